Source: an optimization exercise on an open RTL-to-GDS flow (aim: small area, a short achievable clock period and few clock cycles per item). Production flows keep margins and buffers that such runs may drop.
RTL that was checked went through simulation tests only; none was proved equivalent to the original.
Runs are listed by start time; runs that overlapped did not see each other's results, and the first one shown may already differ from the original design.
Not every run is shown, and edits may drop behaviour that the tests do not exercise.
Only the layout flow was run in runs 2 to 7, 9, 18, 20 to 22 and 26 to 28; the RTL was not checked for function there.

==> flow/design.v <==
module oncore_crc (
    input  wire        clk,
    input  wire        rst_n,        
    input  wire [1:0]  cmd,          
    input  wire [4:0]  cmd_order,    
    input  wire [15:0] cmd_poly,     
    input  wire [15:0] cmd_init,     
    input  wire [7:0]  cmd_data,     
    output wire        cmd_ready,
    output reg         res_valid,
    output reg  [15:0] res
);
    localparam [1:0] CMD_NONE   = 2'd0;
    localparam [1:0] CMD_START  = 2'd1;
    localparam [1:0] CMD_BYTE   = 2'd2;
    localparam [1:0] CMD_FINISH = 2'd3;
    reg [15:0] crc;
    reg [15:0] mask;
    reg [15:0] poly;
    reg [3:0]  top;          
    reg [7:0]  shreg;
    reg [2:0]  bitcnt;
    reg        busy;
    assign cmd_ready = !busy;
    wire [16:0] new_mask = (17'd1 << cmd_order) - 17'd1;
    wire        fb       = crc[top] ^ shreg[7];
    wire [15:0] crc_next = ((crc << 1) & mask) ^ (fb ? poly : 16'd0);
    always @(posedge clk) begin
        if (!rst_n) begin
            busy      <= 1'b0;
            res_valid <= 1'b0;
        end else begin
            res_valid <= 1'b0;
            if (busy) begin
                crc    <= crc_next;
                shreg  <= {shreg[6:0], 1'b0};
                bitcnt <= bitcnt - 3'd1;
                if (bitcnt == 3'd0)
                    busy <= 1'b0;
            end else begin
                case (cmd)
                    CMD_START: begin
                        mask <= new_mask[15:0];
                        poly <= cmd_poly & new_mask[15:0];
                        top  <= cmd_order[3:0] - 4'd1;
                        crc  <= cmd_init & new_mask[15:0];
                    end
                    CMD_BYTE: begin
                        shreg  <= cmd_data;
                        bitcnt <= 3'd7;
                        busy   <= 1'b1;
                    end
                    CMD_FINISH: begin
                        res       <= crc;
                        res_valid <= 1'b1;
                    end
                    default: ;
                endcase
            end
        end
    end
endmodule
==> flow/run.sh <==
#!/bin/bash
# synth_recipe.tcl (not shown) runs the flow's synth.tcl, then flattens the netlist and writes it again
# the make line also repeats each setting of config.mk as NAME=value (left out here)
make -C /OpenROAD-flow-scripts/flow DESIGN_CONFIG=/design/flow/config.mk WORK_HOME=/design/flow/orfs CLKGATE_MAP_FILE= SYNTH_SCRIPT=/design/flow/synth_recipe.tcl finish
==> flow/config.mk <==
export PLATFORM = sky130hd
export DESIGN_NAME = oncore_crc
export DESIGN_NICKNAME = oncore_crc
export VERILOG_FILES = /design/flow/design.v
export SDC_FILE = /design/flow/constraint.sdc
export NUM_CORES = 4
export LEC_CHECK = 0
export CAP_MARGIN = 20
export CORE_MARGIN = 2
export CORE_UTILIZATION = 40
export SLEW_MARGIN = 20
==> flow/constraint.sdc <==
create_clock -name core_clock -period 6.0 [get_ports {clk}]
set_input_delay 1.2000 -clock core_clock [delete_from_list [all_inputs] [get_ports {clk}]]
set_output_delay 1.2000 -clock core_clock [all_outputs]
set_load 0.01 [all_outputs]
==> impl_metrics.ini, run 1 <==
[finish]
area_growth_pct = 26.4
design_area_um2 = 4830
nNetsFinal = 430
drive_gt1_frac = 0.0820
n_fill_cell = 823
diodes = 0

[floorplan]
num_rows = 35
io_pins = 67
start_util = 0.414
chipWidth_um = 102
core_area_um2 = 9240
die_h_um = 102
die_area_um2 = 10400

[yosys]
synth_top_cells_by_count = edfxtp_1, nand2_1, xnor2_1
yosys.area.top_type = edfxtp_1
synth_flop_cell = edfxtp_1
synthArstFlopShare = 0
yosysSeqAreaShare = 0.623
ys_warn_count = 1
syn_inst = 308
ys_seq_elements = 80
synthMostInstantiatedCell = edfxtp_1
synth_cell_types = 42
synth_area_um2 = 3820
synth_edf_count = 78
syn_avg_cell_area_um2 = 12.4
synth_nets = 365
yosysTopAreaCellShare = 0.613
synthTopCellsByArea = edfxtp_1, nand2_1, xnor2_1

[timing]
slew_violations = 0
tns_ns = 0
setup_viol_count_final = 0
hold_viol = 0
finalClockSkew_ns = 0.00711
post-route-period-util = 0.641
tightestPinTransition_ns = 1.03
grt_setup_unrepaired = false
relSlewSlack = 0.314
hold-worst-slack_ns = 0.471
max_freq_ghz = 0.260
fin_crit_ns = 3.85

[place]
placed_cell_area_um2 = 4610
port_buffers = 66
post-dp-hpwl_mm = 5.95
routabilityCongestion = 0.768

[min_path]
hold_path.class = reg2reg
holdCritStartpoint = crc[15]$_DFFE_PP_

[drt]
first_pass_iters = 4
vias = 2501
drt-total-wl_mm = 8.29
via_per_inst = 4.93
final_antenna_net_count = 0
drc = 0
avgRoutedWirePerCell_um = 16.3
drt_iter0_drc = 130

[setup_path]
cp.arrival_ns = 3.90
startpoint_type = input pin
worstSetupStartpoint = cmd_order[0]
critical_path_class = in2reg
r2r-start = top[2]$_DFFE_PP_
critical_path.max_stage_delay_ns = 0.69
rrSetupSlack_ns = 2.97
crit_chain = clkdlybuf4s50_1 > inv_1 > ha_1 > nor4_2 > nor4b_1 > a311o_1 > o211a_1 > nor2_1 > o22ai_1
crit_slowest_cell = nor4_2
critPathMaxFanout = 13
endpoint_kind = register
worstPathRequired_ns = 6.05

[clocking]
clock_latency_ns = 0.34
htreeDepth = 3
max-clock-path-buffers = 2
cts_sinks = 80
postCtsResizedCells = 0
cts_buffers = 9
post-cts-setup-buffers = 0
cts_tree = built
root_buffer = clkbuf_8
clk_pin_slew_ns = 0.08
cts_hold_buffers = 0

[global_route]
grt_pass1_vias = 2377
antenna_found_initial = 0
grt_overflow = 0
track_usage = 0.167
grt_pass1_wl_mm = 12.7
grt_max_degree = 36

[run_status]
status = complete, no violations

[run]
cap_viol_max_count = 0
-- metrics by stage --
step                      cells  setup slack, ns   util
after floorplan             308             1.85      -
after global placement      491             1.89  0.499
after detailed placement    491             1.81  0.499
after CTS                   507             2.20  0.522
after global routing        507             1.91  0.523
final                       507             2.15  0.523
-- worst max-delay path, delay by kind of cell --
kind / cells / cell delay, ns
AND/OR/NAND/NOR: 3 / 0.97
buffers and inverters: 2 / 0.63
adder cells (fa/ha/maj): 1 / 0.37
AO/OA/AOI/OAI: 3 / 0.73
-- registers in the layout, summed over array words and instances (netlist names) --
| register | cells |
|---|---|
| res | 16 |
| top | 4 |
| crc | 16 |
| bitcnt | 3 |
| shreg | 8 |
| busy | 1 |
| poly | 16 |
| mask | 15 |
| res_valid | 1 |
-- per-layer routing --
layer / wire, um / global-route usage / vias up
li1: - / - / 1233
met4: 106 / 0.0676 / 0
met5: 0 / 0 / -
met1: 3800 / 0.241 / 1189
met3: 389 / 0.0193 / 9
met2: 3990 / 0.258 / 70
-- cell usage in the layout, fill, tap and decap left out, types with 9 or more instances in the layout --
| cell | synthesis | routed |
|---|---|---|
| nand2_1 | 52 | 52 |
| o21ai_0 | 11 | 11 |
| xnor2_1 | 18 | 18 |
| and2_1 | 9 | 9 |
| clkdlybuf4s50_1 | 0 | 66 |
| clkbuf_8 | 0 | 9 |
| nand3_1 | 11 | 11 |
| nor2_1 | 13 | 13 |
| nor2b_1 | 9 | 9 |
| edfxtp_1 | 78 | 78 |
| inv_1 | 15 | 15 |
-- final cells by class --
class	count	area, um2	area share
clock buffer	10	128	0.0264
clock inverter	6	83.8	0.0173
inverter	15	56.3	0.0117
multi-input combinational	198	1340	0.277
sequential	80	2380	0.493
tap	129	161	0.0334
timing repair buffer	69	683	0.141
-- logic make-up after synthesis --
logic type               count (synthesis)  synth area share
AO/OA/AOI/OAI                           41            0.0697
XOR/XNOR                                22            0.0524
adder cells (fa/ha/maj)                  8            0.0262
buffers and inverters                   30            0.0314
flip-flops                              80             0.623
multiplexers                            13            0.0556
AND/OR/NAND/NOR                        114             0.142
-- path summary, 6_finish.rpt --
path                             to  cells after the start
setup / recovery  crc[10]$_DFFE_PP_                      9
hold / removal    res[15]$_DFFE_PP_                      0
setup reg to reg  crc[12]$_DFFE_PP_                      6
hold reg to reg   res[15]$_DFFE_PP_                      0
Testbench counts, summed over its fixed seeds: cycles 297,608, bytes 32,800.
Power of run 1 is not shown: the default activity estimate is doubtful for this run.
==> run 2: changes to the inputs <==
==> flow/design.v (replaced) <==
module oncore_crc (
    input  wire        clk,
    input  wire        rst_n,        
    input  wire [1:0]  cmd,          
    input  wire [4:0]  cmd_order,    
    input  wire [15:0] cmd_poly,     
    input  wire [15:0] cmd_init,     
    input  wire [7:0]  cmd_data,     
    output wire        cmd_ready,
    output wire        res_valid,
    output wire [15:0] res
);
    localparam [1:0] CMD_START  = 2'd1;
    localparam [1:0] CMD_BYTE   = 2'd2;
    localparam [1:0] CMD_FINISH = 2'd3;
    reg [15:0] crc;          
    reg [15:0] poly;         
    reg [6:0]  q;            
    reg [3:0]  sh;           
    reg [7:0]  data;
    reg        data_v;
    reg [15:0] rsh;
    reg [3:0]  rcnt;         
    reg        rbusy;
    reg        fin_r;        
    wire rfree = !rbusy || (rcnt == 4'd0);
    wire rload = fin_r && rfree;
    assign cmd_ready = !fin_r || rfree;
    assign res_valid = rbusy && (rcnt == 4'd0);
    assign res       = rsh;
    wire       start  = (cmd == CMD_START);
    wire [3:0] sh_new = 4'd0 - cmd_order[3:0];
    wire [3:0] sel = ~cmd_order[3:0] & {4{~cmd_order[4]}};
    wire [15:0] init_z = cmd_order[4] ? cmd_init : {cmd_init[14:0], 1'b0};
    wire [15:0] poly_z = cmd_order[4] ? cmd_poly : {cmd_poly[14:0], 1'b0};
    reg [7:0] qn;
    integer m, j;
    always @* begin
        qn = 8'd1;
        for (m = 1; m < 8; m = m + 1) begin
            qn[m] = 1'b0;
            for (j = 1; j <= m; j = j + 1)
                qn[m] = qn[m] ^ (poly[16-j] & qn[m-j]);
        end
    end
    wire [15:0] crc_next;
    oncore_crc_byte u_byte (.crc(crc), .data(data), .poly(poly), .q(q), .crc_next(crc_next));
    always @(posedge clk) begin
        data   <= cmd_data;
        data_v <= (cmd == CMD_BYTE);
        q      <= qn[7:1];
        if (start) begin
            crc  <= init_z << sel;
            poly <= poly_z << sel;
            sh   <= sh_new;
        end else if (data_v) begin
            crc  <= crc_next;
        end
        rsh  <= rload ? crc : {1'b0, rsh[15:1]};
        rcnt <= rload ? sh : rcnt - 4'd1;
        if (!rst_n) begin
            rbusy <= 1'b0;
            fin_r <= 1'b0;
        end else begin
            rbusy <= rload || (rbusy && rcnt != 4'd0);
            fin_r <= (fin_r && !rfree) || (cmd == CMD_FINISH && cmd_ready);
        end
    end
endmodule
module oncore_crc_byte (
    input  wire [15:0] crc,
    input  wire [7:0]  data,
    input  wire [15:0] poly,
    input  wire [6:0]  q,
    output reg  [15:0] crc_next
);
    reg [7:0] d, fb;
    integer i, k;
    always @* begin
        for (i = 0; i < 8; i = i + 1)
            d[i] = crc[15-i] ^ data[7-i];
        for (i = 0; i < 8; i = i + 1) begin
            fb[i] = d[i];
            for (k = 0; k < i; k = k + 1)
                fb[i] = fb[i] ^ (q[i-k-1] & d[k]);
        end
        crc_next = crc << 8;
        for (k = 0; k < 8; k = k + 1)
            crc_next = crc_next ^ ({16{fb[k]}} & (poly << (7-k)));
    end
endmodule
--- a/flow/config.mk
+++ b/flow/config.mk
@@ -9,3 +9,4 @@
 export CORE_MARGIN = 2
 export CORE_UTILIZATION = 40
+export SETUP_SLACK_MARGIN = 3
 export SLEW_MARGIN = 20
==> impl_metrics.ini, run 2 <==
[run_status]
status = complete, no violations

[timing]
tns_ns = 0
hold_viol = 0
finalClockSkew_ns = 0.00762
setup_viol_count_final = 0
slew_violations = 0
max_freq_ghz = 0.332
post-route-period-util = 0.502
layout_setup_ws_ns = 2.99
tightestPinTransition_ns = 0.847
relSlewSlack = 0.434
grt_setup_unrepaired = true
fin_crit_ns = 3.01

[global_route]
grt_overflow = 0
antenna_found_initial = 0
grt_pass1_wl_mm = 28.0
track_usage = 0.216
grt_max_degree = 53
grt_pass1_vias = 5117

[clocking]
clk_pin_slew_ns = 0.06
cts_sinks = 74
max-clock-path-buffers = 2
cts_tree = built
clock_latency_ns = 0.35
cts_hold_buffers = 0
cts_buffers = 9
root_buffer = clkbuf_16
htreeDepth = 3

[drt]
drt_iter0_drc = 479
drc = 0
avgRoutedWirePerCell_um = 18.2
first_pass_iters = 5
drt-total-wl_mm = 18.4
final_antenna_net_count = 0
vias = 5604
via_per_inst = 5.56

[setup_path]
worstPathRequired_ns = 6.10
critPathMaxFanout = 10
cp.arrival_ns = 3.11
crit_chain = xor2_4 > a211o_1 > a211o_1 > a211o_4 > nand3_1 > xnor2_1 > xnor3_1 > mux2_2
critical-path-top-delay-family = compound AO/OA/AOI/OAI gates
critical_path.max_stage_delay_ns = 0.52
startpoint_type = register
r2r-start = crc[10]$_DFFE_PP_
cpMostUsedCell = a211o_1
endpoint_kind = register
cp_num_buf_inv = 0
worstSetupStartpoint = crc[10]$_DFFE_PP_
critical_path_class = reg2reg
crit_slowest_cell = edfxtp_1

[place]
routabilityCongestion = 0.897
post-dp-hpwl_mm = 12.8
port_buffers = 66
dp_cells = 953
dp_slack_ns = 2.00

[finish]
final_core_util = 0.519
area_growth_pct = 25.9
nNetsFinal = 846
final_cell_mix = nand2_1, clkdlybuf4s50_1, xnor2_1
diodes = 0
drive_gt1_frac = 0.168
final_common_cell = nand2_1
biggestRegsByFlops = crc: 16 flops, poly: 16 flops, rsh: 16 flops
final_cells = 1008

[yosys]
synth_cell_types = 61
synth_area_um2 = 6290
ys_seq_elements = 74
synthTopCellsByArea = edfxtp_1, dfxtp_1, xnor2_1
yosysTopAreaCellShare = 0.172
synthArstFlopShare = 0
synth_edf_count = 36
synth_nets = 778
yosys.area.top_type = edfxtp_1
synthMostInstantiatedCell = nand2_1
yosysSeqAreaShare = 0.293
synth_flop_cell = dfxtp_1
syn_avg_cell_area_um2 = 8.68
synth_top_cells_by_count = nand2_1, xnor2_1, nor2_1
syn_inst = 724
ys_warn_count = 2

[floorplan]
start_util = 0.412
io_pins = 67
die_h_um = 129
core_area_um2 = 15300
num_rows = 45
die_area_um2 = 16700
chipWidth_um = 129

[min_path]
hold_path.class = reg2reg
holdCritStartpoint = rcnt[0]$_DFF_P_

[run]
cap_viol_max_count = 0
## run 2: cell families (layout without fill, tap and decap cells)
group,after synthesis,in the layout,synth area share
AOI/OAI and AO/OA,154,154,0.159
xor gates and xnor gates,111,113,0.204
adders and majority gates,6,6,0.0115
buffers and inverters,72,143,0.0482
DFF,74,74,0.293
muxes,58,58,0.117
and+or+nand+nor,249,249,0.167
## run 2: worst paths after layout
check,end,slack (ns),cells past startpoint
max reg2reg,crc[11]$_DFFE_PP_,2.99,8
max,crc[11]$_DFFE_PP_,2.99,8
min reg2reg,rcnt[0]$_DFF_P_,0.48,1
min,rcnt[0]$_DFF_P_,0.48,1
## run 2: through the flow
stage | hold slack, ns | area [um2]
final | 0.479 | 7920
after global routing | 0.497 | 7920
after CTS | 0.480 | 7600
after floorplan | 0.429 | 6290
after detailed placement | 0.471 | 7010
after global placement | 0.447 | 7010
## run 2: cell type report
class | count | area, um2
fill | 1382 | 7340
tap | 211 | 264
inverter | 19 | 83.8
clock inverter | 6 | 53.8
timing repair buffer | 108 | 1030
clock buffer | 10 | 250
sequential | 74 | 1840
multi-input combinational | 580 | 4390
## run 2: per-layer routing
layer | routed length [um] | vias to the layer above | GRT usage
met2 | 8550 | 248 | 0.344
met5 | 0 | - | 0
met4 | 340 | 0 | 0.0671
met1 | 8250 | 2663 | 0.301
li1 | - | 2668 | -
met3 | 1220 | 25 | 0.0359
## run 2: timing repair
item | CTS | global route
gates cloned | 1 | 2
setup endpoints to repair | 28 | 16
resized for setup | 28 | 29
pin swaps | 5 | 19
setup buffers | 15 | 21
Power of run 2 is not shown: the default activity estimate is doubtful for this run.
==> run 3: changes to the inputs <==
==> flow/flow/run.sh (new file) <==
#!/bin/bash
# Standard layout, but the port buffers that global placement inserts use
# buf_2 instead of the slow clkdlybuf4s50_1 that buffer_ports picks by itself.
set -euo pipefail
export BUFFER_PORTS_ARGS="-buffer_cell sky130_fd_sc_hd__buf_2"
bash standard.sh > standard.log 2>&1
==> flow/standard.sh (new file) <==
#!/bin/bash
# synth_recipe.tcl (not shown) runs the flow's synth.tcl, then flattens the netlist and writes it again
# the make line also repeats each setting of config.mk as NAME=value (left out here)
make -C /OpenROAD-flow-scripts/flow DESIGN_CONFIG=/design/flow/config.mk WORK_HOME=/design/flow/orfs CLKGATE_MAP_FILE= SYNTH_SCRIPT=/design/flow/synth_recipe.tcl "${@:-finish}"
removed: flow/run.sh
==> impl_metrics.ini, run 3 <==
[clocking]
max-clock-path-buffers = 2
cts_buffers = 9
clock_latency_ns = 0.35
clk_pin_slew_ns = 0.06
cts_tree = built
cts_hold_buffers = 0
root_buffer = clkbuf_16
htreeDepth = 3
cts_sinks = 74

[finish]
drive_gt1_frac = 0.208
design_area_um2 = 7320
biggestRegsByFlops = crc: 16 flops, poly: 16 flops, rsh: 16 flops
final_cell_mix = nand2_1, buf_2, xnor2_1
diodes = 0
nNetsFinal = 822
final_common_cell = nand2_1
area_growth_pct = 16.5

[floorplan]
chipWidth_um = 129
die_h_um = 129
num_rows = 45
start_util = 0.412
io_pins = 67
die_area_um2 = 16700
core_area_um2 = 15300

[timing]
tightestPinTransition_ns = 0.893
relSlewSlack = 0.403
tns_ns = 0
hold-worst-slack_ns = 0.468
hold_viol = 0
setup_viol_count_final = 0
post-route-period-util = 0.493
max_freq_ghz = 0.338
slew_violations = 0
fin_crit_ns = 2.96
finalClockSkew_ns = 0.00900
layout_setup_ws_ns = 3.04
grt_setup_unrepaired = true

[global_route]
grt_overflow = 0
grt_pass1_wl_mm = 28.1
grt_max_degree = 53
antenna_found_initial = 0
track_usage = 0.216
grt_pass1_vias = 5183

[setup_path]
worstPathRequired_ns = 6.09
crit_chain = xor2_2 > a211o_1 > a211o_1 > a211o_4 > and2_1 > nand2_1 > xnor3_1 > o2bb2ai_1
endpoint_kind = register
worst_r2r_path_depth = 8
cpMostUsedCell = a211o_1
critical_path.max_stage_delay_ns = 0.50
critical_path_class = reg2reg
critPathMaxFanout = 13
cp.arrival_ns = 3.05
startpoint_type = register
crit_slowest_cell = edfxtp_1

[yosys]
ys_seq_elements = 74
yosysSeqAreaShare = 0.293
syn_avg_cell_area_um2 = 8.68
synth_flop_cell = dfxtp_1
ys_warn_count = 2
synth_cell_types = 61
synthTopCellsByArea = edfxtp_1, dfxtp_1, xnor2_1
synthArstFlopShare = 0
syn_inst = 724
synthMostInstantiatedCell = nand2_1
synth_nets = 778
synth_area_um2 = 6290
yosysTopAreaCellShare = 0.172
yosys.area.top_type = edfxtp_1
synth_edf_count = 36
synth_top_cells_by_count = nand2_1, xnor2_1, nor2_1

[drt]
drt-total-wl_mm = 17.9
final_antenna_net_count = 0
vias = 5561
drt_iter0_drc = 433
drc = 0
via_per_inst = 5.65
avgRoutedWirePerCell_um = 18.2
first_pass_iters = 5

[place]
placed_cell_area_um2 = 6660
port_buffers = 66
post-dp-hpwl_mm = 12.8
dp_slack_ns = 2.08
routabilityCongestion = 0.922

[run]
cap_viol_max_count = 0

[min_path]
hold_path.class = reg2reg
holdPathStages = 1

[run_status]
status = complete, no violations
[run 3: final timing paths]
path	startpoint	to	slack (ns)
worst min register to register	rcnt[0]$_DFF_P_	rcnt[0]$_DFF_P_	0.47
worst max register to register	crc[10]$_DFFE_PP_	crc[2]$_DFFE_PP_	3.04
worst max-delay path	crc[10]$_DFFE_PP_	crc[2]$_DFFE_PP_	3.04
worst min-delay path	rcnt[0]$_DFF_P_	rcnt[0]$_DFF_P_	0.47
[run 3: metrics by stage]
| step | std cells | utilization |
|---|---|---|
| after floorplan | 724 | - |
| after global placement | 949 | 0.436 |
| after detailed placement | 949 | 0.436 |
| after CTS | 977 | 0.470 |
| after global routing | 984 | 0.480 |
| final | 984 | 0.480 |
[run 3: kinds of logic after synthesis]
group | Yosys count | share of synthesized area
DFF | 74 | 0.293
and+or+nand+nor | 249 | 0.167
xor gates and xnor gates | 111 | 0.204
AOI/OAI and AO/OA | 154 | 0.159
adders and majority gates | 6 | 0.0115
muxes | 58 | 0.117
buffers and inverters | 72 | 0.0482
[run 3: final cells by class]
| cell class | count | area, um2 |
|---|---|---|
| timing repair buffer | 84 | 517 |
| clock buffer | 12 | 258 |
| inverter | 19 | 72.6 |
| tap | 211 | 264 |
| multi-input combinational | 580 | 4340 |
| clock inverter | 4 | 25.0 |
| sequential | 74 | 1840 |
| fill | 1463 | 7940 |
[run 3: worst max-delay path: cells and delay by family (launching register included)]
family	cells	cell delay, ns
AO/OA/AOI/OAI	4	1.23
XOR/XNOR	2	0.64
flip-flops	1	0.50
AND/OR/NAND/NOR	2	0.33
[run 3: routing by layer]
metal / GRT usage / routed length [um]
met1: 0.299 / 7910
met2: 0.348 / 8540
met3: 0.0301 / 1040
met4: 0.0703 / 391
met5: 0 / 0
[run 3: repair_timing]
action / in CTS / in global routing
pin swaps: 5 / 4
resized for setup: 19 / 17
setup buffers: 11 / 6
hold endpoints to repair: 0 / 0
endpoints found under the setup margin: 25 / 13
cloned: 1 / 1
Power of run 3 is not shown: the default activity estimate is doubtful for this run.
==> run 4: changes to the inputs <==
==> flow/run.sh (new file) <==
#!/bin/bash
# synth_recipe.tcl (not shown) runs the flow's synth.tcl, then flattens the netlist and writes it again
# the make line also repeats each setting of config.mk as NAME=value (left out here)
make -C /OpenROAD-flow-scripts/flow DESIGN_CONFIG=/design/flow/config.mk WORK_HOME=/design/flow/orfs CLKGATE_MAP_FILE= SYNTH_SCRIPT=/design/flow/synth_recipe.tcl finish
--- a/flow/config.mk
+++ b/flow/config.mk
@@ -8,5 +8,6 @@
 export CAP_MARGIN = 20
 export CORE_MARGIN = 2
-export CORE_UTILIZATION = 40
+export CORE_UTILIZATION = 65
+export CTS_BUF_LIST = sky130_fd_sc_hd__clkbuf_4 sky130_fd_sc_hd__clkbuf_8
 export SETUP_SLACK_MARGIN = 3
 export SLEW_MARGIN = 20
removed: flow/flow/run.sh
removed: flow/standard.sh
==> impl_metrics.ini, run 4 <==
[drt]
final_antenna_net_count = 0
drc = 0
drt_iter0_drc = 717
via_per_inst = 6.52
avgRoutedWirePerCell_um = 21.5
vias = 5976
first_pass_iters = 6
drt-total-wl_mm = 19.7

[clocking]
clock_latency_ns = 0.35
root_buffer = clkbuf_8
htreeDepth = 3
cts_buffers = 9
clk_pin_slew_ns = 0.08
max-clock-path-buffers = 2
cts_tree = built
cts_hold_buffers = 0
cts_sinks = 74

[yosys]
ys_warn_count = 2
synthTopCellsByArea = edfxtp_1, dfxtp_1, xnor2_1
syn_inst = 724
synth_edf_count = 36
synth_comb_area_leader = XOR/XNOR gates
synth_mux_area_frac = 0.117
synth_top_cells_by_count = nand2_1, xnor2_1, nor2_1
synthArstFlopShare = 0
ys_seq_elements = 74
synthAdderAreaFrac = 0.0115
synth_cell_types = 61
synthSimpleGateAreaFrac = 0.167
synthMostInstantiatedCell = nand2_1
synth_compound_area_frac = 0.159
synth_nets = 778
yosysTopAreaCellShare = 0.172
synth_flop_cell = dfxtp_1
synth_xor_area_frac = 0.204
yosys.area.top_type = edfxtp_1
yosysSeqAreaShare = 0.293
syn_avg_cell_area_um2 = 8.68
synth_area_um2 = 6290

[finish]
biggestRegsByFlops = crc: 16 flops, poly: 16 flops, rsh: 16 flops
final_cell_mix = nand2_1, xnor2_1, clkdlybuf4s50_1
n_fill_cell = 577
nNetsFinal = 836
diodes = 0
final_common_cell = nand2_1
multiInputGateArea_um2 = 4320
area_growth_pct = 20.1
drive_gt1_frac = 0.155
ff_latch_area_um2 = 1850

[global_route]
grtUsageMet1 = 0.438
busiest_layer = met2
grt_max_degree = 53
gr-usage-met2 = 0.570
grt_overflow = 0
grt_pass1_wl_mm = 27.7
use_met3 = 0.0814
track_usage = 0.347
antenna_found_initial = 1
grt_pass1_vias = 5281

[place]
port_buffers = 66
post-dp-hpwl_mm = 12.7
routabilityCongestion = 0.941

[setup_path]
startpoint_type = register
crit_slowest_cell = xnor3_2
worstPathRequired_ns = 6.09
critPathMaxFanout = 15
cpMostUsedCell = nand2_1
crit_chain = xor2_2 > nand2_1 > xnor2_1 > xnor3_2 > nand2_1 > xor2_1 > xnor3_1 > mux2_2
cp_num_buf_inv = 0
critical_path_class = reg2reg
critical-path-top-delay-family = XOR/XNOR gates
endpoint_kind = register
critical_path.max_stage_delay_ns = 0.58
cp.arrival_ns = 3.29

[timing]
fin_crit_ns = 3.20
finalClockSkew_ns = 0.0177
slew_violations = 0
relSlewSlack = 0.400
setup_viol_count_final = 0
post-route-period-util = 0.533
tightestPinTransition_ns = 0.899
max_freq_ghz = 0.313
tns_ns = 0
hold_viol = 0
grt_setup_unrepaired = true

[floorplan]
io_pins = 67
num_rows = 35
core_area_um2 = 9330
start_util = 0.674
die_h_um = 102
die_area_um2 = 10500
chipWidth_um = 102

[run_status]
status = complete, no violations

[min_path]
hold_path.class = reg2reg

[run]
cap_viol_max_count = 0
==> run 4: metrics by stage <==
step / cell area, um2 / hold slack [ns] / utilization / instances / setup WS, ns
after CTS: 7270 / 0.502 / 0.779 / 895 / 2.84
final: 7550 / 0.496 / 0.809 / 916 / 2.80
after global routing: 7550 / 0.512 / 0.809 / 916 / 2.81
after detailed placement: 6910 / 0.476 / 0.741 / 871 / 2.04
after global placement: 6910 / 0.452 / 0.741 / 871 / 2.12
after floorplan: 6290 / 0.429 / - / 724 / 2.99
==> run 4: timing repair <==
action / CTS / global route
cloned: 2 / 1
endpoints found under the setup margin: 31 / 20
setup buffers: 6 / 20
pin swaps: 6 / 8
endpoints found under the hold margin: 0 / 0
gates resized for setup: 26 / 25
==> run 4: routing by layer <==
layer,part of all wire,up-vias
met1,0.37,2787
met3,0.11,104
met4,0.056,0
met5,0,-
met2,0.47,435
li1,-,2650
==> run 4: worst paths after layout <==
check / start / slack [ns] / endpoint / cells past startpoint
max: crc[11]$_DFFE_PP_ / 2.80 / crc[11]$_DFFE_PP_ / 8
max reg2reg: crc[11]$_DFFE_PP_ / 2.80 / crc[11]$_DFFE_PP_ / 8
min reg2reg: rcnt[0]$_DFF_P_ / 0.50 / rcnt[0]$_DFF_P_ / 1
min: rcnt[0]$_DFF_P_ / 0.50 / rcnt[0]$_DFF_P_ / 1
==> run 4: cell type report <==
class                   count  area share
clock buffers              10      0.0174
clock inverters             6     0.00862
inverters                  19      0.0111
multi-input cells         579       0.573
flip-flops and latches     74       0.245
well taps                 129      0.0214
repair buffers             98       0.123
repair inverters            1    0.000663
==> run 4: logic make-up (layout without fill, tap and decap cells) <==
group,count (synthesis),in the layout
multiplexers,58,58
flip-flops,74,74
AO/OA/AOI/OAI,154,154
AND/OR/NAND/NOR,249,249
adder cells (fa/ha/maj),6,6
XOR/XNOR,111,112
buffers and inverters,72,134
==> run 4: worst register-to-register path, delay by kind of cell (launching register included) <==
| family | cells | cell delay, ns |
|---|---|---|
| xor gates and xnor gates | 5 | 1.87 |
| DFF | 1 | 0.48 |
| muxes | 1 | 0.28 |
| and+or+nand+nor | 2 | 0.32 |
Power of run 4 is not shown: the default activity estimate is doubtful for this run.
==> run 5: changes to the inputs <==
--- a/flow/design.v
+++ b/flow/design.v
@@ -34,4 +34,5 @@
     wire [15:0] init_z = cmd_order[4] ? cmd_init : {cmd_init[14:0], 1'b0};
     wire [15:0] poly_z = cmd_order[4] ? cmd_poly : {cmd_poly[14:0], 1'b0};
+    wire [15:0] crc_init = init_z << sel;
     reg [7:0] qn;
     integer m, j;
@@ -50,10 +51,9 @@
         data_v <= (cmd == CMD_BYTE);
         q      <= qn[7:1];
+        crc <= ({16{start}} & crc_init) | ({16{data_v}} & crc_next)
+             | ({16{!start && !data_v}} & crc);
         if (start) begin
-            crc  <= init_z << sel;
             poly <= poly_z << sel;
             sh   <= sh_new;
-        end else if (data_v) begin
-            crc  <= crc_next;
         end
         rsh  <= rload ? crc : {1'b0, rsh[15:1]};
==> flow/flow/run.sh (new file) <==
#!/bin/bash
# Standard layout, but the port buffers that global placement inserts use
# buf_2 instead of the slow clkdlybuf4s50_1 that buffer_ports picks by itself.
set -euo pipefail
export BUFFER_PORTS_ARGS="-buffer_cell sky130_fd_sc_hd__buf_2"
bash standard.sh > standard.log 2>&1
==> flow/standard.sh (new file) <==
#!/bin/bash
# synth_recipe.tcl (not shown) runs the flow's synth.tcl, then flattens the netlist and writes it again
# the make line also repeats each setting of config.mk as NAME=value (left out here)
make -C /OpenROAD-flow-scripts/flow DESIGN_CONFIG=/design/flow/config.mk WORK_HOME=/design/flow/orfs CLKGATE_MAP_FILE= SYNTH_SCRIPT=/design/flow/synth_recipe.tcl "${@:-finish}"
--- a/flow/config.mk
+++ b/flow/config.mk
@@ -8,6 +8,5 @@
 export CAP_MARGIN = 20
 export CORE_MARGIN = 2
-export CORE_UTILIZATION = 65
-export CTS_BUF_LIST = sky130_fd_sc_hd__clkbuf_4 sky130_fd_sc_hd__clkbuf_8
-export SETUP_SLACK_MARGIN = 3
+export CORE_UTILIZATION = 40
+export SETUP_SLACK_MARGIN = 3.5
 export SLEW_MARGIN = 20
removed: flow/run.sh
==> impl_metrics.ini, run 5 <==
[run_status]
status = complete, no violations

[global_route]
antenna_found_initial = 0
track_usage = 0.239
grt_pass1_vias = 5804
grt_max_degree = 61
grt_pass1_wl_mm = 30.6
grt_overflow = 0

[timing]
relSlewSlack = 0.429
tightestPinTransition_ns = 0.854
tns_ns = 0
max_freq_ghz = 0.359
setup_viol_count_final = 0
finalClockSkew_ns = 0.00777
post-route-period-util = 0.464
grt_setup_unrepaired = true
hold_viol = 0
slew_violations = 0
fin_crit_ns = 2.79

[yosys]
synth_area_um2 = 6220
ys_seq_elements = 74
yosysTopAreaCellShare = 0.174
synthArstFlopShare = 0
synth_flop_cell = dfxtp_1
yosysSeqAreaShare = 0.271
yosys.area.top_type = dfxtp_1
synth_cell_types = 56
synth_edf_count = 20
synthMostInstantiatedCell = nand2_1
syn_avg_cell_area_um2 = 8.39
synth_nets = 795
synthTopCellsByArea = dfxtp_1, edfxtp_1, xnor2_1
syn_inst = 741
synth_top_cells_by_count = nand2_1, xnor2_1, dfxtp_1
ys_warn_count = 2

[finish]
diodes = 0
drive_gt1_frac = 0.344
area_growth_pct = 31.5
biggestRegsByFlops = crc: 16 flops, poly: 16 flops, rsh: 16 flops
final_common_cell = nand2_1
nNetsFinal = 880
n_fill_cell = 1316
final_cell_mix = nand2_1, buf_2, nor2_1

[setup_path]
cp_num_buf_inv = 0
startpoint_type = register
endpoint_kind = register
crit_chain = xor2_4 > nand2_1 > xnor3_2 > xnor2_4 > nand2_1 > xnor2_1 > xnor3_1 > a221o_1
critPathMaxFanout = 8
cp.arrival_ns = 3.02
crit_slowest_cell = xnor3_2
critical_path_class = reg2reg
cpMostUsedCell = nand2_1
critical-path-top-delay-family = XOR/XNOR gates
worstPathRequired_ns = 6.23
critical_path.max_stage_delay_ns = 0.44

[drt]
drt-total-wl_mm = 20.3
drt_iter0_drc = 441
vias = 6000
avgRoutedWirePerCell_um = 19.9
via_per_inst = 5.89
drc = 0
first_pass_iters = 6
final_antenna_net_count = 0

[floorplan]
die_h_um = 129
num_rows = 45
chipWidth_um = 129
core_area_um2 = 15200
start_util = 0.409
die_area_um2 = 16600
io_pins = 67

[clocking]
cts_buffers = 9
htreeDepth = 3
cts_tree = built
clk_pin_slew_ns = 0.06
cts_sinks = 74
root_buffer = clkbuf_16
clock_latency_ns = 0.35
max-clock-path-buffers = 2

[place]
post-dp-hpwl_mm = 13.0
routabilityCongestion = 0.891
port_buffers = 66

[min_path]
hold_path.class = reg2reg

[run]
cap_viol_max_count = 0
run 5: cell count changes in the layout (fill, tap and decap cells not counted), moves of 9 or more:
| cell | before | now |
|---|---|---|
| buf_4 | 29 | 47 |
| nand2_2 | 1 | 11 |
| o21ai_0 | 42 | 32 |
| clkdlybuf4s50_1 | 60 | 0 |
| dfxtp_4 | 1 | 10 |
| o21ai_1 | 4 | 15 |
| xnor2_1 | 60 | 44 |
| clkbuf_16 | 1 | 12 |
| xnor2_2 | 1 | 18 |
| buf_2 | 0 | 61 |
| edfxtp_1 | 36 | 20 |
run 5: logic make-up after synthesis:
| family | count (synthesis) | synth area share |
|---|---|---|
| AOI/OAI and AO/OA | 157 | 0.167 |
| xor gates and xnor gates | 110 | 0.204 |
| adders and majority gates | 5 | 0.0101 |
| buffers and inverters | 76 | 0.0507 |
| DFF | 74 | 0.271 |
| muxes | 62 | 0.125 |
| and+or+nand+nor | 257 | 0.173 |
run 5: area by class of cell:
cell class,instances,area [um2],share of cell area
clock buffers,11,264,0.0323
clock inverters,5,42.5,0.00521
inverters,22,98.8,0.0121
multi-input cells,593,4860,0.594
flip-flops and latches,74,1730,0.211
well taps,188,235,0.0288
repair buffers,125,940,0.115
repair inverters,1,7.51,0.000919
run 5: per-stage QoR:
stage	cells	setup WS (ns)	instance area, um2	hold slack, ns	util
2_1_floorplan	741	3.37	6340	0.429	-
3_3_place_gp	942	2.43	6590	0.454	0.433
3_5_place_dp	942	2.37	6590	0.453	0.433
4_1_cts	1005	3.36	7790	0.483	0.512
5_1_grt	1019	3.14	8170	0.493	0.538
6_report	1019	3.21	8170	0.475	0.538
run 5: final timing paths:
check / startpoint / end / slack [ns] / cells past startpoint
setup / recovery: crc[14]$_DFF_P_ / crc[14]$_DFF_P_ / 3.21 / 8
hold / removal: rsh[11]$_DFF_P_ / rsh[10]$_DFF_P_ / 0.48 / 1
setup reg to reg: crc[14]$_DFF_P_ / crc[14]$_DFF_P_ / 3.21 / 8
hold reg to reg: rsh[11]$_DFF_P_ / rsh[10]$_DFF_P_ / 0.48 / 1
run 5: layer usage:
layer	global-route usage	vias up	routed length, um
li1	-	2780	-
met1	0.298	2877	8220
met2	0.395	281	9860
met3	0.0449	62	1380
met4	0.121	0	843
met5	0	-	0
run 5: what timing repair did:
| item | in CTS | in global routing |
|---|---|---|
| resized for setup | 109 | 51 |
| pin swaps | 46 | 34 |
| cloned | 3 | 2 |
| hold buffers | 0 | 0 |
| setup buffers | 44 | 12 |
| endpoints found under the setup margin | 32 | 35 |
Power of run 5 is not shown: the default activity estimate is doubtful for this run.
==> run 6: changes to the inputs <==
--- a/flow/config.mk
+++ b/flow/config.mk
@@ -9,4 +9,4 @@
 export CORE_MARGIN = 2
 export CORE_UTILIZATION = 40
-export SETUP_SLACK_MARGIN = 3.5
+export SETUP_SLACK_MARGIN = 3
 export SLEW_MARGIN = 20
==> impl_metrics.ini, run 6 <==
[finish]
diodes = 0
nNetsFinal = 831
final_common_cell = nand2_1
final_cell_mix = nand2_1, xnor2_1, buf_2
biggestRegsByFlops = crc: 16 flops, poly: 16 flops, rsh: 16 flops
drive_gt1_frac = 0.201
area_growth_pct = 14.1

[timing]
post-route-period-util = 0.486
tns_ns = 0
relSlewSlack = 0.437
tightestPinTransition_ns = 0.842
hold_viol = 0
fin_crit_ns = 2.92
grt_setup_unrepaired = false
setup_viol_count_final = 0
max_freq_ghz = 0.343
finalClockSkew_ns = 0.00522
slew_violations = 0

[clocking]
root_buffer = clkbuf_16
htreeDepth = 3
max-clock-path-buffers = 2
cts_hold_buffers = 0
clk_pin_slew_ns = 0.06
clock_latency_ns = 0.34
cts_sinks = 74
cts_tree = built
cts_buffers = 9

[min_path]
holdPathStages = 1
hold-path-endpoint = rsh[13]$_DFF_P_
hold_path.class = reg2reg
holdCritStartpoint = rsh[14]$_DFF_P_

[drt]
via_per_inst = 5.74
final_antenna_net_count = 0
drt-total-wl_mm = 17.8
first_pass_iters = 7
drt_iter0_drc = 445
avgRoutedWirePerCell_um = 18.3
drc = 0
vias = 5567

[floorplan]
num_rows = 45
die_area_um2 = 16600
die_h_um = 129
start_util = 0.409
chipWidth_um = 129
io_pins = 67
core_area_um2 = 15200

[setup_path]
crit_chain = xnor2_4 > a211o_1 > a211o_1 > a211o_4 > nand3_1 > xnor2_1 > xnor3_1 > a221o_1
worst_r2r_path_depth = 8
critPathMaxFanout = 12
critical_path_class = reg2reg
timing.rr.end = crc[8]$_DFF_P_
rrSetupSlack_ns = 3.08
critical_path.max_stage_delay_ns = 0.51
cpMostUsedCell = a211o_1
worstPathRequired_ns = 6.23
cp_num_buf_inv = 0
crit_slowest_cell = dfxtp_1
critical-path-top-delay-family = compound AO/OA/AOI/OAI gates
r2r-start = data[6]$_DFF_P_
cp.arrival_ns = 3.15
startpoint_type = register
endpoint_kind = register

[yosys]
synth_nets = 795
ys_seq_elements = 74
ys_warn_count = 2
yosys.area.top_type = dfxtp_1
synthArstFlopShare = 0
synth_area_um2 = 6220
synth_top_cells_by_count = nand2_1, xnor2_1, dfxtp_1
synth_cell_types = 56
synthTopCellsByArea = dfxtp_1, edfxtp_1, xnor2_1
synth_edf_count = 20
yosysSeqAreaShare = 0.271
syn_inst = 741
yosysTopAreaCellShare = 0.174
syn_avg_cell_area_um2 = 8.39
synthMostInstantiatedCell = nand2_1
synth_flop_cell = dfxtp_1

[global_route]
grt_pass1_wl_mm = 28.4
use_met3 = 0.0432
track_usage = 0.219
gr-usage-met2 = 0.350
grt_pass1_vias = 5351
grt_max_degree = 61
busiest_layer = met2
grt_overflow = 0
antenna_found_initial = 0
grtUsageMet1 = 0.296

[place]
port_buffers = 66
post-dp-hpwl_mm = 12.9
routabilityCongestion = 0.897

[run]
cap_viol_max_count = 0

[run_status]
status = complete, no violations
-- run 6: cell counts after synthesis --
Identical to the previous run, type by type.
-- run 6: cell families (layout without fill, tap and decap cells) --
kind of cell	after synthesis	in the layout	share of synthesized area
AND/OR/NAND/NOR	257	257	0.173
flip-flops	74	74	0.271
multiplexers	62	62	0.125
XOR/XNOR	110	110	0.204
buffers and inverters	76	117	0.0507
AO/OA/AOI/OAI	157	157	0.167
adder cells (fa/ha/maj)	5	5	0.0101
-- run 6: worst max-delay path by stage --
| stage | startpoint | cells after the start | endpoint |
|---|---|---|---|
| 2_1_floorplan | cmd_order[1] | 8 | poly[15]$_DFFE_PP_ |
| 3_3_place_gp | cmd_order[4] | 8 | crc[12]$_DFF_P_ |
| 3_5_place_dp | cmd_order[4] | 8 | crc[12]$_DFF_P_ |
| 4_1_cts | crc[12]$_DFF_P_ | 8 | crc[6]$_DFF_P_ |
| 5_1_grt | crc[11]$_DFF_P_ | 8 | crc[6]$_DFF_P_ |
| 6_report | data[6]$_DFF_P_ | 8 | crc[8]$_DFF_P_ |
-- run 6: area by class of cell --
class	instances	area [um2]
Sequential cell	74	1690
Clock buffer	11	264
Timing Repair Buffer	78	448
Fill cell	1501	8110
Timing Repair inverter	1	5.00
Clock inverter	5	43.8
Tap cell	188	235
Multi-Input combinational cell	591	4320
Inverter	22	87.6
-- run 6: worst register-to-register path: cells and delay by family, from the launching register on --
family,cells,cell delay (ns)
flip-flops,1,0.51
AO/OA/AOI/OAI,4,1.39
XOR/XNOR,3,0.77
AND/OR/NAND/NOR,1,0.13
-- run 6: per-layer routing --
layer  vias up  share of wire
met5         -              0
met4         0          0.027
met3        34          0.064
met2       200           0.48
met1      2667           0.43
li1       2666              -
-- run 6: stage by stage --
stage | cells | cell area, um2 | hold WS (ns) | utilization | setup slack (ns)
final | 970 | 7090 | 0.474 | 0.467 | 3.08
after global routing | 970 | 7090 | 0.497 | 0.467 | 3.00
after CTS | 967 | 7010 | 0.477 | 0.461 | 3.01
after detailed placement | 943 | 6560 | 0.466 | 0.432 | 2.02
after global placement | 943 | 6560 | 0.449 | 0.432 | 2.11
after floorplan | 741 | 6220 | 0.429 | - | 3.02
-- run 6: what timing repair did --
action / CTS / global route
endpoints found under the hold margin: 0 / 0
endpoints found under the setup margin: 25 / 19
setup buffers: 8 / 2
pin swaps: 4 / 3
resized for setup: 18 / 11
gates cloned: 0 / 1
Power of run 6 is not shown: the default activity estimate is doubtful for this run.
==> run 7: changes to the inputs <==
--- a/flow/design.v
+++ b/flow/design.v
@@ -17,5 +17,5 @@
     reg [15:0] poly;         
     reg [6:0]  q;            
-    reg [3:0]  sh;           
+    reg [3:0]  nlo;          
     reg [7:0]  data;
     reg        data_v;
@@ -30,9 +30,19 @@
     assign res       = rsh;
     wire       start  = (cmd == CMD_START);
-    wire [3:0] sh_new = 4'd0 - cmd_order[3:0];
-    wire [3:0] sel = ~cmd_order[3:0] & {4{~cmd_order[4]}};
-    wire [15:0] init_z = cmd_order[4] ? cmd_init : {cmd_init[14:0], 1'b0};
-    wire [15:0] poly_z = cmd_order[4] ? cmd_poly : {cmd_poly[14:0], 1'b0};
-    wire [15:0] crc_init = init_z << sel;
+    function [15:0] align;
+        input [15:0] x;
+        input [4:0]  n;
+        reg   [31:0] y;
+        begin
+            y = {x, 16'b0};
+            y = n[0] ? {1'b0, y[31:1]} : y;
+            y = n[1] ? {2'b0, y[31:2]} : y;
+            y = n[2] ? {4'b0, y[31:4]} : y;
+            y = n[3] ? {8'b0, y[31:8]} : y;
+            align = y[15:0] | (x & {16{n[4]}});
+        end
+    endfunction
+    wire [15:0] crc_init  = align(cmd_init, cmd_order);
+    wire [15:0] poly_init = align(cmd_poly, cmd_order);
     reg [7:0] qn;
     integer m, j;
@@ -54,9 +64,9 @@
              | ({16{!start && !data_v}} & crc);
         if (start) begin
-            poly <= poly_z << sel;
-            sh   <= sh_new;
+            poly <= poly_init;
+            nlo  <= cmd_order[3:0];
         end
         rsh  <= rload ? crc : {1'b0, rsh[15:1]};
-        rcnt <= rload ? sh : rcnt - 4'd1;
+        rcnt <= rload ? nlo : rcnt + 4'd1;
         if (!rst_n) begin
             rbusy <= 1'b0;
==> impl_metrics.ini, run 7 <==
[run_status]
status = complete, no violations

[timing]
max_freq_ghz = 0.344
tightestPinTransition_ns = 0.800
relSlewSlack = 0.465
hold_viol = 0
grt_setup_unrepaired = false
finalClockSkew_ns = 0.00798
setup_viol_count_final = 0
post-route-period-util = 0.484
tns_ns = 0
slew_violations = 0
hold-worst-slack_ns = 0.479
fin_crit_ns = 2.91

[global_route]
track_usage = 0.218
busiest_layer = met2
grt_pass1_vias = 5210
gr-usage-met2 = 0.344
grt_overflow = 0
antenna_found_initial = 0
grtUsageMet1 = 0.290
use_met3 = 0.0472
grt_pass1_wl_mm = 27.6
grt_max_degree = 36

[finish]
final_common_cell = nand2_1
diodes = 0
nNetsFinal = 806
biggestRegsByFlops = crc: 16 flops, poly: 16 flops, rsh: 16 flops
final_cell_mix = nand2_1, nor2_1, xnor2_1
area_growth_pct = 13.2
final_core_util = 0.465
drive_gt1_frac = 0.209
design_area_um2 = 6760

[yosys]
ys_seq_elements = 74
synthMostInstantiatedCell = nand2_1
synth_nets = 771
yosysTopAreaCellShare = 0.181
yosysSeqAreaShare = 0.282
synthTopCellsByArea = dfxtp_1, edfxtp_1, xnor2_1
synthArstFlopShare = 0
synth_cell_types = 53
yosys.area.top_type = dfxtp_1
syn_inst = 717
synth_area_um2 = 5970
synth_top_cells_by_count = nand2_1, nor2_1, xnor2_1
synth_flop_cell = dfxtp_1
ys_warn_count = 2
synth_edf_count = 20
syn_avg_cell_area_um2 = 8.33

[floorplan]
start_util = 0.411
core_area_um2 = 14500
die_area_um2 = 15900
die_h_um = 126
num_rows = 44
chipWidth_um = 126
io_pins = 67

[drt]
drt-total-wl_mm = 17.6
drc = 0
final_antenna_net_count = 0
first_pass_iters = 5
avgRoutedWirePerCell_um = 18.7
drt_iter0_drc = 483
vias = 5468
via_per_inst = 5.81

[setup_path]
critPathMaxFanout = 34
critical-path-top-delay-family = multiplexers
cpMostUsedCell = nor2_1
crit_chain = buf_4 > mux2_2 > nor2_1 > nor2_1 > mux4_2 > a21oi_1 > nor2_1 > a221o_1
critical_path_class = in2reg
cp_num_buf_inv = 1
critical_path.max_stage_delay_ns = 0.47
startpoint_type = input pin
crit_slowest_cell = mux4_2
cp.arrival_ns = 3.14
worstPathRequired_ns = 6.23
endpoint_kind = register

[clocking]
cts_tree = built
cts_sinks = 74
cts_buffers = 9
cts_hold_buffers = 0
max-clock-path-buffers = 2
root_buffer = clkbuf_16
clk_pin_slew_ns = 0.06
htreeDepth = 3
clock_latency_ns = 0.35

[place]
placed_cell_area_um2 = 6320
routabilityCongestion = 0.870
post-dp-hpwl_mm = 12.6
port_buffers = 66

[min_path]
hold_path.class = reg2reg

[run]
cap_viol_max_count = 0
[run 7: worst paths after layout]
kind / cells after the start / startpoint / to / slack, ns
min reg2reg: 1 / rsh[5]$_DFF_P_ / rsh[4]$_DFF_P_ / 0.48
min: 1 / rsh[5]$_DFF_P_ / rsh[4]$_DFF_P_ / 0.48
max: 8 / cmd_order[0] / crc[13]$_DFF_P_ / 3.09
max reg2reg: 8 / crc[11]$_DFF_P_ / crc[6]$_DFF_P_ / 3.11
[run 7: worst register-to-register path: cells and delay by family, from the launching register on]
kind	cells	cell delay, ns
and+or+nand+nor	2	0.22
xor gates and xnor gates	5	1.83
AOI/OAI and AO/OA	1	0.29
DFF	1	0.45
[run 7: stage by stage]
stage / cells / setup WS [ns]
after floorplan: 717 / 3.02
after global placement: 917 / 2.41
after detailed placement: 917 / 2.30
after CTS: 937 / 3.02
after global routing: 941 / 3.00
final: 941 / 3.09
[run 7: cells by family after synthesis]
group	Yosys count	synth area share
AOI/OAI and AO/OA	148	0.172
buffers and inverters	68	0.0474
muxes	53	0.0979
and+or+nand+nor	259	0.185
adders and majority gates	5	0.0105
xor gates and xnor gates	110	0.206
DFF	74	0.282
[run 7: metal layers]
metal / vias up / wire [um]
met5: - / 0
met4: 0 / 510
met3: 41 / 1060
met2: 223 / 8120
met1: 2631 / 7890
li1: 2573 / -
[run 7: cell type report]
class	instances	area (um2)
tap	184	230
inverter	16	67.6
multi-input combinational	575	4070
fill	1421	7780
sequential	74	1690
timing repair buffer	74	408
clock inverter	6	38.8
clock buffer	10	239
timing repair inverter	2	10.0
[run 7: timing repair]
item                       in CTS  in global routing
pin swaps                       1                  2
setup buffers                   3                  3
setup endpoints to repair      17                 15
cloned                          1                  1
resized for setup              14                  8
Power of run 7 is not shown: the default activity estimate is doubtful for this run.
==> run 8: changes to the inputs <==
--- a/flow/design.v
+++ b/flow/design.v
@@ -29,5 +29,5 @@
     assign res_valid = rbusy && (rcnt == 4'd0);
     assign res       = rsh;
-    wire       start  = (cmd == CMD_START);
+    wire start = (cmd == CMD_START);
     function [15:0] align;
         input [15:0] x;
@@ -43,6 +43,4 @@
         end
     endfunction
-    wire [15:0] crc_init  = align(cmd_init, cmd_order);
-    wire [15:0] poly_init = align(cmd_poly, cmd_order);
     reg [7:0] qn;
     integer m, j;
@@ -55,14 +53,30 @@
         end
     end
-    wire [15:0] crc_next;
-    oncore_crc_byte u_byte (.crc(crc), .data(data), .poly(poly), .q(q), .crc_next(crc_next));
+    wire [15:0] pv   = poly & {16{data_v}};
+    wire [15:0] base = data_v ? {crc[7:0], 8'b0}
+                     : start  ? align(cmd_init, cmd_order)
+                     : crc;
+    reg  [7:0]  d, fb;
+    reg  [15:0] crc_d;
+    integer i, k;
+    always @* begin
+        for (i = 0; i < 8; i = i + 1)
+            d[i] = crc[15-i] ^ data[7-i];
+        for (i = 0; i < 8; i = i + 1) begin
+            fb[i] = d[i];
+            for (k = 0; k < i; k = k + 1)
+                fb[i] = fb[i] ^ (q[i-k-1] & d[k]);
+        end
+        crc_d = base;
+        for (k = 0; k < 8; k = k + 1)
+            crc_d = crc_d ^ ({16{fb[k]}} & (pv << (7-k)));
+    end
     always @(posedge clk) begin
         data   <= cmd_data;
         data_v <= (cmd == CMD_BYTE);
         q      <= qn[7:1];
-        crc <= ({16{start}} & crc_init) | ({16{data_v}} & crc_next)
-             | ({16{!start && !data_v}} & crc);
+        crc    <= crc_d;
         if (start) begin
-            poly <= poly_init;
+            poly <= align(cmd_poly, cmd_order);
             nlo  <= cmd_order[3:0];
         end
@@ -78,24 +92,2 @@
     end
 endmodule
-module oncore_crc_byte (
-    input  wire [15:0] crc,
-    input  wire [7:0]  data,
-    input  wire [15:0] poly,
-    input  wire [6:0]  q,
-    output reg  [15:0] crc_next
-);
-    reg [7:0] d, fb;
-    integer i, k;
-    always @* begin
-        for (i = 0; i < 8; i = i + 1)
-            d[i] = crc[15-i] ^ data[7-i];
-        for (i = 0; i < 8; i = i + 1) begin
-            fb[i] = d[i];
-            for (k = 0; k < i; k = k + 1)
-                fb[i] = fb[i] ^ (q[i-k-1] & d[k]);
-        end
-        crc_next = crc << 8;
-        for (k = 0; k < 8; k = k + 1)
-            crc_next = crc_next ^ ({16{fb[k]}} & (poly << (7-k)));
-    end
-endmodule
==> impl_metrics.ini, run 8 <==
[clocking]
clk_pin_slew_ns = 0.07
cts_tree = built
root_buffer = clkbuf_16
htreeDepth = 3
cts_sinks = 74
cts_hold_buffers = 0
clock_latency_ns = 0.34
cts_buffers = 9
max-clock-path-buffers = 2

[finish]
diodes = 0
biggestRegsByFlops = crc: 16 flops, poly: 16 flops, rsh: 16 flops
drive_gt1_frac = 0.200
area_growth_pct = 13.7
nNetsFinal = 808
final_common_cell = nand2_1
final_cell_mix = nand2_1, xnor2_1, buf_2

[setup_path]
critical_path_class = in2reg
cp.arrival_ns = 3.11
endpoint_kind = register
critPathMaxFanout = 31
startpoint_type = input pin
worstPathRequired_ns = 6.22

[drt]
vias = 5327
avgRoutedWirePerCell_um = 18.3
drt-total-wl_mm = 17.3
drc = 0
first_pass_iters = 7
final_antenna_net_count = 0
drt_iter0_drc = 340
via_per_inst = 5.65

[place]
post-dp-hpwl_mm = 12.7
routabilityCongestion = 0.877
port_buffers = 66

[timing]
tightestPinTransition_ns = 0.862
setup_viol_count_final = 0
finalClockSkew_ns = 0.0132
max_freq_ghz = 0.346
grt_setup_unrepaired = true
relSlewSlack = 0.424
slew_violations = 0
fin_crit_ns = 2.89
tns_ns = 0
hold-worst-slack_ns = 0.472
post-route-period-util = 0.482
hold_viol = 0

[yosys]
synth_top_cells_by_count = nand2_1, xnor2_1, dfxtp_1
yosys.area.top_type = dfxtp_1
synth_edf_count = 20
synthTopCellsByArea = dfxtp_1, xnor2_1, edfxtp_1
syn_avg_cell_area_um2 = 8.39
yosysTopAreaCellShare = 0.180
yosysSeqAreaShare = 0.281
synthMostInstantiatedCell = nand2_1
ys_seq_elements = 74
syn_inst = 714
ys_warn_count = 1
synthArstFlopShare = 0
synth_flop_cell = dfxtp_1
synth_nets = 768
synth_cell_types = 64
synth_area_um2 = 5990

[global_route]
grt_max_degree = 38
grt_pass1_wl_mm = 27.6
grt_pass1_vias = 5046
track_usage = 0.219
grt_overflow = 0
antenna_found_initial = 0

[floorplan]
chipWidth_um = 126
die_area_um2 = 16000
core_area_um2 = 14600
die_h_um = 126
io_pins = 67
num_rows = 44
start_util = 0.411

[min_path]
hold_path.class = reg2reg

[run]
cap_viol_max_count = 0

[run_status]
status = complete, no violations
[run 8: cell types whose count changed in the layout (fill, tap and decap cells not counted), sizes merged, moves of 5 or more]
cell / change
a211oi: +12
a221o: -14
a221oi: +5
a22oi: -9
a311oi: -5
mux2: -7
nor2: -22
o211ai: +10
xnor2: +6
[run 8: final timing paths]
path	end	slack, ns	cells after the start	start
max	crc[7]$_DFF_P_	3.11	9	cmd_order[1]
min	rcnt[1]$_DFF_P_	0.47	1	nlo[1]$_DFFE_PN_
max reg2reg	crc[9]$_DFF_P_	3.12	10	crc[15]$_DFF_P_
min reg2reg	rcnt[1]$_DFF_P_	0.47	1	nlo[1]$_DFFE_PN_
[run 8: routing by layer]
layer / wire length (um) / part of all wire / vias up / global-route usage
li1: - / - / 2569 / -
met1: 7950 / 0.46 / 2496 / 0.314
met2: 7790 / 0.45 / 245 / 0.344
met3: 1260 / 0.073 / 17 / 0.0316
met4: 251 / 0.015 / 0 / 0.0614
met5: 0 / 0 / - / 0
[run 8: metrics by stage]
stage | util | setup WS, ns | area (um2) | instances
final | 0.467 | 3.11 | 6810 | 943
after global routing | 0.467 | 2.95 | 6810 | 943
after CTS | 0.463 | 3.02 | 6760 | 940
after detailed placement | 0.436 | 2.28 | 6360 | 918
after global placement | 0.436 | 2.31 | 6360 | 918
after floorplan | - | 3.01 | 6020 | 714
[run 8: kinds of logic after synthesis]
kind of cell	Yosys count	share of synthesized area
simple gates	245	0.173
compound gates	152	0.175
xor+xnor	119	0.217
flops	74	0.281
buf+inv	68	0.0466
mux	51	0.0969
fa+ha+maj	5	0.0104
[run 8: worst max-delay path, cell delays in order]
cell and delay (ns):
buf_4 0.29, inv_4 0.16, nand3_1 0.09, o21ai_0 0.20, mux2_2 0.34, a221oi_1 0.34
o22a_1 0.23, xnor2_1 0.14, xnor2_1 0.09
[run 8: repair_timing]
action                                  CTS  global route
setup buffers                             5             3
endpoints found under the setup margin   14            11
gates cloned                              1             0
gates resized for setup                  13            13
pin swaps                                 1             1
[run 8: layout make-up]
class | count | area [um2]
Clock inverter | 7 | 53.8
Sequential cell | 74 | 1690
Inverter | 19 | 81.3
Fill cell | 1407 | 7780
Clock buffer | 9 | 225
Multi-Input combinational cell | 572 | 4100
Tap cell | 184 | 230
Timing Repair inverter | 1 | 5.00
Timing Repair Buffer | 77 | 433
Testbench counts for the RTL of run 8, summed over its fixed seeds: cycles 35,351, bytes 32,800.
Power of run 8 is not shown: the default activity estimate is doubtful for this run.
==> run 9: changes to the inputs <==
--- a/flow/design.v
+++ b/flow/design.v
@@ -29,5 +29,5 @@
     assign res_valid = rbusy && (rcnt == 4'd0);
     assign res       = rsh;
-    wire start = (cmd == CMD_START);
+    wire       start  = (cmd == CMD_START);
     function [15:0] align;
         input [15:0] x;
@@ -43,4 +43,6 @@
         end
     endfunction
+    wire [15:0] crc_init  = align(cmd_init, cmd_order);
+    wire [15:0] poly_init = align(cmd_poly, cmd_order);
     reg [7:0] qn;
     integer m, j;
@@ -53,30 +55,14 @@
         end
     end
-    wire [15:0] pv   = poly & {16{data_v}};
-    wire [15:0] base = data_v ? {crc[7:0], 8'b0}
-                     : start  ? align(cmd_init, cmd_order)
-                     : crc;
-    reg  [7:0]  d, fb;
-    reg  [15:0] crc_d;
-    integer i, k;
-    always @* begin
-        for (i = 0; i < 8; i = i + 1)
-            d[i] = crc[15-i] ^ data[7-i];
-        for (i = 0; i < 8; i = i + 1) begin
-            fb[i] = d[i];
-            for (k = 0; k < i; k = k + 1)
-                fb[i] = fb[i] ^ (q[i-k-1] & d[k]);
-        end
-        crc_d = base;
-        for (k = 0; k < 8; k = k + 1)
-            crc_d = crc_d ^ ({16{fb[k]}} & (pv << (7-k)));
-    end
+    wire [15:0] crc_next;
+    oncore_crc_byte u_byte (.crc(crc), .data(data), .poly(poly), .q(q), .crc_next(crc_next));
     always @(posedge clk) begin
         data   <= cmd_data;
         data_v <= (cmd == CMD_BYTE);
         q      <= qn[7:1];
-        crc    <= crc_d;
+        crc <= ({16{start}} & crc_init) | ({16{data_v}} & crc_next)
+             | ({16{!start && !data_v}} & crc);
         if (start) begin
-            poly <= align(cmd_poly, cmd_order);
+            poly <= poly_init;
             nlo  <= cmd_order[3:0];
         end
@@ -92,2 +78,24 @@
     end
 endmodule
+module oncore_crc_byte (
+    input  wire [15:0] crc,
+    input  wire [7:0]  data,
+    input  wire [15:0] poly,
+    input  wire [6:0]  q,
+    output reg  [15:0] crc_next
+);
+    reg [7:0] d, fb;
+    integer i, k;
+    always @* begin
+        for (i = 0; i < 8; i = i + 1)
+            d[i] = crc[15-i] ^ data[7-i];
+        for (i = 0; i < 8; i = i + 1) begin
+            fb[i] = d[i];
+            for (k = 0; k < i; k = k + 1)
+                fb[i] = fb[i] ^ (q[i-k-1] & d[k]);
+        end
+        crc_next = crc << 8;
+        for (k = 0; k < 8; k = k + 1)
+            crc_next = crc_next ^ ({16{fb[k]}} & (poly << (7-k)));
+    end
+endmodule
==> flow/flow/run.sh (replaced) <==
#!/bin/bash
# Standard layout, but the port buffers that global placement inserts use
# buf_2 instead of the slow clkdlybuf4s50_1 that buffer_ports picks by itself.
set -euo pipefail
export BUFFER_PORTS_ARGS="-buffer_cell sky130_fd_sc_hd__buf_1"
bash standard.sh > standard.log 2>&1
--- a/flow/config.mk
+++ b/flow/config.mk
@@ -9,4 +9,5 @@
 export CORE_MARGIN = 2
 export CORE_UTILIZATION = 40
+export CTS_BUF_LIST = sky130_fd_sc_hd__clkbuf_8
 export SETUP_SLACK_MARGIN = 3
 export SLEW_MARGIN = 20
==> impl_metrics.ini, run 9 <==
[finish]
nNetsFinal = 811
biggestRegsByFlops = crc: 16 flops, poly: 16 flops, rsh: 16 flops
final_cell_mix = nand2_1, nor2_1, xnor2_1, buf_1, dfxtp_1
n_fill_cell = 1428
final_core_util = 0.461
area_growth_pct = 12.2
drive_gt1_frac = 0.133
diodes = 0
final_common_cell = nand2_1

[setup_path]
worstPathRequired_ns = 6.26
startpoint_type = register
crit_slowest_cell = xnor3_1
critical_path.max_stage_delay_ns = 0.42
critPathMaxFanout = 14
endpoint_kind = register
crit_chain = xnor2_1 > buf_4 > o211ai_1 > o211ai_1 > buf_4 > a211o_4 > nand3_1 > xnor2_1 > xnor3_1 > a221o_1
critical_path_class = reg2reg
cp.arrival_ns = 3.18
rrSetupSlack_ns = 3.08

[floorplan]
die_h_um = 126
io_pins = 67
num_rows = 44
core_area_um2 = 14500
start_util = 0.411
chipWidth_um = 126
die_area_um2 = 15900

[timing]
tns_ns = 0
grt_setup_unrepaired = false
finalClockSkew_ns = 0.0169
post-route-period-util = 0.487
fin_crit_ns = 2.92
hold_viol = 0
slew_violations = 0
setup_viol_count_final = 0
relSlewSlack = 0.478
tightestPinTransition_ns = 0.781
max_freq_ghz = 0.342

[run_status]
status = complete, no violations

[drt]
met1Wirelength_mm = 7.99
wl_met3_mm = 1.25
final_antenna_net_count = 0
vias = 5386
drt_iter0_drc = 436
drt-total-wl_mm = 17.5
avgRoutedWirePerCell_um = 18.5
drc = 0
via_per_inst = 5.69
first_pass_iters = 5
route.met2.wl_mm = 7.91
dr.max_layer_used = met4

[yosys]
synth_xor_area_frac = 0.206
synth_compound_area_frac = 0.172
ys_warn_count = 2
synthArstFlopShare = 0
synthSimpleGateAreaFrac = 0.185
synthTopCellsByArea = dfxtp_1, edfxtp_1, xnor2_1
synth_flop_cell = dfxtp_1
synth_comb_area_leader = XOR/XNOR gates
synthMostInstantiatedCell = nand2_1
synth_mux_area_frac = 0.0979
synth_nets = 771
yosys.area.top_type = dfxtp_1
synth_area_um2 = 5970
syn_avg_cell_area_um2 = 8.33
yosysSeqAreaShare = 0.282
synthAdderAreaFrac = 0.0105
ys_seq_elements = 74
syn_inst = 717
synth_top_cells_by_count = nand2_1, nor2_1, xnor2_1
synth_cell_types = 53
synth_edf_count = 20
yosysTopAreaCellShare = 0.181

[global_route]
grt_max_degree = 35
grt_pass1_wl_mm = 27.4
grt_pass1_vias = 5202
track_usage = 0.214
grt_overflow = 0
antenna_found_initial = 0

[clocking]
htreeDepth = 3
cts_hold_buffers = 0
cts_tree = built
cts_buffers = 9
max-clock-path-buffers = 2
cts_sinks = 74
root_buffer = clkbuf_8
clk_pin_slew_ns = 0.09
clock_latency_ns = 0.36

[min_path]
hold_path.class = reg2reg

[place]
port_buffers = 66
post-dp-hpwl_mm = 12.3
routabilityCongestion = 0.857

[run]
cap_viol_max_count = 0
[run 9: layout make-up]
| class | instances | area [um2] | share of cell area |
|---|---|---|---|
| flip-flops and latches | 74 | 1690 | 0.253 |
| clock buffers | 12 | 165 | 0.0247 |
| clock inverters | 4 | 50.0 | 0.00747 |
| multi-input cells | 576 | 4120 | 0.616 |
| repair buffers | 78 | 359 | 0.0536 |
| well taps | 184 | 230 | 0.0344 |
| repair inverters | 2 | 10.0 | 0.00149 |
| inverters | 16 | 67.6 | 0.0101 |
[run 9: logic make-up (layout without fill, tap and decap cells)]
| kind of cell | Yosys count | after routing |
|---|---|---|
| AO/OA/AOI/OAI | 148 | 149 |
| XOR/XNOR | 110 | 110 |
| adder cells (fa/ha/maj) | 5 | 5 |
| buffers and inverters | 68 | 112 |
| flip-flops | 74 | 74 |
| multiplexers | 53 | 53 |
| AND/OR/NAND/NOR | 259 | 259 |
[run 9: final timing paths]
path | from | end | cells past startpoint
worst max-delay path | crc[15]$_DFF_P_ | crc[14]$_DFF_P_ | 10
worst min-delay path | nlo[1]$_DFFE_PP_ | rcnt[1]$_DFF_P_ | 1
worst max register to register | crc[15]$_DFF_P_ | crc[14]$_DFF_P_ | 10
worst min register to register | nlo[1]$_DFFE_PP_ | rcnt[1]$_DFF_P_ | 1
[run 9: routing by layer]
layer	up-vias	global-route usage
li1	2576	-
met5	-	0
met3	22	0.0353
met2	231	0.338
met4	0	0.0653
met1	2557	0.301
[run 9: what timing repair did]
item | in CTS | in global routing
resized for setup | 13 | 17
pin swaps | 3 | 6
setup endpoints to repair | 17 | 17
cloned | 0 | 3
setup buffers | 4 | 2
[run 9: per-stage QoR]
step / cells / instance area [um2] / setup slack, ns / hold slack (ns)
finish: 946 / 6700 / 3.08 / 0.487
global route: 946 / 6700 / 3.00 / 0.505
CTS: 941 / 6590 / 3.00 / 0.491
detailed placement: 921 / 6270 / 2.23 / 0.471
global placement: 921 / 6270 / 2.34 / 0.469
floorplan: 717 / 5980 / 3.02 / 0.449
[run 9: worst max-delay path, delay by kind of cell, from the launching register on]
kind	cells	cell delay, ns
buffers and inverters	2	0.41
AOI/OAI and AO/OA	4	1.23
DFF	1	0.38
and+or+nand+nor	1	0.12
xor gates and xnor gates	3	0.66
Power of run 9 is not shown: the default activity estimate is doubtful for this run.
==> run 10: changes to the inputs <==
--- a/flow/design.v
+++ b/flow/design.v
@@ -29,5 +29,5 @@
     assign res_valid = rbusy && (rcnt == 4'd0);
     assign res       = rsh;
-    wire       start  = (cmd == CMD_START);
+    wire start = (cmd == CMD_START);
     function [15:0] align;
         input [15:0] x;
@@ -43,6 +43,4 @@
         end
     endfunction
-    wire [15:0] crc_init  = align(cmd_init, cmd_order);
-    wire [15:0] poly_init = align(cmd_poly, cmd_order);
     reg [7:0] qn;
     integer m, j;
@@ -55,14 +53,30 @@
         end
     end
-    wire [15:0] crc_next;
-    oncore_crc_byte u_byte (.crc(crc), .data(data), .poly(poly), .q(q), .crc_next(crc_next));
+    wire [15:0] pv   = poly & {16{data_v}};
+    wire [15:0] base = data_v ? {crc[7:0], 8'b0}
+                     : start  ? align(cmd_init, cmd_order)
+                     : crc;
+    reg  [7:0]  d, fb;
+    reg  [15:0] crc_d;
+    integer i, k;
+    always @* begin
+        for (i = 0; i < 8; i = i + 1)
+            d[i] = crc[15-i] ^ data[7-i];
+        for (i = 0; i < 8; i = i + 1) begin
+            fb[i] = d[i];
+            for (k = 0; k < i; k = k + 1)
+                fb[i] = fb[i] ^ (q[i-k-1] & d[k]);
+        end
+        crc_d = base;
+        for (k = 0; k < 8; k = k + 1)
+            crc_d = crc_d ^ ({16{fb[k]}} & (pv << (7-k)));
+    end
     always @(posedge clk) begin
         data   <= cmd_data;
         data_v <= (cmd == CMD_BYTE);
         q      <= qn[7:1];
-        crc <= ({16{start}} & crc_init) | ({16{data_v}} & crc_next)
-             | ({16{!start && !data_v}} & crc);
+        crc    <= crc_d;
         if (start) begin
-            poly <= poly_init;
+            poly <= align(cmd_poly, cmd_order);
             nlo  <= cmd_order[3:0];
         end
@@ -78,24 +92,2 @@
     end
 endmodule
-module oncore_crc_byte (
-    input  wire [15:0] crc,
-    input  wire [7:0]  data,
-    input  wire [15:0] poly,
-    input  wire [6:0]  q,
-    output reg  [15:0] crc_next
-);
-    reg [7:0] d, fb;
-    integer i, k;
-    always @* begin
-        for (i = 0; i < 8; i = i + 1)
-            d[i] = crc[15-i] ^ data[7-i];
-        for (i = 0; i < 8; i = i + 1) begin
-            fb[i] = d[i];
-            for (k = 0; k < i; k = k + 1)
-                fb[i] = fb[i] ^ (q[i-k-1] & d[k]);
-        end
-        crc_next = crc << 8;
-        for (k = 0; k < 8; k = k + 1)
-            crc_next = crc_next ^ ({16{fb[k]}} & (poly << (7-k)));
-    end
-endmodule
==> flow/flow/run.sh (replaced) <==
#!/bin/bash
# Standard layout, but the port buffers that global placement inserts use
# buf_1 instead of the slow clkdlybuf4s50_1 that buffer_ports picks by itself.
set -euo pipefail
export BUFFER_PORTS_ARGS="-buffer_cell sky130_fd_sc_hd__buf_1"
bash standard.sh > standard.log 2>&1
--- a/flow/config.mk
+++ b/flow/config.mk
@@ -10,4 +10,4 @@
 export CORE_UTILIZATION = 40
 export CTS_BUF_LIST = sky130_fd_sc_hd__clkbuf_8
-export SETUP_SLACK_MARGIN = 3
+export SETUP_SLACK_MARGIN = 2.75
 export SLEW_MARGIN = 20
==> impl_metrics.ini, run 10 <==
[yosys]
synth_compound_area_frac = 0.175
yosysTopAreaCellShare = 0.180
synth_mux_area_frac = 0.0969
synthArstFlopShare = 0
synth_cell_types = 64
synthTopCellsByArea = dfxtp_1, xnor2_1, edfxtp_1
synthSimpleGateAreaFrac = 0.173
synth_flop_cell = dfxtp_1
synth_nets = 768
syn_avg_cell_area_um2 = 8.39
ys_seq_elements = 74
synthMostInstantiatedCell = nand2_1
synth_comb_area_leader = XOR/XNOR gates
synth_area_um2 = 5990
synth_top_cells_by_count = nand2_1, xnor2_1, dfxtp_1
synth_edf_count = 20
ys_warn_count = 1
yosys.area.top_type = dfxtp_1
yosysSeqAreaShare = 0.281
synthAdderAreaFrac = 0.0104
syn_inst = 714
synth_xor_area_frac = 0.217

[drt]
vias = 5316
avgRoutedWirePerCell_um = 18.3
via_per_inst = 5.64
drt-total-wl_mm = 17.2
final_antenna_net_count = 0
drc = 0
first_pass_iters = 5
drt_iter0_drc = 408

[finish]
ff_latch_area_um2 = 1680
diodes = 0
biggestRegsByFlops = crc: 16 flops, poly: 16 flops, rsh: 16 flops
area_growth_pct = 10.8
n_fill_cell = 1467
drive_gt1_frac = 0.106
multiInputGateArea_um2 = 4090
final_cell_mix = nand2_1, xnor2_1, buf_1
nNetsFinal = 807
final_common_cell = nand2_1

[floorplan]
num_rows = 44
core_area_um2 = 14600
io_pins = 67
die_h_um = 126
die_area_um2 = 16000
start_util = 0.411
chipWidth_um = 126

[global_route]
antenna_found_initial = 0
track_usage = 0.214
grt_pass1_wl_mm = 27.1
grt_pass1_vias = 5102
grt_max_degree = 49
grt_overflow = 0

[timing]
grt_setup_unrepaired = false
hold_viol = 0
relSlewSlack = 0.437
fin_crit_ns = 3.04
tightestPinTransition_ns = 0.843
finalClockSkew_ns = 0.0185
slew_violations = 0
layout_setup_ws_ns = 2.96
setup_viol_count_final = 0
tns_ns = 0
post-route-period-util = 0.507
max_freq_ghz = 0.329

[setup_path]
cp.arrival_ns = 3.36
critical_path_class = reg2reg
critical_path.max_stage_delay_ns = 0.58
crit_chain = xor2_4 > nand2_1 > xnor3_1 > xnor3_4 > nand2_1 > xor2_1 > xnor2_1 > xnor3_1 > o21ai_1
critPathMaxFanout = 11
worstPathRequired_ns = 6.32
crit_slowest_cell = xnor3_4
endpoint_kind = register
startpoint_type = register

[place]
dp_slack_ns = 2.14
port_buffers = 66
post-dp-hpwl_mm = 12.7
routabilityCongestion = 0.914

[clocking]
cts_tree = built
cts_sinks = 74
htreeDepth = 3
cts_buffers = 9
clock_latency_ns = 0.38
max-clock-path-buffers = 2
clk_pin_slew_ns = 0.09
root_buffer = clkbuf_8

[run_status]
status = complete, no violations

[run]
cap_viol_max_count = 0

[min_path]
hold_path.class = reg2reg
## run 10: changes by cell type after synthesis, moves of 8 or more
cell	change
a211oi_1	+11
nand3_1	+8
o211ai_1	+11
nor2_1	-22
a221o_1	-14
a22oi_1	-9
## run 10: worst paths after layout
path	depth (start not counted)	from	slack, ns	to
setup / recovery	9	crc[12]$_DFF_P_	2.96	crc[12]$_DFF_P_
hold / removal	2	rsh[3]$_DFF_P_	0.48	rsh[2]$_DFF_P_
setup reg to reg	9	crc[12]$_DFF_P_	2.96	crc[12]$_DFF_P_
hold reg to reg	2	rsh[3]$_DFF_P_	0.48	rsh[2]$_DFF_P_
## run 10: what timing repair did
action	in CTS	in global routing
hold buffers	0	0
pin swaps	0	1
gates cloned	0	1
gates resized for setup	3	14
setup buffers	0	4
setup endpoints to repair	10	10
## run 10: stage by stage
step / hold WS, ns / instances / instance area, um2 / utilization
floorplan: 0.449 / 714 / 5990 / -
global placement: 0.457 / 921 / 6310 / 0.432
detailed placement: 0.469 / 921 / 6310 / 0.432
CTS: 0.487 / 937 / 6550 / 0.449
global route: 0.503 / 942 / 6640 / 0.455
finish: 0.483 / 942 / 6640 / 0.455
## run 10: worst max-delay path, delay by kind of cell, from the launching register on
| kind | cells | cell delay (ns) |
|---|---|---|
| AO/OA/AOI/OAI | 1 | 0.13 |
| flip-flops | 1 | 0.55 |
| AND/OR/NAND/NOR | 2 | 0.25 |
| XOR/XNOR | 6 | 2.03 |
## run 10: cell families (layout without fill, tap and decap cells)
group,after synthesis,after routing
xor+xnor,119,119
mux,51,51
flops,74,74
simple gates,245,245
compound gates,152,152
fa+ha+maj,5,5
buf+inv,68,112
## run 10: metal layers
layer  up-vias  GRT usage  part of all wire
met5         -          0                 0
met2       219      0.328              0.44
met4         0     0.0763             0.026
met3        35     0.0371             0.070
met1      2501      0.304              0.46
li1       2561          -                 -
## run 10: area by class of cell
class / instances / area share
repair buffers: 76 / 0.0499
repair inverters: 1 / 0.000754
inverters: 19 / 0.0117
clock inverters: 7 / 0.0153
clock buffers: 9 / 0.0187
well taps: 184 / 0.0347
multi-input cells: 572 / 0.616
flip-flops and latches: 74 / 0.253
Testbench counts for the RTL of run 10, summed over its fixed seeds: cycles 35,351, bytes 32,800.
Power of run 10 is not shown: the default activity estimate is doubtful for this run.
==> run 11: changes to the inputs <==
--- a/flow/config.mk
+++ b/flow/config.mk
@@ -10,4 +10,4 @@
 export CORE_UTILIZATION = 40
 export CTS_BUF_LIST = sky130_fd_sc_hd__clkbuf_8
-export SETUP_SLACK_MARGIN = 2.75
+export SETUP_SLACK_MARGIN = 3.5
 export SLEW_MARGIN = 20
==> impl_metrics.ini, run 11 <==
[yosys]
synthTopCellsByArea = dfxtp_1, xnor2_1, edfxtp_1
yosys.area.top_type = dfxtp_1
synth_edf_count = 20
ys_seq_elements = 74
yosysTopAreaCellShare = 0.180
synth_top_cells_by_count = nand2_1, xnor2_1, dfxtp_1
syn_avg_cell_area_um2 = 8.39
synth_nets = 768
synthArstFlopShare = 0
ys_warn_count = 1
synthMostInstantiatedCell = nand2_1
syn_inst = 714
synth_flop_cell = dfxtp_1
synth_cell_types = 64
synth_area_um2 = 5990
yosysSeqAreaShare = 0.281

[floorplan]
start_util = 0.411
die_h_um = 126
num_rows = 44
die_area_um2 = 16000
chipWidth_um = 126
io_pins = 67
core_area_um2 = 14600

[clocking]
cts_sinks = 74
clock_latency_ns = 0.37
root_buffer = clkbuf_8
cts_tree = built
clk_pin_slew_ns = 0.08
cts_buffers = 9
htreeDepth = 3
max-clock-path-buffers = 2

[setup_path]
cpMostUsedCell = buf_4
rrSetupSlack_ns = 3.36
crit_chain = xor2_4 > buf_4 > buf_6 > nand2_1 > xnor2_2 > buf_4 > xnor3_2 > nand3_1 > xnor2_1 > xnor3_1
startpoint_type = register
critPathMaxFanout = 6
cp_num_buf_inv = 3
critical-path-top-delay-family = XOR/XNOR gates
worstPathRequired_ns = 6.26
r2r-start = crc[12]$_DFF_P_
cp_num_cells = 10
worstSetupStartpoint = crc[12]$_DFF_P_
critical_path_class = reg2reg
timing.rr.end = crc[10]$_DFF_P_
critical_path.max_stage_delay_ns = 0.43
endpoint_kind = register
cp.arrival_ns = 2.90
crit_slowest_cell = xnor3_1
worst_r2r_path_depth = 10

[finish]
diodes = 0
final_cell_mix = nand2_1, buf_4, buf_1
final_common_cell = nand2_1
biggestRegsByFlops = crc: 16 flops, poly: 16 flops, rsh: 16 flops
n_fill_cell = 1253
area_growth_pct = 36.0
drive_gt1_frac = 0.330
nNetsFinal = 897
final_cells = 1032

[min_path]
holdCritStartpoint = nlo[1]$_DFFE_PN_
hold_path.class = reg2reg
hold-path-endpoint = rcnt[1]$_DFF_P_
holdPathStages = 1

[timing]
slew_violations = 0
finalClockSkew_ns = 0.00951
hold_viol = 0
grt_setup_unrepaired = true
setup_viol_count_final = 0
post-route-period-util = 0.440
max_freq_ghz = 0.379
tns_ns = 0
tightestPinTransition_ns = 0.604
fin_crit_ns = 2.64
relSlewSlack = 0.597

[global_route]
antenna_found_initial = 0
track_usage = 0.249
grt_pass1_wl_mm = 31.3
grt_pass1_vias = 5820
grt_max_degree = 42
grt_overflow = 0

[run]
cap_viol_max_count = 0

[drt]
first_pass_iters = 5
via_per_inst = 5.90
drc = 0
drt_iter0_drc = 549
vias = 6093
drt-total-wl_mm = 20.7
final_antenna_net_count = 0
avgRoutedWirePerCell_um = 20.1

[place]
routabilityCongestion = 0.902
port_buffers = 66
dp_cells = 922
post-dp-hpwl_mm = 12.7

[run_status]
status = complete, no violations
[run 11: final cells by class]
type,count,area [um2],share of cell area
Clock buffer,9,124,0.0152
Clock inverter,7,56.3,0.00691
Inverter,19,90.1,0.0111
Multi-Input combinational cell,574,4720,0.580
Sequential cell,74,1730,0.212
Tap cell,184,230,0.0283
Timing Repair Buffer,164,1180,0.146
Timing Repair inverter,1,7.51,0.000922
[run 11: kinds of logic after synthesis]
family / Yosys count / synth area share
muxes: 51 / 0.0969
buffers and inverters: 68 / 0.0466
DFF: 74 / 0.281
adders and majority gates: 5 / 0.0104
AOI/OAI and AO/OA: 152 / 0.175
xor gates and xnor gates: 119 / 0.217
and+or+nand+nor: 245 / 0.173
[run 11: per-layer routing]
metal | track usage | vias up | routed length (um) | part of all wire
li1 | - | 2758 | - | -
met5 | 0 | - | 0 | 0
met3 | 0.0633 | 63 | 1980 | 0.096
met2 | 0.386 | 351 | 9570 | 0.46
met1 | 0.322 | 2921 | 8300 | 0.40
met4 | 0.127 | 0 | 840 | 0.041
[run 11: worst reg2reg max path, stage by stage, from the launching register on]
cell,delay [ns]
dfxtp_4,0.40
xor2_4,0.25
buf_4,0.16
buf_6,0.11
nand2_1,0.11
xnor2_2,0.17
buf_4,0.15
xnor3_2,0.32
nand3_1,0.13
xnor2_1,0.30
xnor3_1,0.43
[run 11: how the worst max path moves through the flow]
stage / to
after floorplan: poly[15]$_DFFE_PN_
after global placement: crc[10]$_DFF_P_
after detailed placement: crc[7]$_DFF_P_
after CTS: crc[13]$_DFF_P_
after global routing: crc[7]$_DFF_P_
final: crc[10]$_DFF_P_
[run 11: what timing repair did]
item                                    4_1_cts  5_1_grt
setup buffers                                67       21
hold buffers                                  0        0
resized for setup                           121       71
cloned                                        6        0
pin swaps                                    56       34
endpoints found under the setup margin       31       37
hold endpoints to repair                      0        0
[run 11: metrics by stage]
stage	hold WS [ns]	setup slack (ns)	instance area (um2)	util
after floorplan	0.449	3.15	6080	-
after global placement	0.456	2.43	6340	0.435
after detailed placement	0.457	2.39	6340	0.435
after CTS	0.479	3.43	7670	0.526
after global routing	0.491	3.25	8140	0.558
final	0.476	3.36	8140	0.558
Power of run 11 is not shown: the default activity estimate is doubtful for this run.
==> run 12: changes to the inputs <==
--- a/flow/config.mk
+++ b/flow/config.mk
@@ -10,4 +10,4 @@
 export CORE_UTILIZATION = 40
 export CTS_BUF_LIST = sky130_fd_sc_hd__clkbuf_8
-export SETUP_SLACK_MARGIN = 3.5
+export SETUP_SLACK_MARGIN = 3.25
 export SLEW_MARGIN = 20
==> impl_metrics.ini, run 12 <==
[run_status]
status = complete, no violations

[global_route]
track_usage = 0.223
grt_pass1_wl_mm = 28.3
grt_overflow = 0
grt_max_degree = 49
grt_pass1_vias = 5328
antenna_found_initial = 0

[yosys]
synthTopCellsByArea = dfxtp_1, xnor2_1, edfxtp_1
synth_edf_count = 20
ys_seq_elements = 74
synth_top_cells_by_count = nand2_1, xnor2_1, dfxtp_1
synth_cell_types = 64
synthMostInstantiatedCell = nand2_1
ys_warn_count = 1
yosysSeqAreaShare = 0.281
synth_flop_cell = dfxtp_1
yosys.area.top_type = dfxtp_1
synthArstFlopShare = 0
syn_inst = 714
syn_avg_cell_area_um2 = 8.39
synth_area_um2 = 5990
yosysTopAreaCellShare = 0.180
synth_nets = 768

[floorplan]
core_area_um2 = 14600
die_h_um = 126
die_area_um2 = 16000
start_util = 0.411
chipWidth_um = 126
num_rows = 44
io_pins = 67

[finish]
multiInputGateArea_um2 = 4260
diodes = 0
drive_gt1_frac = 0.177
nNetsFinal = 835
biggestRegsByFlops = crc: 16 flops, poly: 16 flops, rsh: 16 flops
n_fill_cell = 1419
ff_latch_area_um2 = 1700
final_cell_mix = nand2_1, xnor2_1, buf_1
final_common_cell = nand2_1
area_growth_pct = 18.0

[timing]
tns_ns = 0
relSlewSlack = 0.429
finalClockSkew_ns = 0.0132
setup_viol_count_final = 0
slew_violations = 0
tightestPinTransition_ns = 0.854
post-route-period-util = 0.448
fin_crit_ns = 2.69
hold_viol = 0
max_freq_ghz = 0.372
hold-worst-slack_ns = 0.449
grt_setup_unrepaired = true

[drt]
first_pass_iters = 5
drc = 0
drt_iter0_drc = 436
final_antenna_net_count = 0
via_per_inst = 5.75
drt-total-wl_mm = 18.3
vias = 5575
avgRoutedWirePerCell_um = 18.9

[place]
routabilityCongestion = 0.888
port_buffers = 66
post-dp-hpwl_mm = 12.9

[clocking]
htreeDepth = 3
cts_buffers = 9
cts_hold_buffers = 0
max-clock-path-buffers = 2
clk_pin_slew_ns = 0.08
root_buffer = clkbuf_8
clock_latency_ns = 0.38
cts_sinks = 74
cts_tree = built

[setup_path]
critPathCapture = crc[13]$_DFF_P_
r2r-start = crc[15]$_DFF_P_
critical_path_class = reg2reg
startpoint_type = register
critPathMaxFanout = 8
timing.rr.end = crc[13]$_DFF_P_
cp.arrival_ns = 2.97
worst_r2r_path_depth = 10
endpoint_kind = register
worstPathRequired_ns = 6.28
rrSetupSlack_ns = 3.31
worstSetupStartpoint = crc[15]$_DFF_P_

[min_path]
holdPathStages = 1
hold_path.class = reg2reg

[run]
cap_viol_max_count = 0
run 12: cell counts after synthesis:
No cell type changed its count.
run 12: worst min-delay path by stage:
stage,from,to,slack (ns)
after floorplan,nlo[1]$_DFFE_PN_,rcnt[1]$_DFF_P_,0.45
after global placement,nlo[1]$_DFFE_PN_,rcnt[1]$_DFF_P_,0.46
after detailed placement,nlo[1]$_DFFE_PN_,rcnt[1]$_DFF_P_,0.46
after CTS,nlo[1]$_DFFE_PN_,rcnt[1]$_DFF_P_,0.48
after global routing,rcnt[0]$_DFF_P_,rcnt[0]$_DFF_P_,0.49
final,rcnt[0]$_DFF_P_,rcnt[0]$_DFF_P_,0.45
run 12: timing repair:
item,4_1_cts,5_1_grt
gates resized for setup,37,29
setup endpoints to repair,24,14
pin swaps,2,13
cloned,1,1
setup buffers,5,25
run 12: area by class of cell:
| type | count | area share |
|---|---|---|
| clock buffers | 11 | 0.0214 |
| multi-input cells | 572 | 0.603 |
| inverters | 19 | 0.0117 |
| flip-flops and latches | 74 | 0.241 |
| repair inverters | 1 | 0.000708 |
| repair buffers | 104 | 0.0828 |
| well taps | 184 | 0.0326 |
| clock inverters | 4 | 0.00708 |
run 12: per-stage QoR:
step	cells	worst slack (ns)	instance area [um2]	utilization
6_report	969	3.31	7070	0.485
4_1_cts	943	3.22	6740	0.462
3_5_place_dp	922	2.36	6340	0.434
2_1_floorplan	714	3.15	6070	-
5_1_grt	969	3.20	7070	0.485
3_3_place_gp	922	2.41	6340	0.434
run 12: per-layer routing:
metal	track usage	up-vias	part of all wire
li1	-	2627	-
met3	0.0468	30	0.091
met5	0	-	0
met4	0.0724	0	0.023
met2	0.339	314	0.45
met1	0.317	2604	0.44
run 12: worst max-delay path, cell delays in order, from the launching register on:
cell	delay, ns
dfxtp_4	0.42
xor2_2	0.17
buf_6	0.16
nand2_1	0.09
xnor2_2	0.19
xor3_2	0.50
or3_4	0.37
a211oi_4	0.29
o211a_1	0.21
nor3_2	0.05
xnor2_1	0.14
run 12: cell families (layout without fill, tap and decap cells):
group                    count (synthesis)  in the layout  synth area share
XOR/XNOR                               119            119             0.217
buffers and inverters                   68            139            0.0466
AO/OA/AOI/OAI                          152            152             0.175
AND/OR/NAND/NOR                        245            245             0.173
adder cells (fa/ha/maj)                  5              5            0.0104
multiplexers                            51             51            0.0969
flip-flops                              74             74             0.281
Power of run 12 is not shown: the default activity estimate is doubtful for this run.
==> run 13: changes to the inputs <==
--- a/flow/config.mk
+++ b/flow/config.mk
@@ -8,5 +8,5 @@
 export CAP_MARGIN = 20
 export CORE_MARGIN = 2
-export CORE_UTILIZATION = 40
+export CORE_UTILIZATION = 60
 export CTS_BUF_LIST = sky130_fd_sc_hd__clkbuf_8
 export SETUP_SLACK_MARGIN = 3.25
==> impl_metrics.ini, run 13 <==
[place]
port_buffers = 66
post-dp-hpwl_mm = 12.3
routabilityCongestion = 0.896
dp_slack_ns = 2.40

[floorplan]
core_area_um2 = 9730
io_pins = 67
die_area_um2 = 10800
chipWidth_um = 104
die_h_um = 104
start_util = 0.616
num_rows = 36

[timing]
post-route-period-util = 0.453
tightestPinTransition_ns = 0.825
slew_violations = 0
hold_viol = 0
max_freq_ghz = 0.368
relSlewSlack = 0.448
grt_setup_unrepaired = true
hold-worst-slack_ns = 0.472
layout_setup_ws_ns = 3.28
tns_ns = 0
fin_crit_ns = 2.72
finalClockSkew_ns = 0.0104
setup_viol_count_final = 0

[yosys]
yosysTopAreaCellShare = 0.180
yosysSeqAreaShare = 0.281
yosys.area.top_type = dfxtp_1
synth_cell_types = 64
synthMostInstantiatedCell = nand2_1
synth_flop_cell = dfxtp_1
synth_nets = 768
synth_area_um2 = 5990
synthArstFlopShare = 0
synth_top_cells_by_count = nand2_1, xnor2_1, dfxtp_1
synth_edf_count = 20
syn_avg_cell_area_um2 = 8.39
ys_seq_elements = 74
syn_inst = 714
ys_warn_count = 1
synthTopCellsByArea = dfxtp_1, xnor2_1, edfxtp_1

[min_path]
holdCritStartpoint = rsh[3]$_DFF_P_
hold-path-endpoint = rsh[2]$_DFF_P_
holdPathStages = 2
hold_path.class = reg2reg

[setup_path]
cp.arrival_ns = 2.96
critical_path_class = reg2reg
r2r-start = crc[15]$_DFF_P_
startpoint_type = register
endpoint_kind = register
critical_path.max_stage_delay_ns = 0.51
crit_chain = xor2_1 > buf_6 > nand2_1 > xnor2_2 > xor3_2 > or3_4 > a211oi_2 > o211a_1 > nor3_2 > xnor2_1
critPathMaxFanout = 12
worstPathRequired_ns = 6.25
rrSetupSlack_ns = 3.28
timing.rr.end = crc[13]$_DFF_P_
worst_r2r_path_depth = 10
crit_slowest_cell = xor3_2

[clocking]
clock_latency_ns = 0.36
cts_buffers = 9
cts_sinks = 74
cts_tree = built
max-clock-path-buffers = 2
root_buffer = clkbuf_8
htreeDepth = 3
clk_pin_slew_ns = 0.08

[finish]
final_cell_mix = nand2_1, buf_1, xnor2_1
area_growth_pct = 17.6
drive_gt1_frac = 0.185
biggestRegsByFlops = crc: 16 flops, poly: 16 flops, rsh: 16 flops
nNetsFinal = 832
diodes = 0
final_common_cell = nand2_1

[global_route]
grt_pass1_vias = 5309
grt_overflow = 0
track_usage = 0.315
grt_pass1_wl_mm = 27.0
grt_max_degree = 49
antenna_found_initial = 0

[drt]
drc = 0
drt_iter0_drc = 547
vias = 5654
drt-total-wl_mm = 17.7
final_antenna_net_count = 0
first_pass_iters = 6
via_per_inst = 6.17
avgRoutedWirePerCell_um = 19.3

[run_status]
status = complete, no violations

[run]
cap_viol_max_count = 0
[run 13: cell counts after synthesis]
Identical to the previous run, type by type.
[run 13: layout make-up]
| type | count | area [um2] |
|---|---|---|
| Timing Repair Buffer | 100 | 547 |
| Fill cell | 781 | 2690 |
| Inverter | 19 | 81.3 |
| Multi-Input combinational cell | 573 | 4330 |
| Clock buffer | 11 | 151 |
| Clock inverter | 5 | 51.3 |
| Timing Repair inverter | 1 | 5.00 |
| Tap cell | 133 | 166 |
| Sequential cell | 74 | 1710 |
[run 13: how the worst max path moves through the flow]
| stage | start | to | slack (ns) |
|---|---|---|---|
| finish | crc[15]$_DFF_P_ | crc[13]$_DFF_P_ | 3.28 |
| global route | crc[12]$_DFF_P_ | crc[14]$_DFF_P_ | 3.18 |
| floorplan | cmd_order[0] | poly[15]$_DFFE_PN_ | 3.15 |
| CTS | crc[15]$_DFF_P_ | crc[12]$_DFF_P_ | 3.24 |
| global placement | cmd_order[0] | crc[10]$_DFF_P_ | 2.43 |
| detailed placement | cmd_order[0] | crc[10]$_DFF_P_ | 2.40 |
[run 13: kinds of logic after synthesis]
group,share of synthesized area
AND/OR/NAND/NOR,0.173
flip-flops,0.281
AO/OA/AOI/OAI,0.175
XOR/XNOR,0.217
adder cells (fa/ha/maj),0.0104
multiplexers,0.0969
buffers and inverters,0.0466
[run 13: worst max-delay path: cells and delay by family, from the launching register on]
| kind | cells | cell delay [ns] |
|---|---|---|
| flip-flops | 1 | 0.42 |
| AO/OA/AOI/OAI | 2 | 0.47 |
| AND/OR/NAND/NOR | 3 | 0.51 |
| buffers and inverters | 1 | 0.17 |
| XOR/XNOR | 4 | 1.03 |
[run 13: timing repair]
action,in CTS,in global routing
cloned,1,1
hold buffers,0,0
setup buffers,13,14
endpoints found under the setup margin,25,14
resized for setup,31,43
pin swaps,4,18
[run 13: per-layer routing]
| metal | global-route usage | part of all wire |
|---|---|---|
| met1 | 0.402 | 0.40 |
| met2 | 0.520 | 0.48 |
| met3 | 0.0689 | 0.076 |
| met4 | 0.129 | 0.040 |
| met5 | 0 | 0 |
[run 13: through the flow]
step	cells	instance area, um2	util
2_1_floorplan	714	6070	-
3_3_place_gp	871	6270	0.645
3_5_place_dp	871	6270	0.645
4_1_cts	901	6730	0.692
5_1_grt	916	7040	0.724
6_report	916	7040	0.724
Power of run 13 is not shown: the default activity estimate is doubtful for this run.
==> run 14: changes to the inputs <==
--- a/flow/design.v
+++ b/flow/design.v
@@ -14,9 +14,9 @@
     localparam [1:0] CMD_BYTE   = 2'd2;
     localparam [1:0] CMD_FINISH = 2'd3;
-    reg [15:0] crc;          
+    reg [7:0]  crc_lo;       
     reg [15:0] poly;         
     reg [6:0]  q;            
     reg [3:0]  nlo;          
-    reg [7:0]  data;
+    reg [7:0]  top;          
     reg        data_v;
     reg [15:0] rsh;
@@ -54,7 +54,7 @@
     end
     wire [15:0] pv   = poly & {16{data_v}};
-    wire [15:0] base = data_v ? {crc[7:0], 8'b0}
+    wire [15:0] base = data_v ? {crc_lo, 8'b0}
                      : start  ? align(cmd_init, cmd_order)
-                     : crc;
+                     : {top, crc_lo};
     reg  [7:0]  d, fb;
     reg  [15:0] crc_d;
@@ -62,5 +62,5 @@
     always @* begin
         for (i = 0; i < 8; i = i + 1)
-            d[i] = crc[15-i] ^ data[7-i];
+            d[i] = top[7-i];
         for (i = 0; i < 8; i = i + 1) begin
             fb[i] = d[i];
@@ -73,13 +73,13 @@
     end
     always @(posedge clk) begin
-        data   <= cmd_data;
+        top    <= crc_d[15:8] ^ (cmd_data & {8{cmd == CMD_BYTE}});
         data_v <= (cmd == CMD_BYTE);
         q      <= qn[7:1];
-        crc    <= crc_d;
+        crc_lo <= crc_d[7:0];
         if (start) begin
             poly <= align(cmd_poly, cmd_order);
             nlo  <= cmd_order[3:0];
         end
-        rsh  <= rload ? crc : {1'b0, rsh[15:1]};
+        rsh  <= rload ? {top, crc_lo} : {1'b0, rsh[15:1]};
         rcnt <= rload ? nlo : rcnt + 4'd1;
         if (!rst_n) begin
--- a/flow/config.mk
+++ b/flow/config.mk
@@ -8,6 +8,6 @@
 export CAP_MARGIN = 20
 export CORE_MARGIN = 2
-export CORE_UTILIZATION = 60
+export CORE_UTILIZATION = 40
 export CTS_BUF_LIST = sky130_fd_sc_hd__clkbuf_8
-export SETUP_SLACK_MARGIN = 3.25
+export SETUP_SLACK_MARGIN = 3.5
 export SLEW_MARGIN = 20
==> impl_metrics.ini, run 14 <==
[run_status]
status = complete, no violations

[yosys]
ys_warn_count = 1
synthTopCellsByArea = dfxtp_1, xnor2_1, edfxtp_1
synth_edf_count = 20
synth_nets = 722
synthMostInstantiatedCell = nand2_1
yosys.area.top_type = dfxtp_1
yosysSeqAreaShare = 0.271
syn_inst = 668
synth_top_cells_by_count = nand2_1, xnor2_1, nor2_1
synth_area_um2 = 5610
ys_seq_elements = 66
yosysTopAreaCellShare = 0.164
synth_cell_types = 52
synthArstFlopShare = 0
synth_flop_cell = dfxtp_1
syn_avg_cell_area_um2 = 8.40

[place]
routabilityCongestion = 0.976
dp_slack_ns = 2.33
post-dp-hpwl_mm = 12.0
port_buffers = 66

[setup_path]
crit_slowest_cell = mux4_2
endpoint_kind = register
worstPathRequired_ns = 6.25
critPathMaxFanout = 5
crit_chain = buf_1 > mux4_2 > a221oi_2 > o21ai_1 > a22oi_1 > xnor2_1 > xnor3_1
critical_path_class = in2reg
critical_path.max_stage_delay_ns = 0.53
startpoint_type = input pin
cp.arrival_ns = 2.79

[run]
cap_viol_max_count = 0

[clocking]
cts_buffers = 9
clk_pin_slew_ns = 0.08
cts_sinks = 66
max-clock-path-buffers = 2
htreeDepth = 3
cts_tree = built
cts_hold_buffers = 0
root_buffer = clkbuf_8
clock_latency_ns = 0.37

[floorplan]
start_util = 0.407
die_area_um2 = 15000
io_pins = 67
num_rows = 43
die_h_um = 122
chipWidth_um = 122
core_area_um2 = 13800

[drt]
vias = 5023
avgRoutedWirePerCell_um = 18.3
first_pass_iters = 5
final_antenna_net_count = 0
drt-total-wl_mm = 16.8
drc = 0
via_per_inst = 5.48
drt_iter0_drc = 365

[timing]
max_freq_ghz = 0.395
grt_setup_unrepaired = true
layout_setup_ws_ns = 3.47
slew_violations = 0
tightestPinTransition_ns = 0.815
tns_ns = 0
setup_viol_count_final = 0
post-route-period-util = 0.422
hold_viol = 0
finalClockSkew_ns = 0.00853
relSlewSlack = 0.455
fin_crit_ns = 2.53

[global_route]
grt_pass1_wl_mm = 26.3
antenna_found_initial = 0
grt_max_degree = 52
track_usage = 0.231
grt_pass1_vias = 4745
grt_overflow = 0

[finish]
final_common_cell = nand2_1
area_growth_pct = 19.1
drive_gt1_frac = 0.188
diodes = 0
nNetsFinal = 785
biggestRegsByFlops = poly: 16 flops, rsh: 16 flops
final_cell_mix = nand2_1, xnor2_1, nor2_1

[min_path]
hold_path.class = reg2reg
-- run 14: cell types whose count changed after synthesis, moves of 9 or more --
cell / before / now
inv_1: 18 / 8
nand3_1: 31 / 20
nor2_1: 47 / 73
o211ai_1: 19 / 4
a211oi_1: 14 / 0
mux4_2: 3 / 12
clkbuf_1: 34 / 22
-- run 14: cell families after synthesis --
group	share of synthesized area
xor gates and xnor gates	0.245
AOI/OAI and AO/OA	0.120
adders and majority gates	0.0112
muxes	0.125
buffers and inverters	0.0417
DFF	0.271
and+or+nand+nor	0.185
-- run 14: stage by stage --
step	util	hold slack [ns]	std cells	cell area [um2]
after global placement	0.434	0.459	880	5980
after global routing	0.485	0.511	916	6680
final	0.485	0.484	916	6680
after CTS	0.472	0.489	910	6500
after floorplan	-	0.398	668	5710
after detailed placement	0.434	0.469	880	5980
-- run 14: worst paths after layout --
| check | start | endpoint | slack (ns) | cells after the start |
|---|---|---|---|---|
| setup / recovery | cmd_init[1] | top[4]$_DFF_P_ | 3.47 | 7 |
| hold / removal | rsh[12]$_DFF_P_ | rsh[11]$_DFF_P_ | 0.48 | 1 |
| setup reg to reg | top[5]$_DFF_P_ | top[6]$_DFF_P_ | 3.52 | 8 |
| hold reg to reg | rsh[12]$_DFF_P_ | rsh[11]$_DFF_P_ | 0.48 | 1 |
-- run 14: repair_timing --
| action | 4_1_cts | 5_1_grt |
|---|---|---|
| endpoints found under the setup margin | 30 | 17 |
| cloned | 3 | 0 |
| gates resized for setup | 37 | 35 |
| pin swaps | 9 | 13 |
| setup buffers | 11 | 6 |
-- run 14: cell type report --
cell class / instances / area, um2
Clock inverter: 7 / 125
Inverter: 12 / 57.6
Sequential cell: 66 / 1540
Clock buffer: 9 / 124
Fill cell: 1341 / 7090
Tap cell: 180 / 225
Timing Repair Buffer: 92 / 574
Multi-Input combinational cell: 550 / 4040
-- run 14: per-layer routing --
metal	share of wire	wire, um	global-route usage	vias to the layer above
met1	0.44	7340	0.305	2408
met2	0.49	8210	0.388	184
li1	-	-	-	2403
met5	0	0	0	-
met4	0.019	318	0.0639	0
met3	0.055	920	0.0423	28
-- run 14: worst max-delay path, delay by kind of cell --
kind	cells	cell delay (ns)
muxes	1	0.53
xor gates and xnor gates	2	0.37
buffers and inverters	1	0.15
AOI/OAI and AO/OA	3	0.53
Testbench counts for the RTL of run 14, summed over its fixed seeds: cycles 35,351, bytes 32,800.
Power of run 14 is not shown: the default activity estimate is doubtful for this run.
==> run 15: changes to the inputs <==
--- a/flow/design.v
+++ b/flow/design.v
@@ -24,8 +24,13 @@
     reg        rbusy;
     reg        fin_r;        
+    reg  ready_r;            
+    reg  valid_r;            
     wire rfree = !rbusy || (rcnt == 4'd0);
     wire rload = fin_r && rfree;
-    assign cmd_ready = !fin_r || rfree;
-    assign res_valid = rbusy && (rcnt == 4'd0);
+    wire [3:0] rcnt_n  = rload ? nlo : rcnt + 4'd1;
+    wire       rbusy_n = rload || (rbusy && rcnt != 4'd0);
+    wire       fin_n   = (fin_r && !rfree) || (cmd == CMD_FINISH && ready_r);
+    assign cmd_ready = ready_r;
+    assign res_valid = valid_r;
     assign res       = rsh;
     wire start = (cmd == CMD_START);
@@ -82,11 +87,15 @@
         end
         rsh  <= rload ? {top, crc_lo} : {1'b0, rsh[15:1]};
-        rcnt <= rload ? nlo : rcnt + 4'd1;
+        rcnt <= rcnt_n;
         if (!rst_n) begin
-            rbusy <= 1'b0;
-            fin_r <= 1'b0;
+            rbusy   <= 1'b0;
+            fin_r   <= 1'b0;
+            ready_r <= 1'b1;
+            valid_r <= 1'b0;
         end else begin
-            rbusy <= rload || (rbusy && rcnt != 4'd0);
-            fin_r <= (fin_r && !rfree) || (cmd == CMD_FINISH && cmd_ready);
+            rbusy   <= rbusy_n;
+            fin_r   <= fin_n;
+            ready_r <= !fin_n || !rbusy_n || (rcnt_n == 4'd0);
+            valid_r <= rbusy_n && (rcnt_n == 4'd0);
         end
     end
--- a/flow/config.mk
+++ b/flow/config.mk
@@ -10,4 +10,4 @@
 export CORE_UTILIZATION = 40
 export CTS_BUF_LIST = sky130_fd_sc_hd__clkbuf_8
-export SETUP_SLACK_MARGIN = 3.5
+export SETUP_SLACK_MARGIN = 3.75
 export SLEW_MARGIN = 20
==> impl_metrics.ini, run 15 <==
[run_status]
status = complete, no violations

[yosys]
synth_flop_cell = dfxtp_1
ys_seq_elements = 68
yosysSeqAreaShare = 0.287
ys_warn_count = 1
synth_area_um2 = 5440
yosys.area.top_type = dfxtp_1
synth_edf_count = 20
yosysTopAreaCellShare = 0.177
syn_inst = 676
synth_nets = 730
synthTopCellsByArea = dfxtp_1, xnor2_1, edfxtp_1
synth_cell_types = 49
syn_avg_cell_area_um2 = 8.05
synthArstFlopShare = 0
synthMostInstantiatedCell = nor2_1
synth_top_cells_by_count = nor2_1, xnor2_1, nand2_1

[setup_path]
worst_r2r_path_depth = 8
worstSetupStartpoint = cmd_init[3]
endpoint_kind = register
cp.arrival_ns = 2.90
timing.rr.end = top[7]$_DFF_P_
startpoint_type = input pin
critical-path-top-delay-family = compound AO/OA/AOI/OAI gates
crit_chain = clkbuf_2 > mux4_2 > and2_1 > a31o_2 > a22oi_2 > a21oi_1 > a21oi_1 > xnor2_1 > xnor2_1
worstPathRequired_ns = 6.29
critPathMaxFanout = 4
cp_num_cells = 9
rrSetupSlack_ns = 3.64
cp_num_buf_inv = 1
r2r-start = top[7]$_DFF_P_
critical_path.max_stage_delay_ns = 0.49
crit_slowest_cell = mux4_2
critical_path_class = in2reg

[timing]
tns_ns = 0
tightestPinTransition_ns = 0.673
grt_setup_unrepaired = true
relSlewSlack = 0.549
max_freq_ghz = 0.384
slew_violations = 0
hold_viol = 0
setup_viol_count_final = 0
post-route-period-util = 0.434
fin_crit_ns = 2.60
finalClockSkew_ns = 0.0117

[drt]
drt_iter0_drc = 342
drt-total-wl_mm = 17.4
drc = 0
first_pass_iters = 4
vias = 5214
avgRoutedWirePerCell_um = 18.3
via_per_inst = 5.48
final_antenna_net_count = 0

[place]
port_buffers = 66
post-dp-hpwl_mm = 11.4
routabilityCongestion = 0.904

[global_route]
track_usage = 0.235
gr-usage-met2 = 0.376
busiest_layer = met2
grt_overflow = 0
grt_pass1_vias = 4926
grtUsageMet1 = 0.313
grt_max_degree = 37
antenna_found_initial = 0
use_met3 = 0.0458
grt_pass1_wl_mm = 26.5

[finish]
n_fill_cell = 1275
final_common_cell = nor2_1
diodes = 0
final_cell_mix = nor2_1, xnor2_1, nand2_1
nNetsFinal = 824
biggestRegsByFlops = poly: 16 flops, rsh: 16 flops
drive_gt1_frac = 0.228
area_growth_pct = 27.4

[clocking]
clock_latency_ns = 0.36
cts_sinks = 68
max-clock-path-buffers = 2
htreeDepth = 3
root_buffer = clkbuf_8
clk_pin_slew_ns = 0.07
cts_tree = built
cts_buffers = 9

[min_path]
holdPathStages = 1
hold_path.class = reg2reg
hold-path-endpoint = rsh[14]$_DFF_P_
holdCritStartpoint = rsh[15]$_SDFF_PN0_

[floorplan]
num_rows = 42
die_h_um = 121
chipWidth_um = 121
io_pins = 67
core_area_um2 = 13200
start_util = 0.411
die_area_um2 = 14500

[run]
cap_viol_max_count = 0
## run 15: repair_timing
item,4_1_cts,5_1_grt
setup endpoints to repair,68,29
pin swaps,22,28
resized for setup,67,47
hold buffers,0,0
cloned,5,3
setup buffers,21,21
## run 15: logic make-up after synthesis
| family | Yosys count | synth area share |
|---|---|---|
| simple gates | 245 | 0.181 |
| xor+xnor | 136 | 0.233 |
| compound gates | 116 | 0.134 |
| flops | 68 | 0.287 |
| buf+inv | 54 | 0.0421 |
| mux | 52 | 0.111 |
| fa+ha+maj | 5 | 0.0115 |
## run 15: how the worst max path moves through the flow
| stage | endpoint | slack [ns] |
|---|---|---|
| floorplan | top[2]$_DFF_P_ | 3.18 |
| global placement | top[2]$_DFF_P_ | 2.32 |
| detailed placement | top[2]$_DFF_P_ | 2.25 |
| CTS | top[2]$_DFF_P_ | 3.45 |
| global route | top[1]$_DFF_P_ | 3.33 |
| finish | top[2]$_DFF_P_ | 3.40 |
## run 15: layer usage
| metal | up-vias | wire length (um) |
|---|---|---|
| met5 | - | 0 |
| met4 | 0 | 576 |
| met3 | 38 | 1230 |
| met2 | 245 | 8240 |
| met1 | 2471 | 7350 |
| li1 | 2460 | - |
## run 15: final cells by class
| type | instances | area [um2] | share of cell area |
|---|---|---|---|
| multi-input cells | 557 | 4010 | 0.579 |
| well taps | 176 | 220 | 0.0318 |
| repair inverters | 2 | 13.8 | 0.00199 |
| inverters | 16 | 93.8 | 0.0135 |
| repair buffers | 116 | 807 | 0.116 |
| clock buffers | 11 | 151 | 0.0218 |
| clock inverters | 5 | 58.8 | 0.00849 |
| flip-flops and latches | 68 | 1570 | 0.227 |
## run 15: stage by stage
stage	hold WS, ns	cell area [um2]	worst slack [ns]	cells	utilization
2_1_floorplan	0.460	5570	3.18	676	-
3_3_place_gp	0.462	5830	2.32	885	0.440
3_5_place_dp	0.469	5830	2.25	885	0.440
4_1_cts	0.487	6540	3.45	927	0.494
5_1_grt	0.505	6930	3.33	951	0.523
6_report	0.485	6930	3.40	951	0.523
## run 15: worst register-to-register path: stages, from the launching register on
cell and delay (ns):
dfxtp_2 0.50, nand2_1 0.11, xnor2_1 0.21, xnor3_2 0.52, or2_0 0.30, o21bai_1 0.17
a21oi_1 0.19, xnor2_1 0.15, xnor2_1 0.13
Testbench counts for the RTL of run 15, summed over its fixed seeds: cycles 35,351, bytes 32,800.
Power of run 15 is not shown: the default activity estimate is doubtful for this run.
==> run 16: changes to the inputs <==
--- a/flow/config.mk
+++ b/flow/config.mk
@@ -10,4 +10,4 @@
 export CORE_UTILIZATION = 40
 export CTS_BUF_LIST = sky130_fd_sc_hd__clkbuf_8
-export SETUP_SLACK_MARGIN = 3.75
+export SETUP_SLACK_MARGIN = 3.5
 export SLEW_MARGIN = 20
==> impl_metrics.ini, run 16 <==
[run_status]
status = complete, no violations

[floorplan]
num_rows = 42
chipWidth_um = 121
core_area_um2 = 13200
start_util = 0.411
die_h_um = 121
die_area_um2 = 14500
io_pins = 67

[yosys]
synthTopCellsByArea = dfxtp_1, xnor2_1, edfxtp_1
ys_seq_elements = 68
synthMostInstantiatedCell = nor2_1
ys_warn_count = 1
syn_avg_cell_area_um2 = 8.05
synth_nets = 730
yosysSeqAreaShare = 0.287
synth_flop_cell = dfxtp_1
yosysTopAreaCellShare = 0.177
syn_inst = 676
synth_area_um2 = 5440
synth_cell_types = 49
yosys.area.top_type = dfxtp_1
synthArstFlopShare = 0
synth_edf_count = 20
synth_top_cells_by_count = nor2_1, xnor2_1, nand2_1

[drt]
drt-total-wl_mm = 16.2
drc = 0
avgRoutedWirePerCell_um = 17.5
first_pass_iters = 4
drt_iter0_drc = 287
vias = 5059
via_per_inst = 5.45
final_antenna_net_count = 0

[setup_path]
endpoint_kind = register
timing.rr.end = ready_r$_SDFF_PN1_
cp.arrival_ns = 2.86
worst_r2r_path_depth = 7
critPathMaxFanout = 8
critical-path-top-delay-family = compound AO/OA/AOI/OAI gates
crit_slowest_cell = mux2_2
r2r-start = rcnt[0]$_DFF_P_
cp_num_buf_inv = 1
worstPathRequired_ns = 6.28
crit_chain = clkbuf_16 > mux2_2 > and2_4 > a221oi_1 > o21ai_0 > a21oi_1 > nor2_1 > a21oi_1 > xnor2_1
critical_path_class = in2reg
critical_path.max_stage_delay_ns = 0.34
rrSetupSlack_ns = 3.68
startpoint_type = input pin
cpMostUsedCell = a21oi_1

[timing]
hold-worst-slack_ns = 0.493
grt_setup_unrepaired = true
setup_viol_count_final = 0
slew_violations = 0
post-route-period-util = 0.430
tns_ns = 0
max_freq_ghz = 0.388
tightestPinTransition_ns = 0.677
relSlewSlack = 0.546
finalClockSkew_ns = 0.0117
fin_crit_ns = 2.58
hold_viol = 0

[global_route]
grt_pass1_wl_mm = 24.7
grt_pass1_vias = 4755
grt_overflow = 0
antenna_found_initial = 0
grt_max_degree = 37
track_usage = 0.218

[clocking]
cts_sinks = 68
root_buffer = clkbuf_8
clock_latency_ns = 0.36
htreeDepth = 3
max-clock-path-buffers = 2
clk_pin_slew_ns = 0.08
cts_tree = built
cts_buffers = 9

[run]
cap_viol_max_count = 0

[place]
placed_cell_area_um2 = 5820
routabilityCongestion = 0.902
post-dp-hpwl_mm = 11.2
port_buffers = 66

[finish]
drive_gt1_frac = 0.181
final_core_util = 0.506
area_growth_pct = 23.1
biggestRegsByFlops = poly: 16 flops, rsh: 16 flops
final_common_cell = nor2_1
diodes = 0
design_area_um2 = 6700
final_cell_mix = nor2_1, xnor2_1, nand2_1
n_fill_cell = 1293
nNetsFinal = 802

[min_path]
hold-path-endpoint = rsh[0]$_DFF_P_
holdPathStages = 1
hold_path.class = reg2reg
holdCritStartpoint = rsh[1]$_DFF_P_
==> run 16: what timing repair did <==
action | 4_1_cts | 5_1_grt
hold buffers | 0 | 0
setup buffers | 9 | 14
resized for setup | 38 | 44
endpoints found under the setup margin | 32 | 18
cloned | 4 | 1
pin swaps | 6 | 24
==> run 16: metal layers <==
layer	wire length, um	track usage	vias up
li1	-	-	2415
met1	7110	0.294	2386
met2	7440	0.343	224
met3	1120	0.0377	34
met4	571	0.0930	0
met5	0	0	-
==> run 16: area by class of cell <==
type	count	area, um2	share of cell area
Inverter	16	86.3	0.0129
Tap cell	176	220	0.0329
Sequential cell	68	1570	0.234
Timing Repair Buffer	97	656	0.0979
Clock buffer	9	124	0.0185
Clock inverter	7	139	0.0207
Multi-Input combinational cell	555	3900	0.582
Timing Repair inverter	1	5.00	0.000748
==> run 16: through the flow <==
step	instances	worst slack, ns
6_report	929	3.42
5_1_grt	929	3.40
4_1_cts	914	3.46
3_5_place_dp	885	2.29
3_3_place_gp	885	2.31
2_1_floorplan	676	3.18
==> run 16: cell families (layout without fill, tap and decap cells) <==
logic type      after synthesis  after routing  synth area share
buf+inv                      54            130            0.0421
compound gates              116            116             0.134
simple gates                245            246             0.181
mux                          52             52             0.111
fa+ha+maj                     5              5            0.0115
flops                        68             68             0.287
xor+xnor                    136            136             0.233
==> run 16: how the worst max path moves through the flow <==
stage                   startpoint              to  slack, ns  cells past startpoint
CTS                 top[5]$_DFF_P_  top[7]$_DFF_P_       3.46                      8
global placement            cmd[1]  top[5]$_DFF_P_       2.31                      8
detailed placement    cmd_order[0]  top[0]$_DFF_P_       2.29                      9
finish                cmd_order[0]  top[6]$_DFF_P_       3.42                      9
floorplan             cmd_order[0]  top[2]$_DFF_P_       3.18                      9
global route          cmd_order[0]  top[3]$_DFF_P_       3.40                     10
Power of run 16 is not shown: the default activity estimate is doubtful for this run.
==> run 17: changes to the inputs <==
--- a/flow/design.v
+++ b/flow/design.v
@@ -24,13 +24,8 @@
     reg        rbusy;
     reg        fin_r;        
-    reg  ready_r;            
-    reg  valid_r;            
     wire rfree = !rbusy || (rcnt == 4'd0);
     wire rload = fin_r && rfree;
-    wire [3:0] rcnt_n  = rload ? nlo : rcnt + 4'd1;
-    wire       rbusy_n = rload || (rbusy && rcnt != 4'd0);
-    wire       fin_n   = (fin_r && !rfree) || (cmd == CMD_FINISH && ready_r);
-    assign cmd_ready = ready_r;
-    assign res_valid = valid_r;
+    assign cmd_ready = !fin_r || rfree;
+    assign res_valid = rbusy && (rcnt == 4'd0);
     assign res       = rsh;
     wire start = (cmd == CMD_START);
@@ -87,15 +82,11 @@
         end
         rsh  <= rload ? {top, crc_lo} : {1'b0, rsh[15:1]};
-        rcnt <= rcnt_n;
+        rcnt <= rload ? nlo : rcnt + 4'd1;
         if (!rst_n) begin
-            rbusy   <= 1'b0;
-            fin_r   <= 1'b0;
-            ready_r <= 1'b1;
-            valid_r <= 1'b0;
+            rbusy <= 1'b0;
+            fin_r <= 1'b0;
         end else begin
-            rbusy   <= rbusy_n;
-            fin_r   <= fin_n;
-            ready_r <= !fin_n || !rbusy_n || (rcnt_n == 4'd0);
-            valid_r <= rbusy_n && (rcnt_n == 4'd0);
+            rbusy <= rload || (rbusy && rcnt != 4'd0);
+            fin_r <= (fin_r && !rfree) || (cmd == CMD_FINISH && cmd_ready);
         end
     end
--- a/flow/config.mk
+++ b/flow/config.mk
@@ -10,4 +10,4 @@
 export CORE_UTILIZATION = 40
 export CTS_BUF_LIST = sky130_fd_sc_hd__clkbuf_8
-export SETUP_SLACK_MARGIN = 3.5
+export SETUP_SLACK_MARGIN = 3.25
 export SLEW_MARGIN = 20
==> impl_metrics.ini, run 17 <==
[run_status]
status = complete, no violations

[global_route]
grt_overflow = 0
grt_pass1_wl_mm = 25.8
antenna_found_initial = 0
grt_pass1_vias = 4851
track_usage = 0.225
grt_max_degree = 52

[clocking]
root_buffer = clkbuf_8
cts_sinks = 66
cts_hold_buffers = 0
htreeDepth = 3
clock_latency_ns = 0.37
max-clock-path-buffers = 2
cts_buffers = 9
cts_tree = built
clk_pin_slew_ns = 0.08

[yosys]
syn_avg_cell_area_um2 = 8.40
synth_cell_types = 52
synth_edf_count = 20
synth_area_um2 = 5610
yosysTopAreaCellShare = 0.164
syn_inst = 668
yosys.area.top_type = dfxtp_1
synth_flop_cell = dfxtp_1
synthArstFlopShare = 0
synthMostInstantiatedCell = nand2_1
synth_top_cells_by_count = nand2_1, xnor2_1, nor2_1
synth_nets = 722
synthTopCellsByArea = dfxtp_1, xnor2_1, edfxtp_1
ys_warn_count = 1
yosysSeqAreaShare = 0.271
ys_seq_elements = 66

[timing]
grt_setup_unrepaired = true
max_freq_ghz = 0.373
hold_viol = 0
setup_viol_count_final = 0
post-route-period-util = 0.447
fin_crit_ns = 2.68
layout_setup_ws_ns = 3.32
tns_ns = 0
relSlewSlack = 0.391
tightestPinTransition_ns = 0.911
slew_violations = 0
finalClockSkew_ns = 0.0148

[place]
placed_cell_area_um2 = 5950
dp_slack_ns = 2.26
routabilityCongestion = 0.900
port_buffers = 66
post-dp-hpwl_mm = 12.2

[finish]
n_fill_cell = 1433
area_growth_pct = 11.8
final_cell_mix = nand2_1, xnor2_1, nor2_1
design_area_um2 = 6270
diodes = 0
ff_latch_area_um2 = 1530
nNetsFinal = 769
final_common_cell = nand2_1
multiInputGateArea_um2 = 3910
biggestRegsByFlops = poly: 16 flops, rsh: 16 flops
drive_gt1_frac = 0.129

[drt]
drt_iter0_drc = 437
via_per_inst = 5.67
vias = 5100
final_antenna_net_count = 0
drc = 0
avgRoutedWirePerCell_um = 18.3
first_pass_iters = 5
drt-total-wl_mm = 16.5

[setup_path]
cp.arrival_ns = 2.93
startpoint_type = input pin
critPathMaxFanout = 33
critical_path.max_stage_delay_ns = 0.58
crit_chain = clkbuf_16 > mux4_2 > a221oi_2 > o21ai_1 > a22oi_1 > xnor2_1 > xnor3_1
critical_path_class = in2reg
endpoint_kind = register
worstPathRequired_ns = 6.25
crit_slowest_cell = mux4_2

[run]
cap_viol_max_count = 0

[floorplan]
die_area_um2 = 15000
chipWidth_um = 122
core_area_um2 = 13800
num_rows = 43
die_h_um = 122
io_pins = 67
start_util = 0.407

[min_path]
hold_path.class = reg2reg
==> run 17: changes by cell type after synthesis, sizes merged, moves of 5 or more <==
cell	change
a21oi	-5
xnor3	+5
nand3	+14
xnor2	-22
xor2	+7
inv	-5
mux4	+8
and3	+5
nand2	+40
nor2	-47
mux2i	-6
==> run 17: worst paths after layout <==
path	startpoint	to	slack (ns)	depth (start not counted)
setup / recovery	cmd_order[0]	top[4]$_DFF_P_	3.32	7
hold / removal	rcnt[0]$_DFF_P_	rcnt[0]$_DFF_P_	0.46	1
setup reg to reg	top[5]$_DFF_P_	top[7]$_DFF_P_	3.37	8
hold reg to reg	rcnt[0]$_DFF_P_	rcnt[0]$_DFF_P_	0.46	1
==> run 17: through the flow <==
| stage | hold slack, ns | utilization | cells |
|---|---|---|---|
| after floorplan | 0.398 | - | 668 |
| after global placement | 0.464 | 0.432 | 880 |
| after detailed placement | 0.464 | 0.432 | 880 |
| after CTS | 0.484 | 0.452 | 897 |
| after global routing | 0.491 | 0.455 | 900 |
| final | 0.464 | 0.455 | 900 |
==> run 17: cell type report <==
class,instances,share of cell area
Clock buffer,9,0.0197
Clock inverter,7,0.0132
Inverter,12,0.00858
Multi-Input combinational cell,550,0.623
Sequential cell,66,0.243
Tap cell,180,0.0359
Timing Repair Buffer,76,0.0560
==> run 17: kinds of logic (layout without fill, tap and decap cells) <==
| family | count (synthesis) | after routing | share of synthesized area |
|---|---|---|---|
| buffers and inverters | 52 | 104 | 0.0417 |
| adder cells (fa/ha/maj) | 5 | 5 | 0.0112 |
| AND/OR/NAND/NOR | 255 | 255 | 0.185 |
| multiplexers | 52 | 52 | 0.125 |
| AO/OA/AOI/OAI | 109 | 109 | 0.120 |
| XOR/XNOR | 129 | 129 | 0.245 |
| flip-flops | 66 | 66 | 0.271 |
==> run 17: timing repair <==
action | in CTS | in global routing
gates cloned | 0 | 0
setup endpoints to repair | 25 | 12
resized for setup | 12 | 10
pin swaps | 1 | 1
setup buffers | 1 | 3
==> run 17: per-layer routing <==
metal / wire [um] / GRT usage
met5: 0 / 0
met4: 575 / 0.103
met3: 1010 / 0.0395
met2: 7700 / 0.368
met1: 7170 / 0.289
==> run 17: worst max-delay path, delay by kind of cell <==
family | cells | cell delay, ns
mux | 1 | 0.58
buf+inv | 1 | 0.22
xor+xnor | 2 | 0.38
compound gates | 3 | 0.53
Testbench counts for the RTL of run 17, summed over its fixed seeds: cycles 35,351, bytes 32,800.
Power of run 17 is not shown: the default activity estimate is doubtful for this run.
==> run 18: changes to the inputs <==
--- a/flow/design.v
+++ b/flow/design.v
@@ -24,8 +24,13 @@
     reg        rbusy;
     reg        fin_r;        
+    reg  ready_r;            
+    reg  valid_r;            
     wire rfree = !rbusy || (rcnt == 4'd0);
     wire rload = fin_r && rfree;
-    assign cmd_ready = !fin_r || rfree;
-    assign res_valid = rbusy && (rcnt == 4'd0);
+    wire [3:0] rcnt_n  = rload ? nlo : rcnt + 4'd1;
+    wire       rbusy_n = rload || (rbusy && rcnt != 4'd0);
+    wire       fin_n   = (fin_r && !rfree) || (cmd == CMD_FINISH && ready_r);
+    assign cmd_ready = ready_r;
+    assign res_valid = valid_r;
     assign res       = rsh;
     wire start = (cmd == CMD_START);
@@ -54,7 +59,6 @@
     end
     wire [15:0] pv   = poly & {16{data_v}};
-    wire [15:0] base = data_v ? {crc_lo, 8'b0}
-                     : start  ? align(cmd_init, cmd_order)
-                     : {top, crc_lo};
+    wire [15:0] base = data_v ? {crc_lo, 8'b0} : {top, crc_lo};
+    wire [15:0] init = align(cmd_init, cmd_order);
     reg  [7:0]  d, fb;
     reg  [15:0] crc_d;
@@ -73,8 +77,9 @@
     end
     always @(posedge clk) begin
-        top    <= crc_d[15:8] ^ (cmd_data & {8{cmd == CMD_BYTE}});
+        top    <= start ? init[15:8]
+                : crc_d[15:8] ^ (cmd_data & {8{cmd == CMD_BYTE}});
+        crc_lo <= start ? init[7:0] : crc_d[7:0];
         data_v <= (cmd == CMD_BYTE);
         q      <= qn[7:1];
-        crc_lo <= crc_d[7:0];
         if (start) begin
             poly <= align(cmd_poly, cmd_order);
@@ -82,11 +87,15 @@
         end
         rsh  <= rload ? {top, crc_lo} : {1'b0, rsh[15:1]};
-        rcnt <= rload ? nlo : rcnt + 4'd1;
+        rcnt <= rcnt_n;
         if (!rst_n) begin
-            rbusy <= 1'b0;
-            fin_r <= 1'b0;
+            rbusy   <= 1'b0;
+            fin_r   <= 1'b0;
+            ready_r <= 1'b1;
+            valid_r <= 1'b0;
         end else begin
-            rbusy <= rload || (rbusy && rcnt != 4'd0);
-            fin_r <= (fin_r && !rfree) || (cmd == CMD_FINISH && cmd_ready);
+            rbusy   <= rbusy_n;
+            fin_r   <= fin_n;
+            ready_r <= !fin_n || !rbusy_n || (rcnt_n == 4'd0);
+            valid_r <= rbusy_n && (rcnt_n == 4'd0);
         end
     end
--- a/flow/config.mk
+++ b/flow/config.mk
@@ -10,4 +10,4 @@
 export CORE_UTILIZATION = 40
 export CTS_BUF_LIST = sky130_fd_sc_hd__clkbuf_8
-export SETUP_SLACK_MARGIN = 3.25
+export SETUP_SLACK_MARGIN = 3.5
 export SLEW_MARGIN = 20
==> impl_metrics.ini, run 18 <==
[yosys]
synth_cell_types = 49
syn_inst = 718
ys_warn_count = 1
yosysTopAreaCellShare = 0.170
ys_seq_elements = 68
synth_nets = 772
synth_top_cells_by_count = nand2_1, xnor2_1, dfxtp_1
synthArstFlopShare = 0
synthAdderAreaFrac = 0.0111
synth_edf_count = 20
yosys.area.top_type = dfxtp_1
syn_avg_cell_area_um2 = 7.88
synthTopCellsByArea = dfxtp_1, nand2_1, xnor2_1
synth_mux_area_frac = 0.116
synth_compound_area_frac = 0.136
synth_flop_cell = dfxtp_1
synthSimpleGateAreaFrac = 0.189
synthMostInstantiatedCell = nand2_1
synth_xor_area_frac = 0.223
yosysSeqAreaShare = 0.276
synth_comb_area_leader = XOR/XNOR gates
synth_area_um2 = 5660

[floorplan]
die_h_um = 123
start_util = 0.409
io_pins = 67
core_area_um2 = 13800
num_rows = 43
die_area_um2 = 15100
chipWidth_um = 123

[clocking]
htreeDepth = 3
cts_buffers = 9
cts_hold_buffers = 0
cts_tree = built
root_buffer = clkbuf_8
clk_pin_slew_ns = 0.08
clock_latency_ns = 0.36
max-clock-path-buffers = 2
cts_sinks = 68

[timing]
slew_violations = 0
fin_crit_ns = 2.87
setup_viol_count_final = 0
max_freq_ghz = 0.349
grt_setup_unrepaired = true
relSlewSlack = 0.677
hold_viol = 0
post-route-period-util = 0.478
finalClockSkew_ns = 0.0115
tns_ns = 0
tightestPinTransition_ns = 0.482

[setup_path]
timing.rr.end = top[6]$_DFF_P_
critical_path_class = reg2reg
worstSetupStartpoint = top[6]$_DFF_P_
cp.arrival_ns = 3.11
rrSetupSlack_ns = 3.13
critPathCapture = top[6]$_DFF_P_
startpoint_type = register
worst_r2r_path_depth = 12
critPathMaxFanout = 7
endpoint_kind = register
r2r-start = top[6]$_DFF_P_
worstPathRequired_ns = 6.25

[drt]
avgRoutedWirePerCell_um = 18.1
vias = 5385
drt_iter0_drc = 425
drc = 0
final_antenna_net_count = 0
drt-total-wl_mm = 17.7
first_pass_iters = 6
via_per_inst = 5.49

[min_path]
hold_path.class = reg2reg
holdPathStages = 2

[run]
cap_viol_max_count = 0

[finish]
biggestRegsByFlops = poly: 16 flops, rsh: 16 flops
nNetsFinal = 850
drive_gt1_frac = 0.211
final_common_cell = nand2_1
area_growth_pct = 23.1
diodes = 0
n_fill_cell = 1300
final_cell_mix = nand2_1, buf_1, xnor2_1

[place]
post-dp-hpwl_mm = 11.7
routabilityCongestion = 0.875
port_buffers = 66

[global_route]
antenna_found_initial = 0
grt_overflow = 0
track_usage = 0.233
grt_max_degree = 38
grt_pass1_wl_mm = 26.9
grt_pass1_vias = 5100

[run_status]
status = complete, no violations
[run 18: layout make-up]
type / instances / area [um2] / share of cell area
clock inverter: 6 / 80.1 / 0.0115
timing repair buffer: 119 / 697 / 0.100
sequential: 68 / 1590 / 0.228
timing repair inverter: 1 / 7.51 / 0.00108
tap: 180 / 225 / 0.0323
clock buffer: 10 / 138 / 0.0198
inverter: 15 / 70.1 / 0.0101
multi-input combinational: 582 / 4160 / 0.597
[run 18: through the flow]
| step | instance area (um2) | std cells | hold slack, ns | worst slack [ns] | utilization |
|---|---|---|---|---|---|
| 6_report | 6970 | 981 | 0.477 | 3.13 | 0.504 |
| 3_3_place_gp | 5980 | 916 | 0.451 | 2.41 | 0.432 |
| 3_5_place_dp | 5980 | 916 | 0.467 | 2.32 | 0.432 |
| 2_1_floorplan | 5740 | 718 | 0.460 | 3.29 | - |
| 4_1_cts | 6770 | 971 | 0.486 | 3.23 | 0.489 |
| 5_1_grt | 6970 | 981 | 0.498 | 3.06 | 0.504 |
[run 18: repair_timing]
| item | in CTS | in global routing |
|---|---|---|
| pin swaps | 23 | 21 |
| setup buffers | 38 | 8 |
| cloned | 1 | 2 |
| resized for setup | 64 | 24 |
| setup endpoints to repair | 49 | 16 |
[run 18: how the worst min path moves through the flow]
| stage | endpoint | start | slack [ns] |
|---|---|---|---|
| after detailed placement | rsh[8]$_DFF_P_ | rsh[9]$_DFF_P_ | 0.47 |
| after global routing | rsh[0]$_DFF_P_ | rsh[1]$_DFF_P_ | 0.50 |
| final | rsh[7]$_DFF_P_ | rsh[8]$_DFF_P_ | 0.48 |
| after CTS | rsh[3]$_DFF_P_ | rsh[4]$_DFF_P_ | 0.49 |
| after floorplan | rcnt[1]$_DFF_P_ | nlo[1]$_DFFE_PP_ | 0.46 |
| after global placement | rsh[7]$_DFF_P_ | rsh[8]$_DFF_P_ | 0.45 |
[run 18: cells by family (layout without fill, tap and decap cells)]
family	after synthesis	count (layout)
mux	61	61
fa+ha+maj	5	5
xor+xnor	124	124
buf+inv	69	151
simple gates	268	269
flops	68	68
compound gates	123	123
[run 18: layer usage]
| metal | part of all wire | track usage |
|---|---|---|
| met2 | 0.47 | 0.374 |
| met1 | 0.45 | 0.326 |
| met4 | 0.025 | 0.0711 |
| met3 | 0.054 | 0.0300 |
| met5 | 0 | 0 |
[run 18: worst max-delay path, cell delays in order, from the launching register on]
cell and delay [ns]:
dfxtp_4 0.39, clkbuf_2 0.17, buf_4 0.18, nand2b_4 0.15
o21ai_0 0.10, a22o_1 0.22, a32oi_2 0.26, xor2_1 0.25
xnor2_1 0.16, xnor3_1 0.30, mux2i_2 0.22, xor2_1 0.10
mux2_2 0.26
Power of run 18 is not shown: the default activity estimate is doubtful for this run.
==> run 19: changes to the inputs <==
--- a/flow/design.v
+++ b/flow/design.v
@@ -24,13 +24,8 @@
     reg        rbusy;
     reg        fin_r;        
-    reg  ready_r;            
-    reg  valid_r;            
     wire rfree = !rbusy || (rcnt == 4'd0);
     wire rload = fin_r && rfree;
-    wire [3:0] rcnt_n  = rload ? nlo : rcnt + 4'd1;
-    wire       rbusy_n = rload || (rbusy && rcnt != 4'd0);
-    wire       fin_n   = (fin_r && !rfree) || (cmd == CMD_FINISH && ready_r);
-    assign cmd_ready = ready_r;
-    assign res_valid = valid_r;
+    assign cmd_ready = !fin_r || rfree;
+    assign res_valid = rbusy && (rcnt == 4'd0);
     assign res       = rsh;
     wire start = (cmd == CMD_START);
@@ -59,6 +54,7 @@
     end
     wire [15:0] pv   = poly & {16{data_v}};
-    wire [15:0] base = data_v ? {crc_lo, 8'b0} : {top, crc_lo};
-    wire [15:0] init = align(cmd_init, cmd_order);
+    wire [15:0] base = data_v ? {crc_lo, 8'b0}
+                     : start  ? align(cmd_init, cmd_order)
+                     : {top, crc_lo};
     reg  [7:0]  d, fb;
     reg  [15:0] crc_d;
@@ -77,9 +73,8 @@
     end
     always @(posedge clk) begin
-        top    <= start ? init[15:8]
-                : crc_d[15:8] ^ (cmd_data & {8{cmd == CMD_BYTE}});
-        crc_lo <= start ? init[7:0] : crc_d[7:0];
+        top    <= crc_d[15:8] ^ (cmd_data & {8{cmd == CMD_BYTE}});
         data_v <= (cmd == CMD_BYTE);
         q      <= qn[7:1];
+        crc_lo <= crc_d[7:0];
         if (start) begin
             poly <= align(cmd_poly, cmd_order);
@@ -87,15 +82,11 @@
         end
         rsh  <= rload ? {top, crc_lo} : {1'b0, rsh[15:1]};
-        rcnt <= rcnt_n;
+        rcnt <= rload ? nlo : rcnt + 4'd1;
         if (!rst_n) begin
-            rbusy   <= 1'b0;
-            fin_r   <= 1'b0;
-            ready_r <= 1'b1;
-            valid_r <= 1'b0;
+            rbusy <= 1'b0;
+            fin_r <= 1'b0;
         end else begin
-            rbusy   <= rbusy_n;
-            fin_r   <= fin_n;
-            ready_r <= !fin_n || !rbusy_n || (rcnt_n == 4'd0);
-            valid_r <= rbusy_n && (rcnt_n == 4'd0);
+            rbusy <= rload || (rbusy && rcnt != 4'd0);
+            fin_r <= (fin_r && !rfree) || (cmd == CMD_FINISH && cmd_ready);
         end
     end
--- a/flow/config.mk
+++ b/flow/config.mk
@@ -10,4 +10,4 @@
 export CORE_UTILIZATION = 40
 export CTS_BUF_LIST = sky130_fd_sc_hd__clkbuf_8
-export SETUP_SLACK_MARGIN = 3.5
+export SETUP_SLACK_MARGIN = 3.4
 export SLEW_MARGIN = 20
==> impl_metrics.ini, run 19 <==
[finish]
multiInputGateArea_um2 = 4010
diodes = 0
biggestRegsByFlops = poly: 16 flops, rsh: 16 flops
n_fill_cell = 1391
area_growth_pct = 18.0
final_common_cell = nand2_1
drive_gt1_frac = 0.180
final_cell_mix = nand2_1, xnor2_1, nor2_1
nNetsFinal = 792
ff_latch_area_um2 = 1530

[yosys]
synthArstFlopShare = 0
synth_top_cells_by_count = nand2_1, xnor2_1, nor2_1
yosysSeqAreaShare = 0.271
synthAdderAreaFrac = 0.0112
yosysTopAreaCellShare = 0.164
ys_warn_count = 1
synth_flop_cell = dfxtp_1
synth_cell_types = 52
syn_inst = 668
ys_seq_elements = 66
synth_xor_area_frac = 0.245
synth_comb_area_leader = XOR/XNOR gates
synth_compound_area_frac = 0.120
syn_avg_cell_area_um2 = 8.40
synth_mux_area_frac = 0.125
yosys.area.top_type = dfxtp_1
synth_area_um2 = 5610
synth_edf_count = 20
synth_nets = 722
synthTopCellsByArea = dfxtp_1, xnor2_1, edfxtp_1
synthSimpleGateAreaFrac = 0.185
synthMostInstantiatedCell = nand2_1

[clocking]
htreeDepth = 3
clock_latency_ns = 0.35
clk_pin_slew_ns = 0.07
cts_tree = built
root_buffer = clkbuf_8
cts_buffers = 9
cts_sinks = 66
max-clock-path-buffers = 2

[drt]
drt-total-wl_mm = 16.6
drc = 0
drt_iter0_drc = 499
first_pass_iters = 5
route.met2.wl_mm = 8.07
vias = 5111
final_antenna_net_count = 0
wl_met3_mm = 1.14
via_per_inst = 5.54
met1Wirelength_mm = 7.03
avgRoutedWirePerCell_um = 18.0
dr.max_layer_used = met4

[place]
post-dp-hpwl_mm = 12.0
port_buffers = 66
routabilityCongestion = 0.935

[setup_path]
critPathMaxFanout = 5
rrSetupSlack_ns = 3.48
r2r-start = top[2]$_DFF_P_
critical_path_class = in2reg
crit_chain = buf_1 > mux4_2 > nand2_1 > o21ai_1 > a221oi_2 > o22ai_2 > xnor2_2 > xnor2_1
crit_slowest_cell = mux4_2
startpoint_type = input pin
timing.rr.end = top[6]$_DFF_P_
worst_r2r_path_depth = 7
critical_path.max_stage_delay_ns = 0.50
endpoint_kind = register
worstPathRequired_ns = 6.23
cp.arrival_ns = 2.84

[global_route]
grt_max_degree = 52
grt_pass1_wl_mm = 25.9
antenna_found_initial = 0
grt_pass1_vias = 4816
track_usage = 0.225
grt_overflow = 0

[min_path]
hold-path-endpoint = rcnt[0]$_DFF_P_
holdCritStartpoint = rcnt[0]$_DFF_P_
hold_path.class = reg2reg
holdPathStages = 1

[floorplan]
die_area_um2 = 15000
start_util = 0.407
io_pins = 67
chipWidth_um = 122
core_area_um2 = 13800
num_rows = 43
die_h_um = 122

[timing]
slew_violations = 0
grt_setup_unrepaired = true
fin_crit_ns = 2.61
relSlewSlack = 0.460
tightestPinTransition_ns = 0.808
finalClockSkew_ns = 0.00845
tns_ns = 0
hold_viol = 0
post-route-period-util = 0.435
setup_viol_count_final = 0
max_freq_ghz = 0.383

[run_status]
status = complete, no violations

[run]
cap_viol_max_count = 0
-- run 19: cell count changes in the layout (fill, tap and decap cells not counted), moves of 6 or more --
cell     change
nand2_2      -6
o21ai_1      +8
o21ai_0     -13
mux2_2      -12
nand2_1     -47
mux2i_1     -10
dfxtp_4      -7
buf_4       -15
nand3_1     +11
nor2_1      +31
mux4_2      +12
xnor2_2      -8
xnor2_1     +20
-- run 19: logic make-up after synthesis --
kind of cell               after synthesis
DFF                                     66
adders and majority gates                5
xor gates and xnor gates               129
buffers and inverters                   52
muxes                                   52
AOI/OAI and AO/OA                      109
and+or+nand+nor                        255
-- run 19: area by class of cell --
type	instances	area share
tap	180	0.0340
clock buffer	11	0.0229
timing repair buffer	99	0.0843
sequential	66	0.231
clock inverter	5	0.0129
multi-input combinational	550	0.606
inverter	12	0.00851
-- run 19: per-stage QoR --
| step | cells | hold slack [ns] | utilization | worst slack, ns | cell area, um2 |
|---|---|---|---|---|---|
| detailed placement | 881 | 0.474 | 0.434 | 2.18 | 5980 |
| finish | 923 | 0.444 | 0.480 | 3.39 | 6620 |
| CTS | 906 | 0.455 | 0.463 | 3.38 | 6380 |
| global placement | 881 | 0.461 | 0.434 | 2.27 | 5980 |
| floorplan | 668 | 0.398 | - | 3.17 | 5700 |
| global route | 923 | 0.467 | 0.480 | 3.39 | 6620 |
-- run 19: worst max path at each step --
stage / end / from / cells after the start / slack, ns
6_report: crc_lo[5]$_DFF_P_ / cmd_init[4] / 8 / 3.39
5_1_grt: crc_lo[5]$_DFF_P_ / cmd_init[4] / 8 / 3.39
4_1_cts: crc_lo[7]$_DFF_P_ / cmd_order[1] / 9 / 3.38
3_5_place_dp: crc_lo[7]$_DFF_P_ / cmd_order[1] / 9 / 2.18
3_3_place_gp: crc_lo[7]$_DFF_P_ / cmd_order[1] / 9 / 2.27
2_1_floorplan: poly[14]$_DFFE_PN_ / cmd_order[0] / 10 / 3.17
-- run 19: what timing repair did --
action / CTS / global route
setup endpoints to repair: 30 / 14
gates resized for setup: 21 / 30
pin swaps: 2 / 13
hold endpoints to repair: 0 / 0
cloned: 1 / 1
setup buffers: 8 / 16
hold buffers: 0 / 0
-- run 19: critical path, delay by kind of cell --
kind | cells | cell delay, ns
AO/OA/AOI/OAI | 3 | 0.63
XOR/XNOR | 2 | 0.30
buffers and inverters | 1 | 0.13
multiplexers | 1 | 0.50
AND/OR/NAND/NOR | 1 | 0.08
-- run 19: layer usage --
metal	global-route usage	vias to the layer above
met5	0	-
met4	0.0603	0
met3	0.0428	33
met2	0.376	228
met1	0.299	2437
li1	-	2413
Testbench counts for the RTL of run 19, summed over its fixed seeds: cycles 35,351, bytes 32,800.
Power of run 19 is not shown: the default activity estimate is doubtful for this run.
==> run 20: changes to the inputs <==
--- a/flow/design.v
+++ b/flow/design.v
@@ -20,12 +20,18 @@
     reg [7:0]  top;          
     reg        data_v;
+    reg        align_v;      
     reg [15:0] rsh;
     reg [3:0]  rcnt;         
     reg        rbusy;
     reg        fin_r;        
+    reg  ready_r;            
+    reg  valid_r;            
     wire rfree = !rbusy || (rcnt == 4'd0);
     wire rload = fin_r && rfree;
-    assign cmd_ready = !fin_r || rfree;
-    assign res_valid = rbusy && (rcnt == 4'd0);
+    wire [3:0] rcnt_n  = rload ? nlo : rcnt + 4'd1;
+    wire       rbusy_n = rload || (rbusy && rcnt != 4'd0);
+    wire       fin_n   = (fin_r && !rfree) || (cmd == CMD_FINISH && ready_r);
+    assign cmd_ready = ready_r;
+    assign res_valid = valid_r;
     assign res       = rsh;
     wire start = (cmd == CMD_START);
@@ -54,6 +60,7 @@
     end
     wire [15:0] pv   = poly & {16{data_v}};
-    wire [15:0] base = data_v ? {crc_lo, 8'b0}
-                     : start  ? align(cmd_init, cmd_order)
+    wire [15:0] base = data_v  ? {crc_lo, 8'b0}
+                     : start   ? cmd_init
+                     : align_v ? align({top, crc_lo}, {nlo == 4'd0, nlo})
                      : {top, crc_lo};
     reg  [7:0]  d, fb;
@@ -75,4 +82,5 @@
         top    <= crc_d[15:8] ^ (cmd_data & {8{cmd == CMD_BYTE}});
         data_v <= (cmd == CMD_BYTE);
+        align_v <= start;
         q      <= qn[7:1];
         crc_lo <= crc_d[7:0];
@@ -82,11 +90,15 @@
         end
         rsh  <= rload ? {top, crc_lo} : {1'b0, rsh[15:1]};
-        rcnt <= rload ? nlo : rcnt + 4'd1;
+        rcnt <= rcnt_n;
         if (!rst_n) begin
-            rbusy <= 1'b0;
-            fin_r <= 1'b0;
+            rbusy   <= 1'b0;
+            fin_r   <= 1'b0;
+            ready_r <= 1'b1;
+            valid_r <= 1'b0;
         end else begin
-            rbusy <= rload || (rbusy && rcnt != 4'd0);
-            fin_r <= (fin_r && !rfree) || (cmd == CMD_FINISH && cmd_ready);
+            rbusy   <= rbusy_n;
+            fin_r   <= fin_n;
+            ready_r <= !fin_n || !rbusy_n || (rcnt_n == 4'd0);
+            valid_r <= rbusy_n && (rcnt_n == 4'd0);
         end
     end
--- a/flow/config.mk
+++ b/flow/config.mk
@@ -10,4 +10,4 @@
 export CORE_UTILIZATION = 40
 export CTS_BUF_LIST = sky130_fd_sc_hd__clkbuf_8
-export SETUP_SLACK_MARGIN = 3.4
+export SETUP_SLACK_MARGIN = 3.25
 export SLEW_MARGIN = 20
==> impl_metrics.ini, run 20 <==
[run_status]
status = complete, no violations

[setup_path]
rrSetupSlack_ns = 3.31
cp.arrival_ns = 2.95
worstSetupStartpoint = nlo[2]$_DFFE_PP_
critical_path_class = reg2reg
endpoint_kind = register
worst_r2r_path_depth = 9
r2r-start = nlo[2]$_DFFE_PP_
startpoint_type = register
worstPathRequired_ns = 6.25
critPathMaxFanout = 20

[yosys]
ys_warn_count = 1
yosys.area.top_type = dfxtp_1
synth_flop_cell = dfxtp_1
synthTopCellsByArea = dfxtp_1, xnor2_1, edfxtp_1
synth_edf_count = 20
synthArstFlopShare = 0
ys_seq_elements = 69
yosysSeqAreaShare = 0.274
syn_avg_cell_area_um2 = 8.40
yosysTopAreaCellShare = 0.170
synth_cell_types = 52
synthMostInstantiatedCell = nand2_1
synth_area_um2 = 5760
synth_nets = 740
syn_inst = 686
synth_top_cells_by_count = nand2_1, xnor2_1, dfxtp_1

[finish]
drive_gt1_frac = 0.134
biggestRegsByFlops = poly: 16 flops, rsh: 16 flops
final_common_cell = nand2_1
final_cell_mix = nand2_1, xnor2_1, buf_1
area_growth_pct = 12.2
diodes = 0
nNetsFinal = 784

[clocking]
clock_latency_ns = 0.36
root_buffer = clkbuf_8
cts_sinks = 69
cts_buffers = 9
cts_tree = built
htreeDepth = 3
max-clock-path-buffers = 2
cts_hold_buffers = 0
clk_pin_slew_ns = 0.08

[global_route]
grt_max_degree = 83
track_usage = 0.206
grt_pass1_wl_mm = 24.7
antenna_found_initial = 0
grt_pass1_vias = 4813
grt_overflow = 0

[timing]
fin_crit_ns = 2.69
slew_violations = 0
hold_viol = 0
grt_setup_unrepaired = true
post-route-period-util = 0.449
layout_setup_ws_ns = 3.31
setup_viol_count_final = 0
tns_ns = 0
max_freq_ghz = 0.371
tightestPinTransition_ns = 0.886
finalClockSkew_ns = 0.0135
relSlewSlack = 0.409

[floorplan]
start_util = 0.412
io_pins = 67
num_rows = 43
die_area_um2 = 15400
chipWidth_um = 124
core_area_um2 = 14000
die_h_um = 124

[drt]
final_antenna_net_count = 0
first_pass_iters = 8
drt-total-wl_mm = 15.4
drt_iter0_drc = 450
drc = 0
vias = 5070
avgRoutedWirePerCell_um = 16.8
via_per_inst = 5.55

[place]
port_buffers = 66
routabilityCongestion = 0.930
dp_slack_ns = 2.11
post-dp-hpwl_mm = 10.9

[min_path]
hold_path.class = reg2reg
holdCritStartpoint = rsh[13]$_DFF_P_
holdPathStages = 1

[run]
cap_viol_max_count = 0
## run 20: changes by cell type after synthesis, sizes merged, moves of 8 or more
cell,change
clkbuf,+15
nor2b,+8
nand2,-8
nand3,+21
nor2,-31
mux2i,+10
nand2b,+8
## run 20: what timing repair did
item	CTS	global route
pin swaps	2	3
gates cloned	1	0
gates resized for setup	16	9
setup buffers	10	6
setup endpoints to repair	44	23
## run 20: critical path: stages (launching register included)
cell and delay, ns:
edfxtp_1 0.76, o41ai_4 0.62, buf_4 0.27, a21oi_1 0.08, o21ai_0 0.09, a21oi_1 0.06, nor4_1 0.29, a21oi_1 0.08
xnor3_1 0.21, xnor2_1 0.13
## run 20: worst paths after layout
path                          end
setup / recovery   top[3]$_DFF_P_
hold / removal    rsh[12]$_DFF_P_
hold reg to reg   rsh[12]$_DFF_P_
setup reg to reg   top[3]$_DFF_P_
## run 20: cells by family (layout without fill, tap and decap cells)
logic type / Yosys count / in the layout / share of synthesized area
xor gates and xnor gates: 125 / 125 / 0.227
buffers and inverters: 68 / 116 / 0.0493
AOI/OAI and AO/OA: 100 / 100 / 0.110
DFF: 69 / 69 / 0.274
muxes: 64 / 64 / 0.136
and+or+nand+nor: 255 / 255 / 0.193
adders and majority gates: 5 / 5 / 0.0109
## run 20: per-stage QoR
| step | utilization | instance area (um2) | std cells | hold slack (ns) |
|---|---|---|---|---|
| finish | 0.462 | 6470 | 914 | 0.482 |
| global route | 0.462 | 6470 | 914 | 0.504 |
| CTS | 0.457 | 6390 | 908 | 0.485 |
| detailed placement | 0.433 | 6050 | 882 | 0.467 |
| global placement | 0.433 | 6050 | 882 | 0.462 |
| floorplan | - | 5770 | 686 | 0.469 |
## run 20: area by class of cell
cell class                      instances  area, um2
Fill cell                            1381       7520
Multi-Input combinational cell        549       3950
Sequential cell                        69       1600
Timing Repair Buffer                   88        445
Tap cell                              180        225
Clock buffer                           11        151
Inverter                               12       48.8
Clock inverter                          4       46.3
Timing Repair inverter                  1       5.00
## run 20: routing by layer
| layer | routed length (um) | vias up | track usage |
|---|---|---|---|
| met3 | 1160 | 36 | 0.0302 |
| met5 | 0 | - | 0 |
| met4 | 363 | 0 | 0.0836 |
| li1 | - | 2425 | - |
| met2 | 7020 | 221 | 0.328 |
| met1 | 6830 | 2388 | 0.282 |
Power of run 20 is not shown: the default activity estimate is doubtful for this run.
==> run 21: changes to the inputs <==
--- a/flow/config.mk
+++ b/flow/config.mk
@@ -10,4 +10,4 @@
 export CORE_UTILIZATION = 40
 export CTS_BUF_LIST = sky130_fd_sc_hd__clkbuf_8
-export SETUP_SLACK_MARGIN = 3.25
+export SETUP_SLACK_MARGIN = 3.5
 export SLEW_MARGIN = 20
==> impl_metrics.ini, run 21 <==
[setup_path]
cpMostUsedCell = xnor3_1
critical_path_class = reg2reg
endpoint_kind = register
critPathMaxFanout = 7
cp.arrival_ns = 2.72
worstPathRequired_ns = 6.25
crit_chain = nand2_2 > xnor3_1 > xnor3_2 > nand2_1 > xnor3_1 > xor3_1 > mux2_4 > xnor2_2
critical_path.max_stage_delay_ns = 0.41
critical-path-top-delay-family = XOR/XNOR gates
crit_slowest_cell = xnor3_1
cp_num_buf_inv = 0
startpoint_type = register

[yosys]
synth_flop_cell = dfxtp_1
synth_cell_types = 52
yosysSeqAreaShare = 0.274
syn_avg_cell_area_um2 = 8.40
syn_inst = 686
synth_nets = 740
synthTopCellsByArea = dfxtp_1, xnor2_1, edfxtp_1
synthMostInstantiatedCell = nand2_1
synth_area_um2 = 5760
synthArstFlopShare = 0
ys_seq_elements = 69
synth_edf_count = 20
yosys.area.top_type = dfxtp_1
synth_top_cells_by_count = nand2_1, xnor2_1, dfxtp_1
ys_warn_count = 1
yosysTopAreaCellShare = 0.170

[finish]
nNetsFinal = 808
drive_gt1_frac = 0.182
diodes = 0
design_area_um2 = 6810
area_growth_pct = 18.1
final_cell_mix = nand2_1, xnor2_1, buf_1
final_common_cell = nand2_1
final_core_util = 0.487
biggestRegsByFlops = poly: 16 flops, rsh: 16 flops

[timing]
hold_viol = 0
max_freq_ghz = 0.404
fin_crit_ns = 2.47
grt_setup_unrepaired = true
relSlewSlack = 0.518
hold-worst-slack_ns = 0.477
tns_ns = 0
setup_viol_count_final = 0
slew_violations = 0
post-route-period-util = 0.412
finalClockSkew_ns = 0.00904
tightestPinTransition_ns = 0.724

[floorplan]
io_pins = 67
core_area_um2 = 14000
num_rows = 43
start_util = 0.412
die_h_um = 124
die_area_um2 = 15400
chipWidth_um = 124

[drt]
drt_iter0_drc = 569
final_antenna_net_count = 0
first_pass_iters = 5
drc = 0
vias = 5188
via_per_inst = 5.53
avgRoutedWirePerCell_um = 17.5
drt-total-wl_mm = 16.5

[place]
post-dp-hpwl_mm = 11.2
routabilityCongestion = 0.921
placed_cell_area_um2 = 6070
port_buffers = 66

[clocking]
cts_buffers = 9
clk_pin_slew_ns = 0.07
root_buffer = clkbuf_8
clock_latency_ns = 0.37
cts_sinks = 69
htreeDepth = 3
max-clock-path-buffers = 2
cts_tree = built

[global_route]
antenna_found_initial = 0
grt_pass1_vias = 5003
track_usage = 0.217
grt_max_degree = 83
grt_overflow = 0
grt_pass1_wl_mm = 25.6

[run]
cap_viol_max_count = 0

[run_status]
status = complete, no violations

[min_path]
hold_path.class = reg2reg
run 21: cell counts after synthesis:
No cell type changed its count.
run 21: cell type report:
| class | count | area [um2] |
|---|---|---|
| Timing Repair Buffer | 111 | 664 |
| Timing Repair inverter | 1 | 8.76 |
| Clock inverter | 3 | 37.5 |
| Sequential cell | 69 | 1620 |
| Clock buffer | 12 | 165 |
| Inverter | 12 | 58.8 |
| Multi-Input combinational cell | 550 | 4030 |
| Fill cell | 1340 | 7180 |
| Tap cell | 180 | 225 |
run 21: logic make-up after synthesis:
| logic type | share of synthesized area |
|---|---|
| adder cells (fa/ha/maj) | 0.0109 |
| AO/OA/AOI/OAI | 0.110 |
| XOR/XNOR | 0.227 |
| multiplexers | 0.136 |
| buffers and inverters | 0.0493 |
| flip-flops | 0.274 |
| AND/OR/NAND/NOR | 0.193 |
run 21: final timing paths:
path	from	end	slack (ns)	cells after the start
setup / recovery	top[6]$_DFF_P_	top[4]$_DFF_P_	3.53	8
hold reg to reg	rsh[10]$_DFF_P_	rsh[9]$_DFF_P_	0.48	1
hold / removal	rsh[10]$_DFF_P_	rsh[9]$_DFF_P_	0.48	1
setup reg to reg	top[6]$_DFF_P_	top[4]$_DFF_P_	3.53	8
run 21: per-layer routing:
layer	part of all wire	GRT usage	wire [um]
met1	0.44	0.284	7240
met2	0.47	0.362	7780
met3	0.066	0.0330	1080
met4	0.022	0.0822	354
met5	0	0	0
run 21: worst register-to-register path, delay by kind of cell, from the launching register on:
| kind | cells | cell delay [ns] |
|---|---|---|
| mux | 1 | 0.29 |
| simple gates | 2 | 0.15 |
| xor+xnor | 5 | 1.56 |
| flops | 1 | 0.37 |
run 21: timing repair:
action	4_1_cts	5_1_grt
hold buffers	0	0
gates resized for setup	31	33
pin swaps	3	21
gates cloned	1	1
setup buffers	18	22
setup endpoints to repair	28	18
run 21: stage by stage:
stage / std cells / setup slack, ns
5_1_grt: 938 / 3.46
6_report: 938 / 3.53
4_1_cts: 915 / 3.42
2_1_floorplan: 686 / 3.40
3_5_place_dp: 881 / 2.63
3_3_place_gp: 881 / 2.70
Power of run 21 is not shown: the default activity estimate is doubtful for this run.
==> run 22: changes to the inputs <==
--- a/flow/design.v
+++ b/flow/design.v
@@ -64,19 +64,7 @@
                      : align_v ? align({top, crc_lo}, {nlo == 4'd0, nlo})
                      : {top, crc_lo};
-    reg  [7:0]  d, fb;
-    reg  [15:0] crc_d;
-    integer i, k;
-    always @* begin
-        for (i = 0; i < 8; i = i + 1)
-            d[i] = top[7-i];
-        for (i = 0; i < 8; i = i + 1) begin
-            fb[i] = d[i];
-            for (k = 0; k < i; k = k + 1)
-                fb[i] = fb[i] ^ (q[i-k-1] & d[k]);
-        end
-        crc_d = base;
-        for (k = 0; k < 8; k = k + 1)
-            crc_d = crc_d ^ ({16{fb[k]}} & (pv << (7-k)));
-    end
+    wire [15:0] fsum;
+    oncore_crc_fold u_fold (.top(top), .q(q), .pv(pv), .fsum(fsum));
+    wire [15:0] crc_d = base ^ fsum;
     always @(posedge clk) begin
         top    <= crc_d[15:8] ^ (cmd_data & {8{cmd == CMD_BYTE}});
@@ -104,2 +92,23 @@
     end
 endmodule
+module oncore_crc_fold (
+    input  wire [7:0]  top,
+    input  wire [6:0]  q,
+    input  wire [15:0] pv,
+    output reg  [15:0] fsum
+);
+    reg [7:0] d, fb;
+    integer i, k;
+    always @* begin
+        for (i = 0; i < 8; i = i + 1)
+            d[i] = top[7-i];
+        for (i = 0; i < 8; i = i + 1) begin
+            fb[i] = d[i];
+            for (k = 0; k < i; k = k + 1)
+                fb[i] = fb[i] ^ (q[i-k-1] & d[k]);
+        end
+        fsum = 16'd0;
+        for (k = 0; k < 8; k = k + 1)
+            fsum = fsum ^ ({16{fb[k]}} & (pv << (7-k)));
+    end
+endmodule
--- a/flow/config.mk
+++ b/flow/config.mk
@@ -12,2 +12,3 @@
 export SETUP_SLACK_MARGIN = 3.5
 export SLEW_MARGIN = 20
+export SYNTH_HIERARCHICAL = 1
==> impl_metrics.ini, run 22 <==
[run_status]
status = complete, no violations

[yosys]
synth_nets = 794
syn_inst = 740
synth_area_um2 = 6340
syn_avg_cell_area_um2 = 8.57
ys_warn_count = 8
synth_cell_types = 60
ys_seq_elements = 69
synthArstFlopShare = 0
yosysSeqAreaShare = 0.249
synth_edf_count = 20
yosys.area.top_type = dfxtp_1
synth_flop_cell = dfxtp_1
synth_top_cells_by_count = nand2_1, xnor2_1, dfxtp_1
synthMostInstantiatedCell = nand2_1
synthTopCellsByArea = dfxtp_1, xnor2_1, edfxtp_1
yosysTopAreaCellShare = 0.155

[finish]
multiInputGateArea_um2 = 4790
biggestRegsByFlops = poly: 16 flops, rsh: 16 flops
final_core_util = 0.496
diodes = 0
design_area_um2 = 7800
drive_gt1_frac = 0.235
final_cell_mix = nand2_1, buf_1, xnor2_1
area_growth_pct = 23.0
final_common_cell = nand2_1
nNetsFinal = 880
ff_latch_area_um2 = 1610
n_fill_cell = 1460

[drt]
drt-total-wl_mm = 18.0
drc = 0
via_per_inst = 5.39
drt_iter0_drc = 372
vias = 5642
final_antenna_net_count = 0
first_pass_iters = 5
avgRoutedWirePerCell_um = 17.2

[global_route]
track_usage = 0.204
grt_pass1_wl_mm = 26.6
grt_overflow = 0
grt_pass1_vias = 4993
grt_max_degree = 36
antenna_found_initial = 0

[floorplan]
start_util = 0.404
core_area_um2 = 15700
die_area_um2 = 16900
chipWidth_um = 130
io_pins = 67
die_h_um = 130
num_rows = 46

[setup_path]
worstPathRequired_ns = 6.28
cp.arrival_ns = 2.79
rrSetupSlack_ns = 3.49
critical_path.max_stage_delay_ns = 0.42
crit_chain = buf_4 > nand2_1 > xor2_1 > xnor2_2 > xnor2_4 > buf_12 > nand2_1 > xnor2_2 > xnor3_1 > xnor2_1 > xnor2_1
endpoint_kind = register
timing.rr.end = top[4]$_DFF_P_
critPathMaxFanout = 12
cp_num_buf_inv = 2
startpoint_type = register
worst_r2r_path_depth = 11
crit_slowest_cell = dfxtp_4
critical_path_class = reg2reg
r2r-start = top[5]$_DFF_P_
critical-path-top-delay-family = XOR/XNOR gates

[timing]
layout_setup_ws_ns = 3.49
hold_viol = 0
relSlewSlack = 0.428
grt_setup_unrepaired = true
setup_viol_count_final = 0
post-route-period-util = 0.418
max_freq_ghz = 0.399
finalClockSkew_ns = 0.00896
tightestPinTransition_ns = 0.858
fin_crit_ns = 2.51
tns_ns = 0
slew_violations = 0

[clocking]
cts_buffers = 9
htreeDepth = 3
cts_tree = built
cts_sinks = 69
root_buffer = clkbuf_8
max-clock-path-buffers = 2
clk_pin_slew_ns = 0.08
clock_latency_ns = 0.37

[min_path]
hold_path.class = reg2reg
hold-path-endpoint = rsh[8]$_DFF_P_
holdPathStages = 1
holdCritStartpoint = rsh[9]$_DFF_P_

[place]
port_buffers = 66
routabilityCongestion = 0.835
dp_slack_ns = 2.34
placed_cell_area_um2 = 6630
post-dp-hpwl_mm = 11.3

[run]
cap_viol_max_count = 0
==> run 22: what timing repair did <==
item	in CTS	in global routing
gates cloned	4	1
pin swaps	14	40
setup buffers	26	31
endpoints found under the setup margin	51	32
hold buffers	0	0
resized for setup	60	50
==> run 22: metal layers <==
metal | track usage | vias up | wire length (um)
met5 | 0 | - | 0
met4 | 0.0474 | 0 | 243
met2 | 0.330 | 239 | 8570
met3 | 0.0369 | 17 | 1240
met1 | 0.286 | 2666 | 7930
li1 | - | 2720 | -
==> run 22: cell families (layout without fill, tap and decap cells) <==
group,after synthesis,count (layout),synth area share
AO/OA/AOI/OAI,124,124,0.132
XOR/XNOR,128,130,0.213
adder cells (fa/ha/maj),6,6,0.0114
buffers and inverters,71,160,0.0527
flip-flops,69,69,0.249
multiplexers,70,70,0.144
AND/OR/NAND/NOR,272,272,0.197
==> run 22: stage by stage <==
step                      hold WS, ns  std cells
final                           0.481       1047
after global placement          0.464        969
after detailed placement        0.470        969
after CTS                       0.487       1015
after floorplan                 0.398        740
after global routing            0.500       1047
==> run 22: modules after synthesis (local to each module, per instance) <==
module,cells,cell area [um2]
oncore_crc,443,4370
oncore_crc_fold,297,1980
==> run 22: layout make-up <==
type	instances	share of cell area
clock buffer	9	0.0159
clock inverter	7	0.00850
inverter	13	0.00674
multi-input combinational	602	0.613
sequential	69	0.207
tap	216	0.0346
timing repair buffer	130	0.113
timing repair inverter	1	0.000962
==> run 22: how the worst max path moves through the flow <==
stage	from	end	slack, ns	depth (start not counted)
after floorplan	cmd_order[0]	poly[15]$_DFFE_PP_	3.48	6
after global placement	cmd[1]	top[6]$_DFF_P_	2.41	7
after detailed placement	cmd[1]	top[6]$_DFF_P_	2.34	7
after CTS	top[7]$_DFF_P_	top[4]$_DFF_P_	3.41	9
after global routing	cmd[1]	top[6]$_DFF_P_	3.37	8
final	top[5]$_DFF_P_	top[4]$_DFF_P_	3.49	11
Power of run 22 is not shown: the default activity estimate is doubtful for this run.
==> run 23: changes to the inputs <==
--- a/flow/design.v
+++ b/flow/design.v
@@ -20,5 +20,4 @@
     reg [7:0]  top;          
     reg        data_v;
-    reg        align_v;      
     reg [15:0] rsh;
     reg [3:0]  rcnt;         
@@ -60,15 +59,25 @@
     end
     wire [15:0] pv   = poly & {16{data_v}};
-    wire [15:0] base = data_v  ? {crc_lo, 8'b0}
-                     : start   ? cmd_init
-                     : align_v ? align({top, crc_lo}, {nlo == 4'd0, nlo})
+    wire [15:0] base = data_v ? {crc_lo, 8'b0}
+                     : start  ? align(cmd_init, cmd_order)
                      : {top, crc_lo};
-    wire [15:0] fsum;
-    oncore_crc_fold u_fold (.top(top), .q(q), .pv(pv), .fsum(fsum));
-    wire [15:0] crc_d = base ^ fsum;
+    reg  [7:0]  d, fb;
+    reg  [15:0] crc_d;
+    integer i, k;
+    always @* begin
+        for (i = 0; i < 8; i = i + 1)
+            d[i] = top[7-i];
+        for (i = 0; i < 8; i = i + 1) begin
+            fb[i] = d[i];
+            for (k = 0; k < i; k = k + 1)
+                fb[i] = fb[i] ^ (q[i-k-1] & d[k]);
+        end
+        crc_d = base;
+        for (k = 0; k < 8; k = k + 1)
+            crc_d = crc_d ^ ({16{fb[k]}} & (pv << (7-k)));
+    end
     always @(posedge clk) begin
         top    <= crc_d[15:8] ^ (cmd_data & {8{cmd == CMD_BYTE}});
         data_v <= (cmd == CMD_BYTE);
-        align_v <= start;
         q      <= qn[7:1];
         crc_lo <= crc_d[7:0];
@@ -92,23 +101,2 @@
     end
 endmodule
-module oncore_crc_fold (
-    input  wire [7:0]  top,
-    input  wire [6:0]  q,
-    input  wire [15:0] pv,
-    output reg  [15:0] fsum
-);
-    reg [7:0] d, fb;
-    integer i, k;
-    always @* begin
-        for (i = 0; i < 8; i = i + 1)
-            d[i] = top[7-i];
-        for (i = 0; i < 8; i = i + 1) begin
-            fb[i] = d[i];
-            for (k = 0; k < i; k = k + 1)
-                fb[i] = fb[i] ^ (q[i-k-1] & d[k]);
-        end
-        fsum = 16'd0;
-        for (k = 0; k < 8; k = k + 1)
-            fsum = fsum ^ ({16{fb[k]}} & (pv << (7-k)));
-    end
-endmodule
--- a/flow/config.mk
+++ b/flow/config.mk
@@ -10,5 +10,4 @@
 export CORE_UTILIZATION = 40
 export CTS_BUF_LIST = sky130_fd_sc_hd__clkbuf_8
-export SETUP_SLACK_MARGIN = 3.5
+export SETUP_SLACK_MARGIN = 3.25
 export SLEW_MARGIN = 20
-export SYNTH_HIERARCHICAL = 1
==> impl_metrics.ini, run 23 <==
[setup_path]
critical_path_class = in2reg
endpoint_kind = register
critical_path.max_stage_delay_ns = 0.35
cp.arrival_ns = 2.92
critical-path-top-delay-family = compound AO/OA/AOI/OAI gates
startpoint_type = input pin
cp_num_buf_inv = 2
worstPathRequired_ns = 6.25
crit_slowest_cell = mux4_2
crit_chain = buf_1 > buf_6 > mux4_2 > and2_1 > a31o_2 > a22oi_1 > a21oi_1 > a21oi_1 > xnor2_1 > xnor2_1
critPathMaxFanout = 33
worst_r2r_path_depth = 8
cp_num_cells = 10

[finish]
area_growth_pct = 13.7
ff_latch_area_um2 = 1570
drive_gt1_frac = 0.111
multiInputGateArea_um2 = 3740
biggestRegsByFlops = poly: 16 flops, rsh: 16 flops
design_area_um2 = 6180
nNetsFinal = 780
diodes = 0
final_cell_mix = nor2_1, xnor2_1, nand2_1
n_fill_cell = 1322
final_common_cell = nor2_1

[clocking]
clk_pin_slew_ns = 0.08
cts_hold_buffers = 0
cts_sinks = 68
root_buffer = clkbuf_8
clock_latency_ns = 0.37
cts_buffers = 9
cts_tree = built
max-clock-path-buffers = 2
htreeDepth = 3

[global_route]
grtUsageMet1 = 0.296
use_met3 = 0.0325
gr-usage-met2 = 0.339
busiest_layer = met2
track_usage = 0.214
grt_pass1_vias = 4659
grt_overflow = 0
grt_max_degree = 36
grt_pass1_wl_mm = 24.4
antenna_found_initial = 0

[yosys]
syn_avg_cell_area_um2 = 8.05
ys_seq_elements = 68
yosysSeqAreaShare = 0.287
synth_area_um2 = 5440
yosysTopAreaCellShare = 0.177
synthMostInstantiatedCell = nor2_1
synth_flop_cell = dfxtp_1
synth_edf_count = 20
ys_warn_count = 1
synth_top_cells_by_count = nor2_1, xnor2_1, nand2_1
synthTopCellsByArea = dfxtp_1, xnor2_1, edfxtp_1
synthArstFlopShare = 0
syn_inst = 676
synth_cell_types = 49
synth_nets = 730
yosys.area.top_type = dfxtp_1

[drt]
final_antenna_net_count = 0
via_per_inst = 5.39
drc = 0
first_pass_iters = 5
avgRoutedWirePerCell_um = 16.9
vias = 4893
drt_iter0_drc = 395
drt-total-wl_mm = 15.3

[timing]
finalClockSkew_ns = 0.0128
tightestPinTransition_ns = 0.661
hold_viol = 0
hold-worst-slack_ns = 0.487
relSlewSlack = 0.557
fin_crit_ns = 2.67
setup_viol_count_final = 0
post-route-period-util = 0.445
grt_setup_unrepaired = true
tns_ns = 0
slew_violations = 0
max_freq_ghz = 0.374

[floorplan]
die_area_um2 = 14500
core_area_um2 = 13200
num_rows = 42
chipWidth_um = 121
die_h_um = 121
io_pins = 67
start_util = 0.411

[place]
routabilityCongestion = 0.934
port_buffers = 66
placed_cell_area_um2 = 5800
post-dp-hpwl_mm = 11.4

[run_status]
status = complete, no violations

[min_path]
holdPathStages = 1
hold_path.class = reg2reg

[run]
cap_viol_max_count = 0
## run 23: changes by cell type in the layout (fill, tap and decap cells not counted), sizes merged, moves of 9 or more
cell / previous run / this run
xnor2: 83 / 109
xor2: 33 / 22
buf: 127 / 75
nand2: 155 / 98
nand3b: 13 / 1
a21boi: 10 / 1
and2: 19 / 5
nor2: 30 / 120
o21ai: 40 / 30
mux2i: 31 / 20
xnor3: 14 / 5
a21oi: 23 / 39
nand3: 19 / 6
## run 23: kinds of logic (layout without fill, tap and decap cells)
kind of cell             after synthesis  in the layout  share of synthesized area
buffers and inverters                 54            109                     0.0421
AO/OA/AOI/OAI                        116            116                      0.134
adder cells (fa/ha/maj)                5              5                     0.0115
multiplexers                          52             52                      0.111
XOR/XNOR                             136            136                      0.233
flip-flops                            68             68                      0.287
AND/OR/NAND/NOR                      245            245                      0.181
## run 23: per-stage QoR
stage,cells,util,setup WS (ns)
after floorplan,676,-,3.17
after detailed placement,886,0.438,2.29
after global routing,907,0.467,3.17
after CTS,903,0.460,3.21
final,907,0.467,3.33
after global placement,886,0.438,2.33
## run 23: cell type report
| type | count | share of cell area |
|---|---|---|
| Clock buffer | 9 | 0.0200 |
| Clock inverter | 7 | 0.0160 |
| Inverter | 16 | 0.0117 |
| Multi-Input combinational cell | 554 | 0.604 |
| Sequential cell | 68 | 0.253 |
| Tap cell | 176 | 0.0356 |
| Timing Repair Buffer | 76 | 0.0587 |
| Timing Repair inverter | 1 | 0.000809 |
## run 23: path summary, 6_finish.rpt
path,endpoint,slack (ns),startpoint
worst max-delay path,top[2]$_DFF_P_,3.33,cmd_order[1]
worst min-delay path,rsh[14]$_DFF_P_,0.49,rsh[15]$_SDFF_PN0_
worst max register to register,top[0]$_DFF_P_,3.49,top[3]$_DFF_P_
worst min register to register,rsh[14]$_DFF_P_,0.49,rsh[15]$_SDFF_PN0_
## run 23: routing by layer
layer	vias to the layer above	part of all wire
li1	2370	-
met1	2309	0.45
met2	197	0.47
met3	17	0.070
met4	0	0.015
met5	-	0
## run 23: what timing repair did
item                       4_1_cts  5_1_grt
setup buffers                    0        3
setup endpoints to repair       25       15
cloned                           1        1
gates resized for setup         14       15
Testbench counts for the RTL of run 23, summed over its fixed seeds: cycles 35,351, bytes 32,800.
Power of run 23 is not shown: the default activity estimate is doubtful for this run.
==> run 24: changes to the inputs <==
--- a/flow/config.mk
+++ b/flow/config.mk
@@ -10,4 +10,6 @@
 export CORE_UTILIZATION = 40
 export CTS_BUF_LIST = sky130_fd_sc_hd__clkbuf_8
+export CTS_CLUSTER_DIAMETER = 100
+export CTS_CLUSTER_SIZE = 25
 export SETUP_SLACK_MARGIN = 3.25
 export SLEW_MARGIN = 20
==> impl_metrics.ini, run 24 <==
[run_status]
status = complete, no violations

[yosys]
syn_avg_cell_area_um2 = 8.05
yosysTopAreaCellShare = 0.177
synth_cell_types = 49
ys_warn_count = 1
yosys.area.top_type = dfxtp_1
synth_top_cells_by_count = nor2_1, xnor2_1, nand2_1
synthAdderAreaFrac = 0.0115
synthSimpleGateAreaFrac = 0.181
synth_flop_cell = dfxtp_1
synth_compound_area_frac = 0.134
synth_nets = 730
ys_seq_elements = 68
synthArstFlopShare = 0
synth_edf_count = 20
synth_mux_area_frac = 0.111
synth_area_um2 = 5440
synthMostInstantiatedCell = nor2_1
synth_comb_area_leader = XOR/XNOR gates
syn_inst = 676
yosysSeqAreaShare = 0.287
synth_xor_area_frac = 0.233
synthTopCellsByArea = dfxtp_1, xnor2_1, edfxtp_1

[finish]
drive_gt1_frac = 0.111
final_common_cell = nor2_1
diodes = 0
final_cells = 907
nNetsFinal = 780
area_growth_pct = 13.7
final_core_util = 0.467
biggestRegsByFlops = poly: 16 flops, rsh: 16 flops
final_cell_mix = nor2_1, xnor2_1, nand2_1

[clocking]
clk_pin_slew_ns = 0.08
cts_tree = built
cts_buffers = 9
cts_hold_buffers = 0
root_buffer = clkbuf_8
clock_latency_ns = 0.37
max-clock-path-buffers = 2
cts_sinks = 68
htreeDepth = 3

[drt]
vias = 4893
drt-total-wl_mm = 15.3
final_antenna_net_count = 0
first_pass_iters = 5
avgRoutedWirePerCell_um = 16.9
drc = 0
drt_iter0_drc = 395
via_per_inst = 5.39

[timing]
tns_ns = 0
post-route-period-util = 0.445
finalClockSkew_ns = 0.0128
grt_setup_unrepaired = true
layout_setup_ws_ns = 3.33
fin_crit_ns = 2.67
slew_violations = 0
hold_viol = 0
relSlewSlack = 0.557
tightestPinTransition_ns = 0.661
setup_viol_count_final = 0
max_freq_ghz = 0.374

[place]
dp_cells = 886
post-dp-hpwl_mm = 11.4
port_buffers = 66
dp_slack_ns = 2.29
routabilityCongestion = 0.934

[setup_path]
r2r-start = top[3]$_DFF_P_
cp.arrival_ns = 2.92
critical_path_class = in2reg
endpoint_kind = register
worstPathRequired_ns = 6.25
critPathMaxFanout = 33
rrSetupSlack_ns = 3.49
startpoint_type = input pin
worstSetupStartpoint = cmd_order[1]

[global_route]
gr-usage-met2 = 0.339
grt_pass1_wl_mm = 24.4
track_usage = 0.214
busiest_layer = met2
grt_pass1_vias = 4659
grtUsageMet1 = 0.296
grt_max_degree = 36
grt_overflow = 0
antenna_found_initial = 0
use_met3 = 0.0325

[floorplan]
start_util = 0.411
chipWidth_um = 121
core_area_um2 = 13200
io_pins = 67
die_h_um = 121
die_area_um2 = 14500
num_rows = 42

[min_path]
hold_path.class = reg2reg
holdCritStartpoint = rsh[15]$_SDFF_PN0_

[run]
cap_viol_max_count = 0
-- run 24: cell counts after synthesis --
Identical to the previous run, type by type.
-- run 24: area by class of cell --
class                   instances  area [um2]
multi-input cells             554        3740
inverters                      16        72.6
fillers                      1322        7060
clock inverters                 7        98.8
repair buffers                 76         363
flip-flops and latches         68        1570
clock buffers                   9         124
well taps                     176         220
repair inverters                1        5.00
-- run 24: critical path, stage by stage --
cell	delay, ns
buf_1	0.08
buf_6	0.27
mux4_2	0.35
and2_1	0.16
a31o_2	0.21
a22oi_1	0.15
a21oi_1	0.10
a21oi_1	0.15
xnor2_1	0.15
xnor2_1	0.09
-- run 24: stage by stage --
stage / hold WS (ns) / cell area, um2
5_1_grt: 0.507 / 6180
2_1_floorplan: 0.460 / 5500
3_5_place_dp: 0.475 / 5800
4_1_cts: 0.496 / 6090
6_report: 0.487 / 6180
3_3_place_gp: 0.461 / 5800
-- run 24: logic make-up (layout without fill, tap and decap cells) --
| family | count (synthesis) | count (layout) |
|---|---|---|
| compound gates | 116 | 116 |
| xor+xnor | 136 | 136 |
| fa+ha+maj | 5 | 5 |
| buf+inv | 54 | 109 |
| flops | 68 | 68 |
| mux | 52 | 52 |
| simple gates | 245 | 245 |
-- run 24: final timing paths --
path,endpoint,cells after the start
setup / recovery,top[2]$_DFF_P_,10
hold / removal,rsh[14]$_DFF_P_,1
setup reg to reg,top[0]$_DFF_P_,8
hold reg to reg,rsh[14]$_DFF_P_,1
-- run 24: timing repair --
action                                 CTS  global route
pin swaps                                0             0
endpoints found under the hold margin    0             0
setup buffers                            0             3
cloned                                   1             1
gates resized for setup                 14            15
setup endpoints to repair               25            15
-- run 24: routing by layer --
metal | vias to the layer above | share of wire
met4 | 0 | 0.015
met2 | 197 | 0.47
met3 | 17 | 0.070
met5 | - | 0
li1 | 2370 | -
met1 | 2309 | 0.45
Power of run 24 is not shown: the default activity estimate is doubtful for this run.
==> run 25: changes to the inputs <==
--- a/flow/config.mk
+++ b/flow/config.mk
@@ -10,6 +10,4 @@
 export CORE_UTILIZATION = 40
 export CTS_BUF_LIST = sky130_fd_sc_hd__clkbuf_8
-export CTS_CLUSTER_DIAMETER = 100
-export CTS_CLUSTER_SIZE = 25
-export SETUP_SLACK_MARGIN = 3.25
+export SETUP_SLACK_MARGIN = 3.1
 export SLEW_MARGIN = 20
==> impl_metrics.ini, run 25 <==
[place]
port_buffers = 66
routabilityCongestion = 0.890
post-dp-hpwl_mm = 11.5

[drt]
vias = 4919
via_per_inst = 5.45
drc = 0
drt_iter0_drc = 374
final_antenna_net_count = 0
drt-total-wl_mm = 15.6
first_pass_iters = 5
avgRoutedWirePerCell_um = 17.3

[global_route]
track_usage = 0.223
grt_pass1_wl_mm = 25.6
grt_overflow = 0
grt_max_degree = 36
antenna_found_initial = 0
grt_pass1_vias = 4853

[timing]
tightestPinTransition_ns = 1.02
fin_crit_ns = 2.81
hold-worst-slack_ns = 0.483
finalClockSkew_ns = 0.0186
max_freq_ghz = 0.356
hold_viol = 0
setup_viol_count_final = 0
relSlewSlack = 0.321
post-route-period-util = 0.468
slew_violations = 0
grt_setup_unrepaired = true
tns_ns = 0

[setup_path]
worstSetupStartpoint = cmd_order[2]
critical_path_class = in2reg
timing.rr.end = top[7]$_DFF_P_
r2r-start = top[5]$_DFF_P_
cp.arrival_ns = 3.11
critPathCapture = top[2]$_DFF_P_
critPathMaxFanout = 28
rrSetupSlack_ns = 3.38
endpoint_kind = register
worstPathRequired_ns = 6.30
startpoint_type = input pin
worst_r2r_path_depth = 8

[floorplan]
start_util = 0.411
die_h_um = 121
io_pins = 67
chipWidth_um = 121
num_rows = 42
core_area_um2 = 13200
die_area_um2 = 14500

[finish]
ff_latch_area_um2 = 1560
n_fill_cell = 1336
final_common_cell = nor2_1
diodes = 0
area_growth_pct = 11.4
final_cell_mix = nor2_1, xnor2_1, nand2_1
multiInputGateArea_um2 = 3700
biggestRegsByFlops = poly: 16 flops, rsh: 16 flops
nNetsFinal = 776
drive_gt1_frac = 0.0977

[yosys]
synthMostInstantiatedCell = nor2_1
ys_warn_count = 1
yosysTopAreaCellShare = 0.177
synth_edf_count = 20
syn_inst = 676
ys_seq_elements = 68
yosys.area.top_type = dfxtp_1
synth_cell_types = 49
synth_nets = 730
synth_area_um2 = 5440
synth_top_cells_by_count = nor2_1, xnor2_1, nand2_1
yosysSeqAreaShare = 0.287
synthTopCellsByArea = dfxtp_1, xnor2_1, edfxtp_1
syn_avg_cell_area_um2 = 8.05
synthArstFlopShare = 0
synth_flop_cell = dfxtp_1

[clocking]
cts_tree = built
clk_pin_slew_ns = 0.09
clock_latency_ns = 0.37
cts_hold_buffers = 0
htreeDepth = 3
cts_buffers = 9
max-clock-path-buffers = 2
cts_sinks = 68
root_buffer = clkbuf_8

[run_status]
status = complete, no violations

[min_path]
hold_path.class = reg2reg

[run]
cap_viol_max_count = 0
## run 25: how the worst min path moves through the flow
stage / from / endpoint / depth (start not counted) / slack (ns)
CTS: rsh[14]$_DFF_P_ / rsh[13]$_DFF_P_ / 1 / 0.49
finish: rsh[14]$_DFF_P_ / rsh[13]$_DFF_P_ / 1 / 0.48
floorplan: nlo[1]$_DFFE_PN_ / rcnt[1]$_DFF_P_ / 1 / 0.46
global placement: rsh[11]$_DFF_P_ / rsh[10]$_DFF_P_ / 1 / 0.46
global route: rsh[14]$_DFF_P_ / rsh[13]$_DFF_P_ / 1 / 0.50
detailed placement: rsh[15]$_SDFF_PN0_ / rsh[14]$_DFF_P_ / 1 / 0.48
## run 25: kinds of logic after synthesis
family	Yosys count	share of synthesized area
xor+xnor	136	0.233
fa+ha+maj	5	0.0115
mux	52	0.111
flops	68	0.287
compound gates	116	0.134
simple gates	245	0.181
buf+inv	54	0.0421
## run 25: worst max-delay path: stages
cell        delay, ns
buf_1            0.08
buf_4            0.30
clkinvlp_4       0.35
and2_1           0.24
a31o_2           0.21
a22oi_1          0.18
a21oi_1          0.10
a21oi_1          0.15
xnor2_1          0.15
xnor2_1          0.13
## run 25: timing repair
item | in CTS | in global routing
gates resized for setup | 4 | 13
cloned | 0 | 1
endpoints found under the setup margin | 21 | 15
setup buffers | 0 | 0
endpoints found under the hold margin | 0 | 0
## run 25: through the flow
| stage | instance area (um2) | cells | util | worst slack (ns) |
|---|---|---|---|---|
| 3_5_place_dp | 5780 | 886 | 0.437 | 2.31 |
| 2_1_floorplan | 5460 | 676 | - | 3.10 |
| 4_1_cts | 5990 | 902 | 0.453 | 3.09 |
| 6_report | 6060 | 903 | 0.458 | 3.19 |
| 3_3_place_gp | 5780 | 886 | 0.437 | 2.35 |
| 5_1_grt | 6060 | 903 | 0.458 | 3.01 |
## run 25: layout make-up
cell class	instances	area share
clock buffers	9	0.0204
clock inverters	7	0.0122
inverters	16	0.0109
multi-input cells	554	0.611
flip-flops and latches	68	0.258
well taps	176	0.0363
repair buffers	72	0.0508
repair inverters	1	0.000826
## run 25: routing by layer
layer / global-route usage / vias to the layer above / wire length, um
met1: 0.302 / 2324 / 6940
met2: 0.356 / 204 / 7150
li1: - / 2367 / -
met4: 0.0778 / 0 / 326
met3: 0.0429 / 24 / 1170
met5: 0 / - / 0
Power of run 25 is not shown: the default activity estimate is doubtful for this run.
==> run 26: changes to the inputs <==
--- a/flow/design.v
+++ b/flow/design.v
@@ -20,4 +20,5 @@
     reg [7:0]  top;          
     reg        data_v;
+    reg        align_v;      
     reg [15:0] rsh;
     reg [3:0]  rcnt;         
@@ -59,6 +60,7 @@
     end
     wire [15:0] pv   = poly & {16{data_v}};
-    wire [15:0] base = data_v ? {crc_lo, 8'b0}
-                     : start  ? align(cmd_init, cmd_order)
+    wire [15:0] base = data_v  ? {crc_lo, 8'b0}
+                     : start   ? cmd_init
+                     : align_v ? align({top, crc_lo}, {nlo == 4'd0, nlo})
                      : {top, crc_lo};
     reg  [7:0]  d, fb;
@@ -80,9 +82,12 @@
         top    <= crc_d[15:8] ^ (cmd_data & {8{cmd == CMD_BYTE}});
         data_v <= (cmd == CMD_BYTE);
+        align_v <= start;
         q      <= qn[7:1];
         crc_lo <= crc_d[7:0];
         if (start) begin
-            poly <= align(cmd_poly, cmd_order);
+            poly <= cmd_poly;
             nlo  <= cmd_order[3:0];
+        end else if (align_v) begin
+            poly <= align(poly, {nlo == 4'd0, nlo});
         end
         rsh  <= rload ? {top, crc_lo} : {1'b0, rsh[15:1]};
@@ -96,5 +101,5 @@
             rbusy   <= rbusy_n;
             fin_r   <= fin_n;
-            ready_r <= !fin_n || !rbusy_n || (rcnt_n == 4'd0);
+            ready_r <= !start && (!fin_n || !rbusy_n || (rcnt_n == 4'd0));
             valid_r <= rbusy_n && (rcnt_n == 4'd0);
         end
--- a/flow/config.mk
+++ b/flow/config.mk
@@ -10,4 +10,4 @@
 export CORE_UTILIZATION = 40
 export CTS_BUF_LIST = sky130_fd_sc_hd__clkbuf_8
-export SETUP_SLACK_MARGIN = 3.1
+export SETUP_SLACK_MARGIN = 3.25
 export SLEW_MARGIN = 20
==> impl_metrics.ini, run 26 <==
[run_status]
status = complete, no violations

[global_route]
grtUsageMet1 = 0.275
busiest_layer = met2
grt_max_degree = 63
gr-usage-met2 = 0.334
grt_pass1_vias = 5010
use_met3 = 0.0498
grt_overflow = 0
antenna_found_initial = 0
grt_pass1_wl_mm = 26.4
track_usage = 0.208

[timing]
tightestPinTransition_ns = 0.866
max_freq_ghz = 0.383
grt_setup_unrepaired = true
fin_crit_ns = 2.61
setup_viol_count_final = 0
post-route-period-util = 0.435
tns_ns = 0
slew_violations = 0
finalClockSkew_ns = 0.00761
hold_viol = 0
relSlewSlack = 0.423

[drt]
vias = 5250
drc = 0
via_per_inst = 5.48
first_pass_iters = 6
drt-total-wl_mm = 16.5
drt_iter0_drc = 367
avgRoutedWirePerCell_um = 17.2
final_antenna_net_count = 0

[finish]
diodes = 0
biggestRegsByFlops = poly: 16 flops, rsh: 16 flops
drive_gt1_frac = 0.129
ff_latch_area_um2 = 1590
final_common_cell = nand2_1
final_cell_mix = nand2_1, xnor2_1, buf_1
n_fill_cell = 1452
nNetsFinal = 823
area_growth_pct = 10.8
multiInputGateArea_um2 = 4110

[place]
post-dp-hpwl_mm = 11.5
routabilityCongestion = 0.879
port_buffers = 65

[setup_path]
r2r-start = top[6]$_DFF_P_
worst_r2r_path_depth = 9
rrSetupSlack_ns = 3.39
timing.rr.end = crc_lo[7]$_DFF_P_
startpoint_type = register
endpoint_kind = register
critical_path_class = reg2reg
critPathMaxFanout = 10
cp.arrival_ns = 2.88
worstPathRequired_ns = 6.27

[yosys]
syn_avg_cell_area_um2 = 8.17
synthArstFlopShare = 0
ys_warn_count = 1
yosysTopAreaCellShare = 0.163
ys_seq_elements = 69
synth_cell_types = 50
synth_top_cells_by_count = nand2_1, xnor2_1, dfxtp_1
synth_nets = 789
synth_flop_cell = dfxtp_1
syn_inst = 735
yosys.area.top_type = dfxtp_1
synth_edf_count = 20
synthMostInstantiatedCell = nand2_1
yosysSeqAreaShare = 0.263
synthTopCellsByArea = dfxtp_1, xnor2_1, edfxtp_1
synth_area_um2 = 6000

[clocking]
clock_latency_ns = 0.37
cts_hold_buffers = 0
cts_tree = built
max-clock-path-buffers = 2
cts_sinks = 69
cts_buffers = 9
root_buffer = clkbuf_8
htreeDepth = 3
clk_pin_slew_ns = 0.07

[floorplan]
core_area_um2 = 14600
die_area_um2 = 16000
die_h_um = 126
chipWidth_um = 126
num_rows = 44
start_util = 0.411
io_pins = 67

[min_path]
hold_path.class = reg2reg
holdPathStages = 1
holdCritStartpoint = rsh[12]$_DFF_P_
hold-path-endpoint = rsh[11]$_DFF_P_

[run]
cap_viol_max_count = 0
[run 26: cell count changes after synthesis, sizes merged, moves of 5 or more]
cell | previous run | this run
buf | 17 | 37
clkbuf | 21 | 31
inv | 14 | 9
mux2i | 20 | 36
nand2 | 98 | 151
nand3 | 6 | 36
nor2 | 120 | 47
nor2b | 6 | 11
[run 26: worst max-delay path by stage]
stage | endpoint | cells after the start | start
6_report | crc_lo[7]$_DFF_P_ | 9 | top[6]$_DFF_P_
5_1_grt | crc_lo[7]$_DFF_P_ | 9 | top[7]$_DFF_P_
4_1_cts | crc_lo[7]$_DFF_P_ | 9 | top[3]$_DFF_P_
3_5_place_dp | crc_lo[7]$_DFF_P_ | 10 | cmd[1]
3_3_place_gp | crc_lo[7]$_DFF_P_ | 10 | cmd[1]
2_1_floorplan | poly[4]$_DFFE_PP_ | 6 | cmd[1]
[run 26: cell type report]
cell class | instances | area share
Clock buffer | 9 | 0.0186
Clock inverter | 7 | 0.0160
Inverter | 10 | 0.00659
Multi-Input combinational cell | 588 | 0.617
Sequential cell | 69 | 0.239
Tap cell | 184 | 0.0346
Timing Repair Buffer | 90 | 0.0674
Timing Repair inverter | 1 | 0.000753
[run 26: repair_timing]
action,CTS,global route
pin swaps,0,3
setup endpoints to repair,24,15
setup buffers,8,11
resized for setup,10,3
gates cloned,1,0
[run 26: worst max-delay path: stages, from the launching register on]
cell and delay (ns):
dfxtp_1 0.61, nand2_1 0.12, xor2_1 0.18, xnor2_1 0.37
xnor2_4 0.24, nand2_1 0.09, xnor3_1 0.45, mux2i_1 0.19
mux2i_1 0.09, a21o_1 0.17
[run 26: kinds of logic (layout without fill, tap and decap cells)]
logic type / count (synthesis) / count (layout) / synth area share
AO/OA/AOI/OAI: 112 / 112 / 0.114
XOR/XNOR: 135 / 135 / 0.221
adder cells (fa/ha/maj): 6 / 6 / 0.0121
buffers and inverters: 78 / 117 / 0.0596
flip-flops: 69 / 69 / 0.263
multiplexers: 69 / 69 / 0.137
AND/OR/NAND/NOR: 266 / 266 / 0.193
[run 26: per-stage QoR]
stage | setup WS [ns] | util | hold slack, ns | std cells | area (um2)
4_1_cts | 3.14 | 0.450 | 0.486 | 947 | 6560
3_3_place_gp | 2.56 | 0.425 | 0.462 | 922 | 6200
5_1_grt | 3.17 | 0.456 | 0.505 | 958 | 6650
2_1_floorplan | 3.32 | - | 0.398 | 735 | 6000
3_5_place_dp | 2.53 | 0.425 | 0.469 | 922 | 6200
6_report | 3.39 | 0.456 | 0.482 | 958 | 6650
[run 26: layer usage]
metal / part of all wire / vias up
met5: 0 / -
met4: 0.016 / 0
met3: 0.061 / 23
met2: 0.48 / 175
met1: 0.44 / 2506
li1: - / 2546
Power of run 26 is not shown: the default activity estimate is doubtful for this run.
==> run 27: changes to the inputs <==
--- a/flow/config.mk
+++ b/flow/config.mk
@@ -10,4 +10,4 @@
 export CORE_UTILIZATION = 40
 export CTS_BUF_LIST = sky130_fd_sc_hd__clkbuf_8
-export SETUP_SLACK_MARGIN = 3.25
+export SETUP_SLACK_MARGIN = 3.5
 export SLEW_MARGIN = 20
==> impl_metrics.ini, run 27 <==
[global_route]
antenna_found_initial = 1
grt_max_degree = 63
track_usage = 0.213
grt_pass1_vias = 5199
grt_pass1_wl_mm = 26.9
grt_overflow = 0

[clocking]
htreeDepth = 3
clock_latency_ns = 0.39
cts_sinks = 69
max-clock-path-buffers = 2
cts_buffers = 9
cts_hold_buffers = 0
root_buffer = clkbuf_8
cts_tree = built
clk_pin_slew_ns = 0.08

[yosys]
ys_seq_elements = 69
synth_nets = 789
synth_flop_cell = dfxtp_1
synthMostInstantiatedCell = nand2_1
synth_edf_count = 20
synth_area_um2 = 6000
yosys.area.top_type = dfxtp_1
yosysSeqAreaShare = 0.263
synthArstFlopShare = 0
ys_warn_count = 1
synth_cell_types = 50
synthTopCellsByArea = dfxtp_1, xnor2_1, edfxtp_1
synth_top_cells_by_count = nand2_1, xnor2_1, dfxtp_1
syn_inst = 735
syn_avg_cell_area_um2 = 8.17
yosysTopAreaCellShare = 0.163

[finish]
drive_gt1_frac = 0.171
final_cell_mix = nand2_1, xnor2_1, buf_1
area_growth_pct = 14.2
n_fill_cell = 1441
biggestRegsByFlops = poly: 16 flops, rsh: 16 flops
multiInputGateArea_um2 = 4210
nNetsFinal = 839
final_common_cell = nand2_1
ff_latch_area_um2 = 1600

[drt]
final_antenna_net_count = 0
drt-total-wl_mm = 17.5
via_per_inst = 5.62
avgRoutedWirePerCell_um = 18.0
drt_iter0_drc = 456
vias = 5477
drc = 0
first_pass_iters = 5

[min_path]
hold_path.class = reg2reg

[timing]
slew_violations = 0
tns_ns = 0
grt_setup_unrepaired = true
finalClockSkew_ns = 0.0114
fin_crit_ns = 2.42
hold_viol = 0
post-route-period-util = 0.404
relSlewSlack = 0.561
max_freq_ghz = 0.413
tightestPinTransition_ns = 0.658
setup_viol_count_final = 0

[floorplan]
die_area_um2 = 16000
chipWidth_um = 126
io_pins = 67
start_util = 0.411
die_h_um = 126
num_rows = 44
core_area_um2 = 14600

[setup_path]
cp.arrival_ns = 2.68
critPathMaxFanout = 4
critical_path_class = in2reg
worstPathRequired_ns = 6.26
rrSetupSlack_ns = 3.59
startpoint_type = input pin
endpoint_kind = register

[run_status]
status = complete, no violations

[place]
post-dp-hpwl_mm = 11.5
routabilityCongestion = 0.904
port_buffers = 65

[run]
cap_viol_max_count = 0
==> run 27: cell counts after synthesis <==
No cell type changed its count.
==> run 27: timing repair <==
item / 4_1_cts / 5_1_grt
pin swaps: 4 / 8
resized for setup: 19 / 34
setup buffers: 24 / 9
gates cloned: 0 / 2
setup endpoints to repair: 50 / 15
==> run 27: final timing paths <==
check,start,to,cells after the start
setup / recovery,cmd[1],top[5]$_DFF_P_,9
hold / removal,rsh[6]$_DFF_P_,rsh[5]$_DFF_P_,1
setup reg to reg,q[0]$_DFF_P_,crc_lo[7]$_DFF_P_,9
hold reg to reg,rsh[6]$_DFF_P_,rsh[5]$_DFF_P_,1
==> run 27: cell families after synthesis <==
kind of cell | Yosys count | synth area share
XOR/XNOR | 135 | 0.221
buffers and inverters | 78 | 0.0596
AND/OR/NAND/NOR | 266 | 0.193
adder cells (fa/ha/maj) | 6 | 0.0121
AO/OA/AOI/OAI | 112 | 0.114
flip-flops | 69 | 0.263
multiplexers | 69 | 0.137
==> run 27: area by class of cell <==
class	instances	share of cell area
multi-input combinational	590	0.614
sequential	69	0.233
timing repair buffer	105	0.0869
tap	184	0.0336
clock buffer	10	0.0201
inverter	10	0.00676
clock inverter	6	0.00457
antenna	1	0.000365
==> run 27: metal layers <==
metal  GRT usage  wire (um)
met5           0          0
met4      0.0879        425
met3      0.0380       1340
met2       0.344       8420
met1       0.281       7350
==> run 27: critical path, stage by stage <==
cell	delay, ns
buf_8	0.08
nor2b_4	0.24
nand2_1	0.10
xor2_1	0.18
xnor2_1	0.16
xnor2_1	0.16
xnor2_1	0.12
xnor2_1	0.34
xnor2_1	0.11
==> run 27: per-stage QoR <==
| step | worst slack, ns | hold slack (ns) | util | cell area [um2] | instances |
|---|---|---|---|---|---|
| after floorplan | 3.51 | 0.398 | - | 6010 | 735 |
| after global placement | 2.62 | 0.463 | 0.426 | 6210 | 923 |
| after detailed placement | 2.59 | 0.473 | 0.426 | 6210 | 923 |
| after CTS | 3.40 | 0.491 | 0.455 | 6630 | 963 |
| after global routing | 3.40 | 0.506 | 0.469 | 6850 | 974 |
| final | 3.58 | 0.486 | 0.470 | 6850 | 975 |
Power of run 27 is not shown: the default activity estimate is doubtful for this run.
==> run 28: changes to the inputs <==
--- a/flow/design.v
+++ b/flow/design.v
@@ -20,5 +20,4 @@
     reg [7:0]  top;          
     reg        data_v;
-    reg        align_v;      
     reg [15:0] rsh;
     reg [3:0]  rcnt;         
@@ -60,7 +59,6 @@
     end
     wire [15:0] pv   = poly & {16{data_v}};
-    wire [15:0] base = data_v  ? {crc_lo, 8'b0}
-                     : start   ? cmd_init
-                     : align_v ? align({top, crc_lo}, {nlo == 4'd0, nlo})
+    wire [15:0] base = data_v ? {crc_lo, 8'b0}
+                     : start  ? align(cmd_init, cmd_order)
                      : {top, crc_lo};
     reg  [7:0]  d, fb;
@@ -79,15 +77,14 @@
             crc_d = crc_d ^ ({16{fb[k]}} & (pv << (7-k)));
     end
+    wire [7:0] top_d;
+    oncore_crc_mix u_mix (.a(crc_d[15:8]), .b(cmd_data & {8{cmd == CMD_BYTE}}), .y(top_d));
     always @(posedge clk) begin
-        top    <= crc_d[15:8] ^ (cmd_data & {8{cmd == CMD_BYTE}});
+        top    <= top_d;
         data_v <= (cmd == CMD_BYTE);
-        align_v <= start;
         q      <= qn[7:1];
         crc_lo <= crc_d[7:0];
         if (start) begin
-            poly <= cmd_poly;
+            poly <= align(cmd_poly, cmd_order);
             nlo  <= cmd_order[3:0];
-        end else if (align_v) begin
-            poly <= align(poly, {nlo == 4'd0, nlo});
         end
         rsh  <= rload ? {top, crc_lo} : {1'b0, rsh[15:1]};
@@ -101,7 +98,14 @@
             rbusy   <= rbusy_n;
             fin_r   <= fin_n;
-            ready_r <= !start && (!fin_n || !rbusy_n || (rcnt_n == 4'd0));
+            ready_r <= !fin_n || !rbusy_n || (rcnt_n == 4'd0);
             valid_r <= rbusy_n && (rcnt_n == 4'd0);
         end
     end
 endmodule
+module oncore_crc_mix (
+    input  wire [7:0] a,
+    input  wire [7:0] b,
+    output wire [7:0] y
+);
+    assign y = a ^ b;
+endmodule
--- a/flow/config.mk
+++ b/flow/config.mk
@@ -10,4 +10,5 @@
 export CORE_UTILIZATION = 40
 export CTS_BUF_LIST = sky130_fd_sc_hd__clkbuf_8
-export SETUP_SLACK_MARGIN = 3.5
+export SETUP_SLACK_MARGIN = 3.25
 export SLEW_MARGIN = 20
+export SYNTH_HIERARCHICAL = 1
==> impl_metrics.ini, run 28 <==
[timing]
slew_violations = 0
tns_ns = 0
max_freq_ghz = 0.371
grt_setup_unrepaired = true
tightestPinTransition_ns = 0.871
setup_viol_count_final = 0
hold_viol = 0
relSlewSlack = 0.418
fin_crit_ns = 2.69
post-route-period-util = 0.449
finalClockSkew_ns = 0.0126

[yosys]
yosys.area.top_type = dfxtp_1
synth_edf_count = 20
synth_nets = 754
ys_seq_elements = 68
ys_warn_count = 7
synthArstFlopShare = 0
synth_cell_types = 57
syn_inst = 700
yosysTopAreaCellShare = 0.167
synth_top_cells_by_count = nand2_1, xnor2_1, nor2_1
synth_flop_cell = dfxtp_1
synth_area_um2 = 5760
synthTopCellsByArea = dfxtp_1, xnor2_1, edfxtp_1
synthMostInstantiatedCell = nand2_1
syn_avg_cell_area_um2 = 8.22
yosysSeqAreaShare = 0.271

[floorplan]
die_h_um = 124
num_rows = 43
io_pins = 67
start_util = 0.411
die_area_um2 = 15400
core_area_um2 = 14000
chipWidth_um = 124

[drt]
drt_iter0_drc = 379
first_pass_iters = 6
vias = 5195
avgRoutedWirePerCell_um = 18.0
final_antenna_net_count = 0
drt-total-wl_mm = 16.7
via_per_inst = 5.59
drc = 0

[clocking]
htreeDepth = 3
cts_tree = built
cts_sinks = 68
root_buffer = clkbuf_8
clk_pin_slew_ns = 0.08
cts_buffers = 9
max-clock-path-buffers = 2
clock_latency_ns = 0.36

[run]
cap_viol_max_count = 0

[min_path]
hold_path.class = reg2reg

[setup_path]
critical_path.max_stage_delay_ns = 0.35
startpoint_type = input pin
endpoint_kind = register
crit_slowest_cell = a221oi_4
critical_path_class = in2reg
cp.arrival_ns = 2.98
critical-path-top-delay-family = compound AO/OA/AOI/OAI gates
worstPathRequired_ns = 6.29
cp_num_buf_inv = 1
critPathMaxFanout = 34
crit_chain = buf_16 > mux2i_2 > mux2i_2 > nand2_1 > nand2_1 > a221oi_4 > nor3_2 > o31ai_2 > xnor2_1 > xor2_1

[finish]
biggestRegsByFlops = poly: 16 flops, rsh: 16 flops
final_common_cell = nand2_1
area_growth_pct = 14.9
nNetsFinal = 799
drive_gt1_frac = 0.129
final_cell_mix = nand2_1, xnor2_1, buf_1
diodes = 0

[global_route]
track_usage = 0.216
grt_max_degree = 50
grt_overflow = 0
antenna_found_initial = 0
grt_pass1_wl_mm = 25.3
grt_pass1_vias = 4689

[place]
post-dp-hpwl_mm = 11.9
routabilityCongestion = 0.901
port_buffers = 66

[run_status]
status = complete, no violations
==> run 28: area by class of cell <==
class / count / area, um2
Tap cell: 180 / 225
Timing Repair Buffer: 83 / 438
Inverter: 15 / 70.1
Clock buffer: 9 / 124
Sequential cell: 68 / 1580
Timing Repair inverter: 2 / 10.0
Clock inverter: 7 / 97.6
Multi-Input combinational cell: 566 / 4070
Fill cell: 1378 / 7370
==> run 28: final timing paths <==
kind                            slack (ns)  cells after the start           start              to
worst min register to register        0.48                      1  rsh[7]$_DFF_P_  rsh[6]$_DFF_P_
worst min-delay path                  0.48                      1  rsh[7]$_DFF_P_  rsh[6]$_DFF_P_
worst max-delay path                  3.31                     10    cmd_order[0]  top[0]$_DFF_P_
worst max register to register        3.35                     10    q[0]$_DFF_P_  top[4]$_DFF_P_
==> run 28: repair_timing <==
item | in CTS | in global routing
hold buffers | 0 | 0
gates cloned | 1 | 2
setup buffers | 0 | 9
endpoints found under the setup margin | 27 | 14
pin swaps | 1 | 3
gates resized for setup | 18 | 28
==> run 28: logic make-up after synthesis <==
| family | count (synthesis) | synth area share |
|---|---|---|
| compound gates | 122 | 0.142 |
| xor+xnor | 123 | 0.214 |
| fa+ha+maj | 6 | 0.0126 |
| buf+inv | 66 | 0.0457 |
| flops | 68 | 0.271 |
| mux | 64 | 0.124 |
| simple gates | 251 | 0.191 |
==> run 28: Yosys stat by module (local to each module, per instance) <==
module,flip-flops and latches,copies in the design
oncore_crc,68,1
oncore_crc_mix,0,1
==> run 28: layer usage <==
| metal | wire (um) | up-vias | track usage |
|---|---|---|---|
| li1 | - | 2486 | - |
| met1 | 7610 | 2464 | 0.312 |
| met4 | 274 | 0 | 0.0569 |
| met5 | 0 | - | 0 |
| met3 | 1260 | 31 | 0.0398 |
| met2 | 7590 | 214 | 0.330 |
==> run 28: stage by stage <==
step / setup slack, ns / instance area, um2 / hold slack, ns / util / std cells
5_1_grt: 3.21 / 6620 / 0.500 / 0.473 / 930
3_5_place_dp: 2.23 / 6090 / 0.470 / 0.436 / 902
4_1_cts: 3.15 / 6390 / 0.486 / 0.457 / 919
3_3_place_gp: 2.33 / 6090 / 0.462 / 0.436 / 902
2_1_floorplan: 3.25 / 5840 / 0.460 / - / 700
6_report: 3.31 / 6620 / 0.480 / 0.473 / 930
Power of run 28 is not shown: the default activity estimate is doubtful for this run.

-- static timing again, ports no longer ideal --
The results above use ideal ports. As a check the final layouts listed here were re-extracted and re-timed, cells and wires unchanged.
Step 1, drivers: a clkbuf_16 drives clk and a buf_2 each remaining input, both assumed.
Step 2 times the ports against the registers' clock, not the clock port: input delays grow and output delays shrink by t, the midpoint of the rising clock arrivals with the driver on.
Three values: no drivers, after step 1, after step 2; two values: the first two.
run	t (ns)	setup WS [ns]	hold WS [ns]	slew at the worst register clock pin (ns)	worst slew at a driven data input, ns
run 1	0.364	2.152 / 2.158 / 1.794	0.471 / 0.471 / 0.471	0.08 / 0.08	0.04
run 2	0.384	2.989 / 2.989 / 2.690	0.479 / 0.479 / 0.479	0.07 / 0.07	0.04
run 3	0.383	3.040 / 3.040 / 2.811	0.468 / 0.468 / 0.468	0.06 / 0.06	0.05
run 4	0.373	2.803 / 2.803 / 2.681	0.496 / 0.496 / 0.496	0.09 / 0.09	0.04
run 5	0.383	3.215 / 3.215 / 3.028	0.475 / 0.475 / 0.475	0.06 / 0.06	0.16
run 6	0.381	3.085 / 3.085 / 2.787	0.474 / 0.474 / 0.474	0.06 / 0.06	0.04
run 7	0.382	3.093 / 3.099 / 2.717	0.479 / 0.479 / 0.479	0.06 / 0.06	0.04
run 8	0.378	3.108 / 3.123 / 2.746	0.472 / 0.472 / 0.472	0.07 / 0.07	0.07
run 9	0.388	3.076 / 3.076 / 2.717	0.487 / 0.487 / 0.487	0.09 / 0.09	0.03
run 10	0.408	2.961 / 2.961 / 2.575	0.483 / 0.483 / 0.483	0.09 / 0.09	0.04
run 11	0.402	3.360 / 3.349 / 2.947	0.476 / 0.476 / 0.476	0.08 / 0.08	0.12
run 12	0.412	3.309 / 3.272 / 2.860	0.449 / 0.449 / 0.449	0.09 / 0.09	0.13
run 13	0.390	3.285 / 3.285 / 2.899	0.472 / 0.472 / 0.472	0.08 / 0.08	0.06
run 14	0.402	3.469 / 3.354 / 2.952	0.484 / 0.484 / 0.484	0.08 / 0.08	0.14
run 15	0.391	3.397 / 3.306 / 2.915	0.485 / 0.485 / 0.485	0.08 / 0.08	0.13
run 16	0.382	3.422 / 3.319 / 2.937	0.493 / 0.493 / 0.493	0.08 / 0.08	0.13
run 17	0.399	3.320 / 3.299 / 2.901	0.464 / 0.464 / 0.464	0.09 / 0.09	0.05
run 18	0.389	3.135 / 3.135 / 2.890	0.477 / 0.477 / 0.477	0.08 / 0.08	0.13
run 19	0.386	3.390 / 3.267 / 2.881	0.444 / 0.444 / 0.444	0.08 / 0.08	0.15
run 20	0.386	3.306 / 3.306 / 3.025	0.482 / 0.482 / 0.482	0.08 / 0.08	0.04
run 21	0.399	3.527 / 3.518 / 3.119	0.477 / 0.477 / 0.477	0.07 / 0.07	0.07
run 22	0.400	3.494 / 3.494 / 3.126	0.481 / 0.481 / 0.481	0.08 / 0.08	0.04
run 23	0.398	3.328 / 3.245 / 2.847	0.487 / 0.487 / 0.487	0.08 / 0.08	0.12
run 24	0.398	3.328 / 3.245 / 2.847	0.487 / 0.487 / 0.487	0.08 / 0.08	0.12
run 25	0.397	3.194 / 3.177 / 2.781	0.483 / 0.483 / 0.483	0.09 / 0.09	0.05
run 26	0.407	3.391 / 3.391 / 3.028	0.482 / 0.482 / 0.482	0.07 / 0.07	0.04
run 27	0.414	3.577 / 3.562 / 3.147	0.486 / 0.486 / 0.486	0.08 / 0.08	0.06
run 28	0.388	3.306 / 3.256 / 2.869	0.480 / 0.480 / 0.480	0.08 / 0.08	0.08
After both steps setup and hold are still met in every run listed. The setup slack of run 14, which loses most, moves by -0.115 ns with the drivers and by -0.517 ns with both steps.
